Source: an optimization exercise on an open RTL-to-GDS flow (aim: small area, a short achievable clock period and few clock cycles per item). Production flows keep margins and buffers that such runs may drop. Only simulation tests tie the RTL to the original design; equivalence was not proved. Runs are listed by start time; runs that overlapped did not see each other's results, and the first one shown may already differ from the original design. Some runs may be left out. An edit can pass the tests and still lose a function that they never use.

===== flow/design.v =====
module mixpcm_lzc64 (
    input  wire [63:0] x,
    output wire [5:0]  lz,
    output wire        nz
);
    wire [63:0] v0 = x;
    wire [31:0] v1;  wire [31:0] c1;
    wire [15:0] v2;  wire [31:0] c2;
    wire [7:0]  v3;  wire [23:0] c3;
    wire [3:0]  v4;  wire [15:0] c4;
    wire [1:0]  v5;  wire [9:0]  c5;
    genvar g;
    generate
        for (g = 0; g < 32; g = g + 1) begin : l1
            assign v1[g] = v0[2*g+1] | v0[2*g];
            assign c1[g] = !v0[2*g+1];
        end
        for (g = 0; g < 16; g = g + 1) begin : l2
            assign v2[g] = v1[2*g+1] | v1[2*g];
            assign c2[2*g+1:2*g] = v1[2*g+1] ? {1'b0, c1[2*g+1]} : {1'b1, c1[2*g]};
        end
        for (g = 0; g < 8; g = g + 1) begin : l3
            assign v3[g] = v2[2*g+1] | v2[2*g];
            assign c3[3*g+2:3*g] = v2[2*g+1] ? {1'b0, c2[4*g+3:4*g+2]} : {1'b1, c2[4*g+1:4*g]};
        end
        for (g = 0; g < 4; g = g + 1) begin : l4
            assign v4[g] = v3[2*g+1] | v3[2*g];
            assign c4[4*g+3:4*g] = v3[2*g+1] ? {1'b0, c3[6*g+5:6*g+3]} : {1'b1, c3[6*g+2:6*g]};
        end
        for (g = 0; g < 2; g = g + 1) begin : l5
            assign v5[g] = v4[2*g+1] | v4[2*g];
            assign c5[5*g+4:5*g] = v4[2*g+1] ? {1'b0, c4[8*g+7:8*g+4]} : {1'b1, c4[8*g+3:8*g]};
        end
    endgenerate
    assign nz = v5[1] | v5[0];
    assign lz = v5[1] ? {1'b0, c5[9:5]} : {1'b1, c5[4:0]};
endmodule
module mixpcm_prod (
    input  wire              sa, ha,
    input  wire [22:0]       ma,
    input  wire signed [8:0] xa,
    input  wire              sb, hb,
    input  wire [22:0]       mb,
    input  wire signed [8:0] xb,
    output wire              nan,
    output wire              inf,
    output wire              zero,
    output wire              sign,
    output wire [46:0]       pn,
    output wire signed [9:0] en
);
    wire a_max  = (xa == 9'sd255);
    wire b_max  = (xb == 9'sd255);
    wire a_mz   = (ma == 0);
    wire b_mz   = (mb == 0);
    wire a_nan  = a_max && !a_mz;
    wire b_nan  = b_max && !b_mz;
    wire a_inf  = a_max && a_mz;
    wire b_inf  = b_max && b_mz;
    wire a_zero = !ha && a_mz;
    wire b_zero = !hb && b_mz;
    assign sign = sa ^ sb;
    assign nan  = a_nan || b_nan || (a_inf && b_zero) || (b_inf && a_zero);
    assign inf  = !nan && (a_inf || b_inf);
    assign zero = !nan && !inf && (a_zero || b_zero);
    wire [47:0] p;
    mixpcm_mul24 u_mul (.a(ma), .b(mb), .p(p));
    assign pn = p[47] ? p[46:0] : p[45:0] << 1;
    assign en = $signed({xa[8], xa}) + $signed({xb[8], xb}) - $signed({9'b0, !p[47]});
endmodule
module mixpcm_add (
    input  wire [46:0]       p1, p2,
    input  wire signed [9:0] e1, e2,
    input  wire              s1, s2, z1, z2,
    output wire [57:0]       r,
    output wire [5:0]        lz,
    output wire signed [9:0] ea,
    output wire              sa
);
    wire        ge   = {!e1[9], e1[8:0], p1} >= {!e2[9], e2[8:0], p2};
    wire        big1 = z2 || (!z1 && ge);
    wire [46:0] pa = big1 ? p1 : p2;
    wire [46:0] pb = big1 ? p2 : p1;
    wire        zb = big1 ? z2 : z1;
    assign ea = big1 ? e1 : e2;
    assign sa = big1 ? s1 : s2;
    wire        sub = s1 ^ s2;
    wire signed [10:0] de = e1 - e2;
    wire [10:0] d  = big1 ? de : -de;
    wire        far = zb || (d > 11'd57);
    wire [5:0]  dc = far ? 6'd58 : d[5:0];
    wire [57:0] bw = {2'b01, pb, 9'b0} >> dc;
    wire [47:0] bb = {1'b1, pb};
    reg  [47:0] lowm;
    integer j;
    always @(*)
        for (j = 0; j < 48; j = j + 1)
            lowm[j] = (d > j + 9);
    wire        bst = !zb && (|(bb & lowm));
    wire [57:0] bj  = {bw[57:1], bw[0] | bst};
    wire [57:0] aw  = {2'b01, pa, 9'b0};
    assign r = aw + (bj ^ {58{sub}}) + {57'b0, sub};
    wire nz;
    mixpcm_lzc64 u_lzc (.x({r, 6'b111111}), .lz(lz), .nz(nz));
endmodule
module mixpcm_round (
    input  wire [57:0]       r,
    input  wire [5:0]        lz,
    input  wire signed [9:0] ea,
    input  wire              sg, bz, bs, nan, inf, is,
    output reg  [31:0]       mix,
    output reg  [15:0]       pcm
);
    wire rz = (r == 0);
    wire [57:0] rn = r << lz;
    wire signed [11:0] x2 = $signed({ea[9], ea[9], ea}) - 12'sd252 - $signed({6'b0, lz});
    wire [52:0] k53  = rn[57:5];
    wire        g64  = rn[4];
    wire        up64 = g64 && ((|rn[3:0]) || rn[5]);
    wire over  = (x2 >= 12'sd0);
    wire tiny  = (x2 < -12'sd151);
    wire sub32 = (x2 < -12'sd126);
    wire [11:0] kk = -12'sd126 - x2;
    wire [4:0]  ks = sub32 ? kk[4:0] : 5'd0;      
    wire [52:0] qv = k53 >> ks;
    wire        g  = qv[28];
    wire [23:0] kept = qv[52:29];
    reg  [52:0] lm;
    integer t;
    always @(*)
        for (t = 0; t < 53; t = t + 1)
            lm[t] = (t < 28 + ks);
    wire or_low = |(k53 & lm);
    wire all1   = &(k53 | ~lm);
    reg g32, st32, c32;
    always @(*) begin
        if (g64 && all1) begin
            g32 = !g; st32 = 1'b0; c32 = g;
        end else if (up64) begin
            g32 = g;  st32 = 1'b1; c32 = 1'b0;
        end else begin
            g32 = g;  st32 = or_low; c32 = 1'b0;
        end
    end
    wire inc = c32 || (g32 && (st32 || kept[0]));
    wire [23:0] lo   = {1'b0, kept[22:0]} + {23'b0, inc};
    wire [7:0]  ef   = sub32 ? 8'd0 : x2[7:0] + 8'd127;
    wire [30:0] magn = {ef + {7'b0, lo[23]}, lo[22:0]};
    wire [24:0] mm   = {kept[23] & lo[23], kept[23] ^ lo[23], lo[22:0]};
    wire [4:0]  qs  = -x2[4:0] + 5'd7;                
    wire [24:0] qh  = mm >> qs;                       
    wire [15:0] qt  = qh[16:1];
    wire        qz  = (x2 < -12'sd17);
    wire [15:0] qa  = (qt ^ {16{sg}}) + {15'b0, qh[0] ^ sg};    
    wire        qov = !sg && qa[15];                  
    always @(*) begin
        if (nan) begin
            mix = 32'h0000_0000;
            pcm = 16'h0000;
        end else if (inf) begin
            mix = {is, 31'h3F80_0000};
            pcm = is ? 16'h8000 : 16'h7FFF;
        end else if (bz) begin
            mix = {bs, 31'b0};
            pcm = 16'h0000;
        end else if (rz) begin
            mix = 32'h0000_0000;
            pcm = 16'h0000;
        end else if (over) begin
            mix = {sg, 31'h3F80_0000};
            pcm = sg ? 16'h8000 : 16'h7FFF;
        end else if (tiny) begin
            mix = {sg, 31'b0};
            pcm = 16'h0000;
        end else begin
            mix = {sg, magn};
            if (qz)
                pcm = 16'h0000;
            else if (qov)
                pcm = 16'h7FFF;
            else
                pcm = qa;
        end
    end
endmodule
module mixpcm (
    input  wire        clk,
    input  wire        rst,
    input  wire        in_valid,
    output wire        in_ready,
    input  wire [31:0] in_v,
    input  wire [31:0] in_x,
    input  wire [31:0] in_gv,
    input  wire [31:0] in_gi,
    output reg         out_valid,
    output reg  [31:0] out_mix,
    output reg  [15:0] out_pcm,
    output reg         out_nan
);
    reg         ir, v0;
    reg [3:0]   os, oh;
    reg [91:0]  om;
    reg [35:0]  ox;
    assign in_ready = ir;
    wire [127:0] iw = {in_gi, in_x, in_gv, in_v};
    wire [3:0] need, need2, isub;
    genvar k;
    generate
        for (k = 0; k < 4; k = k + 1) begin : g_op
            wire [31:0] w  = iw[32*k +: 32];
            wire [22:0] mk = om[23*k +: 23];
            assign need[k]  = !oh[k] && (mk != 0);
            assign need2[k] = need[k] && !mk[22];
            assign isub[k]  = (w[30:23] == 8'd0) && (w[22:0] != 0);
            always @(posedge clk) begin
                if (ir) begin
                    os[k]          <= w[31];
                    oh[k]          <= (w[30:23] != 8'd0);
                    om[23*k +: 23] <= w[22:0];
                    ox[9*k +: 9]   <= {1'b0, w[30:24], w[23] | (w[30:23] == 8'd0)};
                end else if (need[k]) begin
                    oh[k]          <= mk[22];
                    om[23*k +: 23] <= {mk[21:0], 1'b0};
                    ox[9*k +: 9]   <= ox[9*k +: 9] - 9'd1;
                end
            end
        end
    endgenerate
    always @(posedge clk) begin
        if (rst) begin
            ir <= 1'b1;
            v0 <= 1'b0;
        end else if (ir) begin
            ir <= !(in_valid && (|isub));
            v0 <= in_valid;
        end else begin
            ir <= !(|need2);
        end
    end
    wire              q1_nan, q1_inf, q1_zero, q1_sign;
    wire [46:0]       q1_p;
    wire signed [9:0] q1_e;
    wire              q2_nan, q2_inf, q2_zero, q2_sign;
    wire [46:0]       q2_p;
    wire signed [9:0] q2_e;
    mixpcm_prod u_p1 (.sa(os[0]), .ha(oh[0]), .ma(om[22:0]), .xa(ox[8:0]),
                      .sb(os[1]), .hb(oh[1]), .mb(om[45:23]), .xb(ox[17:9]),
                      .nan(q1_nan), .inf(q1_inf), .zero(q1_zero), .sign(q1_sign),
                      .pn(q1_p), .en(q1_e));
    mixpcm_prod u_p2 (.sa(os[2]), .ha(oh[2]), .ma(om[68:46]), .xa(ox[26:18]),
                      .sb(os[3]), .hb(oh[3]), .mb(om[91:69]), .xb(ox[35:27]),
                      .nan(q2_nan), .inf(q2_inf), .zero(q2_zero), .sign(q2_sign),
                      .pn(q2_p), .en(q2_e));
    reg              v1;
    reg [46:0]       p1, p2;
    reg signed [9:0] e1, e2;
    reg              s1, s2, z1, z2, n1, i1, is1;
    always @(posedge clk) begin
        v1  <= v0 && ir && !rst;
        p1  <= q1_p;
        p2  <= q2_p;
        e1  <= q1_e;
        e2  <= q2_e;
        s1  <= q1_sign;
        s2  <= q2_sign;
        z1  <= q1_zero;
        z2  <= q2_zero;
        n1  <= q1_nan || q2_nan || (q1_inf && q2_inf && (q1_sign != q2_sign));
        i1  <= q1_inf || q2_inf;
        is1 <= q1_inf ? q1_sign : q2_sign;
    end
    wire [57:0]       q_r;
    wire [5:0]        q_lz;
    wire signed [9:0] q_ea;
    wire              q_sa;
    mixpcm_add u_add (.p1(p1), .p2(p2), .e1(e1), .e2(e2), .s1(s1), .s2(s2),
                      .z1(z1), .z2(z2), .r(q_r), .lz(q_lz), .ea(q_ea), .sa(q_sa));
    reg              v2;
    reg [57:0]       r2;
    reg [5:0]        lz2;
    reg signed [9:0] ea2;
    reg              sg2, bz2, bs2, n2, i2, is2;
    always @(posedge clk) begin
        v2  <= v1 && !rst;
        r2  <= q_r;
        lz2 <= q_lz;
        ea2 <= q_ea;
        sg2 <= q_sa;
        bz2 <= z1 && z2;
        bs2 <= s1 && s2;
        n2  <= n1;
        i2  <= i1;
        is2 <= is1;
    end
    wire [31:0] mix;
    wire [15:0] pcm;
    mixpcm_round u_rnd (.r(r2), .lz(lz2), .ea(ea2), .sg(sg2), .bz(bz2), .bs(bs2),
                        .nan(n2), .inf(i2), .is(is2), .mix(mix), .pcm(pcm));
    always @(posedge clk) begin
        out_valid <= v2 && !rst;
        out_mix   <= mix;
        out_pcm   <= pcm;
        out_nan   <= n2;
    end
endmodule
module mixpcm_mul24 (input wire [22:0] a, input wire [22:0] b, output wire [47:0] p);
    wire [528:0] pp;
    genvar gi, gj;
    generate
        for (gi = 0; gi < 23; gi = gi + 1) begin : g_row
            for (gj = 0; gj < 23; gj = gj + 1) begin : g_col
                assign pp[gi * 23 + gj] = a[gi] & b[gj];
            end
        end
    endgenerate
    wire t1, t2;
    mixpcm_ha u_t1 (.a(pp[19]), .b(pp[41]), .s(t1), .co(t2));
    wire t3, t4;
    mixpcm_fa u_t3 (.a(pp[20]), .b(pp[42]), .c(pp[64]), .s(t3), .co(t4));
    wire t5, t6;
    mixpcm_ha u_t5 (.a(pp[86]), .b(pp[108]), .s(t5), .co(t6));
    wire t7, t8;
    mixpcm_fa u_t7 (.a(pp[21]), .b(pp[43]), .c(pp[65]), .s(t7), .co(t8));
    wire t9, t10;
    mixpcm_fa u_t9 (.a(pp[87]), .b(pp[109]), .c(pp[131]), .s(t9), .co(t10));
    wire t11, t12;
    mixpcm_ha u_t11 (.a(pp[153]), .b(pp[175]), .s(t11), .co(t12));
    wire t13, t14;
    mixpcm_fa u_t13 (.a(pp[22]), .b(pp[44]), .c(pp[66]), .s(t13), .co(t14));
    wire t15, t16;
    mixpcm_fa u_t15 (.a(pp[88]), .b(pp[110]), .c(pp[132]), .s(t15), .co(t16));
    wire t17, t18;
    mixpcm_fa u_t17 (.a(pp[154]), .b(pp[176]), .c(pp[198]), .s(t17), .co(t18));
    wire t19, t20;
    mixpcm_ha u_t19 (.a(pp[220]), .b(pp[242]), .s(t19), .co(t20));
    wire t21, t22;
    mixpcm_fa u_t21 (.a(pp[45]), .b(pp[67]), .c(pp[89]), .s(t21), .co(t22));
    wire t23, t24;
    mixpcm_fa u_t23 (.a(pp[111]), .b(pp[133]), .c(pp[155]), .s(t23), .co(t24));
    wire t25, t26;
    mixpcm_fa u_t25 (.a(pp[177]), .b(pp[199]), .c(pp[221]), .s(t25), .co(t26));
    wire t27, t28;
    mixpcm_fa u_t27 (.a(pp[243]), .b(pp[265]), .c(pp[287]), .s(t27), .co(t28));
    wire t29, t30;
    mixpcm_ha u_t29 (.a(pp[309]), .b(pp[331]), .s(t29), .co(t30));
    wire t31, t32;
    mixpcm_fa u_t31 (.a(pp[68]), .b(pp[90]), .c(pp[112]), .s(t31), .co(t32));
    wire t33, t34;
    mixpcm_fa u_t33 (.a(pp[134]), .b(pp[156]), .c(pp[178]), .s(t33), .co(t34));
    wire t35, t36;
    mixpcm_fa u_t35 (.a(pp[200]), .b(pp[222]), .c(pp[244]), .s(t35), .co(t36));
    wire t37, t38;
    mixpcm_fa u_t37 (.a(pp[266]), .b(pp[288]), .c(pp[310]), .s(t37), .co(t38));
    wire t39, t40;
    mixpcm_ha u_t39 (.a(pp[332]), .b(pp[354]), .s(t39), .co(t40));
    wire t41, t42;
    mixpcm_fa u_t41 (.a(pp[91]), .b(pp[113]), .c(pp[135]), .s(t41), .co(t42));
    wire t43, t44;
    mixpcm_fa u_t43 (.a(pp[157]), .b(pp[179]), .c(pp[201]), .s(t43), .co(t44));
    wire t45, t46;
    mixpcm_fa u_t45 (.a(pp[223]), .b(pp[245]), .c(pp[267]), .s(t45), .co(t46));
    wire t47, t48;
    mixpcm_fa u_t47 (.a(pp[289]), .b(pp[311]), .c(pp[333]), .s(t47), .co(t48));
    wire t49, t50;
    mixpcm_fa u_t49 (.a(pp[114]), .b(pp[136]), .c(pp[158]), .s(t49), .co(t50));
    wire t51, t52;
    mixpcm_fa u_t51 (.a(pp[180]), .b(pp[202]), .c(pp[224]), .s(t51), .co(t52));
    wire t53, t54;
    mixpcm_fa u_t53 (.a(pp[246]), .b(pp[268]), .c(pp[290]), .s(t53), .co(t54));
    wire t55, t56;
    mixpcm_fa u_t55 (.a(pp[137]), .b(pp[159]), .c(pp[181]), .s(t55), .co(t56));
    wire t57, t58;
    mixpcm_fa u_t57 (.a(pp[203]), .b(pp[225]), .c(pp[247]), .s(t57), .co(t58));
    wire t59, t60;
    mixpcm_fa u_t59 (.a(pp[160]), .b(pp[182]), .c(pp[204]), .s(t59), .co(t60));
    wire t61, t62;
    mixpcm_ha u_t61 (.a(pp[13]), .b(pp[35]), .s(t61), .co(t62));
    wire t63, t64;
    mixpcm_fa u_t63 (.a(pp[14]), .b(pp[36]), .c(pp[58]), .s(t63), .co(t64));
    wire t65, t66;
    mixpcm_ha u_t65 (.a(pp[80]), .b(pp[102]), .s(t65), .co(t66));
    wire t67, t68;
    mixpcm_fa u_t67 (.a(pp[15]), .b(pp[37]), .c(pp[59]), .s(t67), .co(t68));
    wire t69, t70;
    mixpcm_fa u_t69 (.a(pp[81]), .b(pp[103]), .c(pp[125]), .s(t69), .co(t70));
    wire t71, t72;
    mixpcm_ha u_t71 (.a(pp[147]), .b(pp[169]), .s(t71), .co(t72));
    wire t73, t74;
    mixpcm_fa u_t73 (.a(pp[16]), .b(pp[38]), .c(pp[60]), .s(t73), .co(t74));
    wire t75, t76;
    mixpcm_fa u_t75 (.a(pp[82]), .b(pp[104]), .c(pp[126]), .s(t75), .co(t76));
    wire t77, t78;
    mixpcm_fa u_t77 (.a(pp[148]), .b(pp[170]), .c(pp[192]), .s(t77), .co(t78));
    wire t79, t80;
    mixpcm_ha u_t79 (.a(pp[214]), .b(pp[236]), .s(t79), .co(t80));
    wire t81, t82;
    mixpcm_fa u_t81 (.a(pp[17]), .b(pp[39]), .c(pp[61]), .s(t81), .co(t82));
    wire t83, t84;
    mixpcm_fa u_t83 (.a(pp[83]), .b(pp[105]), .c(pp[127]), .s(t83), .co(t84));
    wire t85, t86;
    mixpcm_fa u_t85 (.a(pp[149]), .b(pp[171]), .c(pp[193]), .s(t85), .co(t86));
    wire t87, t88;
    mixpcm_fa u_t87 (.a(pp[215]), .b(pp[237]), .c(pp[259]), .s(t87), .co(t88));
    wire t89, t90;
    mixpcm_ha u_t89 (.a(pp[281]), .b(pp[303]), .s(t89), .co(t90));
    wire t91, t92;
    mixpcm_fa u_t91 (.a(pp[18]), .b(pp[40]), .c(pp[62]), .s(t91), .co(t92));
    wire t93, t94;
    mixpcm_fa u_t93 (.a(pp[84]), .b(pp[106]), .c(pp[128]), .s(t93), .co(t94));
    wire t95, t96;
    mixpcm_fa u_t95 (.a(pp[150]), .b(pp[172]), .c(pp[194]), .s(t95), .co(t96));
    wire t97, t98;
    mixpcm_fa u_t97 (.a(pp[216]), .b(pp[238]), .c(pp[260]), .s(t97), .co(t98));
    wire t99, t100;
    mixpcm_fa u_t99 (.a(pp[282]), .b(pp[304]), .c(pp[326]), .s(t99), .co(t100));
    wire t101, t102;
    mixpcm_ha u_t101 (.a(pp[348]), .b(pp[370]), .s(t101), .co(t102));
    wire t103, t104;
    mixpcm_fa u_t103 (.a(t1), .b(pp[63]), .c(pp[85]), .s(t103), .co(t104));
    wire t105, t106;
    mixpcm_fa u_t105 (.a(pp[107]), .b(pp[129]), .c(pp[151]), .s(t105), .co(t106));
    wire t107, t108;
    mixpcm_fa u_t107 (.a(pp[173]), .b(pp[195]), .c(pp[217]), .s(t107), .co(t108));
    wire t109, t110;
    mixpcm_fa u_t109 (.a(pp[239]), .b(pp[261]), .c(pp[283]), .s(t109), .co(t110));
    wire t111, t112;
    mixpcm_fa u_t111 (.a(pp[305]), .b(pp[327]), .c(pp[349]), .s(t111), .co(t112));
    wire t113, t114;
    mixpcm_fa u_t113 (.a(pp[371]), .b(pp[393]), .c(pp[415]), .s(t113), .co(t114));
    wire t115, t116;
    mixpcm_fa u_t115 (.a(t2), .b(t3), .c(t5), .s(t115), .co(t116));
    wire t117, t118;
    mixpcm_fa u_t117 (.a(pp[130]), .b(pp[152]), .c(pp[174]), .s(t117), .co(t118));
    wire t119, t120;
    mixpcm_fa u_t119 (.a(pp[196]), .b(pp[218]), .c(pp[240]), .s(t119), .co(t120));
    wire t121, t122;
    mixpcm_fa u_t121 (.a(pp[262]), .b(pp[284]), .c(pp[306]), .s(t121), .co(t122));
    wire t123, t124;
    mixpcm_fa u_t123 (.a(pp[328]), .b(pp[350]), .c(pp[372]), .s(t123), .co(t124));
    wire t125, t126;
    mixpcm_fa u_t125 (.a(pp[394]), .b(pp[416]), .c(pp[438]), .s(t125), .co(t126));
    wire t127, t128;
    mixpcm_fa u_t127 (.a(t4), .b(t6), .c(t7), .s(t127), .co(t128));
    wire t129, t130;
    mixpcm_fa u_t129 (.a(t9), .b(t11), .c(pp[197]), .s(t129), .co(t130));
    wire t131, t132;
    mixpcm_fa u_t131 (.a(pp[219]), .b(pp[241]), .c(pp[263]), .s(t131), .co(t132));
    wire t133, t134;
    mixpcm_fa u_t133 (.a(pp[285]), .b(pp[307]), .c(pp[329]), .s(t133), .co(t134));
    wire t135, t136;
    mixpcm_fa u_t135 (.a(pp[351]), .b(pp[373]), .c(pp[395]), .s(t135), .co(t136));
    wire t137, t138;
    mixpcm_fa u_t137 (.a(pp[417]), .b(pp[439]), .c(pp[461]), .s(t137), .co(t138));
    wire t139, t140;
    mixpcm_fa u_t139 (.a(t8), .b(t10), .c(t12), .s(t139), .co(t140));
    wire t141, t142;
    mixpcm_fa u_t141 (.a(t13), .b(t15), .c(t17), .s(t141), .co(t142));
    wire t143, t144;
    mixpcm_fa u_t143 (.a(t19), .b(pp[264]), .c(pp[286]), .s(t143), .co(t144));
    wire t145, t146;
    mixpcm_fa u_t145 (.a(pp[308]), .b(pp[330]), .c(pp[352]), .s(t145), .co(t146));
    wire t147, t148;
    mixpcm_fa u_t147 (.a(pp[374]), .b(pp[396]), .c(pp[418]), .s(t147), .co(t148));
    wire t149, t150;
    mixpcm_fa u_t149 (.a(pp[440]), .b(pp[462]), .c(pp[484]), .s(t149), .co(t150));
    wire t151, t152;
    mixpcm_fa u_t151 (.a(t14), .b(t16), .c(t18), .s(t151), .co(t152));
    wire t153, t154;
    mixpcm_fa u_t153 (.a(t20), .b(t21), .c(t23), .s(t153), .co(t154));
    wire t155, t156;
    mixpcm_fa u_t155 (.a(t25), .b(t27), .c(t29), .s(t155), .co(t156));
    wire t157, t158;
    mixpcm_fa u_t157 (.a(pp[353]), .b(pp[375]), .c(pp[397]), .s(t157), .co(t158));
    wire t159, t160;
    mixpcm_fa u_t159 (.a(pp[419]), .b(pp[441]), .c(pp[463]), .s(t159), .co(t160));
    wire t161, t162;
    mixpcm_fa u_t161 (.a(pp[485]), .b(pp[507]), .c(a[0]), .s(t161), .co(t162));
    wire t163, t164;
    mixpcm_fa u_t163 (.a(t22), .b(t24), .c(t26), .s(t163), .co(t164));
    wire t165, t166;
    mixpcm_fa u_t165 (.a(t28), .b(t30), .c(t31), .s(t165), .co(t166));
    wire t167, t168;
    mixpcm_fa u_t167 (.a(t33), .b(t35), .c(t37), .s(t167), .co(t168));
    wire t169, t170;
    mixpcm_fa u_t169 (.a(t39), .b(pp[376]), .c(pp[398]), .s(t169), .co(t170));
    wire t171, t172;
    mixpcm_fa u_t171 (.a(pp[420]), .b(pp[442]), .c(pp[464]), .s(t171), .co(t172));
    wire t173, t174;
    mixpcm_fa u_t173 (.a(pp[486]), .b(pp[508]), .c(a[1]), .s(t173), .co(t174));
    wire t175, t176;
    mixpcm_fa u_t175 (.a(t32), .b(t34), .c(t36), .s(t175), .co(t176));
    wire t177, t178;
    mixpcm_fa u_t177 (.a(t38), .b(t40), .c(t41), .s(t177), .co(t178));
    wire t179, t180;
    mixpcm_fa u_t179 (.a(t43), .b(t45), .c(t47), .s(t179), .co(t180));
    wire t181, t182;
    mixpcm_fa u_t181 (.a(pp[355]), .b(pp[377]), .c(pp[399]), .s(t181), .co(t182));
    wire t183, t184;
    mixpcm_fa u_t183 (.a(pp[421]), .b(pp[443]), .c(pp[465]), .s(t183), .co(t184));
    wire t185, t186;
    mixpcm_fa u_t185 (.a(pp[487]), .b(pp[509]), .c(a[2]), .s(t185), .co(t186));
    wire t187, t188;
    mixpcm_fa u_t187 (.a(t42), .b(t44), .c(t46), .s(t187), .co(t188));
    wire t189, t190;
    mixpcm_fa u_t189 (.a(t48), .b(t49), .c(t51), .s(t189), .co(t190));
    wire t191, t192;
    mixpcm_fa u_t191 (.a(t53), .b(pp[312]), .c(pp[334]), .s(t191), .co(t192));
    wire t193, t194;
    mixpcm_fa u_t193 (.a(pp[356]), .b(pp[378]), .c(pp[400]), .s(t193), .co(t194));
    wire t195, t196;
    mixpcm_fa u_t195 (.a(pp[422]), .b(pp[444]), .c(pp[466]), .s(t195), .co(t196));
    wire t197, t198;
    mixpcm_fa u_t197 (.a(pp[488]), .b(pp[510]), .c(a[3]), .s(t197), .co(t198));
    wire t199, t200;
    mixpcm_fa u_t199 (.a(t50), .b(t52), .c(t54), .s(t199), .co(t200));
    wire t201, t202;
    mixpcm_fa u_t201 (.a(t55), .b(t57), .c(pp[269]), .s(t201), .co(t202));
    wire t203, t204;
    mixpcm_fa u_t203 (.a(pp[291]), .b(pp[313]), .c(pp[335]), .s(t203), .co(t204));
    wire t205, t206;
    mixpcm_fa u_t205 (.a(pp[357]), .b(pp[379]), .c(pp[401]), .s(t205), .co(t206));
    wire t207, t208;
    mixpcm_fa u_t207 (.a(pp[423]), .b(pp[445]), .c(pp[467]), .s(t207), .co(t208));
    wire t209, t210;
    mixpcm_fa u_t209 (.a(pp[489]), .b(pp[511]), .c(a[4]), .s(t209), .co(t210));
    wire t211, t212;
    mixpcm_fa u_t211 (.a(t56), .b(t58), .c(t59), .s(t211), .co(t212));
    wire t213, t214;
    mixpcm_fa u_t213 (.a(pp[226]), .b(pp[248]), .c(pp[270]), .s(t213), .co(t214));
    wire t215, t216;
    mixpcm_fa u_t215 (.a(pp[292]), .b(pp[314]), .c(pp[336]), .s(t215), .co(t216));
    wire t217, t218;
    mixpcm_fa u_t217 (.a(pp[358]), .b(pp[380]), .c(pp[402]), .s(t217), .co(t218));
    wire t219, t220;
    mixpcm_fa u_t219 (.a(pp[424]), .b(pp[446]), .c(pp[468]), .s(t219), .co(t220));
    wire t221, t222;
    mixpcm_fa u_t221 (.a(pp[490]), .b(pp[512]), .c(a[5]), .s(t221), .co(t222));
    wire t223, t224;
    mixpcm_fa u_t223 (.a(t60), .b(pp[183]), .c(pp[205]), .s(t223), .co(t224));
    wire t225, t226;
    mixpcm_fa u_t225 (.a(pp[227]), .b(pp[249]), .c(pp[271]), .s(t225), .co(t226));
    wire t227, t228;
    mixpcm_fa u_t227 (.a(pp[293]), .b(pp[315]), .c(pp[337]), .s(t227), .co(t228));
    wire t229, t230;
    mixpcm_fa u_t229 (.a(pp[359]), .b(pp[381]), .c(pp[403]), .s(t229), .co(t230));
    wire t231, t232;
    mixpcm_fa u_t231 (.a(pp[425]), .b(pp[447]), .c(pp[469]), .s(t231), .co(t232));
    wire t233, t234;
    mixpcm_fa u_t233 (.a(pp[491]), .b(pp[513]), .c(a[6]), .s(t233), .co(t234));
    wire t235, t236;
    mixpcm_fa u_t235 (.a(pp[206]), .b(pp[228]), .c(pp[250]), .s(t235), .co(t236));
    wire t237, t238;
    mixpcm_fa u_t237 (.a(pp[272]), .b(pp[294]), .c(pp[316]), .s(t237), .co(t238));
    wire t239, t240;
    mixpcm_fa u_t239 (.a(pp[338]), .b(pp[360]), .c(pp[382]), .s(t239), .co(t240));
    wire t241, t242;
    mixpcm_fa u_t241 (.a(pp[404]), .b(pp[426]), .c(pp[448]), .s(t241), .co(t242));
    wire t243, t244;
    mixpcm_fa u_t243 (.a(pp[470]), .b(pp[492]), .c(pp[514]), .s(t243), .co(t244));
    wire t245, t246;
    mixpcm_fa u_t245 (.a(pp[229]), .b(pp[251]), .c(pp[273]), .s(t245), .co(t246));
    wire t247, t248;
    mixpcm_fa u_t247 (.a(pp[295]), .b(pp[317]), .c(pp[339]), .s(t247), .co(t248));
    wire t249, t250;
    mixpcm_fa u_t249 (.a(pp[361]), .b(pp[383]), .c(pp[405]), .s(t249), .co(t250));
    wire t251, t252;
    mixpcm_fa u_t251 (.a(pp[427]), .b(pp[449]), .c(pp[471]), .s(t251), .co(t252));
    wire t253, t254;
    mixpcm_fa u_t253 (.a(pp[252]), .b(pp[274]), .c(pp[296]), .s(t253), .co(t254));
    wire t255, t256;
    mixpcm_fa u_t255 (.a(pp[318]), .b(pp[340]), .c(pp[362]), .s(t255), .co(t256));
    wire t257, t258;
    mixpcm_fa u_t257 (.a(pp[384]), .b(pp[406]), .c(pp[428]), .s(t257), .co(t258));
    wire t259, t260;
    mixpcm_fa u_t259 (.a(pp[275]), .b(pp[297]), .c(pp[319]), .s(t259), .co(t260));
    wire t261, t262;
    mixpcm_fa u_t261 (.a(pp[341]), .b(pp[363]), .c(pp[385]), .s(t261), .co(t262));
    wire t263, t264;
    mixpcm_fa u_t263 (.a(pp[298]), .b(pp[320]), .c(pp[342]), .s(t263), .co(t264));
    wire t265, t266;
    mixpcm_ha u_t265 (.a(pp[9]), .b(pp[31]), .s(t265), .co(t266));
    wire t267, t268;
    mixpcm_fa u_t267 (.a(pp[10]), .b(pp[32]), .c(pp[54]), .s(t267), .co(t268));
    wire t269, t270;
    mixpcm_ha u_t269 (.a(pp[76]), .b(pp[98]), .s(t269), .co(t270));
    wire t271, t272;
    mixpcm_fa u_t271 (.a(pp[11]), .b(pp[33]), .c(pp[55]), .s(t271), .co(t272));
    wire t273, t274;
    mixpcm_fa u_t273 (.a(pp[77]), .b(pp[99]), .c(pp[121]), .s(t273), .co(t274));
    wire t275, t276;
    mixpcm_ha u_t275 (.a(pp[143]), .b(pp[165]), .s(t275), .co(t276));
    wire t277, t278;
    mixpcm_fa u_t277 (.a(pp[12]), .b(pp[34]), .c(pp[56]), .s(t277), .co(t278));
    wire t279, t280;
    mixpcm_fa u_t279 (.a(pp[78]), .b(pp[100]), .c(pp[122]), .s(t279), .co(t280));
    wire t281, t282;
    mixpcm_fa u_t281 (.a(pp[144]), .b(pp[166]), .c(pp[188]), .s(t281), .co(t282));
    wire t283, t284;
    mixpcm_ha u_t283 (.a(pp[210]), .b(pp[232]), .s(t283), .co(t284));
    wire t285, t286;
    mixpcm_fa u_t285 (.a(t61), .b(pp[57]), .c(pp[79]), .s(t285), .co(t286));
    wire t287, t288;
    mixpcm_fa u_t287 (.a(pp[101]), .b(pp[123]), .c(pp[145]), .s(t287), .co(t288));
    wire t289, t290;
    mixpcm_fa u_t289 (.a(pp[167]), .b(pp[189]), .c(pp[211]), .s(t289), .co(t290));
    wire t291, t292;
    mixpcm_fa u_t291 (.a(pp[233]), .b(pp[255]), .c(pp[277]), .s(t291), .co(t292));
    wire t293, t294;
    mixpcm_fa u_t293 (.a(t62), .b(t63), .c(t65), .s(t293), .co(t294));
    wire t295, t296;
    mixpcm_fa u_t295 (.a(pp[124]), .b(pp[146]), .c(pp[168]), .s(t295), .co(t296));
    wire t297, t298;
    mixpcm_fa u_t297 (.a(pp[190]), .b(pp[212]), .c(pp[234]), .s(t297), .co(t298));
    wire t299, t300;
    mixpcm_fa u_t299 (.a(pp[256]), .b(pp[278]), .c(pp[300]), .s(t299), .co(t300));
    wire t301, t302;
    mixpcm_fa u_t301 (.a(t64), .b(t66), .c(t67), .s(t301), .co(t302));
    wire t303, t304;
    mixpcm_fa u_t303 (.a(t69), .b(t71), .c(pp[191]), .s(t303), .co(t304));
    wire t305, t306;
    mixpcm_fa u_t305 (.a(pp[213]), .b(pp[235]), .c(pp[257]), .s(t305), .co(t306));
    wire t307, t308;
    mixpcm_fa u_t307 (.a(pp[279]), .b(pp[301]), .c(pp[323]), .s(t307), .co(t308));
    wire t309, t310;
    mixpcm_fa u_t309 (.a(t68), .b(t70), .c(t72), .s(t309), .co(t310));
    wire t311, t312;
    mixpcm_fa u_t311 (.a(t73), .b(t75), .c(t77), .s(t311), .co(t312));
    wire t313, t314;
    mixpcm_fa u_t313 (.a(t79), .b(pp[258]), .c(pp[280]), .s(t313), .co(t314));
    wire t315, t316;
    mixpcm_fa u_t315 (.a(pp[302]), .b(pp[324]), .c(pp[346]), .s(t315), .co(t316));
    wire t317, t318;
    mixpcm_fa u_t317 (.a(t74), .b(t76), .c(t78), .s(t317), .co(t318));
    wire t319, t320;
    mixpcm_fa u_t319 (.a(t80), .b(t81), .c(t83), .s(t319), .co(t320));
    wire t321, t322;
    mixpcm_fa u_t321 (.a(t85), .b(t87), .c(t89), .s(t321), .co(t322));
    wire t323, t324;
    mixpcm_fa u_t323 (.a(pp[325]), .b(pp[347]), .c(pp[369]), .s(t323), .co(t324));
    wire t325, t326;
    mixpcm_fa u_t325 (.a(t82), .b(t84), .c(t86), .s(t325), .co(t326));
    wire t327, t328;
    mixpcm_fa u_t327 (.a(t88), .b(t90), .c(t91), .s(t327), .co(t328));
    wire t329, t330;
    mixpcm_fa u_t329 (.a(t93), .b(t95), .c(t97), .s(t329), .co(t330));
    wire t331, t332;
    mixpcm_fa u_t331 (.a(t99), .b(t101), .c(pp[392]), .s(t331), .co(t332));
    wire t333, t334;
    mixpcm_fa u_t333 (.a(t92), .b(t94), .c(t96), .s(t333), .co(t334));
    wire t335, t336;
    mixpcm_fa u_t335 (.a(t98), .b(t100), .c(t102), .s(t335), .co(t336));
    wire t337, t338;
    mixpcm_fa u_t337 (.a(t103), .b(t105), .c(t107), .s(t337), .co(t338));
    wire t339, t340;
    mixpcm_fa u_t339 (.a(t109), .b(t111), .c(t113), .s(t339), .co(t340));
    wire t341, t342;
    mixpcm_fa u_t341 (.a(t104), .b(t106), .c(t108), .s(t341), .co(t342));
    wire t343, t344;
    mixpcm_fa u_t343 (.a(t110), .b(t112), .c(t114), .s(t343), .co(t344));
    wire t345, t346;
    mixpcm_fa u_t345 (.a(t115), .b(t117), .c(t119), .s(t345), .co(t346));
    wire t347, t348;
    mixpcm_fa u_t347 (.a(t121), .b(t123), .c(t125), .s(t347), .co(t348));
    wire t349, t350;
    mixpcm_fa u_t349 (.a(t116), .b(t118), .c(t120), .s(t349), .co(t350));
    wire t351, t352;
    mixpcm_fa u_t351 (.a(t122), .b(t124), .c(t126), .s(t351), .co(t352));
    wire t353, t354;
    mixpcm_fa u_t353 (.a(t127), .b(t129), .c(t131), .s(t353), .co(t354));
    wire t355, t356;
    mixpcm_fa u_t355 (.a(t133), .b(t135), .c(t137), .s(t355), .co(t356));
    wire t357, t358;
    mixpcm_fa u_t357 (.a(t128), .b(t130), .c(t132), .s(t357), .co(t358));
    wire t359, t360;
    mixpcm_fa u_t359 (.a(t134), .b(t136), .c(t138), .s(t359), .co(t360));
    wire t361, t362;
    mixpcm_fa u_t361 (.a(t139), .b(t141), .c(t143), .s(t361), .co(t362));
    wire t363, t364;
    mixpcm_fa u_t363 (.a(t145), .b(t147), .c(t149), .s(t363), .co(t364));
    wire t365, t366;
    mixpcm_fa u_t365 (.a(t140), .b(t142), .c(t144), .s(t365), .co(t366));
    wire t367, t368;
    mixpcm_fa u_t367 (.a(t146), .b(t148), .c(t150), .s(t367), .co(t368));
    wire t369, t370;
    mixpcm_fa u_t369 (.a(t151), .b(t153), .c(t155), .s(t369), .co(t370));
    wire t371, t372;
    mixpcm_fa u_t371 (.a(t157), .b(t159), .c(t161), .s(t371), .co(t372));
    wire t373, t374;
    mixpcm_fa u_t373 (.a(t152), .b(t154), .c(t156), .s(t373), .co(t374));
    wire t375, t376;
    mixpcm_fa u_t375 (.a(t158), .b(t160), .c(t162), .s(t375), .co(t376));
    wire t377, t378;
    mixpcm_fa u_t377 (.a(t163), .b(t165), .c(t167), .s(t377), .co(t378));
    wire t379, t380;
    mixpcm_fa u_t379 (.a(t169), .b(t171), .c(t173), .s(t379), .co(t380));
    wire t381, t382;
    mixpcm_fa u_t381 (.a(t164), .b(t166), .c(t168), .s(t381), .co(t382));
    wire t383, t384;
    mixpcm_fa u_t383 (.a(t170), .b(t172), .c(t174), .s(t383), .co(t384));
    wire t385, t386;
    mixpcm_fa u_t385 (.a(t175), .b(t177), .c(t179), .s(t385), .co(t386));
    wire t387, t388;
    mixpcm_fa u_t387 (.a(t181), .b(t183), .c(t185), .s(t387), .co(t388));
    wire t389, t390;
    mixpcm_fa u_t389 (.a(t176), .b(t178), .c(t180), .s(t389), .co(t390));
    wire t391, t392;
    mixpcm_fa u_t391 (.a(t182), .b(t184), .c(t186), .s(t391), .co(t392));
    wire t393, t394;
    mixpcm_fa u_t393 (.a(t187), .b(t189), .c(t191), .s(t393), .co(t394));
    wire t395, t396;
    mixpcm_fa u_t395 (.a(t193), .b(t195), .c(t197), .s(t395), .co(t396));
    wire t397, t398;
    mixpcm_fa u_t397 (.a(t188), .b(t190), .c(t192), .s(t397), .co(t398));
    wire t399, t400;
    mixpcm_fa u_t399 (.a(t194), .b(t196), .c(t198), .s(t399), .co(t400));
    wire t401, t402;
    mixpcm_fa u_t401 (.a(t199), .b(t201), .c(t203), .s(t401), .co(t402));
    wire t403, t404;
    mixpcm_fa u_t403 (.a(t205), .b(t207), .c(t209), .s(t403), .co(t404));
    wire t405, t406;
    mixpcm_fa u_t405 (.a(t200), .b(t202), .c(t204), .s(t405), .co(t406));
    wire t407, t408;
    mixpcm_fa u_t407 (.a(t206), .b(t208), .c(t210), .s(t407), .co(t408));
    wire t409, t410;
    mixpcm_fa u_t409 (.a(t211), .b(t213), .c(t215), .s(t409), .co(t410));
    wire t411, t412;
    mixpcm_fa u_t411 (.a(t217), .b(t219), .c(t221), .s(t411), .co(t412));
    wire t413, t414;
    mixpcm_fa u_t413 (.a(t212), .b(t214), .c(t216), .s(t413), .co(t414));
    wire t415, t416;
    mixpcm_fa u_t415 (.a(t218), .b(t220), .c(t222), .s(t415), .co(t416));
    wire t417, t418;
    mixpcm_fa u_t417 (.a(t223), .b(t225), .c(t227), .s(t417), .co(t418));
    wire t419, t420;
    mixpcm_fa u_t419 (.a(t229), .b(t231), .c(t233), .s(t419), .co(t420));
    wire t421, t422;
    mixpcm_fa u_t421 (.a(t224), .b(t226), .c(t228), .s(t421), .co(t422));
    wire t423, t424;
    mixpcm_fa u_t423 (.a(t230), .b(t232), .c(t234), .s(t423), .co(t424));
    wire t425, t426;
    mixpcm_fa u_t425 (.a(t235), .b(t237), .c(t239), .s(t425), .co(t426));
    wire t427, t428;
    mixpcm_fa u_t427 (.a(t241), .b(t243), .c(a[7]), .s(t427), .co(t428));
    wire t429, t430;
    mixpcm_fa u_t429 (.a(t236), .b(t238), .c(t240), .s(t429), .co(t430));
    wire t431, t432;
    mixpcm_fa u_t431 (.a(t242), .b(t244), .c(t245), .s(t431), .co(t432));
    wire t433, t434;
    mixpcm_fa u_t433 (.a(t247), .b(t249), .c(t251), .s(t433), .co(t434));
    wire t435, t436;
    mixpcm_fa u_t435 (.a(pp[493]), .b(pp[515]), .c(a[8]), .s(t435), .co(t436));
    wire t437, t438;
    mixpcm_fa u_t437 (.a(t246), .b(t248), .c(t250), .s(t437), .co(t438));
    wire t439, t440;
    mixpcm_fa u_t439 (.a(t252), .b(t253), .c(t255), .s(t439), .co(t440));
    wire t441, t442;
    mixpcm_fa u_t441 (.a(t257), .b(pp[450]), .c(pp[472]), .s(t441), .co(t442));
    wire t443, t444;
    mixpcm_fa u_t443 (.a(pp[494]), .b(pp[516]), .c(a[9]), .s(t443), .co(t444));
    wire t445, t446;
    mixpcm_fa u_t445 (.a(t254), .b(t256), .c(t258), .s(t445), .co(t446));
    wire t447, t448;
    mixpcm_fa u_t447 (.a(t259), .b(t261), .c(pp[407]), .s(t447), .co(t448));
    wire t449, t450;
    mixpcm_fa u_t449 (.a(pp[429]), .b(pp[451]), .c(pp[473]), .s(t449), .co(t450));
    wire t451, t452;
    mixpcm_fa u_t451 (.a(pp[495]), .b(pp[517]), .c(a[10]), .s(t451), .co(t452));
    wire t453, t454;
    mixpcm_fa u_t453 (.a(t260), .b(t262), .c(t263), .s(t453), .co(t454));
    wire t455, t456;
    mixpcm_fa u_t455 (.a(pp[364]), .b(pp[386]), .c(pp[408]), .s(t455), .co(t456));
    wire t457, t458;
    mixpcm_fa u_t457 (.a(pp[430]), .b(pp[452]), .c(pp[474]), .s(t457), .co(t458));
    wire t459, t460;
    mixpcm_fa u_t459 (.a(pp[496]), .b(pp[518]), .c(a[11]), .s(t459), .co(t460));
    wire t461, t462;
    mixpcm_fa u_t461 (.a(t264), .b(pp[321]), .c(pp[343]), .s(t461), .co(t462));
    wire t463, t464;
    mixpcm_fa u_t463 (.a(pp[365]), .b(pp[387]), .c(pp[409]), .s(t463), .co(t464));
    wire t465, t466;
    mixpcm_fa u_t465 (.a(pp[431]), .b(pp[453]), .c(pp[475]), .s(t465), .co(t466));
    wire t467, t468;
    mixpcm_fa u_t467 (.a(pp[497]), .b(pp[519]), .c(a[12]), .s(t467), .co(t468));
    wire t469, t470;
    mixpcm_fa u_t469 (.a(pp[344]), .b(pp[366]), .c(pp[388]), .s(t469), .co(t470));
    wire t471, t472;
    mixpcm_fa u_t471 (.a(pp[410]), .b(pp[432]), .c(pp[454]), .s(t471), .co(t472));
    wire t473, t474;
    mixpcm_fa u_t473 (.a(pp[476]), .b(pp[498]), .c(pp[520]), .s(t473), .co(t474));
    wire t475, t476;
    mixpcm_fa u_t475 (.a(pp[367]), .b(pp[389]), .c(pp[411]), .s(t475), .co(t476));
    wire t477, t478;
    mixpcm_fa u_t477 (.a(pp[433]), .b(pp[455]), .c(pp[477]), .s(t477), .co(t478));
    wire t479, t480;
    mixpcm_fa u_t479 (.a(pp[390]), .b(pp[412]), .c(pp[434]), .s(t479), .co(t480));
    wire t481, t482;
    mixpcm_ha u_t481 (.a(pp[6]), .b(pp[28]), .s(t481), .co(t482));
    wire t483, t484;
    mixpcm_fa u_t483 (.a(pp[7]), .b(pp[29]), .c(pp[51]), .s(t483), .co(t484));
    wire t485, t486;
    mixpcm_ha u_t485 (.a(pp[73]), .b(pp[95]), .s(t485), .co(t486));
    wire t487, t488;
    mixpcm_fa u_t487 (.a(pp[8]), .b(pp[30]), .c(pp[52]), .s(t487), .co(t488));
    wire t489, t490;
    mixpcm_fa u_t489 (.a(pp[74]), .b(pp[96]), .c(pp[118]), .s(t489), .co(t490));
    wire t491, t492;
    mixpcm_ha u_t491 (.a(pp[140]), .b(pp[162]), .s(t491), .co(t492));
    wire t493, t494;
    mixpcm_fa u_t493 (.a(t265), .b(pp[53]), .c(pp[75]), .s(t493), .co(t494));
    wire t495, t496;
    mixpcm_fa u_t495 (.a(pp[97]), .b(pp[119]), .c(pp[141]), .s(t495), .co(t496));
    wire t497, t498;
    mixpcm_fa u_t497 (.a(pp[163]), .b(pp[185]), .c(pp[207]), .s(t497), .co(t498));
    wire t499, t500;
    mixpcm_fa u_t499 (.a(t266), .b(t267), .c(t269), .s(t499), .co(t500));
    wire t501, t502;
    mixpcm_fa u_t501 (.a(pp[120]), .b(pp[142]), .c(pp[164]), .s(t501), .co(t502));
    wire t503, t504;
    mixpcm_fa u_t503 (.a(pp[186]), .b(pp[208]), .c(pp[230]), .s(t503), .co(t504));
    wire t505, t506;
    mixpcm_fa u_t505 (.a(t268), .b(t270), .c(t271), .s(t505), .co(t506));
    wire t507, t508;
    mixpcm_fa u_t507 (.a(t273), .b(t275), .c(pp[187]), .s(t507), .co(t508));
    wire t509, t510;
    mixpcm_fa u_t509 (.a(pp[209]), .b(pp[231]), .c(pp[253]), .s(t509), .co(t510));
    wire t511, t512;
    mixpcm_fa u_t511 (.a(t272), .b(t274), .c(t276), .s(t511), .co(t512));
    wire t513, t514;
    mixpcm_fa u_t513 (.a(t277), .b(t279), .c(t281), .s(t513), .co(t514));
    wire t515, t516;
    mixpcm_fa u_t515 (.a(t283), .b(pp[254]), .c(pp[276]), .s(t515), .co(t516));
    wire t517, t518;
    mixpcm_fa u_t517 (.a(t278), .b(t280), .c(t282), .s(t517), .co(t518));
    wire t519, t520;
    mixpcm_fa u_t519 (.a(t284), .b(t285), .c(t287), .s(t519), .co(t520));
    wire t521, t522;
    mixpcm_fa u_t521 (.a(t289), .b(t291), .c(pp[299]), .s(t521), .co(t522));
    wire t523, t524;
    mixpcm_fa u_t523 (.a(t286), .b(t288), .c(t290), .s(t523), .co(t524));
    wire t525, t526;
    mixpcm_fa u_t525 (.a(t292), .b(t293), .c(t295), .s(t525), .co(t526));
    wire t527, t528;
    mixpcm_fa u_t527 (.a(t297), .b(t299), .c(pp[322]), .s(t527), .co(t528));
    wire t529, t530;
    mixpcm_fa u_t529 (.a(t294), .b(t296), .c(t298), .s(t529), .co(t530));
    wire t531, t532;
    mixpcm_fa u_t531 (.a(t300), .b(t301), .c(t303), .s(t531), .co(t532));
    wire t533, t534;
    mixpcm_fa u_t533 (.a(t305), .b(t307), .c(pp[345]), .s(t533), .co(t534));
    wire t535, t536;
    mixpcm_fa u_t535 (.a(t302), .b(t304), .c(t306), .s(t535), .co(t536));
    wire t537, t538;
    mixpcm_fa u_t537 (.a(t308), .b(t309), .c(t311), .s(t537), .co(t538));
    wire t539, t540;
    mixpcm_fa u_t539 (.a(t313), .b(t315), .c(pp[368]), .s(t539), .co(t540));
    wire t541, t542;
    mixpcm_fa u_t541 (.a(t310), .b(t312), .c(t314), .s(t541), .co(t542));
    wire t543, t544;
    mixpcm_fa u_t543 (.a(t316), .b(t317), .c(t319), .s(t543), .co(t544));
    wire t545, t546;
    mixpcm_fa u_t545 (.a(t321), .b(t323), .c(pp[391]), .s(t545), .co(t546));
    wire t547, t548;
    mixpcm_fa u_t547 (.a(t318), .b(t320), .c(t322), .s(t547), .co(t548));
    wire t549, t550;
    mixpcm_fa u_t549 (.a(t324), .b(t325), .c(t327), .s(t549), .co(t550));
    wire t551, t552;
    mixpcm_fa u_t551 (.a(t329), .b(t331), .c(pp[414]), .s(t551), .co(t552));
    wire t553, t554;
    mixpcm_fa u_t553 (.a(t326), .b(t328), .c(t330), .s(t553), .co(t554));
    wire t555, t556;
    mixpcm_fa u_t555 (.a(t332), .b(t333), .c(t335), .s(t555), .co(t556));
    wire t557, t558;
    mixpcm_fa u_t557 (.a(t337), .b(t339), .c(pp[437]), .s(t557), .co(t558));
    wire t559, t560;
    mixpcm_fa u_t559 (.a(t334), .b(t336), .c(t338), .s(t559), .co(t560));
    wire t561, t562;
    mixpcm_fa u_t561 (.a(t340), .b(t341), .c(t343), .s(t561), .co(t562));
    wire t563, t564;
    mixpcm_fa u_t563 (.a(t345), .b(t347), .c(pp[460]), .s(t563), .co(t564));
    wire t565, t566;
    mixpcm_fa u_t565 (.a(t342), .b(t344), .c(t346), .s(t565), .co(t566));
    wire t567, t568;
    mixpcm_fa u_t567 (.a(t348), .b(t349), .c(t351), .s(t567), .co(t568));
    wire t569, t570;
    mixpcm_fa u_t569 (.a(t353), .b(t355), .c(pp[483]), .s(t569), .co(t570));
    wire t571, t572;
    mixpcm_fa u_t571 (.a(t350), .b(t352), .c(t354), .s(t571), .co(t572));
    wire t573, t574;
    mixpcm_fa u_t573 (.a(t356), .b(t357), .c(t359), .s(t573), .co(t574));
    wire t575, t576;
    mixpcm_fa u_t575 (.a(t361), .b(t363), .c(pp[506]), .s(t575), .co(t576));
    wire t577, t578;
    mixpcm_fa u_t577 (.a(t358), .b(t360), .c(t362), .s(t577), .co(t578));
    wire t579, t580;
    mixpcm_fa u_t579 (.a(t364), .b(t365), .c(t367), .s(t579), .co(t580));
    wire t581, t582;
    mixpcm_fa u_t581 (.a(t369), .b(t371), .c(b[0]), .s(t581), .co(t582));
    wire t583, t584;
    mixpcm_fa u_t583 (.a(t366), .b(t368), .c(t370), .s(t583), .co(t584));
    wire t585, t586;
    mixpcm_fa u_t585 (.a(t372), .b(t373), .c(t375), .s(t585), .co(t586));
    wire t587, t588;
    mixpcm_fa u_t587 (.a(t377), .b(t379), .c(b[1]), .s(t587), .co(t588));
    wire t589, t590;
    mixpcm_fa u_t589 (.a(t374), .b(t376), .c(t378), .s(t589), .co(t590));
    wire t591, t592;
    mixpcm_fa u_t591 (.a(t380), .b(t381), .c(t383), .s(t591), .co(t592));
    wire t593, t594;
    mixpcm_fa u_t593 (.a(t385), .b(t387), .c(b[2]), .s(t593), .co(t594));
    wire t595, t596;
    mixpcm_fa u_t595 (.a(t382), .b(t384), .c(t386), .s(t595), .co(t596));
    wire t597, t598;
    mixpcm_fa u_t597 (.a(t388), .b(t389), .c(t391), .s(t597), .co(t598));
    wire t599, t600;
    mixpcm_fa u_t599 (.a(t393), .b(t395), .c(b[3]), .s(t599), .co(t600));
    wire t601, t602;
    mixpcm_fa u_t601 (.a(t390), .b(t392), .c(t394), .s(t601), .co(t602));
    wire t603, t604;
    mixpcm_fa u_t603 (.a(t396), .b(t397), .c(t399), .s(t603), .co(t604));
    wire t605, t606;
    mixpcm_fa u_t605 (.a(t401), .b(t403), .c(b[4]), .s(t605), .co(t606));
    wire t607, t608;
    mixpcm_fa u_t607 (.a(t398), .b(t400), .c(t402), .s(t607), .co(t608));
    wire t609, t610;
    mixpcm_fa u_t609 (.a(t404), .b(t405), .c(t407), .s(t609), .co(t610));
    wire t611, t612;
    mixpcm_fa u_t611 (.a(t409), .b(t411), .c(b[5]), .s(t611), .co(t612));
    wire t613, t614;
    mixpcm_fa u_t613 (.a(t406), .b(t408), .c(t410), .s(t613), .co(t614));
    wire t615, t616;
    mixpcm_fa u_t615 (.a(t412), .b(t413), .c(t415), .s(t615), .co(t616));
    wire t617, t618;
    mixpcm_fa u_t617 (.a(t417), .b(t419), .c(b[6]), .s(t617), .co(t618));
    wire t619, t620;
    mixpcm_fa u_t619 (.a(t414), .b(t416), .c(t418), .s(t619), .co(t620));
    wire t621, t622;
    mixpcm_fa u_t621 (.a(t420), .b(t421), .c(t423), .s(t621), .co(t622));
    wire t623, t624;
    mixpcm_fa u_t623 (.a(t425), .b(t427), .c(b[7]), .s(t623), .co(t624));
    wire t625, t626;
    mixpcm_fa u_t625 (.a(t422), .b(t424), .c(t426), .s(t625), .co(t626));
    wire t627, t628;
    mixpcm_fa u_t627 (.a(t428), .b(t429), .c(t431), .s(t627), .co(t628));
    wire t629, t630;
    mixpcm_fa u_t629 (.a(t433), .b(t435), .c(b[8]), .s(t629), .co(t630));
    wire t631, t632;
    mixpcm_fa u_t631 (.a(t430), .b(t432), .c(t434), .s(t631), .co(t632));
    wire t633, t634;
    mixpcm_fa u_t633 (.a(t436), .b(t437), .c(t439), .s(t633), .co(t634));
    wire t635, t636;
    mixpcm_fa u_t635 (.a(t441), .b(t443), .c(b[9]), .s(t635), .co(t636));
    wire t637, t638;
    mixpcm_fa u_t637 (.a(t438), .b(t440), .c(t442), .s(t637), .co(t638));
    wire t639, t640;
    mixpcm_fa u_t639 (.a(t444), .b(t445), .c(t447), .s(t639), .co(t640));
    wire t641, t642;
    mixpcm_fa u_t641 (.a(t449), .b(t451), .c(b[10]), .s(t641), .co(t642));
    wire t643, t644;
    mixpcm_fa u_t643 (.a(t446), .b(t448), .c(t450), .s(t643), .co(t644));
    wire t645, t646;
    mixpcm_fa u_t645 (.a(t452), .b(t453), .c(t455), .s(t645), .co(t646));
    wire t647, t648;
    mixpcm_fa u_t647 (.a(t457), .b(t459), .c(b[11]), .s(t647), .co(t648));
    wire t649, t650;
    mixpcm_fa u_t649 (.a(t454), .b(t456), .c(t458), .s(t649), .co(t650));
    wire t651, t652;
    mixpcm_fa u_t651 (.a(t460), .b(t461), .c(t463), .s(t651), .co(t652));
    wire t653, t654;
    mixpcm_fa u_t653 (.a(t465), .b(t467), .c(b[12]), .s(t653), .co(t654));
    wire t655, t656;
    mixpcm_fa u_t655 (.a(t462), .b(t464), .c(t466), .s(t655), .co(t656));
    wire t657, t658;
    mixpcm_fa u_t657 (.a(t468), .b(t469), .c(t471), .s(t657), .co(t658));
    wire t659, t660;
    mixpcm_fa u_t659 (.a(t473), .b(a[13]), .c(b[13]), .s(t659), .co(t660));
    wire t661, t662;
    mixpcm_fa u_t661 (.a(t470), .b(t472), .c(t474), .s(t661), .co(t662));
    wire t663, t664;
    mixpcm_fa u_t663 (.a(t475), .b(t477), .c(pp[499]), .s(t663), .co(t664));
    wire t665, t666;
    mixpcm_fa u_t665 (.a(pp[521]), .b(a[14]), .c(b[14]), .s(t665), .co(t666));
    wire t667, t668;
    mixpcm_fa u_t667 (.a(t476), .b(t478), .c(t479), .s(t667), .co(t668));
    wire t669, t670;
    mixpcm_fa u_t669 (.a(pp[456]), .b(pp[478]), .c(pp[500]), .s(t669), .co(t670));
    wire t671, t672;
    mixpcm_fa u_t671 (.a(pp[522]), .b(a[15]), .c(b[15]), .s(t671), .co(t672));
    wire t673, t674;
    mixpcm_fa u_t673 (.a(t480), .b(pp[413]), .c(pp[435]), .s(t673), .co(t674));
    wire t675, t676;
    mixpcm_fa u_t675 (.a(pp[457]), .b(pp[479]), .c(pp[501]), .s(t675), .co(t676));
    wire t677, t678;
    mixpcm_fa u_t677 (.a(pp[523]), .b(a[16]), .c(b[16]), .s(t677), .co(t678));
    wire t679, t680;
    mixpcm_fa u_t679 (.a(pp[436]), .b(pp[458]), .c(pp[480]), .s(t679), .co(t680));
    wire t681, t682;
    mixpcm_fa u_t681 (.a(pp[502]), .b(pp[524]), .c(a[17]), .s(t681), .co(t682));
    wire t683, t684;
    mixpcm_fa u_t683 (.a(pp[459]), .b(pp[481]), .c(pp[503]), .s(t683), .co(t684));
    wire t685, t686;
    mixpcm_ha u_t685 (.a(pp[4]), .b(pp[26]), .s(t685), .co(t686));
    wire t687, t688;
    mixpcm_fa u_t687 (.a(pp[5]), .b(pp[27]), .c(pp[49]), .s(t687), .co(t688));
    wire t689, t690;
    mixpcm_ha u_t689 (.a(pp[71]), .b(pp[93]), .s(t689), .co(t690));
    wire t691, t692;
    mixpcm_fa u_t691 (.a(t481), .b(pp[50]), .c(pp[72]), .s(t691), .co(t692));
    wire t693, t694;
    mixpcm_fa u_t693 (.a(pp[94]), .b(pp[116]), .c(pp[138]), .s(t693), .co(t694));
    wire t695, t696;
    mixpcm_fa u_t695 (.a(t482), .b(t483), .c(t485), .s(t695), .co(t696));
    wire t697, t698;
    mixpcm_fa u_t697 (.a(pp[117]), .b(pp[139]), .c(pp[161]), .s(t697), .co(t698));
    wire t699, t700;
    mixpcm_fa u_t699 (.a(t484), .b(t486), .c(t487), .s(t699), .co(t700));
    wire t701, t702;
    mixpcm_fa u_t701 (.a(t489), .b(t491), .c(pp[184]), .s(t701), .co(t702));
    wire t703, t704;
    mixpcm_fa u_t703 (.a(t488), .b(t490), .c(t492), .s(t703), .co(t704));
    wire t705, t706;
    mixpcm_fa u_t705 (.a(t493), .b(t495), .c(t497), .s(t705), .co(t706));
    wire t707, t708;
    mixpcm_fa u_t707 (.a(t494), .b(t496), .c(t498), .s(t707), .co(t708));
    wire t709, t710;
    mixpcm_fa u_t709 (.a(t499), .b(t501), .c(t503), .s(t709), .co(t710));
    wire t711, t712;
    mixpcm_fa u_t711 (.a(t500), .b(t502), .c(t504), .s(t711), .co(t712));
    wire t713, t714;
    mixpcm_fa u_t713 (.a(t505), .b(t507), .c(t509), .s(t713), .co(t714));
    wire t715, t716;
    mixpcm_fa u_t715 (.a(t506), .b(t508), .c(t510), .s(t715), .co(t716));
    wire t717, t718;
    mixpcm_fa u_t717 (.a(t511), .b(t513), .c(t515), .s(t717), .co(t718));
    wire t719, t720;
    mixpcm_fa u_t719 (.a(t512), .b(t514), .c(t516), .s(t719), .co(t720));
    wire t721, t722;
    mixpcm_fa u_t721 (.a(t517), .b(t519), .c(t521), .s(t721), .co(t722));
    wire t723, t724;
    mixpcm_fa u_t723 (.a(t518), .b(t520), .c(t522), .s(t723), .co(t724));
    wire t725, t726;
    mixpcm_fa u_t725 (.a(t523), .b(t525), .c(t527), .s(t725), .co(t726));
    wire t727, t728;
    mixpcm_fa u_t727 (.a(t524), .b(t526), .c(t528), .s(t727), .co(t728));
    wire t729, t730;
    mixpcm_fa u_t729 (.a(t529), .b(t531), .c(t533), .s(t729), .co(t730));
    wire t731, t732;
    mixpcm_fa u_t731 (.a(t530), .b(t532), .c(t534), .s(t731), .co(t732));
    wire t733, t734;
    mixpcm_fa u_t733 (.a(t535), .b(t537), .c(t539), .s(t733), .co(t734));
    wire t735, t736;
    mixpcm_fa u_t735 (.a(t536), .b(t538), .c(t540), .s(t735), .co(t736));
    wire t737, t738;
    mixpcm_fa u_t737 (.a(t541), .b(t543), .c(t545), .s(t737), .co(t738));
    wire t739, t740;
    mixpcm_fa u_t739 (.a(t542), .b(t544), .c(t546), .s(t739), .co(t740));
    wire t741, t742;
    mixpcm_fa u_t741 (.a(t547), .b(t549), .c(t551), .s(t741), .co(t742));
    wire t743, t744;
    mixpcm_fa u_t743 (.a(t548), .b(t550), .c(t552), .s(t743), .co(t744));
    wire t745, t746;
    mixpcm_fa u_t745 (.a(t553), .b(t555), .c(t557), .s(t745), .co(t746));
    wire t747, t748;
    mixpcm_fa u_t747 (.a(t554), .b(t556), .c(t558), .s(t747), .co(t748));
    wire t749, t750;
    mixpcm_fa u_t749 (.a(t559), .b(t561), .c(t563), .s(t749), .co(t750));
    wire t751, t752;
    mixpcm_fa u_t751 (.a(t560), .b(t562), .c(t564), .s(t751), .co(t752));
    wire t753, t754;
    mixpcm_fa u_t753 (.a(t565), .b(t567), .c(t569), .s(t753), .co(t754));
    wire t755, t756;
    mixpcm_fa u_t755 (.a(t566), .b(t568), .c(t570), .s(t755), .co(t756));
    wire t757, t758;
    mixpcm_fa u_t757 (.a(t571), .b(t573), .c(t575), .s(t757), .co(t758));
    wire t759, t760;
    mixpcm_fa u_t759 (.a(t572), .b(t574), .c(t576), .s(t759), .co(t760));
    wire t761, t762;
    mixpcm_fa u_t761 (.a(t577), .b(t579), .c(t581), .s(t761), .co(t762));
    wire t763, t764;
    mixpcm_fa u_t763 (.a(t578), .b(t580), .c(t582), .s(t763), .co(t764));
    wire t765, t766;
    mixpcm_fa u_t765 (.a(t583), .b(t585), .c(t587), .s(t765), .co(t766));
    wire t767, t768;
    mixpcm_fa u_t767 (.a(t584), .b(t586), .c(t588), .s(t767), .co(t768));
    wire t769, t770;
    mixpcm_fa u_t769 (.a(t589), .b(t591), .c(t593), .s(t769), .co(t770));
    wire t771, t772;
    mixpcm_fa u_t771 (.a(t590), .b(t592), .c(t594), .s(t771), .co(t772));
    wire t773, t774;
    mixpcm_fa u_t773 (.a(t595), .b(t597), .c(t599), .s(t773), .co(t774));
    wire t775, t776;
    mixpcm_fa u_t775 (.a(t596), .b(t598), .c(t600), .s(t775), .co(t776));
    wire t777, t778;
    mixpcm_fa u_t777 (.a(t601), .b(t603), .c(t605), .s(t777), .co(t778));
    wire t779, t780;
    mixpcm_fa u_t779 (.a(t602), .b(t604), .c(t606), .s(t779), .co(t780));
    wire t781, t782;
    mixpcm_fa u_t781 (.a(t607), .b(t609), .c(t611), .s(t781), .co(t782));
    wire t783, t784;
    mixpcm_fa u_t783 (.a(t608), .b(t610), .c(t612), .s(t783), .co(t784));
    wire t785, t786;
    mixpcm_fa u_t785 (.a(t613), .b(t615), .c(t617), .s(t785), .co(t786));
    wire t787, t788;
    mixpcm_fa u_t787 (.a(t614), .b(t616), .c(t618), .s(t787), .co(t788));
    wire t789, t790;
    mixpcm_fa u_t789 (.a(t619), .b(t621), .c(t623), .s(t789), .co(t790));
    wire t791, t792;
    mixpcm_fa u_t791 (.a(t620), .b(t622), .c(t624), .s(t791), .co(t792));
    wire t793, t794;
    mixpcm_fa u_t793 (.a(t625), .b(t627), .c(t629), .s(t793), .co(t794));
    wire t795, t796;
    mixpcm_fa u_t795 (.a(t626), .b(t628), .c(t630), .s(t795), .co(t796));
    wire t797, t798;
    mixpcm_fa u_t797 (.a(t631), .b(t633), .c(t635), .s(t797), .co(t798));
    wire t799, t800;
    mixpcm_fa u_t799 (.a(t632), .b(t634), .c(t636), .s(t799), .co(t800));
    wire t801, t802;
    mixpcm_fa u_t801 (.a(t637), .b(t639), .c(t641), .s(t801), .co(t802));
    wire t803, t804;
    mixpcm_fa u_t803 (.a(t638), .b(t640), .c(t642), .s(t803), .co(t804));
    wire t805, t806;
    mixpcm_fa u_t805 (.a(t643), .b(t645), .c(t647), .s(t805), .co(t806));
    wire t807, t808;
    mixpcm_fa u_t807 (.a(t644), .b(t646), .c(t648), .s(t807), .co(t808));
    wire t809, t810;
    mixpcm_fa u_t809 (.a(t649), .b(t651), .c(t653), .s(t809), .co(t810));
    wire t811, t812;
    mixpcm_fa u_t811 (.a(t650), .b(t652), .c(t654), .s(t811), .co(t812));
    wire t813, t814;
    mixpcm_fa u_t813 (.a(t655), .b(t657), .c(t659), .s(t813), .co(t814));
    wire t815, t816;
    mixpcm_fa u_t815 (.a(t656), .b(t658), .c(t660), .s(t815), .co(t816));
    wire t817, t818;
    mixpcm_fa u_t817 (.a(t661), .b(t663), .c(t665), .s(t817), .co(t818));
    wire t819, t820;
    mixpcm_fa u_t819 (.a(t662), .b(t664), .c(t666), .s(t819), .co(t820));
    wire t821, t822;
    mixpcm_fa u_t821 (.a(t667), .b(t669), .c(t671), .s(t821), .co(t822));
    wire t823, t824;
    mixpcm_fa u_t823 (.a(t668), .b(t670), .c(t672), .s(t823), .co(t824));
    wire t825, t826;
    mixpcm_fa u_t825 (.a(t673), .b(t675), .c(t677), .s(t825), .co(t826));
    wire t827, t828;
    mixpcm_fa u_t827 (.a(t674), .b(t676), .c(t678), .s(t827), .co(t828));
    wire t829, t830;
    mixpcm_fa u_t829 (.a(t679), .b(t681), .c(b[17]), .s(t829), .co(t830));
    wire t831, t832;
    mixpcm_fa u_t831 (.a(t680), .b(t682), .c(t683), .s(t831), .co(t832));
    wire t833, t834;
    mixpcm_fa u_t833 (.a(pp[525]), .b(a[18]), .c(b[18]), .s(t833), .co(t834));
    wire t835, t836;
    mixpcm_fa u_t835 (.a(t684), .b(pp[482]), .c(pp[504]), .s(t835), .co(t836));
    wire t837, t838;
    mixpcm_fa u_t837 (.a(pp[526]), .b(a[19]), .c(b[19]), .s(t837), .co(t838));
    wire t839, t840;
    mixpcm_fa u_t839 (.a(pp[505]), .b(pp[527]), .c(a[20]), .s(t839), .co(t840));
    wire t841, t842;
    mixpcm_ha u_t841 (.a(pp[3]), .b(pp[25]), .s(t841), .co(t842));
    wire t843, t844;
    mixpcm_fa u_t843 (.a(t685), .b(pp[48]), .c(pp[70]), .s(t843), .co(t844));
    wire t845, t846;
    mixpcm_fa u_t845 (.a(t686), .b(t687), .c(t689), .s(t845), .co(t846));
    wire t847, t848;
    mixpcm_fa u_t847 (.a(t688), .b(t690), .c(t691), .s(t847), .co(t848));
    wire t849, t850;
    mixpcm_fa u_t849 (.a(t692), .b(t694), .c(t695), .s(t849), .co(t850));
    wire t851, t852;
    mixpcm_fa u_t851 (.a(t696), .b(t698), .c(t699), .s(t851), .co(t852));
    wire t853, t854;
    mixpcm_fa u_t853 (.a(t700), .b(t702), .c(t703), .s(t853), .co(t854));
    wire t855, t856;
    mixpcm_fa u_t855 (.a(t704), .b(t706), .c(t707), .s(t855), .co(t856));
    wire t857, t858;
    mixpcm_fa u_t857 (.a(t708), .b(t710), .c(t711), .s(t857), .co(t858));
    wire t859, t860;
    mixpcm_fa u_t859 (.a(t712), .b(t714), .c(t715), .s(t859), .co(t860));
    wire t861, t862;
    mixpcm_fa u_t861 (.a(t716), .b(t718), .c(t719), .s(t861), .co(t862));
    wire t863, t864;
    mixpcm_fa u_t863 (.a(t720), .b(t722), .c(t723), .s(t863), .co(t864));
    wire t865, t866;
    mixpcm_fa u_t865 (.a(t724), .b(t726), .c(t727), .s(t865), .co(t866));
    wire t867, t868;
    mixpcm_fa u_t867 (.a(t728), .b(t730), .c(t731), .s(t867), .co(t868));
    wire t869, t870;
    mixpcm_fa u_t869 (.a(t732), .b(t734), .c(t735), .s(t869), .co(t870));
    wire t871, t872;
    mixpcm_fa u_t871 (.a(t736), .b(t738), .c(t739), .s(t871), .co(t872));
    wire t873, t874;
    mixpcm_fa u_t873 (.a(t740), .b(t742), .c(t743), .s(t873), .co(t874));
    wire t875, t876;
    mixpcm_fa u_t875 (.a(t744), .b(t746), .c(t747), .s(t875), .co(t876));
    wire t877, t878;
    mixpcm_fa u_t877 (.a(t748), .b(t750), .c(t751), .s(t877), .co(t878));
    wire t879, t880;
    mixpcm_fa u_t879 (.a(t752), .b(t754), .c(t755), .s(t879), .co(t880));
    wire t881, t882;
    mixpcm_fa u_t881 (.a(t756), .b(t758), .c(t759), .s(t881), .co(t882));
    wire t883, t884;
    mixpcm_fa u_t883 (.a(t760), .b(t762), .c(t763), .s(t883), .co(t884));
    wire t885, t886;
    mixpcm_fa u_t885 (.a(t764), .b(t766), .c(t767), .s(t885), .co(t886));
    wire t887, t888;
    mixpcm_fa u_t887 (.a(t768), .b(t770), .c(t771), .s(t887), .co(t888));
    wire t889, t890;
    mixpcm_fa u_t889 (.a(t772), .b(t774), .c(t775), .s(t889), .co(t890));
    wire t891, t892;
    mixpcm_fa u_t891 (.a(t776), .b(t778), .c(t779), .s(t891), .co(t892));
    wire t893, t894;
    mixpcm_fa u_t893 (.a(t780), .b(t782), .c(t783), .s(t893), .co(t894));
    wire t895, t896;
    mixpcm_fa u_t895 (.a(t784), .b(t786), .c(t787), .s(t895), .co(t896));
    wire t897, t898;
    mixpcm_fa u_t897 (.a(t788), .b(t790), .c(t791), .s(t897), .co(t898));
    wire t899, t900;
    mixpcm_fa u_t899 (.a(t792), .b(t794), .c(t795), .s(t899), .co(t900));
    wire t901, t902;
    mixpcm_fa u_t901 (.a(t796), .b(t798), .c(t799), .s(t901), .co(t902));
    wire t903, t904;
    mixpcm_fa u_t903 (.a(t800), .b(t802), .c(t803), .s(t903), .co(t904));
    wire t905, t906;
    mixpcm_fa u_t905 (.a(t804), .b(t806), .c(t807), .s(t905), .co(t906));
    wire t907, t908;
    mixpcm_fa u_t907 (.a(t808), .b(t810), .c(t811), .s(t907), .co(t908));
    wire t909, t910;
    mixpcm_fa u_t909 (.a(t812), .b(t814), .c(t815), .s(t909), .co(t910));
    wire t911, t912;
    mixpcm_fa u_t911 (.a(t816), .b(t818), .c(t819), .s(t911), .co(t912));
    wire t913, t914;
    mixpcm_fa u_t913 (.a(t820), .b(t822), .c(t823), .s(t913), .co(t914));
    wire t915, t916;
    mixpcm_fa u_t915 (.a(t824), .b(t826), .c(t827), .s(t915), .co(t916));
    wire t917, t918;
    mixpcm_fa u_t917 (.a(t828), .b(t830), .c(t831), .s(t917), .co(t918));
    wire t919, t920;
    mixpcm_fa u_t919 (.a(t832), .b(t834), .c(t835), .s(t919), .co(t920));
    wire t921, t922;
    mixpcm_fa u_t921 (.a(t836), .b(t838), .c(t839), .s(t921), .co(t922));
    wire t923, t924;
    mixpcm_fa u_t923 (.a(t840), .b(pp[528]), .c(a[21]), .s(t923), .co(t924));
    wire t925, t926;
    mixpcm_ha u_t925 (.a(pp[2]), .b(pp[24]), .s(t925), .co(t926));
    wire t927, t928;
    mixpcm_fa u_t927 (.a(t841), .b(pp[47]), .c(pp[69]), .s(t927), .co(t928));
    wire t929, t930;
    mixpcm_fa u_t929 (.a(t842), .b(t843), .c(pp[92]), .s(t929), .co(t930));
    wire t931, t932;
    mixpcm_fa u_t931 (.a(t844), .b(t845), .c(pp[115]), .s(t931), .co(t932));
    wire t933, t934;
    mixpcm_fa u_t933 (.a(t846), .b(t847), .c(t693), .s(t933), .co(t934));
    wire t935, t936;
    mixpcm_fa u_t935 (.a(t848), .b(t849), .c(t697), .s(t935), .co(t936));
    wire t937, t938;
    mixpcm_fa u_t937 (.a(t850), .b(t851), .c(t701), .s(t937), .co(t938));
    wire t939, t940;
    mixpcm_fa u_t939 (.a(t852), .b(t853), .c(t705), .s(t939), .co(t940));
    wire t941, t942;
    mixpcm_fa u_t941 (.a(t854), .b(t855), .c(t709), .s(t941), .co(t942));
    wire t943, t944;
    mixpcm_fa u_t943 (.a(t856), .b(t857), .c(t713), .s(t943), .co(t944));
    wire t945, t946;
    mixpcm_fa u_t945 (.a(t858), .b(t859), .c(t717), .s(t945), .co(t946));
    wire t947, t948;
    mixpcm_fa u_t947 (.a(t860), .b(t861), .c(t721), .s(t947), .co(t948));
    wire t949, t950;
    mixpcm_fa u_t949 (.a(t862), .b(t863), .c(t725), .s(t949), .co(t950));
    wire t951, t952;
    mixpcm_fa u_t951 (.a(t864), .b(t865), .c(t729), .s(t951), .co(t952));
    wire t953, t954;
    mixpcm_fa u_t953 (.a(t866), .b(t867), .c(t733), .s(t953), .co(t954));
    wire t955, t956;
    mixpcm_fa u_t955 (.a(t868), .b(t869), .c(t737), .s(t955), .co(t956));
    wire t957, t958;
    mixpcm_fa u_t957 (.a(t870), .b(t871), .c(t741), .s(t957), .co(t958));
    wire t959, t960;
    mixpcm_fa u_t959 (.a(t872), .b(t873), .c(t745), .s(t959), .co(t960));
    wire t961, t962;
    mixpcm_fa u_t961 (.a(t874), .b(t875), .c(t749), .s(t961), .co(t962));
    wire t963, t964;
    mixpcm_fa u_t963 (.a(t876), .b(t877), .c(t753), .s(t963), .co(t964));
    wire t965, t966;
    mixpcm_fa u_t965 (.a(t878), .b(t879), .c(t757), .s(t965), .co(t966));
    wire t967, t968;
    mixpcm_fa u_t967 (.a(t880), .b(t881), .c(t761), .s(t967), .co(t968));
    wire t969, t970;
    mixpcm_fa u_t969 (.a(t882), .b(t883), .c(t765), .s(t969), .co(t970));
    wire t971, t972;
    mixpcm_fa u_t971 (.a(t884), .b(t885), .c(t769), .s(t971), .co(t972));
    wire t973, t974;
    mixpcm_fa u_t973 (.a(t886), .b(t887), .c(t773), .s(t973), .co(t974));
    wire t975, t976;
    mixpcm_fa u_t975 (.a(t888), .b(t889), .c(t777), .s(t975), .co(t976));
    wire t977, t978;
    mixpcm_fa u_t977 (.a(t890), .b(t891), .c(t781), .s(t977), .co(t978));
    wire t979, t980;
    mixpcm_fa u_t979 (.a(t892), .b(t893), .c(t785), .s(t979), .co(t980));
    wire t981, t982;
    mixpcm_fa u_t981 (.a(t894), .b(t895), .c(t789), .s(t981), .co(t982));
    wire t983, t984;
    mixpcm_fa u_t983 (.a(t896), .b(t897), .c(t793), .s(t983), .co(t984));
    wire t985, t986;
    mixpcm_fa u_t985 (.a(t898), .b(t899), .c(t797), .s(t985), .co(t986));
    wire t987, t988;
    mixpcm_fa u_t987 (.a(t900), .b(t901), .c(t801), .s(t987), .co(t988));
    wire t989, t990;
    mixpcm_fa u_t989 (.a(t902), .b(t903), .c(t805), .s(t989), .co(t990));
    wire t991, t992;
    mixpcm_fa u_t991 (.a(t904), .b(t905), .c(t809), .s(t991), .co(t992));
    wire t993, t994;
    mixpcm_fa u_t993 (.a(t906), .b(t907), .c(t813), .s(t993), .co(t994));
    wire t995, t996;
    mixpcm_fa u_t995 (.a(t908), .b(t909), .c(t817), .s(t995), .co(t996));
    wire t997, t998;
    mixpcm_fa u_t997 (.a(t910), .b(t911), .c(t821), .s(t997), .co(t998));
    wire t999, t1000;
    mixpcm_fa u_t999 (.a(t912), .b(t913), .c(t825), .s(t999), .co(t1000));
    wire t1001, t1002;
    mixpcm_fa u_t1001 (.a(t914), .b(t915), .c(t829), .s(t1001), .co(t1002));
    wire t1003, t1004;
    mixpcm_fa u_t1003 (.a(t916), .b(t917), .c(t833), .s(t1003), .co(t1004));
    wire t1005, t1006;
    mixpcm_fa u_t1005 (.a(t918), .b(t919), .c(t837), .s(t1005), .co(t1006));
    wire t1007, t1008;
    mixpcm_fa u_t1007 (.a(t920), .b(t921), .c(b[20]), .s(t1007), .co(t1008));
    wire t1009, t1010;
    mixpcm_fa u_t1009 (.a(t922), .b(t923), .c(b[21]), .s(t1009), .co(t1010));
    wire t1011, t1012;
    mixpcm_fa u_t1011 (.a(t924), .b(a[22]), .c(b[22]), .s(t1011), .co(t1012));
    wire [47:0] r0 = {1'b0, t1012, t1010, t1008, t1006, t1004, t1002, t1000, t998, t996, t994, t992, t990, t988, t986, t984, t982, t980, t978, t976, t974, t972, t970, t968, t966, t964, t962, t960, t958, t956, t954, t952, t950, t948, t946, t944, t942, t940, t938, t936, t934, t932, t930, t928, t926, t925, pp[1], pp[0]};
    wire [47:0] r1 = {1'b0, 1'b0, t1011, t1009, t1007, t1005, t1003, t1001, t999, t997, t995, t993, t991, t989, t987, t985, t983, t981, t979, t977, t975, t973, t971, t969, t967, t965, t963, t961, t959, t957, t955, t953, t951, t949, t947, t945, t943, t941, t939, t937, t935, t933, t931, t929, t927, pp[46], pp[23], 1'b0};
    assign p = r0 + r1 + (48'd1 << 46);
endmodule
module mixpcm_fa (input wire a, input wire b, input wire c, output wire s, output wire co);
    assign s  = a ^ b ^ c;
    assign co = (a & b) | (c & (a ^ b));
endmodule
module mixpcm_ha (input wire a, input wire b, output wire s, output wire co);
    assign s  = a ^ b;
    assign co = a & b;
endmodule

===== flow/run.sh =====
#!/bin/bash
# synth_recipe.tcl (not shown) runs the flow's synth.tcl, then flattens the netlist and writes it again
# the make line also repeats each setting of config.mk as NAME=value (left out here)
make -C /OpenROAD-flow-scripts/flow DESIGN_CONFIG=/design/flow/config.mk WORK_HOME=/design/flow/orfs CLKGATE_MAP_FILE= SYNTH_SCRIPT=/design/flow/synth_recipe.tcl finish

===== flow/config.mk =====
export PLATFORM = sky130hd
export DESIGN_NAME = mixpcm
export DESIGN_NICKNAME = mixpcm
export VERILOG_FILES = /design/flow/design.v
export SDC_FILE = /design/flow/constraint.sdc
export NUM_CORES = 4
export LEC_CHECK = 0
export CAP_MARGIN = 20
export CORE_MARGIN = 2
export CORE_UTILIZATION = 55
export SETUP_SLACK_MARGIN = 1.0
export SLEW_MARGIN = 20
export SYNTH_HIERARCHICAL = 1
export SYNTH_MINIMUM_KEEP_SIZE = 0

===== flow/constraint.sdc =====
create_clock -name core_clock -period 45.0 [get_ports {clk}]
set_input_delay 9.0000 -clock core_clock [delete_from_list [all_inputs] [get_ports {clk}]]
set_output_delay 9.0000 -clock core_clock [all_outputs]
set_load 0.01 [all_outputs]

==> metrics list, run 1 <==
* Sequential cell area: 9160 µm²
- In the post-route analysis, the smallest setup slack over all paths is 31.43 ns.
* Number of buffers inserted during clock tree synthesis: 48
- Maximum clock skew at final layout: 0.0427 ns
- Worst setup EP type: flop
- Post-Syn Area per Cell: 8.97 µm²
- Buffers placed on the I/O ports in this run total 181.
* Clock latency at the later pin of the worst-skew pair: 0.65 ns
- Global placer's final weighted congestion: 1.05
- For this configuration, the core starts out at a cell density of 55.3%.
- The root buffer cell chosen for the clock tree is sky130_fd_sc_hd__clkbuf_16.
- The startpoint identified for the worst register-to-register timing path is lz2[1].
- Setup violations remaining at the end of the flow were counted as 0.
- Max-slew headroom at the worst pin: 8.66%
- Hold wc startpoint: is1
- Clock period minus final worst setup slack: 13.57 ns
- Share of the clock period used by the worst path: 30.1%
* Reg2Reg Capture Point: out_pcm[8]
- The floorplan has 134 rows.
* Total placed instance area: 76900 µm²
* Max incr delay on CP: 0.78 ns
- The path class of the tightest hold or removal check is reg -> reg.
- Fillers: 11.8k
- The worst hold path was traced through 0 stages.
- In this run the register-to-register setup slack is 31.43 ns.
- Clock Tree Buf Depth: 3
- For this run, global-route usage on met2 was measured as 64.9%.
- Once detail routing completed, the nets flagged for antenna violations numbered 0.
- Compared with the post-synthesis result, the final layout area differs by 6.83%.
- The cell count after synthesis came out at 8204.
- Static timing analysis puts the maximum clock frequency at 73.7 MHz.
- Global routing used 41.7% of the available tracks.
- CTS tree: built
- DR pass1 iterations: 12
- The total count of max-transition violations in the final report came to 0.
- For the final routed database, the setup TNS stands at 0 ns.
- Post-CTS Setup Inserts: 0
- Most congested layer reported by global routing: met2
- Summing all non-filler instances in the final layout gives an area of 78600 µm².
- Endpoint required time on the critical path: 45.45 ns
- Initial antenna violation count: 9
- Sink Count: 391
- After synthesis the cells add up to 73600 µm².
- I/O pin count: 182
- Global-route wire length before repair: 434 mm
- Number of cells on the worst reg-to-reg path: 42
* Slew at the pin closest to its max-slew limit: 1.33 ns
* Final Hold Fails: 0
- For this block, the routed nets add up to 290 mm of wire.
- Pre-CTS setup slack: 31.75 ns
- Setup repair after global routing left no endpoint under its margin.
- Via count of the first global-routing pass: 68.6k
- Critical path class: reg -> reg
- In this run, the number of DRC markers left after iteration 0 of detailed routing was 8180.
- DIE HEIGHT: 370 µm
- Summed over all nets, the half-perimeter wirelength after detailed placement is 217 mm.
- Core region area: 133000 µm²
* Vias per cell: 6.81
* Post-detailed-route wirelength per cell: 29.2 µm
- Critical-path maximum fanout: 43
* Fraction of final layout cells with drive strength greater than 1: 9.59%
* Overall die area: 137000 µm²
* Cell with the largest stage delay on the worst path: sky130_fd_sc_hd__mux2i_2
- Global route total overflow: 0
- Most frequent cell on the critical path: sky130_fd_sc_hd__ha_1
* Sort of element at the start of the critical path: flop
* Met3 track demand over resource in global routing: 10.6%
- The library cell used most frequently in the layout, excluding fill and tap cells, is sky130_fd_sc_hd__and2_1.
- Die extent in x: 370 µm
* Count of maximum capacitance violations: 0
* Status: finished clean
- The multi-input combinational cells in the finished layout cover a total of 61400 µm².
* Number of nets in the finished design: 9523
- Clock-pin slew was measured on the worst setup and hold paths at 0.06 ns.
* Ys Warns: 9
- The path with the worst hold slack has its endpoint at is2.
* Critical path arrival: 14.01 ns
- Pin count of the biggest net entering global routing: 85
- For this run, global-route usage on met1 was measured as 53.7%.
- Number of gates resized after cts: 0
* Vias: 67.6k
- Maximum level of the CTS H-tree: 2
* Commonest cells after routing, fill and taps aside: sky130_fd_sc_hd__and2_1, sky130_fd_sc_hd__fa_1, sky130_fd_sc_hd__nand2_1, sky130_fd_sc_hd__nor2_1, sky130_fd_sc_hd__a21oi_1
- For this run, design rule violations remaining after detail routing come to 0.
- Hold_buf cts: 0
-- worst max path at each step --
stage              from          end  slack, ns  depth (start not counted)
4_1_cts          lz2[1]   out_pcm[8]      31.76                         42
3_3_place_gp     lz2[1]  out_pcm[11]      31.94                         42
5_1_grt          lz2[1]   out_pcm[8]      30.63                         42
3_5_place_dp     lz2[1]   out_pcm[8]      31.75                         42
2_1_floorplan  in_v[25]           ir      35.00                          5
6_report         lz2[1]   out_pcm[8]      31.43                         42
-- state kept, by name, indices dropped and copies added, names as in the netlist, 4 cells and up --
name     cells
om          92
r2          58
p1          47
p2          47
ox          36
out_mix     32
out_pcm     16
e1          10
e2          10
ea2         10
lz2          6
oh           4
os           4
-- through the flow --
step | hold slack, ns | util [%] | instances
2_1_floorplan | 0.310 | - | 8214
3_3_place_gp | 0.310 | 57.8 | 9820
3_5_place_dp | 0.313 | 57.8 | 9821
4_1_cts | 0.325 | 59.0 | 9909
5_1_grt | 0.331 | 59.0 | 9911
6_report | 0.326 | 59.1 | 9916
-- per-layer routing --
layer	share of wire (%)	up-vias
li1	-	28800
met1	39	33600
met2	45	4164
met3	11	919
met4	5.9	8
met5	0.017	-
-- worst max-delay path, delay by kind of cell, from the launching register on --
kind | cells | cell delay [ns]
compound gates | 15 | 4.59
simple gates | 9 | 2.58
fa+ha+maj | 7 | 2.33
buf+inv | 9 | 2.37
flops | 1 | 0.31
mux | 1 | 0.78
xor+xnor | 1 | 0.33
-- final cells by class --
type                    instances  area share, %
multi-input cells            7038           78.1
flip-flops and latches        391           11.7
repair buffers                375           4.16
well taps                    1768           2.81
clock buffers                  55           1.68
inverters                     249           1.19
clock inverters                33          0.398
diodes                          7         0.0223
Testbench counts, summed over its fixed seeds: cycles 32,032, items 32,000.
Power of run 1 is not shown: default switching activity piles up to over one toggle a cycle in this logic, so the estimate is an artifact.
==> inputs of run 2 (changes only) <==
==> flow/design.v (replaced) <==
module mixpcm_lzc64 (
    input  wire [63:0] x,
    output wire [5:0]  lz,
    output wire        nz
);
    wire [63:0] v0 = x;
    wire [31:0] v1;  wire [31:0] c1;
    wire [15:0] v2;  wire [31:0] c2;
    wire [7:0]  v3;  wire [23:0] c3;
    wire [3:0]  v4;  wire [15:0] c4;
    wire [1:0]  v5;  wire [9:0]  c5;
    genvar g;
    generate
        for (g = 0; g < 32; g = g + 1) begin : l1
            assign v1[g] = v0[2*g+1] | v0[2*g];
            assign c1[g] = !v0[2*g+1];
        end
        for (g = 0; g < 16; g = g + 1) begin : l2
            assign v2[g] = v1[2*g+1] | v1[2*g];
            assign c2[2*g+1:2*g] = v1[2*g+1] ? {1'b0, c1[2*g+1]} : {1'b1, c1[2*g]};
        end
        for (g = 0; g < 8; g = g + 1) begin : l3
            assign v3[g] = v2[2*g+1] | v2[2*g];
            assign c3[3*g+2:3*g] = v2[2*g+1] ? {1'b0, c2[4*g+3:4*g+2]} : {1'b1, c2[4*g+1:4*g]};
        end
        for (g = 0; g < 4; g = g + 1) begin : l4
            assign v4[g] = v3[2*g+1] | v3[2*g];
            assign c4[4*g+3:4*g] = v3[2*g+1] ? {1'b0, c3[6*g+5:6*g+3]} : {1'b1, c3[6*g+2:6*g]};
        end
        for (g = 0; g < 2; g = g + 1) begin : l5
            assign v5[g] = v4[2*g+1] | v4[2*g];
            assign c5[5*g+4:5*g] = v4[2*g+1] ? {1'b0, c4[8*g+7:8*g+4]} : {1'b1, c4[8*g+3:8*g]};
        end
    endgenerate
    assign nz = v5[1] | v5[0];
    assign lz = v5[1] ? {1'b0, c5[9:5]} : {1'b1, c5[4:0]};
endmodule
module mixpcm_prod (
    input  wire              sa, ha,
    input  wire [22:0]       ma,
    input  wire signed [8:0] xa,
    input  wire              sb, hb,
    input  wire [22:0]       mb,
    input  wire signed [8:0] xb,
    output wire              nan,
    output wire              inf,
    output wire              zero,
    output wire              sign,
    output wire [46:0]       pn,
    output wire signed [9:0] en
);
    wire a_max  = (xa == 9'sd255);
    wire b_max  = (xb == 9'sd255);
    wire a_mz   = (ma == 0);
    wire b_mz   = (mb == 0);
    wire a_nan  = a_max && !a_mz;
    wire b_nan  = b_max && !b_mz;
    wire a_inf  = a_max && a_mz;
    wire b_inf  = b_max && b_mz;
    wire a_zero = !ha && a_mz;
    wire b_zero = !hb && b_mz;
    assign sign = sa ^ sb;
    assign nan  = a_nan || b_nan || (a_inf && b_zero) || (b_inf && a_zero);
    assign inf  = !nan && (a_inf || b_inf);
    assign zero = !nan && !inf && (a_zero || b_zero);
    wire [47:0] p;
    mixpcm_mul24 u_mul (.a(ma), .b(mb), .p(p));
    assign pn = p[47] ? p[46:0] : p[45:0] << 1;
    assign en = $signed({xa[8], xa}) + $signed({xb[8], xb}) - $signed({9'b0, !p[47]});
endmodule
module mixpcm_add (
    input  wire [46:0]       p1, p2,
    input  wire signed [9:0] e1, e2,
    input  wire              s1, s2, z1, z2,
    output wire [57:0]       r,
    output wire [5:0]        lz,
    output wire signed [9:0] ea,
    output wire              sa
);
    wire        ge   = {!e1[9], e1[8:0], p1} >= {!e2[9], e2[8:0], p2};
    wire        big1 = z2 || (!z1 && ge);
    wire [46:0] pa = big1 ? p1 : p2;
    wire [46:0] pb = big1 ? p2 : p1;
    wire        zb = big1 ? z2 : z1;
    assign ea = big1 ? e1 : e2;
    assign sa = big1 ? s1 : s2;
    wire        sub = s1 ^ s2;
    wire signed [10:0] de = e1 - e2;
    wire [10:0] d  = big1 ? de : -de;
    wire        far = zb || (d > 11'd57);
    wire [5:0]  dc = far ? 6'd58 : d[5:0];
    wire [57:0] bw = {2'b01, pb, 9'b0} >> dc;
    wire [47:0] bb = {1'b1, pb};
    reg  [47:0] lowm;
    integer j;
    always @(*)
        for (j = 0; j < 48; j = j + 1)
            lowm[j] = (d > j + 9);
    wire        bst = !zb && (|(bb & lowm));
    wire [57:0] bj  = {bw[57:1], bw[0] | bst};
    wire [57:0] aw  = {2'b01, pa, 9'b0};
    assign r = aw + (bj ^ {58{sub}}) + {57'b0, sub};
    wire nz;
    mixpcm_lzc64 u_lzc (.x({r, 6'b111111}), .lz(lz), .nz(nz));
endmodule
module mixpcm_round (
    input  wire [57:0]       r,
    input  wire [5:0]        lz,
    input  wire signed [9:0] ea,
    input  wire              sg, bz, bs, nan, inf, is,
    output reg  [31:0]       mix,
    output reg  [15:0]       pcm
);
    wire rz = (r == 0);
    wire signed [11:0] x2 = $signed({ea[9], ea[9], ea}) - 12'sd252 - $signed({6'b0, lz});
    wire over  = (x2 >= 12'sd0);
    wire tiny  = (x2 < -12'sd151);
    wire sub32 = (x2 < -12'sd126);
    wire [6:0]  sn  = 7'd57 - {1'b0, lz};
    wire [10:0] ssb = 11'd183 - {ea[9], ea};
    wire [6:0]  sh  = sub32 ? ssb[6:0] : sn;
    wire [81:0] f7 = {r, 24'b0};
    wire [87:0] f6 = sh[6] ? {70'b0, f7[81:64]} : {6'b0, f7};
    wire [55:0] f5 = sh[5] ? f6[87:32] : f6[55:0];
    wire [39:0] f4 = sh[4] ? f5[55:16] : f5[39:0];
    wire [31:0] f3 = sh[3] ? f4[39:8]  : f4[31:0];
    wire [27:0] f2 = sh[2] ? f3[31:4]  : f3[27:0];
    wire [25:0] f1 = sh[1] ? f2[27:2]  : f2[25:0];
    wire [24:0] f0 = sh[0] ? f1[25:1]  : f1[24:0];
    wire [23:0] kept = f0[24:1];
    wire        g    = f0[0];
    reg g64, st64, l64;
    reg [4:0] below;                  
    always @(*) begin
        case (lz)
            6'd0:    begin l64 = r[5]; g64 = r[4]; st64 = |r[3:0]; below = 5'b11111; end
            6'd1:    begin l64 = r[4]; g64 = r[3]; st64 = |r[2:0]; below = 5'b01111; end
            6'd2:    begin l64 = r[3]; g64 = r[2]; st64 = |r[1:0]; below = 5'b00111; end
            default: begin l64 = 1'b0; g64 = 1'b0; st64 = 1'b0;    below = 5'b00000; end
        endcase
    end
    wire up64 = g64 && (st64 || l64);
    reg [57:0] ml;
    integer t;
    always @(*)
        for (t = 0; t < 58; t = t + 1)
            ml[t] = (t + 24 < sh);
    wire [57:0] rm = {r[57:5], r[4:0] & ~below};
    wire [57:0] ra = {r[57:5], r[4:0] | below};
    wire or_low = |(rm & ml);
    wire all1   = &(ra | ~ml);
    reg g32, st32, c32;
    always @(*) begin
        if (g64 && all1) begin
            g32 = !g; st32 = 1'b0; c32 = g;
        end else if (up64) begin
            g32 = g;  st32 = 1'b1; c32 = 1'b0;
        end else begin
            g32 = g;  st32 = or_low; c32 = 1'b0;
        end
    end
    wire inc = c32 || (g32 && (st32 || kept[0]));
    wire [23:0] lo   = {1'b0, kept[22:0]} + {23'b0, inc};
    wire [7:0]  ef   = sub32 ? 8'd0 : x2[7:0] + 8'd127;
    wire [30:0] magn = {ef + {7'b0, lo[23]}, lo[22:0]};
    wire [4:0]  qs  = 5'd7 - x2[4:0];                 
    wire [23:0] qk  = kept >> qs;
    reg  [23:0] qm;
    integer u;
    always @(*)
        for (u = 0; u < 24; u = u + 1)
            qm[u] = (u < qs);
    wire        qc  = inc && (&(kept | ~qm));         
    wire [15:0] qt  = qk[16:1];
    wire        qh  = qk[0] | qc;
    wire        qz  = (x2 < -12'sd17);
    wire [15:0] qa  = (qt ^ {16{sg}}) + {15'b0, qh ^ sg};     
    wire        qov = !sg && qa[15];                  
    always @(*) begin
        if (nan) begin
            mix = 32'h0000_0000;
            pcm = 16'h0000;
        end else if (inf) begin
            mix = {is, 31'h3F80_0000};
            pcm = is ? 16'h8000 : 16'h7FFF;
        end else if (bz) begin
            mix = {bs, 31'b0};
            pcm = 16'h0000;
        end else if (rz) begin
            mix = 32'h0000_0000;
            pcm = 16'h0000;
        end else if (over) begin
            mix = {sg, 31'h3F80_0000};
            pcm = sg ? 16'h8000 : 16'h7FFF;
        end else if (tiny) begin
            mix = {sg, 31'b0};
            pcm = 16'h0000;
        end else begin
            mix = {sg, magn};
            if (qz)
                pcm = 16'h0000;
            else if (qov)
                pcm = 16'h7FFF;
            else
                pcm = qa;
        end
    end
endmodule
module mixpcm (
    input  wire        clk,
    input  wire        rst,
    input  wire        in_valid,
    output wire        in_ready,
    input  wire [31:0] in_v,
    input  wire [31:0] in_x,
    input  wire [31:0] in_gv,
    input  wire [31:0] in_gi,
    output reg         out_valid,
    output reg  [31:0] out_mix,
    output reg  [15:0] out_pcm,
    output reg         out_nan
);
    reg         ir, v0;
    reg [3:0]   os, oh;
    reg [91:0]  om;
    reg [35:0]  ox;
    assign in_ready = ir;
    wire [127:0] iw = {in_gi, in_x, in_gv, in_v};
    wire [3:0] need, need2, isub;
    genvar k;
    generate
        for (k = 0; k < 4; k = k + 1) begin : g_op
            wire [31:0] w  = iw[32*k +: 32];
            wire [22:0] mk = om[23*k +: 23];
            assign need[k]  = !oh[k] && (mk != 0);
            assign need2[k] = need[k] && !mk[22];
            assign isub[k]  = (w[30:23] == 8'd0) && (w[22:0] != 0);
            always @(posedge clk) begin
                if (ir) begin
                    os[k]          <= w[31];
                    oh[k]          <= (w[30:23] != 8'd0);
                    om[23*k +: 23] <= w[22:0];
                    ox[9*k +: 9]   <= {1'b0, w[30:24], w[23] | (w[30:23] == 8'd0)};
                end else if (need[k]) begin
                    oh[k]          <= mk[22];
                    om[23*k +: 23] <= {mk[21:0], 1'b0};
                    ox[9*k +: 9]   <= ox[9*k +: 9] - 9'd1;
                end
            end
        end
    endgenerate
    always @(posedge clk) begin
        if (rst) begin
            ir <= 1'b1;
            v0 <= 1'b0;
        end else if (ir) begin
            ir <= !(in_valid && (|isub));
            v0 <= in_valid;
        end else begin
            ir <= !(|need2);
        end
    end
    wire              q1_nan, q1_inf, q1_zero, q1_sign;
    wire [46:0]       q1_p;
    wire signed [9:0] q1_e;
    wire              q2_nan, q2_inf, q2_zero, q2_sign;
    wire [46:0]       q2_p;
    wire signed [9:0] q2_e;
    mixpcm_prod u_p1 (.sa(os[0]), .ha(oh[0]), .ma(om[22:0]), .xa(ox[8:0]),
                      .sb(os[1]), .hb(oh[1]), .mb(om[45:23]), .xb(ox[17:9]),
                      .nan(q1_nan), .inf(q1_inf), .zero(q1_zero), .sign(q1_sign),
                      .pn(q1_p), .en(q1_e));
    mixpcm_prod u_p2 (.sa(os[2]), .ha(oh[2]), .ma(om[68:46]), .xa(ox[26:18]),
                      .sb(os[3]), .hb(oh[3]), .mb(om[91:69]), .xb(ox[35:27]),
                      .nan(q2_nan), .inf(q2_inf), .zero(q2_zero), .sign(q2_sign),
                      .pn(q2_p), .en(q2_e));
    reg              v1;
    reg [46:0]       p1, p2;
    reg signed [9:0] e1, e2;
    reg              s1, s2, z1, z2, n1, i1, is1;
    always @(posedge clk) begin
        v1  <= v0 && ir && !rst;
        p1  <= q1_p;
        p2  <= q2_p;
        e1  <= q1_e;
        e2  <= q2_e;
        s1  <= q1_sign;
        s2  <= q2_sign;
        z1  <= q1_zero;
        z2  <= q2_zero;
        n1  <= q1_nan || q2_nan || (q1_inf && q2_inf && (q1_sign != q2_sign));
        i1  <= q1_inf || q2_inf;
        is1 <= q1_inf ? q1_sign : q2_sign;
    end
    wire [57:0]       q_r;
    wire [5:0]        q_lz;
    wire signed [9:0] q_ea;
    wire              q_sa;
    mixpcm_add u_add (.p1(p1), .p2(p2), .e1(e1), .e2(e2), .s1(s1), .s2(s2),
                      .z1(z1), .z2(z2), .r(q_r), .lz(q_lz), .ea(q_ea), .sa(q_sa));
    reg              v2;
    reg [57:0]       r2;
    reg [5:0]        lz2;
    reg signed [9:0] ea2;
    reg              sg2, bz2, bs2, n2, i2, is2;
    always @(posedge clk) begin
        v2  <= v1 && !rst;
        r2  <= q_r;
        lz2 <= q_lz;
        ea2 <= q_ea;
        sg2 <= q_sa;
        bz2 <= z1 && z2;
        bs2 <= s1 && s2;
        n2  <= n1;
        i2  <= i1;
        is2 <= is1;
    end
    wire [31:0] mix;
    wire [15:0] pcm;
    mixpcm_round u_rnd (.r(r2), .lz(lz2), .ea(ea2), .sg(sg2), .bz(bz2), .bs(bs2),
                        .nan(n2), .inf(i2), .is(is2), .mix(mix), .pcm(pcm));
    always @(posedge clk) begin
        out_valid <= v2 && !rst;
        out_mix   <= mix;
        out_pcm   <= pcm;
        out_nan   <= n2;
    end
endmodule
module mixpcm_mul24 (input wire [22:0] a, input wire [22:0] b, output wire [47:0] p);
    wire [528:0] pn;
    genvar gi, gj;
    generate
        for (gi = 0; gi < 23; gi = gi + 1) begin : g_row
            for (gj = 0; gj < 23; gj = gj + 1) begin : g_col
                assign pn[gi * 23 + gj] = !(a[gi] & b[gj]);
            end
        end
    endgenerate
    wire [22:0] an = ~a;
    wire [22:0] bn = ~b;
    wire t1, t2;
    mixpcm_ha u_t1 (.a(pn[18]), .b(pn[40]), .s(t1), .co(t2));
    wire t3, t4;
    mixpcm_fa u_t3 (.a(pn[19]), .b(pn[41]), .c(pn[63]), .s(t3), .co(t4));
    wire t5, t6;
    mixpcm_ha u_t5 (.a(pn[85]), .b(pn[107]), .s(t5), .co(t6));
    wire t7, t8;
    mixpcm_fa u_t7 (.a(pn[20]), .b(pn[42]), .c(pn[64]), .s(t7), .co(t8));
    wire t9, t10;
    mixpcm_fa u_t9 (.a(pn[86]), .b(pn[108]), .c(pn[130]), .s(t9), .co(t10));
    wire t11, t12;
    mixpcm_ha u_t11 (.a(pn[152]), .b(pn[174]), .s(t11), .co(t12));
    wire t13, t14;
    mixpcm_fa u_t13 (.a(pn[21]), .b(pn[43]), .c(pn[65]), .s(t13), .co(t14));
    wire t15, t16;
    mixpcm_fa u_t15 (.a(pn[87]), .b(pn[109]), .c(pn[131]), .s(t15), .co(t16));
    wire t17, t18;
    mixpcm_fa u_t17 (.a(pn[153]), .b(pn[175]), .c(pn[197]), .s(t17), .co(t18));
    wire t19, t20;
    mixpcm_ha u_t19 (.a(pn[219]), .b(pn[241]), .s(t19), .co(t20));
    wire t21, t22;
    mixpcm_fa u_t21 (.a(pn[22]), .b(pn[44]), .c(pn[66]), .s(t21), .co(t22));
    wire t23, t24;
    mixpcm_fa u_t23 (.a(pn[88]), .b(pn[110]), .c(pn[132]), .s(t23), .co(t24));
    wire t25, t26;
    mixpcm_fa u_t25 (.a(pn[154]), .b(pn[176]), .c(pn[198]), .s(t25), .co(t26));
    wire t27, t28;
    mixpcm_fa u_t27 (.a(pn[220]), .b(pn[242]), .c(pn[264]), .s(t27), .co(t28));
    wire t29, t30;
    mixpcm_ha u_t29 (.a(pn[286]), .b(pn[308]), .s(t29), .co(t30));
    wire t31, t32;
    mixpcm_fa u_t31 (.a(pn[45]), .b(pn[67]), .c(pn[89]), .s(t31), .co(t32));
    wire t33, t34;
    mixpcm_fa u_t33 (.a(pn[111]), .b(pn[133]), .c(pn[155]), .s(t33), .co(t34));
    wire t35, t36;
    mixpcm_fa u_t35 (.a(pn[177]), .b(pn[199]), .c(pn[221]), .s(t35), .co(t36));
    wire t37, t38;
    mixpcm_fa u_t37 (.a(pn[243]), .b(pn[265]), .c(pn[287]), .s(t37), .co(t38));
    wire t39, t40;
    mixpcm_fa u_t39 (.a(pn[309]), .b(pn[331]), .c(pn[353]), .s(t39), .co(t40));
    wire t41, t42;
    mixpcm_ha u_t41 (.a(pn[375]), .b(pn[397]), .s(t41), .co(t42));
    wire t43, t44;
    mixpcm_fa u_t43 (.a(pn[68]), .b(pn[90]), .c(pn[112]), .s(t43), .co(t44));
    wire t45, t46;
    mixpcm_fa u_t45 (.a(pn[134]), .b(pn[156]), .c(pn[178]), .s(t45), .co(t46));
    wire t47, t48;
    mixpcm_fa u_t47 (.a(pn[200]), .b(pn[222]), .c(pn[244]), .s(t47), .co(t48));
    wire t49, t50;
    mixpcm_fa u_t49 (.a(pn[266]), .b(pn[288]), .c(pn[310]), .s(t49), .co(t50));
    wire t51, t52;
    mixpcm_fa u_t51 (.a(pn[332]), .b(pn[354]), .c(pn[376]), .s(t51), .co(t52));
    wire t53, t54;
    mixpcm_ha u_t53 (.a(pn[398]), .b(pn[420]), .s(t53), .co(t54));
    wire t55, t56;
    mixpcm_fa u_t55 (.a(pn[91]), .b(pn[113]), .c(pn[135]), .s(t55), .co(t56));
    wire t57, t58;
    mixpcm_fa u_t57 (.a(pn[157]), .b(pn[179]), .c(pn[201]), .s(t57), .co(t58));
    wire t59, t60;
    mixpcm_fa u_t59 (.a(pn[223]), .b(pn[245]), .c(pn[267]), .s(t59), .co(t60));
    wire t61, t62;
    mixpcm_fa u_t61 (.a(pn[289]), .b(pn[311]), .c(pn[333]), .s(t61), .co(t62));
    wire t63, t64;
    mixpcm_ha u_t63 (.a(pn[355]), .b(pn[377]), .s(t63), .co(t64));
    wire t65, t66;
    mixpcm_fa u_t65 (.a(pn[114]), .b(pn[136]), .c(pn[158]), .s(t65), .co(t66));
    wire t67, t68;
    mixpcm_fa u_t67 (.a(pn[180]), .b(pn[202]), .c(pn[224]), .s(t67), .co(t68));
    wire t69, t70;
    mixpcm_fa u_t69 (.a(pn[246]), .b(pn[268]), .c(pn[290]), .s(t69), .co(t70));
    wire t71, t72;
    mixpcm_ha u_t71 (.a(pn[312]), .b(pn[334]), .s(t71), .co(t72));
    wire t73, t74;
    mixpcm_fa u_t73 (.a(pn[137]), .b(pn[159]), .c(pn[181]), .s(t73), .co(t74));
    wire t75, t76;
    mixpcm_fa u_t75 (.a(pn[203]), .b(pn[225]), .c(pn[247]), .s(t75), .co(t76));
    wire t77, t78;
    mixpcm_ha u_t77 (.a(pn[269]), .b(pn[291]), .s(t77), .co(t78));
    wire t79, t80;
    mixpcm_fa u_t79 (.a(pn[160]), .b(pn[182]), .c(pn[204]), .s(t79), .co(t80));
    wire t81, t82;
    mixpcm_ha u_t81 (.a(pn[226]), .b(pn[248]), .s(t81), .co(t82));
    wire t83, t84;
    mixpcm_ha u_t83 (.a(pn[183]), .b(pn[205]), .s(t83), .co(t84));
    wire t85, t86;
    mixpcm_ha u_t85 (.a(pn[12]), .b(pn[34]), .s(t85), .co(t86));
    wire t87, t88;
    mixpcm_fa u_t87 (.a(pn[13]), .b(pn[35]), .c(pn[57]), .s(t87), .co(t88));
    wire t89, t90;
    mixpcm_ha u_t89 (.a(pn[79]), .b(pn[101]), .s(t89), .co(t90));
    wire t91, t92;
    mixpcm_fa u_t91 (.a(pn[14]), .b(pn[36]), .c(pn[58]), .s(t91), .co(t92));
    wire t93, t94;
    mixpcm_fa u_t93 (.a(pn[80]), .b(pn[102]), .c(pn[124]), .s(t93), .co(t94));
    wire t95, t96;
    mixpcm_ha u_t95 (.a(pn[146]), .b(pn[168]), .s(t95), .co(t96));
    wire t97, t98;
    mixpcm_fa u_t97 (.a(pn[15]), .b(pn[37]), .c(pn[59]), .s(t97), .co(t98));
    wire t99, t100;
    mixpcm_fa u_t99 (.a(pn[81]), .b(pn[103]), .c(pn[125]), .s(t99), .co(t100));
    wire t101, t102;
    mixpcm_fa u_t101 (.a(pn[147]), .b(pn[169]), .c(pn[191]), .s(t101), .co(t102));
    wire t103, t104;
    mixpcm_ha u_t103 (.a(pn[213]), .b(pn[235]), .s(t103), .co(t104));
    wire t105, t106;
    mixpcm_fa u_t105 (.a(pn[16]), .b(pn[38]), .c(pn[60]), .s(t105), .co(t106));
    wire t107, t108;
    mixpcm_fa u_t107 (.a(pn[82]), .b(pn[104]), .c(pn[126]), .s(t107), .co(t108));
    wire t109, t110;
    mixpcm_fa u_t109 (.a(pn[148]), .b(pn[170]), .c(pn[192]), .s(t109), .co(t110));
    wire t111, t112;
    mixpcm_fa u_t111 (.a(pn[214]), .b(pn[236]), .c(pn[258]), .s(t111), .co(t112));
    wire t113, t114;
    mixpcm_ha u_t113 (.a(pn[280]), .b(pn[302]), .s(t113), .co(t114));
    wire t115, t116;
    mixpcm_fa u_t115 (.a(pn[17]), .b(pn[39]), .c(pn[61]), .s(t115), .co(t116));
    wire t117, t118;
    mixpcm_fa u_t117 (.a(pn[83]), .b(pn[105]), .c(pn[127]), .s(t117), .co(t118));
    wire t119, t120;
    mixpcm_fa u_t119 (.a(pn[149]), .b(pn[171]), .c(pn[193]), .s(t119), .co(t120));
    wire t121, t122;
    mixpcm_fa u_t121 (.a(pn[215]), .b(pn[237]), .c(pn[259]), .s(t121), .co(t122));
    wire t123, t124;
    mixpcm_fa u_t123 (.a(pn[281]), .b(pn[303]), .c(pn[325]), .s(t123), .co(t124));
    wire t125, t126;
    mixpcm_ha u_t125 (.a(pn[347]), .b(pn[369]), .s(t125), .co(t126));
    wire t127, t128;
    mixpcm_fa u_t127 (.a(t1), .b(pn[62]), .c(pn[84]), .s(t127), .co(t128));
    wire t129, t130;
    mixpcm_fa u_t129 (.a(pn[106]), .b(pn[128]), .c(pn[150]), .s(t129), .co(t130));
    wire t131, t132;
    mixpcm_fa u_t131 (.a(pn[172]), .b(pn[194]), .c(pn[216]), .s(t131), .co(t132));
    wire t133, t134;
    mixpcm_fa u_t133 (.a(pn[238]), .b(pn[260]), .c(pn[282]), .s(t133), .co(t134));
    wire t135, t136;
    mixpcm_fa u_t135 (.a(pn[304]), .b(pn[326]), .c(pn[348]), .s(t135), .co(t136));
    wire t137, t138;
    mixpcm_fa u_t137 (.a(pn[370]), .b(pn[392]), .c(pn[414]), .s(t137), .co(t138));
    wire t139, t140;
    mixpcm_fa u_t139 (.a(t2), .b(t3), .c(t5), .s(t139), .co(t140));
    wire t141, t142;
    mixpcm_fa u_t141 (.a(pn[129]), .b(pn[151]), .c(pn[173]), .s(t141), .co(t142));
    wire t143, t144;
    mixpcm_fa u_t143 (.a(pn[195]), .b(pn[217]), .c(pn[239]), .s(t143), .co(t144));
    wire t145, t146;
    mixpcm_fa u_t145 (.a(pn[261]), .b(pn[283]), .c(pn[305]), .s(t145), .co(t146));
    wire t147, t148;
    mixpcm_fa u_t147 (.a(pn[327]), .b(pn[349]), .c(pn[371]), .s(t147), .co(t148));
    wire t149, t150;
    mixpcm_fa u_t149 (.a(pn[393]), .b(pn[415]), .c(pn[437]), .s(t149), .co(t150));
    wire t151, t152;
    mixpcm_fa u_t151 (.a(t4), .b(t6), .c(t7), .s(t151), .co(t152));
    wire t153, t154;
    mixpcm_fa u_t153 (.a(t9), .b(t11), .c(pn[196]), .s(t153), .co(t154));
    wire t155, t156;
    mixpcm_fa u_t155 (.a(pn[218]), .b(pn[240]), .c(pn[262]), .s(t155), .co(t156));
    wire t157, t158;
    mixpcm_fa u_t157 (.a(pn[284]), .b(pn[306]), .c(pn[328]), .s(t157), .co(t158));
    wire t159, t160;
    mixpcm_fa u_t159 (.a(pn[350]), .b(pn[372]), .c(pn[394]), .s(t159), .co(t160));
    wire t161, t162;
    mixpcm_fa u_t161 (.a(pn[416]), .b(pn[438]), .c(pn[460]), .s(t161), .co(t162));
    wire t163, t164;
    mixpcm_fa u_t163 (.a(t8), .b(t10), .c(t12), .s(t163), .co(t164));
    wire t165, t166;
    mixpcm_fa u_t165 (.a(t13), .b(t15), .c(t17), .s(t165), .co(t166));
    wire t167, t168;
    mixpcm_fa u_t167 (.a(t19), .b(pn[263]), .c(pn[285]), .s(t167), .co(t168));
    wire t169, t170;
    mixpcm_fa u_t169 (.a(pn[307]), .b(pn[329]), .c(pn[351]), .s(t169), .co(t170));
    wire t171, t172;
    mixpcm_fa u_t171 (.a(pn[373]), .b(pn[395]), .c(pn[417]), .s(t171), .co(t172));
    wire t173, t174;
    mixpcm_fa u_t173 (.a(pn[439]), .b(pn[461]), .c(pn[483]), .s(t173), .co(t174));
    wire t175, t176;
    mixpcm_fa u_t175 (.a(t14), .b(t16), .c(t18), .s(t175), .co(t176));
    wire t177, t178;
    mixpcm_fa u_t177 (.a(t20), .b(t21), .c(t23), .s(t177), .co(t178));
    wire t179, t180;
    mixpcm_fa u_t179 (.a(t25), .b(t27), .c(t29), .s(t179), .co(t180));
    wire t181, t182;
    mixpcm_fa u_t181 (.a(pn[330]), .b(pn[352]), .c(pn[374]), .s(t181), .co(t182));
    wire t183, t184;
    mixpcm_fa u_t183 (.a(pn[396]), .b(pn[418]), .c(pn[440]), .s(t183), .co(t184));
    wire t185, t186;
    mixpcm_fa u_t185 (.a(pn[462]), .b(pn[484]), .c(pn[506]), .s(t185), .co(t186));
    wire t187, t188;
    mixpcm_fa u_t187 (.a(t22), .b(t24), .c(t26), .s(t187), .co(t188));
    wire t189, t190;
    mixpcm_fa u_t189 (.a(t28), .b(t30), .c(t31), .s(t189), .co(t190));
    wire t191, t192;
    mixpcm_fa u_t191 (.a(t33), .b(t35), .c(t37), .s(t191), .co(t192));
    wire t193, t194;
    mixpcm_fa u_t193 (.a(t39), .b(t41), .c(pn[419]), .s(t193), .co(t194));
    wire t195, t196;
    mixpcm_fa u_t195 (.a(pn[441]), .b(pn[463]), .c(pn[485]), .s(t195), .co(t196));
    wire t197, t198;
    mixpcm_fa u_t197 (.a(pn[507]), .b(an[0]), .c(bn[0]), .s(t197), .co(t198));
    wire t199, t200;
    mixpcm_fa u_t199 (.a(t32), .b(t34), .c(t36), .s(t199), .co(t200));
    wire t201, t202;
    mixpcm_fa u_t201 (.a(t38), .b(t40), .c(t42), .s(t201), .co(t202));
    wire t203, t204;
    mixpcm_fa u_t203 (.a(t43), .b(t45), .c(t47), .s(t203), .co(t204));
    wire t205, t206;
    mixpcm_fa u_t205 (.a(t49), .b(t51), .c(t53), .s(t205), .co(t206));
    wire t207, t208;
    mixpcm_fa u_t207 (.a(pn[442]), .b(pn[464]), .c(pn[486]), .s(t207), .co(t208));
    wire t209, t210;
    mixpcm_fa u_t209 (.a(pn[508]), .b(an[1]), .c(bn[1]), .s(t209), .co(t210));
    wire t211, t212;
    mixpcm_fa u_t211 (.a(t44), .b(t46), .c(t48), .s(t211), .co(t212));
    wire t213, t214;
    mixpcm_fa u_t213 (.a(t50), .b(t52), .c(t54), .s(t213), .co(t214));
    wire t215, t216;
    mixpcm_fa u_t215 (.a(t55), .b(t57), .c(t59), .s(t215), .co(t216));
    wire t217, t218;
    mixpcm_fa u_t217 (.a(t61), .b(t63), .c(pn[399]), .s(t217), .co(t218));
    wire t219, t220;
    mixpcm_fa u_t219 (.a(pn[421]), .b(pn[443]), .c(pn[465]), .s(t219), .co(t220));
    wire t221, t222;
    mixpcm_fa u_t221 (.a(pn[487]), .b(pn[509]), .c(an[2]), .s(t221), .co(t222));
    wire t223, t224;
    mixpcm_fa u_t223 (.a(t56), .b(t58), .c(t60), .s(t223), .co(t224));
    wire t225, t226;
    mixpcm_fa u_t225 (.a(t62), .b(t64), .c(t65), .s(t225), .co(t226));
    wire t227, t228;
    mixpcm_fa u_t227 (.a(t67), .b(t69), .c(t71), .s(t227), .co(t228));
    wire t229, t230;
    mixpcm_fa u_t229 (.a(pn[356]), .b(pn[378]), .c(pn[400]), .s(t229), .co(t230));
    wire t231, t232;
    mixpcm_fa u_t231 (.a(pn[422]), .b(pn[444]), .c(pn[466]), .s(t231), .co(t232));
    wire t233, t234;
    mixpcm_fa u_t233 (.a(pn[488]), .b(pn[510]), .c(an[3]), .s(t233), .co(t234));
    wire t235, t236;
    mixpcm_fa u_t235 (.a(t66), .b(t68), .c(t70), .s(t235), .co(t236));
    wire t237, t238;
    mixpcm_fa u_t237 (.a(t72), .b(t73), .c(t75), .s(t237), .co(t238));
    wire t239, t240;
    mixpcm_fa u_t239 (.a(t77), .b(pn[313]), .c(pn[335]), .s(t239), .co(t240));
    wire t241, t242;
    mixpcm_fa u_t241 (.a(pn[357]), .b(pn[379]), .c(pn[401]), .s(t241), .co(t242));
    wire t243, t244;
    mixpcm_fa u_t243 (.a(pn[423]), .b(pn[445]), .c(pn[467]), .s(t243), .co(t244));
    wire t245, t246;
    mixpcm_fa u_t245 (.a(pn[489]), .b(pn[511]), .c(an[4]), .s(t245), .co(t246));
    wire t247, t248;
    mixpcm_fa u_t247 (.a(t74), .b(t76), .c(t78), .s(t247), .co(t248));
    wire t249, t250;
    mixpcm_fa u_t249 (.a(t79), .b(t81), .c(pn[270]), .s(t249), .co(t250));
    wire t251, t252;
    mixpcm_fa u_t251 (.a(pn[292]), .b(pn[314]), .c(pn[336]), .s(t251), .co(t252));
    wire t253, t254;
    mixpcm_fa u_t253 (.a(pn[358]), .b(pn[380]), .c(pn[402]), .s(t253), .co(t254));
    wire t255, t256;
    mixpcm_fa u_t255 (.a(pn[424]), .b(pn[446]), .c(pn[468]), .s(t255), .co(t256));
    wire t257, t258;
    mixpcm_fa u_t257 (.a(pn[490]), .b(pn[512]), .c(an[5]), .s(t257), .co(t258));
    wire t259, t260;
    mixpcm_fa u_t259 (.a(t80), .b(t82), .c(t83), .s(t259), .co(t260));
    wire t261, t262;
    mixpcm_fa u_t261 (.a(pn[227]), .b(pn[249]), .c(pn[271]), .s(t261), .co(t262));
    wire t263, t264;
    mixpcm_fa u_t263 (.a(pn[293]), .b(pn[315]), .c(pn[337]), .s(t263), .co(t264));
    wire t265, t266;
    mixpcm_fa u_t265 (.a(pn[359]), .b(pn[381]), .c(pn[403]), .s(t265), .co(t266));
    wire t267, t268;
    mixpcm_fa u_t267 (.a(pn[425]), .b(pn[447]), .c(pn[469]), .s(t267), .co(t268));
    wire t269, t270;
    mixpcm_fa u_t269 (.a(pn[491]), .b(pn[513]), .c(an[6]), .s(t269), .co(t270));
    wire t271, t272;
    mixpcm_fa u_t271 (.a(t84), .b(pn[206]), .c(pn[228]), .s(t271), .co(t272));
    wire t273, t274;
    mixpcm_fa u_t273 (.a(pn[250]), .b(pn[272]), .c(pn[294]), .s(t273), .co(t274));
    wire t275, t276;
    mixpcm_fa u_t275 (.a(pn[316]), .b(pn[338]), .c(pn[360]), .s(t275), .co(t276));
    wire t277, t278;
    mixpcm_fa u_t277 (.a(pn[382]), .b(pn[404]), .c(pn[426]), .s(t277), .co(t278));
    wire t279, t280;
    mixpcm_fa u_t279 (.a(pn[448]), .b(pn[470]), .c(pn[492]), .s(t279), .co(t280));
    wire t281, t282;
    mixpcm_ha u_t281 (.a(pn[514]), .b(an[7]), .s(t281), .co(t282));
    wire t283, t284;
    mixpcm_fa u_t283 (.a(pn[229]), .b(pn[251]), .c(pn[273]), .s(t283), .co(t284));
    wire t285, t286;
    mixpcm_fa u_t285 (.a(pn[295]), .b(pn[317]), .c(pn[339]), .s(t285), .co(t286));
    wire t287, t288;
    mixpcm_fa u_t287 (.a(pn[361]), .b(pn[383]), .c(pn[405]), .s(t287), .co(t288));
    wire t289, t290;
    mixpcm_fa u_t289 (.a(pn[427]), .b(pn[449]), .c(pn[471]), .s(t289), .co(t290));
    wire t291, t292;
    mixpcm_ha u_t291 (.a(pn[493]), .b(pn[515]), .s(t291), .co(t292));
    wire t293, t294;
    mixpcm_fa u_t293 (.a(pn[252]), .b(pn[274]), .c(pn[296]), .s(t293), .co(t294));
    wire t295, t296;
    mixpcm_fa u_t295 (.a(pn[318]), .b(pn[340]), .c(pn[362]), .s(t295), .co(t296));
    wire t297, t298;
    mixpcm_fa u_t297 (.a(pn[384]), .b(pn[406]), .c(pn[428]), .s(t297), .co(t298));
    wire t299, t300;
    mixpcm_ha u_t299 (.a(pn[450]), .b(pn[472]), .s(t299), .co(t300));
    wire t301, t302;
    mixpcm_fa u_t301 (.a(pn[275]), .b(pn[297]), .c(pn[319]), .s(t301), .co(t302));
    wire t303, t304;
    mixpcm_fa u_t303 (.a(pn[341]), .b(pn[363]), .c(pn[385]), .s(t303), .co(t304));
    wire t305, t306;
    mixpcm_ha u_t305 (.a(pn[407]), .b(pn[429]), .s(t305), .co(t306));
    wire t307, t308;
    mixpcm_fa u_t307 (.a(pn[298]), .b(pn[320]), .c(pn[342]), .s(t307), .co(t308));
    wire t309, t310;
    mixpcm_ha u_t309 (.a(pn[364]), .b(pn[386]), .s(t309), .co(t310));
    wire t311, t312;
    mixpcm_ha u_t311 (.a(pn[321]), .b(pn[343]), .s(t311), .co(t312));
    wire t313, t314;
    mixpcm_ha u_t313 (.a(pn[8]), .b(pn[30]), .s(t313), .co(t314));
    wire t315, t316;
    mixpcm_fa u_t315 (.a(pn[9]), .b(pn[31]), .c(pn[53]), .s(t315), .co(t316));
    wire t317, t318;
    mixpcm_ha u_t317 (.a(pn[75]), .b(pn[97]), .s(t317), .co(t318));
    wire t319, t320;
    mixpcm_fa u_t319 (.a(pn[10]), .b(pn[32]), .c(pn[54]), .s(t319), .co(t320));
    wire t321, t322;
    mixpcm_fa u_t321 (.a(pn[76]), .b(pn[98]), .c(pn[120]), .s(t321), .co(t322));
    wire t323, t324;
    mixpcm_ha u_t323 (.a(pn[142]), .b(pn[164]), .s(t323), .co(t324));
    wire t325, t326;
    mixpcm_fa u_t325 (.a(pn[11]), .b(pn[33]), .c(pn[55]), .s(t325), .co(t326));
    wire t327, t328;
    mixpcm_fa u_t327 (.a(pn[77]), .b(pn[99]), .c(pn[121]), .s(t327), .co(t328));
    wire t329, t330;
    mixpcm_fa u_t329 (.a(pn[143]), .b(pn[165]), .c(pn[187]), .s(t329), .co(t330));
    wire t331, t332;
    mixpcm_ha u_t331 (.a(pn[209]), .b(pn[231]), .s(t331), .co(t332));
    wire t333, t334;
    mixpcm_fa u_t333 (.a(t85), .b(pn[56]), .c(pn[78]), .s(t333), .co(t334));
    wire t335, t336;
    mixpcm_fa u_t335 (.a(pn[100]), .b(pn[122]), .c(pn[144]), .s(t335), .co(t336));
    wire t337, t338;
    mixpcm_fa u_t337 (.a(pn[166]), .b(pn[188]), .c(pn[210]), .s(t337), .co(t338));
    wire t339, t340;
    mixpcm_fa u_t339 (.a(pn[232]), .b(pn[254]), .c(pn[276]), .s(t339), .co(t340));
    wire t341, t342;
    mixpcm_fa u_t341 (.a(t86), .b(t87), .c(t89), .s(t341), .co(t342));
    wire t343, t344;
    mixpcm_fa u_t343 (.a(pn[123]), .b(pn[145]), .c(pn[167]), .s(t343), .co(t344));
    wire t345, t346;
    mixpcm_fa u_t345 (.a(pn[189]), .b(pn[211]), .c(pn[233]), .s(t345), .co(t346));
    wire t347, t348;
    mixpcm_fa u_t347 (.a(pn[255]), .b(pn[277]), .c(pn[299]), .s(t347), .co(t348));
    wire t349, t350;
    mixpcm_fa u_t349 (.a(t88), .b(t90), .c(t91), .s(t349), .co(t350));
    wire t351, t352;
    mixpcm_fa u_t351 (.a(t93), .b(t95), .c(pn[190]), .s(t351), .co(t352));
    wire t353, t354;
    mixpcm_fa u_t353 (.a(pn[212]), .b(pn[234]), .c(pn[256]), .s(t353), .co(t354));
    wire t355, t356;
    mixpcm_fa u_t355 (.a(pn[278]), .b(pn[300]), .c(pn[322]), .s(t355), .co(t356));
    wire t357, t358;
    mixpcm_fa u_t357 (.a(t92), .b(t94), .c(t96), .s(t357), .co(t358));
    wire t359, t360;
    mixpcm_fa u_t359 (.a(t97), .b(t99), .c(t101), .s(t359), .co(t360));
    wire t361, t362;
    mixpcm_fa u_t361 (.a(t103), .b(pn[257]), .c(pn[279]), .s(t361), .co(t362));
    wire t363, t364;
    mixpcm_fa u_t363 (.a(pn[301]), .b(pn[323]), .c(pn[345]), .s(t363), .co(t364));
    wire t365, t366;
    mixpcm_fa u_t365 (.a(t98), .b(t100), .c(t102), .s(t365), .co(t366));
    wire t367, t368;
    mixpcm_fa u_t367 (.a(t104), .b(t105), .c(t107), .s(t367), .co(t368));
    wire t369, t370;
    mixpcm_fa u_t369 (.a(t109), .b(t111), .c(t113), .s(t369), .co(t370));
    wire t371, t372;
    mixpcm_fa u_t371 (.a(pn[324]), .b(pn[346]), .c(pn[368]), .s(t371), .co(t372));
    wire t373, t374;
    mixpcm_fa u_t373 (.a(t106), .b(t108), .c(t110), .s(t373), .co(t374));
    wire t375, t376;
    mixpcm_fa u_t375 (.a(t112), .b(t114), .c(t115), .s(t375), .co(t376));
    wire t377, t378;
    mixpcm_fa u_t377 (.a(t117), .b(t119), .c(t121), .s(t377), .co(t378));
    wire t379, t380;
    mixpcm_fa u_t379 (.a(t123), .b(t125), .c(pn[391]), .s(t379), .co(t380));
    wire t381, t382;
    mixpcm_fa u_t381 (.a(t116), .b(t118), .c(t120), .s(t381), .co(t382));
    wire t383, t384;
    mixpcm_fa u_t383 (.a(t122), .b(t124), .c(t126), .s(t383), .co(t384));
    wire t385, t386;
    mixpcm_fa u_t385 (.a(t127), .b(t129), .c(t131), .s(t385), .co(t386));
    wire t387, t388;
    mixpcm_fa u_t387 (.a(t133), .b(t135), .c(t137), .s(t387), .co(t388));
    wire t389, t390;
    mixpcm_fa u_t389 (.a(t128), .b(t130), .c(t132), .s(t389), .co(t390));
    wire t391, t392;
    mixpcm_fa u_t391 (.a(t134), .b(t136), .c(t138), .s(t391), .co(t392));
    wire t393, t394;
    mixpcm_fa u_t393 (.a(t139), .b(t141), .c(t143), .s(t393), .co(t394));
    wire t395, t396;
    mixpcm_fa u_t395 (.a(t145), .b(t147), .c(t149), .s(t395), .co(t396));
    wire t397, t398;
    mixpcm_fa u_t397 (.a(t140), .b(t142), .c(t144), .s(t397), .co(t398));
    wire t399, t400;
    mixpcm_fa u_t399 (.a(t146), .b(t148), .c(t150), .s(t399), .co(t400));
    wire t401, t402;
    mixpcm_fa u_t401 (.a(t151), .b(t153), .c(t155), .s(t401), .co(t402));
    wire t403, t404;
    mixpcm_fa u_t403 (.a(t157), .b(t159), .c(t161), .s(t403), .co(t404));
    wire t405, t406;
    mixpcm_fa u_t405 (.a(t152), .b(t154), .c(t156), .s(t405), .co(t406));
    wire t407, t408;
    mixpcm_fa u_t407 (.a(t158), .b(t160), .c(t162), .s(t407), .co(t408));
    wire t409, t410;
    mixpcm_fa u_t409 (.a(t163), .b(t165), .c(t167), .s(t409), .co(t410));
    wire t411, t412;
    mixpcm_fa u_t411 (.a(t169), .b(t171), .c(t173), .s(t411), .co(t412));
    wire t413, t414;
    mixpcm_fa u_t413 (.a(t164), .b(t166), .c(t168), .s(t413), .co(t414));
    wire t415, t416;
    mixpcm_fa u_t415 (.a(t170), .b(t172), .c(t174), .s(t415), .co(t416));
    wire t417, t418;
    mixpcm_fa u_t417 (.a(t175), .b(t177), .c(t179), .s(t417), .co(t418));
    wire t419, t420;
    mixpcm_fa u_t419 (.a(t181), .b(t183), .c(t185), .s(t419), .co(t420));
    wire t421, t422;
    mixpcm_fa u_t421 (.a(t176), .b(t178), .c(t180), .s(t421), .co(t422));
    wire t423, t424;
    mixpcm_fa u_t423 (.a(t182), .b(t184), .c(t186), .s(t423), .co(t424));
    wire t425, t426;
    mixpcm_fa u_t425 (.a(t187), .b(t189), .c(t191), .s(t425), .co(t426));
    wire t427, t428;
    mixpcm_fa u_t427 (.a(t193), .b(t195), .c(t197), .s(t427), .co(t428));
    wire t429, t430;
    mixpcm_fa u_t429 (.a(t188), .b(t190), .c(t192), .s(t429), .co(t430));
    wire t431, t432;
    mixpcm_fa u_t431 (.a(t194), .b(t196), .c(t198), .s(t431), .co(t432));
    wire t433, t434;
    mixpcm_fa u_t433 (.a(t199), .b(t201), .c(t203), .s(t433), .co(t434));
    wire t435, t436;
    mixpcm_fa u_t435 (.a(t205), .b(t207), .c(t209), .s(t435), .co(t436));
    wire t437, t438;
    mixpcm_fa u_t437 (.a(t200), .b(t202), .c(t204), .s(t437), .co(t438));
    wire t439, t440;
    mixpcm_fa u_t439 (.a(t206), .b(t208), .c(t210), .s(t439), .co(t440));
    wire t441, t442;
    mixpcm_fa u_t441 (.a(t211), .b(t213), .c(t215), .s(t441), .co(t442));
    wire t443, t444;
    mixpcm_fa u_t443 (.a(t217), .b(t219), .c(t221), .s(t443), .co(t444));
    wire t445, t446;
    mixpcm_fa u_t445 (.a(t212), .b(t214), .c(t216), .s(t445), .co(t446));
    wire t447, t448;
    mixpcm_fa u_t447 (.a(t218), .b(t220), .c(t222), .s(t447), .co(t448));
    wire t449, t450;
    mixpcm_fa u_t449 (.a(t223), .b(t225), .c(t227), .s(t449), .co(t450));
    wire t451, t452;
    mixpcm_fa u_t451 (.a(t229), .b(t231), .c(t233), .s(t451), .co(t452));
    wire t453, t454;
    mixpcm_fa u_t453 (.a(t224), .b(t226), .c(t228), .s(t453), .co(t454));
    wire t455, t456;
    mixpcm_fa u_t455 (.a(t230), .b(t232), .c(t234), .s(t455), .co(t456));
    wire t457, t458;
    mixpcm_fa u_t457 (.a(t235), .b(t237), .c(t239), .s(t457), .co(t458));
    wire t459, t460;
    mixpcm_fa u_t459 (.a(t241), .b(t243), .c(t245), .s(t459), .co(t460));
    wire t461, t462;
    mixpcm_fa u_t461 (.a(t236), .b(t238), .c(t240), .s(t461), .co(t462));
    wire t463, t464;
    mixpcm_fa u_t463 (.a(t242), .b(t244), .c(t246), .s(t463), .co(t464));
    wire t465, t466;
    mixpcm_fa u_t465 (.a(t247), .b(t249), .c(t251), .s(t465), .co(t466));
    wire t467, t468;
    mixpcm_fa u_t467 (.a(t253), .b(t255), .c(t257), .s(t467), .co(t468));
    wire t469, t470;
    mixpcm_fa u_t469 (.a(t248), .b(t250), .c(t252), .s(t469), .co(t470));
    wire t471, t472;
    mixpcm_fa u_t471 (.a(t254), .b(t256), .c(t258), .s(t471), .co(t472));
    wire t473, t474;
    mixpcm_fa u_t473 (.a(t259), .b(t261), .c(t263), .s(t473), .co(t474));
    wire t475, t476;
    mixpcm_fa u_t475 (.a(t265), .b(t267), .c(t269), .s(t475), .co(t476));
    wire t477, t478;
    mixpcm_fa u_t477 (.a(t260), .b(t262), .c(t264), .s(t477), .co(t478));
    wire t479, t480;
    mixpcm_fa u_t479 (.a(t266), .b(t268), .c(t270), .s(t479), .co(t480));
    wire t481, t482;
    mixpcm_fa u_t481 (.a(t271), .b(t273), .c(t275), .s(t481), .co(t482));
    wire t483, t484;
    mixpcm_fa u_t483 (.a(t277), .b(t279), .c(t281), .s(t483), .co(t484));
    wire t485, t486;
    mixpcm_fa u_t485 (.a(t272), .b(t274), .c(t276), .s(t485), .co(t486));
    wire t487, t488;
    mixpcm_fa u_t487 (.a(t278), .b(t280), .c(t282), .s(t487), .co(t488));
    wire t489, t490;
    mixpcm_fa u_t489 (.a(t283), .b(t285), .c(t287), .s(t489), .co(t490));
    wire t491, t492;
    mixpcm_fa u_t491 (.a(t289), .b(t291), .c(an[8]), .s(t491), .co(t492));
    wire t493, t494;
    mixpcm_fa u_t493 (.a(t284), .b(t286), .c(t288), .s(t493), .co(t494));
    wire t495, t496;
    mixpcm_fa u_t495 (.a(t290), .b(t292), .c(t293), .s(t495), .co(t496));
    wire t497, t498;
    mixpcm_fa u_t497 (.a(t295), .b(t297), .c(t299), .s(t497), .co(t498));
    wire t499, t500;
    mixpcm_fa u_t499 (.a(pn[494]), .b(pn[516]), .c(an[9]), .s(t499), .co(t500));
    wire t501, t502;
    mixpcm_fa u_t501 (.a(t294), .b(t296), .c(t298), .s(t501), .co(t502));
    wire t503, t504;
    mixpcm_fa u_t503 (.a(t300), .b(t301), .c(t303), .s(t503), .co(t504));
    wire t505, t506;
    mixpcm_fa u_t505 (.a(t305), .b(pn[451]), .c(pn[473]), .s(t505), .co(t506));
    wire t507, t508;
    mixpcm_fa u_t507 (.a(pn[495]), .b(pn[517]), .c(an[10]), .s(t507), .co(t508));
    wire t509, t510;
    mixpcm_fa u_t509 (.a(t302), .b(t304), .c(t306), .s(t509), .co(t510));
    wire t511, t512;
    mixpcm_fa u_t511 (.a(t307), .b(t309), .c(pn[408]), .s(t511), .co(t512));
    wire t513, t514;
    mixpcm_fa u_t513 (.a(pn[430]), .b(pn[452]), .c(pn[474]), .s(t513), .co(t514));
    wire t515, t516;
    mixpcm_fa u_t515 (.a(pn[496]), .b(pn[518]), .c(an[11]), .s(t515), .co(t516));
    wire t517, t518;
    mixpcm_fa u_t517 (.a(t308), .b(t310), .c(t311), .s(t517), .co(t518));
    wire t519, t520;
    mixpcm_fa u_t519 (.a(pn[365]), .b(pn[387]), .c(pn[409]), .s(t519), .co(t520));
    wire t521, t522;
    mixpcm_fa u_t521 (.a(pn[431]), .b(pn[453]), .c(pn[475]), .s(t521), .co(t522));
    wire t523, t524;
    mixpcm_fa u_t523 (.a(pn[497]), .b(pn[519]), .c(an[12]), .s(t523), .co(t524));
    wire t525, t526;
    mixpcm_fa u_t525 (.a(t312), .b(pn[344]), .c(pn[366]), .s(t525), .co(t526));
    wire t527, t528;
    mixpcm_fa u_t527 (.a(pn[388]), .b(pn[410]), .c(pn[432]), .s(t527), .co(t528));
    wire t529, t530;
    mixpcm_fa u_t529 (.a(pn[454]), .b(pn[476]), .c(pn[498]), .s(t529), .co(t530));
    wire t531, t532;
    mixpcm_ha u_t531 (.a(pn[520]), .b(an[13]), .s(t531), .co(t532));
    wire t533, t534;
    mixpcm_fa u_t533 (.a(pn[367]), .b(pn[389]), .c(pn[411]), .s(t533), .co(t534));
    wire t535, t536;
    mixpcm_fa u_t535 (.a(pn[433]), .b(pn[455]), .c(pn[477]), .s(t535), .co(t536));
    wire t537, t538;
    mixpcm_ha u_t537 (.a(pn[499]), .b(pn[521]), .s(t537), .co(t538));
    wire t539, t540;
    mixpcm_fa u_t539 (.a(pn[390]), .b(pn[412]), .c(pn[434]), .s(t539), .co(t540));
    wire t541, t542;
    mixpcm_ha u_t541 (.a(pn[456]), .b(pn[478]), .s(t541), .co(t542));
    wire t543, t544;
    mixpcm_ha u_t543 (.a(pn[413]), .b(pn[435]), .s(t543), .co(t544));
    wire t545, t546;
    mixpcm_ha u_t545 (.a(pn[5]), .b(pn[27]), .s(t545), .co(t546));
    wire t547, t548;
    mixpcm_fa u_t547 (.a(pn[6]), .b(pn[28]), .c(pn[50]), .s(t547), .co(t548));
    wire t549, t550;
    mixpcm_ha u_t549 (.a(pn[72]), .b(pn[94]), .s(t549), .co(t550));
    wire t551, t552;
    mixpcm_fa u_t551 (.a(pn[7]), .b(pn[29]), .c(pn[51]), .s(t551), .co(t552));
    wire t553, t554;
    mixpcm_fa u_t553 (.a(pn[73]), .b(pn[95]), .c(pn[117]), .s(t553), .co(t554));
    wire t555, t556;
    mixpcm_ha u_t555 (.a(pn[139]), .b(pn[161]), .s(t555), .co(t556));
    wire t557, t558;
    mixpcm_fa u_t557 (.a(t313), .b(pn[52]), .c(pn[74]), .s(t557), .co(t558));
    wire t559, t560;
    mixpcm_fa u_t559 (.a(pn[96]), .b(pn[118]), .c(pn[140]), .s(t559), .co(t560));
    wire t561 = !(pn[162] ^ pn[184]);
    wire t562 = pn[162] | pn[184];
    wire t563, t564;
    mixpcm_fa u_t563 (.a(t314), .b(t315), .c(t317), .s(t563), .co(t564));
    wire t565, t566;
    mixpcm_fa u_t565 (.a(pn[119]), .b(pn[141]), .c(pn[163]), .s(t565), .co(t566));
    wire t567 = !(pn[185] ^ pn[207]);
    wire t568 = pn[185] | pn[207];
    wire t569, t570;
    mixpcm_fa u_t569 (.a(t316), .b(t318), .c(t319), .s(t569), .co(t570));
    wire t571, t572;
    mixpcm_fa u_t571 (.a(t321), .b(t323), .c(pn[186]), .s(t571), .co(t572));
    wire t573 = !(pn[208] ^ pn[230]);
    wire t574 = pn[208] | pn[230];
    wire t575, t576;
    mixpcm_fa u_t575 (.a(t320), .b(t322), .c(t324), .s(t575), .co(t576));
    wire t577, t578;
    mixpcm_fa u_t577 (.a(t325), .b(t327), .c(t329), .s(t577), .co(t578));
    wire t579 = !(t331 ^ pn[253]);
    wire t580 = t331 | pn[253];
    wire t581, t582;
    mixpcm_fa u_t581 (.a(t326), .b(t328), .c(t330), .s(t581), .co(t582));
    wire t583, t584;
    mixpcm_fa u_t583 (.a(t332), .b(t333), .c(t335), .s(t583), .co(t584));
    wire t585 = !(t337 ^ t339);
    wire t586 = t337 | t339;
    wire t587, t588;
    mixpcm_fa u_t587 (.a(t334), .b(t336), .c(t338), .s(t587), .co(t588));
    wire t589, t590;
    mixpcm_fa u_t589 (.a(t340), .b(t341), .c(t343), .s(t589), .co(t590));
    wire t591 = !(t345 ^ t347);
    wire t592 = t345 | t347;
    wire t593, t594;
    mixpcm_fa u_t593 (.a(t342), .b(t344), .c(t346), .s(t593), .co(t594));
    wire t595, t596;
    mixpcm_fa u_t595 (.a(t348), .b(t349), .c(t351), .s(t595), .co(t596));
    wire t597 = !(t353 ^ t355);
    wire t598 = t353 | t355;
    wire t599, t600;
    mixpcm_fa u_t599 (.a(t350), .b(t352), .c(t354), .s(t599), .co(t600));
    wire t601, t602;
    mixpcm_fa u_t601 (.a(t356), .b(t357), .c(t359), .s(t601), .co(t602));
    wire t603 = !(t361 ^ t363);
    wire t604 = t361 | t363;
    wire t605, t606;
    mixpcm_fa u_t605 (.a(t358), .b(t360), .c(t362), .s(t605), .co(t606));
    wire t607, t608;
    mixpcm_fa u_t607 (.a(t364), .b(t365), .c(t367), .s(t607), .co(t608));
    wire t609 = !(t369 ^ t371);
    wire t610 = t369 | t371;
    wire t611, t612;
    mixpcm_fa u_t611 (.a(t366), .b(t368), .c(t370), .s(t611), .co(t612));
    wire t613, t614;
    mixpcm_fa u_t613 (.a(t372), .b(t373), .c(t375), .s(t613), .co(t614));
    wire t615 = !(t377 ^ t379);
    wire t616 = t377 | t379;
    wire t617, t618;
    mixpcm_fa u_t617 (.a(t374), .b(t376), .c(t378), .s(t617), .co(t618));
    wire t619, t620;
    mixpcm_fa u_t619 (.a(t380), .b(t381), .c(t383), .s(t619), .co(t620));
    wire t621 = !(t385 ^ t387);
    wire t622 = t385 | t387;
    wire t623, t624;
    mixpcm_fa u_t623 (.a(t382), .b(t384), .c(t386), .s(t623), .co(t624));
    wire t625, t626;
    mixpcm_fa u_t625 (.a(t388), .b(t389), .c(t391), .s(t625), .co(t626));
    wire t627 = !(t393 ^ t395);
    wire t628 = t393 | t395;
    wire t629, t630;
    mixpcm_fa u_t629 (.a(t390), .b(t392), .c(t394), .s(t629), .co(t630));
    wire t631, t632;
    mixpcm_fa u_t631 (.a(t396), .b(t397), .c(t399), .s(t631), .co(t632));
    wire t633 = !(t401 ^ t403);
    wire t634 = t401 | t403;
    wire t635, t636;
    mixpcm_fa u_t635 (.a(t398), .b(t400), .c(t402), .s(t635), .co(t636));
    wire t637, t638;
    mixpcm_fa u_t637 (.a(t404), .b(t405), .c(t407), .s(t637), .co(t638));
    wire t639 = !(t409 ^ t411);
    wire t640 = t409 | t411;
    wire t641, t642;
    mixpcm_fa u_t641 (.a(t406), .b(t408), .c(t410), .s(t641), .co(t642));
    wire t643, t644;
    mixpcm_fa u_t643 (.a(t412), .b(t413), .c(t415), .s(t643), .co(t644));
    wire t645 = !(t417 ^ t419);
    wire t646 = t417 | t419;
    wire t647, t648;
    mixpcm_fa u_t647 (.a(t414), .b(t416), .c(t418), .s(t647), .co(t648));
    wire t649, t650;
    mixpcm_fa u_t649 (.a(t420), .b(t421), .c(t423), .s(t649), .co(t650));
    wire t651 = !(t425 ^ t427);
    wire t652 = t425 | t427;
    wire t653, t654;
    mixpcm_fa u_t653 (.a(t422), .b(t424), .c(t426), .s(t653), .co(t654));
    wire t655, t656;
    mixpcm_fa u_t655 (.a(t428), .b(t429), .c(t431), .s(t655), .co(t656));
    wire t657 = !(t433 ^ t435);
    wire t658 = t433 | t435;
    wire t659, t660;
    mixpcm_fa u_t659 (.a(t430), .b(t432), .c(t434), .s(t659), .co(t660));
    wire t661, t662;
    mixpcm_fa u_t661 (.a(t436), .b(t437), .c(t439), .s(t661), .co(t662));
    wire t663, t664;
    mixpcm_fa u_t663 (.a(t441), .b(t443), .c(bn[2]), .s(t663), .co(t664));
    wire t665, t666;
    mixpcm_fa u_t665 (.a(t438), .b(t440), .c(t442), .s(t665), .co(t666));
    wire t667, t668;
    mixpcm_fa u_t667 (.a(t444), .b(t445), .c(t447), .s(t667), .co(t668));
    wire t669, t670;
    mixpcm_fa u_t669 (.a(t449), .b(t451), .c(bn[3]), .s(t669), .co(t670));
    wire t671, t672;
    mixpcm_fa u_t671 (.a(t446), .b(t448), .c(t450), .s(t671), .co(t672));
    wire t673, t674;
    mixpcm_fa u_t673 (.a(t452), .b(t453), .c(t455), .s(t673), .co(t674));
    wire t675, t676;
    mixpcm_fa u_t675 (.a(t457), .b(t459), .c(bn[4]), .s(t675), .co(t676));
    wire t677, t678;
    mixpcm_fa u_t677 (.a(t454), .b(t456), .c(t458), .s(t677), .co(t678));
    wire t679, t680;
    mixpcm_fa u_t679 (.a(t460), .b(t461), .c(t463), .s(t679), .co(t680));
    wire t681, t682;
    mixpcm_fa u_t681 (.a(t465), .b(t467), .c(bn[5]), .s(t681), .co(t682));
    wire t683, t684;
    mixpcm_fa u_t683 (.a(t462), .b(t464), .c(t466), .s(t683), .co(t684));
    wire t685, t686;
    mixpcm_fa u_t685 (.a(t468), .b(t469), .c(t471), .s(t685), .co(t686));
    wire t687, t688;
    mixpcm_fa u_t687 (.a(t473), .b(t475), .c(bn[6]), .s(t687), .co(t688));
    wire t689, t690;
    mixpcm_fa u_t689 (.a(t470), .b(t472), .c(t474), .s(t689), .co(t690));
    wire t691, t692;
    mixpcm_fa u_t691 (.a(t476), .b(t477), .c(t479), .s(t691), .co(t692));
    wire t693, t694;
    mixpcm_fa u_t693 (.a(t481), .b(t483), .c(bn[7]), .s(t693), .co(t694));
    wire t695, t696;
    mixpcm_fa u_t695 (.a(t478), .b(t480), .c(t482), .s(t695), .co(t696));
    wire t697, t698;
    mixpcm_fa u_t697 (.a(t484), .b(t485), .c(t487), .s(t697), .co(t698));
    wire t699, t700;
    mixpcm_fa u_t699 (.a(t489), .b(t491), .c(bn[8]), .s(t699), .co(t700));
    wire t701, t702;
    mixpcm_fa u_t701 (.a(t486), .b(t488), .c(t490), .s(t701), .co(t702));
    wire t703, t704;
    mixpcm_fa u_t703 (.a(t492), .b(t493), .c(t495), .s(t703), .co(t704));
    wire t705, t706;
    mixpcm_fa u_t705 (.a(t497), .b(t499), .c(bn[9]), .s(t705), .co(t706));
    wire t707, t708;
    mixpcm_fa u_t707 (.a(t494), .b(t496), .c(t498), .s(t707), .co(t708));
    wire t709, t710;
    mixpcm_fa u_t709 (.a(t500), .b(t501), .c(t503), .s(t709), .co(t710));
    wire t711, t712;
    mixpcm_fa u_t711 (.a(t505), .b(t507), .c(bn[10]), .s(t711), .co(t712));
    wire t713, t714;
    mixpcm_fa u_t713 (.a(t502), .b(t504), .c(t506), .s(t713), .co(t714));
    wire t715, t716;
    mixpcm_fa u_t715 (.a(t508), .b(t509), .c(t511), .s(t715), .co(t716));
    wire t717, t718;
    mixpcm_fa u_t717 (.a(t513), .b(t515), .c(bn[11]), .s(t717), .co(t718));
    wire t719, t720;
    mixpcm_fa u_t719 (.a(t510), .b(t512), .c(t514), .s(t719), .co(t720));
    wire t721, t722;
    mixpcm_fa u_t721 (.a(t516), .b(t517), .c(t519), .s(t721), .co(t722));
    wire t723, t724;
    mixpcm_fa u_t723 (.a(t521), .b(t523), .c(bn[12]), .s(t723), .co(t724));
    wire t725, t726;
    mixpcm_fa u_t725 (.a(t518), .b(t520), .c(t522), .s(t725), .co(t726));
    wire t727, t728;
    mixpcm_fa u_t727 (.a(t524), .b(t525), .c(t527), .s(t727), .co(t728));
    wire t729, t730;
    mixpcm_fa u_t729 (.a(t529), .b(t531), .c(bn[13]), .s(t729), .co(t730));
    wire t731, t732;
    mixpcm_fa u_t731 (.a(t526), .b(t528), .c(t530), .s(t731), .co(t732));
    wire t733, t734;
    mixpcm_fa u_t733 (.a(t532), .b(t533), .c(t535), .s(t733), .co(t734));
    wire t735, t736;
    mixpcm_fa u_t735 (.a(t537), .b(an[14]), .c(bn[14]), .s(t735), .co(t736));
    wire t737, t738;
    mixpcm_fa u_t737 (.a(t534), .b(t536), .c(t538), .s(t737), .co(t738));
    wire t739, t740;
    mixpcm_fa u_t739 (.a(t539), .b(t541), .c(pn[500]), .s(t739), .co(t740));
    wire t741, t742;
    mixpcm_fa u_t741 (.a(pn[522]), .b(an[15]), .c(bn[15]), .s(t741), .co(t742));
    wire t743, t744;
    mixpcm_fa u_t743 (.a(t540), .b(t542), .c(t543), .s(t743), .co(t744));
    wire t745, t746;
    mixpcm_fa u_t745 (.a(pn[457]), .b(pn[479]), .c(pn[501]), .s(t745), .co(t746));
    wire t747, t748;
    mixpcm_fa u_t747 (.a(pn[523]), .b(an[16]), .c(bn[16]), .s(t747), .co(t748));
    wire t749, t750;
    mixpcm_fa u_t749 (.a(t544), .b(pn[436]), .c(pn[458]), .s(t749), .co(t750));
    wire t751, t752;
    mixpcm_fa u_t751 (.a(pn[480]), .b(pn[502]), .c(pn[524]), .s(t751), .co(t752));
    wire t753, t754;
    mixpcm_ha u_t753 (.a(an[17]), .b(bn[17]), .s(t753), .co(t754));
    wire t755, t756;
    mixpcm_fa u_t755 (.a(pn[459]), .b(pn[481]), .c(pn[503]), .s(t755), .co(t756));
    wire t757, t758;
    mixpcm_ha u_t757 (.a(pn[525]), .b(an[18]), .s(t757), .co(t758));
    wire t759, t760;
    mixpcm_ha u_t759 (.a(pn[482]), .b(pn[504]), .s(t759), .co(t760));
    wire t761, t762;
    mixpcm_ha u_t761 (.a(pn[3]), .b(pn[25]), .s(t761), .co(t762));
    wire t763, t764;
    mixpcm_fa u_t763 (.a(pn[4]), .b(pn[26]), .c(pn[48]), .s(t763), .co(t764));
    wire t765, t766;
    mixpcm_ha u_t765 (.a(pn[70]), .b(pn[92]), .s(t765), .co(t766));
    wire t767, t768;
    mixpcm_fa u_t767 (.a(t545), .b(pn[49]), .c(pn[71]), .s(t767), .co(t768));
    wire t769 = !(pn[93] ^ pn[115]);
    wire t770 = pn[93] | pn[115];
    wire t771, t772;
    mixpcm_fa u_t771 (.a(t546), .b(t547), .c(t549), .s(t771), .co(t772));
    wire t773 = !(pn[116] ^ pn[138]);
    wire t774 = pn[116] | pn[138];
    wire t775, t776;
    mixpcm_fa u_t775 (.a(t548), .b(t550), .c(t551), .s(t775), .co(t776));
    wire t777 = !(t553 ^ t555);
    wire t778 = t553 | t555;
    wire t779, t780;
    mixpcm_fa u_t779 (.a(t552), .b(t554), .c(t556), .s(t779), .co(t780));
    wire t781, t782;
    mixpcm_fa u_t781 (.a(t557), .b(t559), .c(t561), .s(t781), .co(t782));
    wire t783, t784;
    mixpcm_fa u_t783 (.a(t558), .b(t560), .c(t562), .s(t783), .co(t784));
    wire t785, t786;
    mixpcm_fa u_t785 (.a(t563), .b(t565), .c(t567), .s(t785), .co(t786));
    wire t787, t788;
    mixpcm_fa u_t787 (.a(t564), .b(t566), .c(t568), .s(t787), .co(t788));
    wire t789, t790;
    mixpcm_fa u_t789 (.a(t569), .b(t571), .c(t573), .s(t789), .co(t790));
    wire t791, t792;
    mixpcm_fa u_t791 (.a(t570), .b(t572), .c(t574), .s(t791), .co(t792));
    wire t793, t794;
    mixpcm_fa u_t793 (.a(t575), .b(t577), .c(t579), .s(t793), .co(t794));
    wire t795, t796;
    mixpcm_fa u_t795 (.a(t576), .b(t578), .c(t580), .s(t795), .co(t796));
    wire t797, t798;
    mixpcm_fa u_t797 (.a(t581), .b(t583), .c(t585), .s(t797), .co(t798));
    wire t799, t800;
    mixpcm_fa u_t799 (.a(t582), .b(t584), .c(t586), .s(t799), .co(t800));
    wire t801, t802;
    mixpcm_fa u_t801 (.a(t587), .b(t589), .c(t591), .s(t801), .co(t802));
    wire t803, t804;
    mixpcm_fa u_t803 (.a(t588), .b(t590), .c(t592), .s(t803), .co(t804));
    wire t805, t806;
    mixpcm_fa u_t805 (.a(t593), .b(t595), .c(t597), .s(t805), .co(t806));
    wire t807, t808;
    mixpcm_fa u_t807 (.a(t594), .b(t596), .c(t598), .s(t807), .co(t808));
    wire t809, t810;
    mixpcm_fa u_t809 (.a(t599), .b(t601), .c(t603), .s(t809), .co(t810));
    wire t811, t812;
    mixpcm_fa u_t811 (.a(t600), .b(t602), .c(t604), .s(t811), .co(t812));
    wire t813, t814;
    mixpcm_fa u_t813 (.a(t605), .b(t607), .c(t609), .s(t813), .co(t814));
    wire t815, t816;
    mixpcm_fa u_t815 (.a(t606), .b(t608), .c(t610), .s(t815), .co(t816));
    wire t817, t818;
    mixpcm_fa u_t817 (.a(t611), .b(t613), .c(t615), .s(t817), .co(t818));
    wire t819, t820;
    mixpcm_fa u_t819 (.a(t612), .b(t614), .c(t616), .s(t819), .co(t820));
    wire t821, t822;
    mixpcm_fa u_t821 (.a(t617), .b(t619), .c(t621), .s(t821), .co(t822));
    wire t823, t824;
    mixpcm_fa u_t823 (.a(t618), .b(t620), .c(t622), .s(t823), .co(t824));
    wire t825, t826;
    mixpcm_fa u_t825 (.a(t623), .b(t625), .c(t627), .s(t825), .co(t826));
    wire t827, t828;
    mixpcm_fa u_t827 (.a(t624), .b(t626), .c(t628), .s(t827), .co(t828));
    wire t829, t830;
    mixpcm_fa u_t829 (.a(t629), .b(t631), .c(t633), .s(t829), .co(t830));
    wire t831, t832;
    mixpcm_fa u_t831 (.a(t630), .b(t632), .c(t634), .s(t831), .co(t832));
    wire t833, t834;
    mixpcm_fa u_t833 (.a(t635), .b(t637), .c(t639), .s(t833), .co(t834));
    wire t835, t836;
    mixpcm_fa u_t835 (.a(t636), .b(t638), .c(t640), .s(t835), .co(t836));
    wire t837, t838;
    mixpcm_fa u_t837 (.a(t641), .b(t643), .c(t645), .s(t837), .co(t838));
    wire t839, t840;
    mixpcm_fa u_t839 (.a(t642), .b(t644), .c(t646), .s(t839), .co(t840));
    wire t841, t842;
    mixpcm_fa u_t841 (.a(t647), .b(t649), .c(t651), .s(t841), .co(t842));
    wire t843, t844;
    mixpcm_fa u_t843 (.a(t648), .b(t650), .c(t652), .s(t843), .co(t844));
    wire t845, t846;
    mixpcm_fa u_t845 (.a(t653), .b(t655), .c(t657), .s(t845), .co(t846));
    wire t847, t848;
    mixpcm_fa u_t847 (.a(t654), .b(t656), .c(t658), .s(t847), .co(t848));
    wire t849, t850;
    mixpcm_fa u_t849 (.a(t659), .b(t661), .c(t663), .s(t849), .co(t850));
    wire t851, t852;
    mixpcm_fa u_t851 (.a(t660), .b(t662), .c(t664), .s(t851), .co(t852));
    wire t853, t854;
    mixpcm_fa u_t853 (.a(t665), .b(t667), .c(t669), .s(t853), .co(t854));
    wire t855, t856;
    mixpcm_fa u_t855 (.a(t666), .b(t668), .c(t670), .s(t855), .co(t856));
    wire t857, t858;
    mixpcm_fa u_t857 (.a(t671), .b(t673), .c(t675), .s(t857), .co(t858));
    wire t859, t860;
    mixpcm_fa u_t859 (.a(t672), .b(t674), .c(t676), .s(t859), .co(t860));
    wire t861, t862;
    mixpcm_fa u_t861 (.a(t677), .b(t679), .c(t681), .s(t861), .co(t862));
    wire t863, t864;
    mixpcm_fa u_t863 (.a(t678), .b(t680), .c(t682), .s(t863), .co(t864));
    wire t865, t866;
    mixpcm_fa u_t865 (.a(t683), .b(t685), .c(t687), .s(t865), .co(t866));
    wire t867, t868;
    mixpcm_fa u_t867 (.a(t684), .b(t686), .c(t688), .s(t867), .co(t868));
    wire t869, t870;
    mixpcm_fa u_t869 (.a(t689), .b(t691), .c(t693), .s(t869), .co(t870));
    wire t871, t872;
    mixpcm_fa u_t871 (.a(t690), .b(t692), .c(t694), .s(t871), .co(t872));
    wire t873, t874;
    mixpcm_fa u_t873 (.a(t695), .b(t697), .c(t699), .s(t873), .co(t874));
    wire t875, t876;
    mixpcm_fa u_t875 (.a(t696), .b(t698), .c(t700), .s(t875), .co(t876));
    wire t877, t878;
    mixpcm_fa u_t877 (.a(t701), .b(t703), .c(t705), .s(t877), .co(t878));
    wire t879, t880;
    mixpcm_fa u_t879 (.a(t702), .b(t704), .c(t706), .s(t879), .co(t880));
    wire t881, t882;
    mixpcm_fa u_t881 (.a(t707), .b(t709), .c(t711), .s(t881), .co(t882));
    wire t883, t884;
    mixpcm_fa u_t883 (.a(t708), .b(t710), .c(t712), .s(t883), .co(t884));
    wire t885, t886;
    mixpcm_fa u_t885 (.a(t713), .b(t715), .c(t717), .s(t885), .co(t886));
    wire t887, t888;
    mixpcm_fa u_t887 (.a(t714), .b(t716), .c(t718), .s(t887), .co(t888));
    wire t889, t890;
    mixpcm_fa u_t889 (.a(t719), .b(t721), .c(t723), .s(t889), .co(t890));
    wire t891, t892;
    mixpcm_fa u_t891 (.a(t720), .b(t722), .c(t724), .s(t891), .co(t892));
    wire t893, t894;
    mixpcm_fa u_t893 (.a(t725), .b(t727), .c(t729), .s(t893), .co(t894));
    wire t895, t896;
    mixpcm_fa u_t895 (.a(t726), .b(t728), .c(t730), .s(t895), .co(t896));
    wire t897, t898;
    mixpcm_fa u_t897 (.a(t731), .b(t733), .c(t735), .s(t897), .co(t898));
    wire t899, t900;
    mixpcm_fa u_t899 (.a(t732), .b(t734), .c(t736), .s(t899), .co(t900));
    wire t901, t902;
    mixpcm_fa u_t901 (.a(t737), .b(t739), .c(t741), .s(t901), .co(t902));
    wire t903, t904;
    mixpcm_fa u_t903 (.a(t738), .b(t740), .c(t742), .s(t903), .co(t904));
    wire t905, t906;
    mixpcm_fa u_t905 (.a(t743), .b(t745), .c(t747), .s(t905), .co(t906));
    wire t907, t908;
    mixpcm_fa u_t907 (.a(t744), .b(t746), .c(t748), .s(t907), .co(t908));
    wire t909, t910;
    mixpcm_fa u_t909 (.a(t749), .b(t751), .c(t753), .s(t909), .co(t910));
    wire t911, t912;
    mixpcm_fa u_t911 (.a(t750), .b(t752), .c(t754), .s(t911), .co(t912));
    wire t913, t914;
    mixpcm_fa u_t913 (.a(t755), .b(t757), .c(bn[18]), .s(t913), .co(t914));
    wire t915, t916;
    mixpcm_fa u_t915 (.a(t756), .b(t758), .c(t759), .s(t915), .co(t916));
    wire t917, t918;
    mixpcm_fa u_t917 (.a(pn[526]), .b(an[19]), .c(bn[19]), .s(t917), .co(t918));
    wire t919, t920;
    mixpcm_fa u_t919 (.a(t760), .b(pn[505]), .c(pn[527]), .s(t919), .co(t920));
    wire t921, t922;
    mixpcm_ha u_t921 (.a(an[20]), .b(bn[20]), .s(t921), .co(t922));
    wire t923, t924;
    mixpcm_ha u_t923 (.a(pn[528]), .b(an[21]), .s(t923), .co(t924));
    wire t925, t926;
    mixpcm_ha u_t925 (.a(pn[2]), .b(pn[24]), .s(t925), .co(t926));
    wire t927, t928;
    mixpcm_fa u_t927 (.a(t761), .b(pn[47]), .c(pn[69]), .s(t927), .co(t928));
    wire t929, t930;
    mixpcm_fa u_t929 (.a(t762), .b(t763), .c(t765), .s(t929), .co(t930));
    wire t931, t932;
    mixpcm_fa u_t931 (.a(t764), .b(t766), .c(t767), .s(t931), .co(t932));
    wire t933, t934;
    mixpcm_fa u_t933 (.a(t768), .b(t770), .c(t771), .s(t933), .co(t934));
    wire t935, t936;
    mixpcm_fa u_t935 (.a(t772), .b(t774), .c(t775), .s(t935), .co(t936));
    wire t937, t938;
    mixpcm_fa u_t937 (.a(t776), .b(t778), .c(t779), .s(t937), .co(t938));
    wire t939, t940;
    mixpcm_fa u_t939 (.a(t780), .b(t782), .c(t783), .s(t939), .co(t940));
    wire t941, t942;
    mixpcm_fa u_t941 (.a(t784), .b(t786), .c(t787), .s(t941), .co(t942));
    wire t943, t944;
    mixpcm_fa u_t943 (.a(t788), .b(t790), .c(t791), .s(t943), .co(t944));
    wire t945, t946;
    mixpcm_fa u_t945 (.a(t792), .b(t794), .c(t795), .s(t945), .co(t946));
    wire t947, t948;
    mixpcm_fa u_t947 (.a(t796), .b(t798), .c(t799), .s(t947), .co(t948));
    wire t949, t950;
    mixpcm_fa u_t949 (.a(t800), .b(t802), .c(t803), .s(t949), .co(t950));
    wire t951, t952;
    mixpcm_fa u_t951 (.a(t804), .b(t806), .c(t807), .s(t951), .co(t952));
    wire t953, t954;
    mixpcm_fa u_t953 (.a(t808), .b(t810), .c(t811), .s(t953), .co(t954));
    wire t955, t956;
    mixpcm_fa u_t955 (.a(t812), .b(t814), .c(t815), .s(t955), .co(t956));
    wire t957, t958;
    mixpcm_fa u_t957 (.a(t816), .b(t818), .c(t819), .s(t957), .co(t958));
    wire t959, t960;
    mixpcm_fa u_t959 (.a(t820), .b(t822), .c(t823), .s(t959), .co(t960));
    wire t961, t962;
    mixpcm_fa u_t961 (.a(t824), .b(t826), .c(t827), .s(t961), .co(t962));
    wire t963, t964;
    mixpcm_fa u_t963 (.a(t828), .b(t830), .c(t831), .s(t963), .co(t964));
    wire t965, t966;
    mixpcm_fa u_t965 (.a(t832), .b(t834), .c(t835), .s(t965), .co(t966));
    wire t967, t968;
    mixpcm_fa u_t967 (.a(t836), .b(t838), .c(t839), .s(t967), .co(t968));
    wire t969, t970;
    mixpcm_fa u_t969 (.a(t840), .b(t842), .c(t843), .s(t969), .co(t970));
    wire t971, t972;
    mixpcm_fa u_t971 (.a(t844), .b(t846), .c(t847), .s(t971), .co(t972));
    wire t973, t974;
    mixpcm_fa u_t973 (.a(t848), .b(t850), .c(t851), .s(t973), .co(t974));
    wire t975, t976;
    mixpcm_fa u_t975 (.a(t852), .b(t854), .c(t855), .s(t975), .co(t976));
    wire t977, t978;
    mixpcm_fa u_t977 (.a(t856), .b(t858), .c(t859), .s(t977), .co(t978));
    wire t979, t980;
    mixpcm_fa u_t979 (.a(t860), .b(t862), .c(t863), .s(t979), .co(t980));
    wire t981, t982;
    mixpcm_fa u_t981 (.a(t864), .b(t866), .c(t867), .s(t981), .co(t982));
    wire t983, t984;
    mixpcm_fa u_t983 (.a(t868), .b(t870), .c(t871), .s(t983), .co(t984));
    wire t985, t986;
    mixpcm_fa u_t985 (.a(t872), .b(t874), .c(t875), .s(t985), .co(t986));
    wire t987, t988;
    mixpcm_fa u_t987 (.a(t876), .b(t878), .c(t879), .s(t987), .co(t988));
    wire t989, t990;
    mixpcm_fa u_t989 (.a(t880), .b(t882), .c(t883), .s(t989), .co(t990));
    wire t991, t992;
    mixpcm_fa u_t991 (.a(t884), .b(t886), .c(t887), .s(t991), .co(t992));
    wire t993, t994;
    mixpcm_fa u_t993 (.a(t888), .b(t890), .c(t891), .s(t993), .co(t994));
    wire t995, t996;
    mixpcm_fa u_t995 (.a(t892), .b(t894), .c(t895), .s(t995), .co(t996));
    wire t997, t998;
    mixpcm_fa u_t997 (.a(t896), .b(t898), .c(t899), .s(t997), .co(t998));
    wire t999, t1000;
    mixpcm_fa u_t999 (.a(t900), .b(t902), .c(t903), .s(t999), .co(t1000));
    wire t1001, t1002;
    mixpcm_fa u_t1001 (.a(t904), .b(t906), .c(t907), .s(t1001), .co(t1002));
    wire t1003, t1004;
    mixpcm_fa u_t1003 (.a(t908), .b(t910), .c(t911), .s(t1003), .co(t1004));
    wire t1005, t1006;
    mixpcm_fa u_t1005 (.a(t912), .b(t914), .c(t915), .s(t1005), .co(t1006));
    wire t1007, t1008;
    mixpcm_fa u_t1007 (.a(t916), .b(t918), .c(t919), .s(t1007), .co(t1008));
    wire t1009, t1010;
    mixpcm_fa u_t1009 (.a(t920), .b(t922), .c(t923), .s(t1009), .co(t1010));
    wire t1011, t1012;
    mixpcm_ha u_t1011 (.a(t924), .b(an[22]), .s(t1011), .co(t1012));
    wire t1013, t1014;
    mixpcm_ha u_t1013 (.a(pn[1]), .b(pn[23]), .s(t1013), .co(t1014));
    wire t1015 = !(t925 ^ pn[46]);
    wire t1016 = t925 | pn[46];
    wire t1017 = !(t926 ^ t927);
    wire t1018 = t926 | t927;
    wire t1019 = !(t928 ^ t929);
    wire t1020 = t928 | t929;
    wire t1021, t1022;
    mixpcm_fa u_t1021 (.a(t930), .b(t931), .c(t769), .s(t1021), .co(t1022));
    wire t1023, t1024;
    mixpcm_fa u_t1023 (.a(t932), .b(t933), .c(t773), .s(t1023), .co(t1024));
    wire t1025, t1026;
    mixpcm_fa u_t1025 (.a(t934), .b(t935), .c(t777), .s(t1025), .co(t1026));
    wire t1027, t1028;
    mixpcm_fa u_t1027 (.a(t936), .b(t937), .c(t781), .s(t1027), .co(t1028));
    wire t1029, t1030;
    mixpcm_fa u_t1029 (.a(t938), .b(t939), .c(t785), .s(t1029), .co(t1030));
    wire t1031, t1032;
    mixpcm_fa u_t1031 (.a(t940), .b(t941), .c(t789), .s(t1031), .co(t1032));
    wire t1033, t1034;
    mixpcm_fa u_t1033 (.a(t942), .b(t943), .c(t793), .s(t1033), .co(t1034));
    wire t1035, t1036;
    mixpcm_fa u_t1035 (.a(t944), .b(t945), .c(t797), .s(t1035), .co(t1036));
    wire t1037, t1038;
    mixpcm_fa u_t1037 (.a(t946), .b(t947), .c(t801), .s(t1037), .co(t1038));
    wire t1039, t1040;
    mixpcm_fa u_t1039 (.a(t948), .b(t949), .c(t805), .s(t1039), .co(t1040));
    wire t1041, t1042;
    mixpcm_fa u_t1041 (.a(t950), .b(t951), .c(t809), .s(t1041), .co(t1042));
    wire t1043, t1044;
    mixpcm_fa u_t1043 (.a(t952), .b(t953), .c(t813), .s(t1043), .co(t1044));
    wire t1045, t1046;
    mixpcm_fa u_t1045 (.a(t954), .b(t955), .c(t817), .s(t1045), .co(t1046));
    wire t1047, t1048;
    mixpcm_fa u_t1047 (.a(t956), .b(t957), .c(t821), .s(t1047), .co(t1048));
    wire t1049, t1050;
    mixpcm_fa u_t1049 (.a(t958), .b(t959), .c(t825), .s(t1049), .co(t1050));
    wire t1051, t1052;
    mixpcm_fa u_t1051 (.a(t960), .b(t961), .c(t829), .s(t1051), .co(t1052));
    wire t1053, t1054;
    mixpcm_fa u_t1053 (.a(t962), .b(t963), .c(t833), .s(t1053), .co(t1054));
    wire t1055, t1056;
    mixpcm_fa u_t1055 (.a(t964), .b(t965), .c(t837), .s(t1055), .co(t1056));
    wire t1057, t1058;
    mixpcm_fa u_t1057 (.a(t966), .b(t967), .c(t841), .s(t1057), .co(t1058));
    wire t1059, t1060;
    mixpcm_fa u_t1059 (.a(t968), .b(t969), .c(t845), .s(t1059), .co(t1060));
    wire t1061, t1062;
    mixpcm_fa u_t1061 (.a(t970), .b(t971), .c(t849), .s(t1061), .co(t1062));
    wire t1063, t1064;
    mixpcm_fa u_t1063 (.a(t972), .b(t973), .c(t853), .s(t1063), .co(t1064));
    wire t1065, t1066;
    mixpcm_fa u_t1065 (.a(t974), .b(t975), .c(t857), .s(t1065), .co(t1066));
    wire t1067, t1068;
    mixpcm_fa u_t1067 (.a(t976), .b(t977), .c(t861), .s(t1067), .co(t1068));
    wire t1069, t1070;
    mixpcm_fa u_t1069 (.a(t978), .b(t979), .c(t865), .s(t1069), .co(t1070));
    wire t1071, t1072;
    mixpcm_fa u_t1071 (.a(t980), .b(t981), .c(t869), .s(t1071), .co(t1072));
    wire t1073, t1074;
    mixpcm_fa u_t1073 (.a(t982), .b(t983), .c(t873), .s(t1073), .co(t1074));
    wire t1075, t1076;
    mixpcm_fa u_t1075 (.a(t984), .b(t985), .c(t877), .s(t1075), .co(t1076));
    wire t1077, t1078;
    mixpcm_fa u_t1077 (.a(t986), .b(t987), .c(t881), .s(t1077), .co(t1078));
    wire t1079, t1080;
    mixpcm_fa u_t1079 (.a(t988), .b(t989), .c(t885), .s(t1079), .co(t1080));
    wire t1081, t1082;
    mixpcm_fa u_t1081 (.a(t990), .b(t991), .c(t889), .s(t1081), .co(t1082));
    wire t1083, t1084;
    mixpcm_fa u_t1083 (.a(t992), .b(t993), .c(t893), .s(t1083), .co(t1084));
    wire t1085, t1086;
    mixpcm_fa u_t1085 (.a(t994), .b(t995), .c(t897), .s(t1085), .co(t1086));
    wire t1087, t1088;
    mixpcm_fa u_t1087 (.a(t996), .b(t997), .c(t901), .s(t1087), .co(t1088));
    wire t1089, t1090;
    mixpcm_fa u_t1089 (.a(t998), .b(t999), .c(t905), .s(t1089), .co(t1090));
    wire t1091, t1092;
    mixpcm_fa u_t1091 (.a(t1000), .b(t1001), .c(t909), .s(t1091), .co(t1092));
    wire t1093, t1094;
    mixpcm_fa u_t1093 (.a(t1002), .b(t1003), .c(t913), .s(t1093), .co(t1094));
    wire t1095, t1096;
    mixpcm_fa u_t1095 (.a(t1004), .b(t1005), .c(t917), .s(t1095), .co(t1096));
    wire t1097, t1098;
    mixpcm_fa u_t1097 (.a(t1006), .b(t1007), .c(t921), .s(t1097), .co(t1098));
    wire t1099, t1100;
    mixpcm_fa u_t1099 (.a(t1008), .b(t1009), .c(bn[21]), .s(t1099), .co(t1100));
    wire t1101, t1102;
    mixpcm_fa u_t1101 (.a(t1010), .b(t1011), .c(bn[22]), .s(t1101), .co(t1102));
    wire [47:0] r0 = {1'b0, t1102, t1100, t1098, t1096, t1094, t1092, t1090, t1088, t1086, t1084, t1082, t1080, t1078, t1076, t1074, t1072, t1070, t1068, t1066, t1064, t1062, t1060, t1058, t1056, t1054, t1052, t1050, t1048, t1046, t1044, t1042, t1040, t1038, t1036, t1034, t1032, t1030, t1028, t1026, t1024, t1022, t1020, t1018, t1016, t1014, t1013, pn[0]};
    wire [47:0] r1 = {1'b0, t1012, t1101, t1099, t1097, t1095, t1093, t1091, t1089, t1087, t1085, t1083, t1081, t1079, t1077, t1075, t1073, t1071, t1069, t1067, t1065, t1063, t1061, t1059, t1057, t1055, t1053, t1051, t1049, t1047, t1045, t1043, t1041, t1039, t1037, t1035, t1033, t1031, t1029, t1027, t1025, t1023, t1021, t1019, t1017, t1015, 1'b1, 1'b0};
    assign p = ~(r0 + r1);
endmodule
module mixpcm_fa (input wire a, input wire b, input wire c, output wire s, output wire co);
    assign s  = a ^ b ^ c;
    assign co = (a & b) | (c & (a ^ b));
endmodule
module mixpcm_ha (input wire a, input wire b, output wire s, output wire co);
    assign s  = a ^ b;
    assign co = a & b;
endmodule
==> run 2 against run 1 <==
Core utilization is 0.28 points higher; cell count down 0.14%; register-to-register slack better by 2.0 ns; sequential share of layout area rose by 0.46 points; synthesized area decreased by 4.2%; synthesized cell count rose by 0.79%; clock-buffer cell count fell by 5.
==> metrics list, run 2 <==
- The number of placed I/O pins came to 182 (unchanged).
* Share of the core filled with cells: 59.3% (+0.28 points)
* CTS tree: built
- The cell area after placement was 74000 µm² (-3.8%).
- Worst setup EP type: flop
- The startpoint identified for the worst register-to-register timing path is e1[0].
* Number of nets in the finished design: 9704 (+1.9%)
* Initial Util: 55.4% (+0.096 points)
- The clock transition time at the flip-flop clock pins of the worst setup and hold paths came to 0.06 ns (about the same).
- The final setup TNS came to 0 ns (unchanged).
- Most frequent cell on the critical path: sky130_fd_sc_hd__o21ai_0
- Post-Syn Area per Cell: 8.53 µm² (-4.9%)
- DR pass1 iterations: 10 (-2)
* Global route total overflow: 0 (unchanged)
* Post-Syn Area: 70500 µm² (-4.2%)
- Max incr delay on CP: 0.76 ns (-0.02 ns)
- In the layout the commonest cells are sky130_fd_sc_hd__nand2_1, sky130_fd_sc_hd__fa_1, sky130_fd_sc_hd__inv_1, sky130_fd_sc_hd__nor2_1, sky130_fd_sc_hd__a21oi_1.
- Port buffer count: 181 (unchanged)
- Die extent in x: 362 µm (-2.1%)
- The CTS H-tree depth was 2 (unchanged).
- Max-slew headroom at the worst pin: 13.6% (+5.0 points)
- The number of global-route vias before repair was 66.8k (-2.6%).
* Ys Warns: 9 (unchanged)
* CP bufs+invs: 4 (-5)
- The initial detailed-routing violation count came to 10.3k (+26%).
* Clock Root Buffer: sky130_fd_sc_hd__clkbuf_16
- The vias after detailed routing is 67.9k (+0.52%).
- The final number of hold-violating endpoints is 0 (unchanged).
- Clock Tree Buf Depth: 3 (unchanged)
* Hold wc startpoint: is1
- Critical path startpoint: e1[0]
- Fraction of final layout cells with drive strength greater than 1: 8.35% (-1.2 points)
- The global routing usage summed across all routing layers came to 41.4% (-0.26 points).
* Area grow syn2layout: 7.16%
* Cell count after synthesis: 8269 (+0.79%)
* Count of antenna-violating nets left after detailed routing: 0 (unchanged)
* Sort of element at the start of the critical path: flop
* Clock latency at the later pin of the worst-skew pair: 0.65 ns (about the same)
- The worst-margin pin slew came to 1.28 ns (-0.0547 ns).
- Largest register by flop count: om
- The wire length of the first global-routing pass is 414 mm (-4.5%).
- Critical path class: reg -> reg
* Sink Count: 391 (unchanged)
- Number of flip-flops under the largest register name: 92 (unchanged)
- Maximum clock frequency: 86.6 MHz (+18%)
* Overall routed net length: 278 mm (-3.8%)
- The placed wire-length estimate is 210 mm (-3.0%).
- DIE HEIGHT: 362 µm (-2.1%)
- Critical-path maximum fanout: 63 (+47%)
* Initial antenna violation count: 9 (unchanged)
- The arrival time reported for the critical path endpoint is 12.07 ns (-1.94 ns).
- Setup repair after global routing missed its margin: no
- The final weighted congestion in routability-driven placement came to 1.08 (+2.5%).
- The full die area is 131000 µm² (-4.1%).
- Number of buffers inserted during clock tree synthesis: 44 (-8.3%)
- In this design, the largest share of critical-path delay is due to compound AO/OA/AOI/OAI gates.
- The count of instances resized after the clock tree is built came to 0 (unchanged).
* Type of the worst min-delay path: reg -> reg
* Endpoint required time on the critical path: 45.53 ns (+0.08 ns)
- The worst clock skew came to 0.0203 ns (-0.0224 ns).
- Clock period minus final worst setup slack: 11.54 ns (-2.02 ns)
- Count of maximum capacitance violations: 0 (unchanged)
- Row count: 131 (-2.2%)
- Share of the clock period used by the worst path: 25.7% (-4.5 points)
- Most common cell after layout, fill and taps aside: sky130_fd_sc_hd__nand2_1
* Core region area: 127000 µm² (-4.3%)
- The average via count per standard cell is 6.86 (+0.66%).
- The number of buffers inserted for hold repair after clock tree synthesis is 0 (unchanged).
* Post-CTS Setup Inserts: 0 (unchanged)
- The residual DRC count was 0 (unchanged).
- In the final layout, the registers with the most flip-flops are om (92), r2 (58).
- Pin count of the biggest net entering global routing: 111 (+31%)
* Post-detailed-route wirelength per cell: 28.1 µm (-3.7%)
* Final instance area: 75600 µm² (-3.9%)
- Cell with the largest stage delay on the worst path: sky130_fd_sc_hd__ha_2
- Final-report setup violation count: 0 (unchanged)
* Status: finished clean
* Max-slew violation count: 0 (unchanged)
-- run 2: changes by cell type in the layout (fill, tap and decap cells not counted), moves of 26 or more --
| cell | before | now |
|---|---|---|
| sky130_fd_sc_hd__inv_1 | 239 | 531 |
| sky130_fd_sc_hd__nand3_1 | 199 | 134 |
| sky130_fd_sc_hd__and2_1 | 1097 | 30 |
| sky130_fd_sc_hd__o21ai_1 | 47 | 75 |
| sky130_fd_sc_hd__a221oi_1 | 20 | 67 |
| sky130_fd_sc_hd__mux2i_1 | 176 | 134 |
| sky130_fd_sc_hd__xor2_1 | 70 | 97 |
| sky130_fd_sc_hd__mux4_2 | 47 | 4 |
| sky130_fd_sc_hd__a21oi_1 | 404 | 430 |
| sky130_fd_sc_hd__a22oi_1 | 74 | 48 |
| sky130_fd_sc_hd__ha_1 | 315 | 402 |
| sky130_fd_sc_hd__nor2_1 | 542 | 453 |
| sky130_fd_sc_hd__nand2_1 | 601 | 1589 |
-- run 2: area by class of cell --
class	instances	area [µm²]
fillers	11300	51800
clock buffers	50	1160
multi-input cells	6836	57400
well taps	1662	2080
clock inverters	29	355
diodes	9	22.5
inverters	536	2010
flip-flops and latches	391	9150
repair buffers	389	3370
-- run 2: per-layer routing --
layer  wire [µm]  global-route usage [%]  vias up
met4       15200                    19.0        2
met2      118000                    61.4     5013
met5          13                       0        -
met3       36800                    12.7     1047
li1            -                       -    28800
met1      108000                    55.5    33100
-- run 2: final timing paths --
path	endpoint	slack, ns	cells past startpoint
setup reg to reg	lz2[0]	33.46	38
hold / removal	is2	0.32	0
hold reg to reg	is2	0.32	0
setup / recovery	lz2[0]	33.46	38
-- run 2: metrics by stage --
stage	setup WS, ns	cells	hold WS [ns]
2_1_floorplan	35.00	8279	0.310
3_3_place_gp	34.08	9814	0.317
3_5_place_dp	34.04	9814	0.314
4_1_cts	33.85	9893	0.327
5_1_grt	32.72	9893	0.333
6_report	33.46	9902	0.325
-- run 2: worst register-to-register path: cells and delay by family (launching register included) --
| family | cells | cell delay [ns] |
|---|---|---|
| AOI/OAI and AO/OA | 15 | 4.30 |
| xor gates and xnor gates | 2 | 0.40 |
| adders and majority gates | 2 | 1.12 |
| buffers and inverters | 4 | 0.86 |
| DFF | 1 | 0.34 |
| muxes | 1 | 0.54 |
| and+or+nand+nor | 14 | 3.85 |
Testbench counts for the RTL of run 2, summed over its fixed seeds: cycles 32,032, items 32,000.
Power of run 2 is left out for the same reason.
==> inputs of run 3 (changes only) <==
--- a/flow/design.v
+++ b/flow/design.v
@@ -77,29 +77,33 @@
     output wire signed [9:0] ea,
     output wire              sa
 );
-    wire        ge   = {!e1[9], e1[8:0], p1} >= {!e2[9], e2[8:0], p2};
+    wire        ge;
+    mixpcm_ge57 u_ge (.a({!e1[9], e1[8:0], p1}), .b({!e2[9], e2[8:0], p2}), .ge(ge));
     wire        big1 = z2 || (!z1 && ge);
     wire [46:0] pa = big1 ? p1 : p2;
     wire [46:0] pb = big1 ? p2 : p1;
-    wire        zb = big1 ? z2 : z1;
     assign ea = big1 ? e1 : e2;
     assign sa = big1 ? s1 : s2;
     wire        sub = s1 ^ s2;
     wire signed [10:0] de = e1 - e2;
-    wire [10:0] d  = big1 ? de : -de;
-    wire        far = zb || (d > 11'd57);
-    wire [5:0]  dc = far ? 6'd58 : d[5:0];
-    wire [57:0] bw = {2'b01, pb, 9'b0} >> dc;
-    wire [47:0] bb = {1'b1, pb};
-    reg  [47:0] lowm;
-    integer j;
-    always @(*)
-        for (j = 0; j < 48; j = j + 1)
-            lowm[j] = (d > j + 9);
-    wire        bst = !zb && (|(bb & lowm));
-    wire [57:0] bj  = {bw[57:1], bw[0] | bst};
+    wire [10:0] d   = de[10] ? -de : de;
+    wire        far = z1 || z2 || (d > 11'd57);
+    wire [5:0]  dc  = far ? 6'd58 : d[5:0];
+    wire [57:0] b6 = {2'b01, pb, 9'b0};
+    wire [57:0] b5 = dc[5] ? {32'b0, b6[57:32]} : b6;
+    wire [57:0] b4 = dc[4] ? {16'b0, b5[57:16]} : b5;
+    wire [57:0] b3 = dc[3] ? {8'b0,  b4[57:8]}  : b4;
+    wire [57:0] b2 = dc[2] ? {4'b0,  b3[57:4]}  : b3;
+    wire [57:0] b1 = dc[1] ? {2'b0,  b2[57:2]}  : b2;
+    wire [57:0] bw = dc[0] ? {1'b0,  b1[57:1]}  : b1;
+    wire        bst = (dc[5] && (|b6[31:0])) || (dc[4] && (|b5[15:0])) ||
+                      (dc[3] && (|b4[7:0]))  || (dc[2] && (|b3[3:0])) ||
+                      (dc[1] && (|b2[1:0]))  || (dc[0] && b1[0]);
+    wire        bstz = bst && !(z1 || z2);
+    wire [57:0] bj  = {bw[57:1], bw[0] | bstz};
     wire [57:0] aw  = {2'b01, pa, 9'b0};
-    assign r = aw + (bj ^ {58{sub}}) + {57'b0, sub};
+    wire        co;
+    mixpcm_add58 u_sum (.a(aw), .b(bj ^ {58{sub}}), .ci(sub), .s(r), .co(co));
     wire nz;
     mixpcm_lzc64 u_lzc (.x({r, 6'b111111}), .lz(lz), .nz(nz));
 endmodule
@@ -1448,6 +1452,467 @@
     assign s  = a ^ b ^ c;
     assign co = (a & b) | (c & (a ^ b));
 endmodule
+module mixpcm_add58 (input wire [57:0] a, input wire [57:0] b, input wire ci, output wire [57:0] s, output wire co);
+    wire [57:0] p0 = a ^ b;
+    wire [58:0] g0 = {a & b, ci};
+    wire [58:0] q0 = {p0, 1'b0};
+    wire gl0_1 = g0[1] | (q0[1] & g0[0]);
+    wire pl0_1 = q0[1] & q0[0];
+    wire gl0_3 = g0[3] | (q0[3] & g0[2]);
+    wire pl0_3 = q0[3] & q0[2];
+    wire gl0_5 = g0[5] | (q0[5] & g0[4]);
+    wire pl0_5 = q0[5] & q0[4];
+    wire gl0_7 = g0[7] | (q0[7] & g0[6]);
+    wire pl0_7 = q0[7] & q0[6];
+    wire gl0_9 = g0[9] | (q0[9] & g0[8]);
+    wire pl0_9 = q0[9] & q0[8];
+    wire gl0_11 = g0[11] | (q0[11] & g0[10]);
+    wire pl0_11 = q0[11] & q0[10];
+    wire gl0_13 = g0[13] | (q0[13] & g0[12]);
+    wire pl0_13 = q0[13] & q0[12];
+    wire gl0_15 = g0[15] | (q0[15] & g0[14]);
+    wire pl0_15 = q0[15] & q0[14];
+    wire gl0_17 = g0[17] | (q0[17] & g0[16]);
+    wire pl0_17 = q0[17] & q0[16];
+    wire gl0_19 = g0[19] | (q0[19] & g0[18]);
+    wire pl0_19 = q0[19] & q0[18];
+    wire gl0_21 = g0[21] | (q0[21] & g0[20]);
+    wire pl0_21 = q0[21] & q0[20];
+    wire gl0_23 = g0[23] | (q0[23] & g0[22]);
+    wire pl0_23 = q0[23] & q0[22];
+    wire gl0_25 = g0[25] | (q0[25] & g0[24]);
+    wire pl0_25 = q0[25] & q0[24];
+    wire gl0_27 = g0[27] | (q0[27] & g0[26]);
+    wire pl0_27 = q0[27] & q0[26];
+    wire gl0_29 = g0[29] | (q0[29] & g0[28]);
+    wire pl0_29 = q0[29] & q0[28];
+    wire gl0_31 = g0[31] | (q0[31] & g0[30]);
+    wire pl0_31 = q0[31] & q0[30];
+    wire gl0_33 = g0[33] | (q0[33] & g0[32]);
+    wire pl0_33 = q0[33] & q0[32];
+    wire gl0_35 = g0[35] | (q0[35] & g0[34]);
+    wire pl0_35 = q0[35] & q0[34];
+    wire gl0_37 = g0[37] | (q0[37] & g0[36]);
+    wire pl0_37 = q0[37] & q0[36];
+    wire gl0_39 = g0[39] | (q0[39] & g0[38]);
+    wire pl0_39 = q0[39] & q0[38];
+    wire gl0_41 = g0[41] | (q0[41] & g0[40]);
+    wire pl0_41 = q0[41] & q0[40];
+    wire gl0_43 = g0[43] | (q0[43] & g0[42]);
+    wire pl0_43 = q0[43] & q0[42];
+    wire gl0_45 = g0[45] | (q0[45] & g0[44]);
+    wire pl0_45 = q0[45] & q0[44];
+    wire gl0_47 = g0[47] | (q0[47] & g0[46]);
+    wire pl0_47 = q0[47] & q0[46];
+    wire gl0_49 = g0[49] | (q0[49] & g0[48]);
+    wire pl0_49 = q0[49] & q0[48];
+    wire gl0_51 = g0[51] | (q0[51] & g0[50]);
+    wire pl0_51 = q0[51] & q0[50];
+    wire gl0_53 = g0[53] | (q0[53] & g0[52]);
+    wire pl0_53 = q0[53] & q0[52];
+    wire gl0_55 = g0[55] | (q0[55] & g0[54]);
+    wire pl0_55 = q0[55] & q0[54];
+    wire gl0_57 = g0[57] | (q0[57] & g0[56]);
+    wire pl0_57 = q0[57] & q0[56];
+    wire gl1_2 = g0[2] | (q0[2] & gl0_1);
+    wire pl1_2 = q0[2] & pl0_1;
+    wire gl1_3 = gl0_3 | (pl0_3 & gl0_1);
+    wire pl1_3 = pl0_3 & pl0_1;
+    wire gl1_6 = g0[6] | (q0[6] & gl0_5);
+    wire pl1_6 = q0[6] & pl0_5;
+    wire gl1_7 = gl0_7 | (pl0_7 & gl0_5);
+    wire pl1_7 = pl0_7 & pl0_5;
+    wire gl1_10 = g0[10] | (q0[10] & gl0_9);
+    wire pl1_10 = q0[10] & pl0_9;
+    wire gl1_11 = gl0_11 | (pl0_11 & gl0_9);
+    wire pl1_11 = pl0_11 & pl0_9;
+    wire gl1_14 = g0[14] | (q0[14] & gl0_13);
+    wire pl1_14 = q0[14] & pl0_13;
+    wire gl1_15 = gl0_15 | (pl0_15 & gl0_13);
+    wire pl1_15 = pl0_15 & pl0_13;
+    wire gl1_18 = g0[18] | (q0[18] & gl0_17);
+    wire pl1_18 = q0[18] & pl0_17;
+    wire gl1_19 = gl0_19 | (pl0_19 & gl0_17);
+    wire pl1_19 = pl0_19 & pl0_17;
+    wire gl1_22 = g0[22] | (q0[22] & gl0_21);
+    wire pl1_22 = q0[22] & pl0_21;
+    wire gl1_23 = gl0_23 | (pl0_23 & gl0_21);
+    wire pl1_23 = pl0_23 & pl0_21;
+    wire gl1_26 = g0[26] | (q0[26] & gl0_25);
+    wire pl1_26 = q0[26] & pl0_25;
+    wire gl1_27 = gl0_27 | (pl0_27 & gl0_25);
+    wire pl1_27 = pl0_27 & pl0_25;
+    wire gl1_30 = g0[30] | (q0[30] & gl0_29);
+    wire pl1_30 = q0[30] & pl0_29;
+    wire gl1_31 = gl0_31 | (pl0_31 & gl0_29);
+    wire pl1_31 = pl0_31 & pl0_29;
+    wire gl1_34 = g0[34] | (q0[34] & gl0_33);
+    wire pl1_34 = q0[34] & pl0_33;
+    wire gl1_35 = gl0_35 | (pl0_35 & gl0_33);
+    wire pl1_35 = pl0_35 & pl0_33;
+    wire gl1_38 = g0[38] | (q0[38] & gl0_37);
+    wire pl1_38 = q0[38] & pl0_37;
+    wire gl1_39 = gl0_39 | (pl0_39 & gl0_37);
+    wire pl1_39 = pl0_39 & pl0_37;
+    wire gl1_42 = g0[42] | (q0[42] & gl0_41);
+    wire pl1_42 = q0[42] & pl0_41;
+    wire gl1_43 = gl0_43 | (pl0_43 & gl0_41);
+    wire pl1_43 = pl0_43 & pl0_41;
+    wire gl1_46 = g0[46] | (q0[46] & gl0_45);
+    wire pl1_46 = q0[46] & pl0_45;
+    wire gl1_47 = gl0_47 | (pl0_47 & gl0_45);
+    wire pl1_47 = pl0_47 & pl0_45;
+    wire gl1_50 = g0[50] | (q0[50] & gl0_49);
+    wire pl1_50 = q0[50] & pl0_49;
+    wire gl1_51 = gl0_51 | (pl0_51 & gl0_49);
+    wire pl1_51 = pl0_51 & pl0_49;
+    wire gl1_54 = g0[54] | (q0[54] & gl0_53);
+    wire pl1_54 = q0[54] & pl0_53;
+    wire gl1_55 = gl0_55 | (pl0_55 & gl0_53);
+    wire pl1_55 = pl0_55 & pl0_53;
+    wire gl1_58 = g0[58] | (q0[58] & gl0_57);
+    wire pl1_58 = q0[58] & pl0_57;
+    wire gl2_4 = g0[4] | (q0[4] & gl1_3);
+    wire pl2_4 = q0[4] & pl1_3;
+    wire gl2_5 = gl0_5 | (pl0_5 & gl1_3);
+    wire pl2_5 = pl0_5 & pl1_3;
+    wire gl2_6 = gl1_6 | (pl1_6 & gl1_3);
+    wire pl2_6 = pl1_6 & pl1_3;
+    wire gl2_7 = gl1_7 | (pl1_7 & gl1_3);
+    wire pl2_7 = pl1_7 & pl1_3;
+    wire gl2_12 = g0[12] | (q0[12] & gl1_11);
+    wire pl2_12 = q0[12] & pl1_11;
+    wire gl2_13 = gl0_13 | (pl0_13 & gl1_11);
+    wire pl2_13 = pl0_13 & pl1_11;
+    wire gl2_14 = gl1_14 | (pl1_14 & gl1_11);
+    wire pl2_14 = pl1_14 & pl1_11;
+    wire gl2_15 = gl1_15 | (pl1_15 & gl1_11);
+    wire pl2_15 = pl1_15 & pl1_11;
+    wire gl2_20 = g0[20] | (q0[20] & gl1_19);
+    wire pl2_20 = q0[20] & pl1_19;
+    wire gl2_21 = gl0_21 | (pl0_21 & gl1_19);
+    wire pl2_21 = pl0_21 & pl1_19;
+    wire gl2_22 = gl1_22 | (pl1_22 & gl1_19);
+    wire pl2_22 = pl1_22 & pl1_19;
+    wire gl2_23 = gl1_23 | (pl1_23 & gl1_19);
+    wire pl2_23 = pl1_23 & pl1_19;
+    wire gl2_28 = g0[28] | (q0[28] & gl1_27);
+    wire pl2_28 = q0[28] & pl1_27;
+    wire gl2_29 = gl0_29 | (pl0_29 & gl1_27);
+    wire pl2_29 = pl0_29 & pl1_27;
+    wire gl2_30 = gl1_30 | (pl1_30 & gl1_27);
+    wire pl2_30 = pl1_30 & pl1_27;
+    wire gl2_31 = gl1_31 | (pl1_31 & gl1_27);
+    wire pl2_31 = pl1_31 & pl1_27;
+    wire gl2_36 = g0[36] | (q0[36] & gl1_35);
+    wire pl2_36 = q0[36] & pl1_35;
+    wire gl2_37 = gl0_37 | (pl0_37 & gl1_35);
+    wire pl2_37 = pl0_37 & pl1_35;
+    wire gl2_38 = gl1_38 | (pl1_38 & gl1_35);
+    wire pl2_38 = pl1_38 & pl1_35;
+    wire gl2_39 = gl1_39 | (pl1_39 & gl1_35);
+    wire pl2_39 = pl1_39 & pl1_35;
+    wire gl2_44 = g0[44] | (q0[44] & gl1_43);
+    wire pl2_44 = q0[44] & pl1_43;
+    wire gl2_45 = gl0_45 | (pl0_45 & gl1_43);
+    wire pl2_45 = pl0_45 & pl1_43;
+    wire gl2_46 = gl1_46 | (pl1_46 & gl1_43);
+    wire pl2_46 = pl1_46 & pl1_43;
+    wire gl2_47 = gl1_47 | (pl1_47 & gl1_43);
+    wire pl2_47 = pl1_47 & pl1_43;
+    wire gl2_52 = g0[52] | (q0[52] & gl1_51);
+    wire pl2_52 = q0[52] & pl1_51;
+    wire gl2_53 = gl0_53 | (pl0_53 & gl1_51);
+    wire pl2_53 = pl0_53 & pl1_51;
+    wire gl2_54 = gl1_54 | (pl1_54 & gl1_51);
+    wire pl2_54 = pl1_54 & pl1_51;
+    wire gl2_55 = gl1_55 | (pl1_55 & gl1_51);
+    wire pl2_55 = pl1_55 & pl1_51;
+    wire gl3_8 = g0[8] | (q0[8] & gl2_7);
+    wire pl3_8 = q0[8] & pl2_7;
+    wire gl3_9 = gl0_9 | (pl0_9 & gl2_7);
+    wire pl3_9 = pl0_9 & pl2_7;
+    wire gl3_10 = gl1_10 | (pl1_10 & gl2_7);
+    wire pl3_10 = pl1_10 & pl2_7;
+    wire gl3_11 = gl1_11 | (pl1_11 & gl2_7);
+    wire pl3_11 = pl1_11 & pl2_7;
+    wire gl3_12 = gl2_12 | (pl2_12 & gl2_7);
+    wire pl3_12 = pl2_12 & pl2_7;
+    wire gl3_13 = gl2_13 | (pl2_13 & gl2_7);
+    wire pl3_13 = pl2_13 & pl2_7;
+    wire gl3_14 = gl2_14 | (pl2_14 & gl2_7);
+    wire pl3_14 = pl2_14 & pl2_7;
+    wire gl3_15 = gl2_15 | (pl2_15 & gl2_7);
+    wire pl3_15 = pl2_15 & pl2_7;
+    wire gl3_24 = g0[24] | (q0[24] & gl2_23);
+    wire pl3_24 = q0[24] & pl2_23;
+    wire gl3_25 = gl0_25 | (pl0_25 & gl2_23);
+    wire pl3_25 = pl0_25 & pl2_23;
+    wire gl3_26 = gl1_26 | (pl1_26 & gl2_23);
+    wire pl3_26 = pl1_26 & pl2_23;
+    wire gl3_27 = gl1_27 | (pl1_27 & gl2_23);
+    wire pl3_27 = pl1_27 & pl2_23;
+    wire gl3_28 = gl2_28 | (pl2_28 & gl2_23);
+    wire pl3_28 = pl2_28 & pl2_23;
+    wire gl3_29 = gl2_29 | (pl2_29 & gl2_23);
+    wire pl3_29 = pl2_29 & pl2_23;
+    wire gl3_30 = gl2_30 | (pl2_30 & gl2_23);
+    wire pl3_30 = pl2_30 & pl2_23;
+    wire gl3_31 = gl2_31 | (pl2_31 & gl2_23);
+    wire pl3_31 = pl2_31 & pl2_23;
+    wire gl3_40 = g0[40] | (q0[40] & gl2_39);
+    wire pl3_40 = q0[40] & pl2_39;
+    wire gl3_41 = gl0_41 | (pl0_41 & gl2_39);
+    wire pl3_41 = pl0_41 & pl2_39;
+    wire gl3_42 = gl1_42 | (pl1_42 & gl2_39);
+    wire pl3_42 = pl1_42 & pl2_39;
+    wire gl3_43 = gl1_43 | (pl1_43 & gl2_39);
+    wire pl3_43 = pl1_43 & pl2_39;
+    wire gl3_44 = gl2_44 | (pl2_44 & gl2_39);
+    wire pl3_44 = pl2_44 & pl2_39;
+    wire gl3_45 = gl2_45 | (pl2_45 & gl2_39);
+    wire pl3_45 = pl2_45 & pl2_39;
+    wire gl3_46 = gl2_46 | (pl2_46 & gl2_39);
+    wire pl3_46 = pl2_46 & pl2_39;
+    wire gl3_47 = gl2_47 | (pl2_47 & gl2_39);
+    wire pl3_47 = pl2_47 & pl2_39;
+    wire gl3_56 = g0[56] | (q0[56] & gl2_55);
+    wire pl3_56 = q0[56] & pl2_55;
+    wire gl3_57 = gl0_57 | (pl0_57 & gl2_55);
+    wire pl3_57 = pl0_57 & pl2_55;
+    wire gl3_58 = gl1_58 | (pl1_58 & gl2_55);
+    wire pl3_58 = pl1_58 & pl2_55;
+    wire gl4_16 = g0[16] | (q0[16] & gl3_15);
+    wire pl4_16 = q0[16] & pl3_15;
+    wire gl4_17 = gl0_17 | (pl0_17 & gl3_15);
+    wire pl4_17 = pl0_17 & pl3_15;
+    wire gl4_18 = gl1_18 | (pl1_18 & gl3_15);
+    wire pl4_18 = pl1_18 & pl3_15;
+    wire gl4_19 = gl1_19 | (pl1_19 & gl3_15);
+    wire pl4_19 = pl1_19 & pl3_15;
+    wire gl4_20 = gl2_20 | (pl2_20 & gl3_15);
+    wire pl4_20 = pl2_20 & pl3_15;
+    wire gl4_21 = gl2_21 | (pl2_21 & gl3_15);
+    wire pl4_21 = pl2_21 & pl3_15;
+    wire gl4_22 = gl2_22 | (pl2_22 & gl3_15);
+    wire pl4_22 = pl2_22 & pl3_15;
+    wire gl4_23 = gl2_23 | (pl2_23 & gl3_15);
+    wire pl4_23 = pl2_23 & pl3_15;
+    wire gl4_24 = gl3_24 | (pl3_24 & gl3_15);
+    wire pl4_24 = pl3_24 & pl3_15;
+    wire gl4_25 = gl3_25 | (pl3_25 & gl3_15);
+    wire pl4_25 = pl3_25 & pl3_15;
+    wire gl4_26 = gl3_26 | (pl3_26 & gl3_15);
+    wire pl4_26 = pl3_26 & pl3_15;
+    wire gl4_27 = gl3_27 | (pl3_27 & gl3_15);
+    wire pl4_27 = pl3_27 & pl3_15;
+    wire gl4_28 = gl3_28 | (pl3_28 & gl3_15);
+    wire pl4_28 = pl3_28 & pl3_15;
+    wire gl4_29 = gl3_29 | (pl3_29 & gl3_15);
+    wire pl4_29 = pl3_29 & pl3_15;
+    wire gl4_30 = gl3_30 | (pl3_30 & gl3_15);
+    wire pl4_30 = pl3_30 & pl3_15;
+    wire gl4_31 = gl3_31 | (pl3_31 & gl3_15);
+    wire pl4_31 = pl3_31 & pl3_15;
+    wire gl4_48 = g0[48] | (q0[48] & gl3_47);
+    wire pl4_48 = q0[48] & pl3_47;
+    wire gl4_49 = gl0_49 | (pl0_49 & gl3_47);
+    wire pl4_49 = pl0_49 & pl3_47;
+    wire gl4_50 = gl1_50 | (pl1_50 & gl3_47);
+    wire pl4_50 = pl1_50 & pl3_47;
+    wire gl4_51 = gl1_51 | (pl1_51 & gl3_47);
+    wire pl4_51 = pl1_51 & pl3_47;
+    wire gl4_52 = gl2_52 | (pl2_52 & gl3_47);
+    wire pl4_52 = pl2_52 & pl3_47;
+    wire gl4_53 = gl2_53 | (pl2_53 & gl3_47);
+    wire pl4_53 = pl2_53 & pl3_47;
+    wire gl4_54 = gl2_54 | (pl2_54 & gl3_47);
+    wire pl4_54 = pl2_54 & pl3_47;
+    wire gl4_55 = gl2_55 | (pl2_55 & gl3_47);
+    wire pl4_55 = pl2_55 & pl3_47;
+    wire gl4_56 = gl3_56 | (pl3_56 & gl3_47);
+    wire pl4_56 = pl3_56 & pl3_47;
+    wire gl4_57 = gl3_57 | (pl3_57 & gl3_47);
+    wire pl4_57 = pl3_57 & pl3_47;
+    wire gl4_58 = gl3_58 | (pl3_58 & gl3_47);
+    wire pl4_58 = pl3_58 & pl3_47;
+    wire gl5_32 = g0[32] | (q0[32] & gl4_31);
+    wire pl5_32 = q0[32] & pl4_31;
+    wire gl5_33 = gl0_33 | (pl0_33 & gl4_31);
+    wire pl5_33 = pl0_33 & pl4_31;
+    wire gl5_34 = gl1_34 | (pl1_34 & gl4_31);
+    wire pl5_34 = pl1_34 & pl4_31;
+    wire gl5_35 = gl1_35 | (pl1_35 & gl4_31);
+    wire pl5_35 = pl1_35 & pl4_31;
+    wire gl5_36 = gl2_36 | (pl2_36 & gl4_31);
+    wire pl5_36 = pl2_36 & pl4_31;
+    wire gl5_37 = gl2_37 | (pl2_37 & gl4_31);
+    wire pl5_37 = pl2_37 & pl4_31;
+    wire gl5_38 = gl2_38 | (pl2_38 & gl4_31);
+    wire pl5_38 = pl2_38 & pl4_31;
+    wire gl5_39 = gl2_39 | (pl2_39 & gl4_31);
+    wire pl5_39 = pl2_39 & pl4_31;
+    wire gl5_40 = gl3_40 | (pl3_40 & gl4_31);
+    wire pl5_40 = pl3_40 & pl4_31;
+    wire gl5_41 = gl3_41 | (pl3_41 & gl4_31);
+    wire pl5_41 = pl3_41 & pl4_31;
+    wire gl5_42 = gl3_42 | (pl3_42 & gl4_31);
+    wire pl5_42 = pl3_42 & pl4_31;
+    wire gl5_43 = gl3_43 | (pl3_43 & gl4_31);
+    wire pl5_43 = pl3_43 & pl4_31;
+    wire gl5_44 = gl3_44 | (pl3_44 & gl4_31);
+    wire pl5_44 = pl3_44 & pl4_31;
+    wire gl5_45 = gl3_45 | (pl3_45 & gl4_31);
+    wire pl5_45 = pl3_45 & pl4_31;
+    wire gl5_46 = gl3_46 | (pl3_46 & gl4_31);
+    wire pl5_46 = pl3_46 & pl4_31;
+    wire gl5_47 = gl3_47 | (pl3_47 & gl4_31);
+    wire pl5_47 = pl3_47 & pl4_31;
+    wire gl5_48 = gl4_48 | (pl4_48 & gl4_31);
+    wire pl5_48 = pl4_48 & pl4_31;
+    wire gl5_49 = gl4_49 | (pl4_49 & gl4_31);
+    wire pl5_49 = pl4_49 & pl4_31;
+    wire gl5_50 = gl4_50 | (pl4_50 & gl4_31);
+    wire pl5_50 = pl4_50 & pl4_31;
+    wire gl5_51 = gl4_51 | (pl4_51 & gl4_31);
+    wire pl5_51 = pl4_51 & pl4_31;
+    wire gl5_52 = gl4_52 | (pl4_52 & gl4_31);
+    wire pl5_52 = pl4_52 & pl4_31;
+    wire gl5_53 = gl4_53 | (pl4_53 & gl4_31);
+    wire pl5_53 = pl4_53 & pl4_31;
+    wire gl5_54 = gl4_54 | (pl4_54 & gl4_31);
+    wire pl5_54 = pl4_54 & pl4_31;
+    wire gl5_55 = gl4_55 | (pl4_55 & gl4_31);
+    wire pl5_55 = pl4_55 & pl4_31;
+    wire gl5_56 = gl4_56 | (pl4_56 & gl4_31);
+    wire pl5_56 = pl4_56 & pl4_31;
+    wire gl5_57 = gl4_57 | (pl4_57 & gl4_31);
+    wire pl5_57 = pl4_57 & pl4_31;
+    wire gl5_58 = gl4_58 | (pl4_58 & gl4_31);
+    wire pl5_58 = pl4_58 & pl4_31;
+    wire [58:0] c = {gl5_58, gl5_57, gl5_56, gl5_55, gl5_54, gl5_53, gl5_52, gl5_51, gl5_50, gl5_49, gl5_48, gl5_47, gl5_46, gl5_45, gl5_44, gl5_43, gl5_42, gl5_41, gl5_40, gl5_39, gl5_38, gl5_37, gl5_36, gl5_35, gl5_34, gl5_33, gl5_32, gl4_31, gl4_30, gl4_29, gl4_28, gl4_27, gl4_26, gl4_25, gl4_24, gl4_23, gl4_22, gl4_21, gl4_20, gl4_19, gl4_18, gl4_17, gl4_16, gl3_15, gl3_14, gl3_13, gl3_12, gl3_11, gl3_10, gl3_9, gl3_8, gl2_7, gl2_6, gl2_5, gl2_4, gl1_3, gl1_2, gl0_1, g0[0]};
+    assign s = p0 ^ c[57:0];
+    assign co = c[58];
+endmodule
+module mixpcm_ge57 (input wire [56:0] a, input wire [56:0] b, output wire ge);
+    wire [56:0] g0 = a & ~b;
+    wire [56:0] p0 = a | ~b;
+    wire cg1 = g0[0] | p0[0];
+    wire cp1 = p0[0] & 1'b0;
+    wire cg2 = g0[2] | (p0[2] & g0[1]);
+    wire cp2 = p0[2] & p0[1];
+    wire cg3 = g0[4] | (p0[4] & g0[3]);
+    wire cp3 = p0[4] & p0[3];
+    wire cg4 = g0[6] | (p0[6] & g0[5]);
+    wire cp4 = p0[6] & p0[5];
+    wire cg5 = g0[8] | (p0[8] & g0[7]);
+    wire cp5 = p0[8] & p0[7];
+    wire cg6 = g0[10] | (p0[10] & g0[9]);
+    wire cp6 = p0[10] & p0[9];
+    wire cg7 = g0[12] | (p0[12] & g0[11]);
+    wire cp7 = p0[12] & p0[11];
+    wire cg8 = g0[14] | (p0[14] & g0[13]);
+    wire cp8 = p0[14] & p0[13];
+    wire cg9 = g0[16] | (p0[16] & g0[15]);
+    wire cp9 = p0[16] & p0[15];
+    wire cg10 = g0[18] | (p0[18] & g0[17]);
+    wire cp10 = p0[18] & p0[17];
+    wire cg11 = g0[20] | (p0[20] & g0[19]);
+    wire cp11 = p0[20] & p0[19];
+    wire cg12 = g0[22] | (p0[22] & g0[21]);
+    wire cp12 = p0[22] & p0[21];
+    wire cg13 = g0[24] | (p0[24] & g0[23]);
+    wire cp13 = p0[24] & p0[23];
+    wire cg14 = g0[26] | (p0[26] & g0[25]);
+    wire cp14 = p0[26] & p0[25];
+    wire cg15 = g0[28] | (p0[28] & g0[27]);
+    wire cp15 = p0[28] & p0[27];
+    wire cg16 = g0[30] | (p0[30] & g0[29]);
+    wire cp16 = p0[30] & p0[29];
+    wire cg17 = g0[32] | (p0[32] & g0[31]);
+    wire cp17 = p0[32] & p0[31];
+    wire cg18 = g0[34] | (p0[34] & g0[33]);
+    wire cp18 = p0[34] & p0[33];
+    wire cg19 = g0[36] | (p0[36] & g0[35]);
+    wire cp19 = p0[36] & p0[35];
+    wire cg20 = g0[38] | (p0[38] & g0[37]);
+    wire cp20 = p0[38] & p0[37];
+    wire cg21 = g0[40] | (p0[40] & g0[39]);
+    wire cp21 = p0[40] & p0[39];
+    wire cg22 = g0[42] | (p0[42] & g0[41]);
+    wire cp22 = p0[42] & p0[41];
+    wire cg23 = g0[44] | (p0[44] & g0[43]);
+    wire cp23 = p0[44] & p0[43];
+    wire cg24 = g0[46] | (p0[46] & g0[45]);
+    wire cp24 = p0[46] & p0[45];
+    wire cg25 = g0[48] | (p0[48] & g0[47]);
+    wire cp25 = p0[48] & p0[47];
+    wire cg26 = g0[50] | (p0[50] & g0[49]);
+    wire cp26 = p0[50] & p0[49];
+    wire cg27 = g0[52] | (p0[52] & g0[51]);
+    wire cp27 = p0[52] & p0[51];
+    wire cg28 = g0[54] | (p0[54] & g0[53]);
+    wire cp28 = p0[54] & p0[53];
+    wire cg29 = g0[56] | (p0[56] & g0[55]);
+    wire cp29 = p0[56] & p0[55];
+    wire cg30 = cg2 | (cp2 & cg1);
+    wire cp30 = cp2 & cp1;
+    wire cg31 = cg4 | (cp4 & cg3);
+    wire cp31 = cp4 & cp3;
+    wire cg32 = cg6 | (cp6 & cg5);
+    wire cp32 = cp6 & cp5;
+    wire cg33 = cg8 | (cp8 & cg7);
+    wire cp33 = cp8 & cp7;
+    wire cg34 = cg10 | (cp10 & cg9);
+    wire cp34 = cp10 & cp9;
+    wire cg35 = cg12 | (cp12 & cg11);
+    wire cp35 = cp12 & cp11;
+    wire cg36 = cg14 | (cp14 & cg13);
+    wire cp36 = cp14 & cp13;
+    wire cg37 = cg16 | (cp16 & cg15);
+    wire cp37 = cp16 & cp15;
+    wire cg38 = cg18 | (cp18 & cg17);
+    wire cp38 = cp18 & cp17;
+    wire cg39 = cg20 | (cp20 & cg19);
+    wire cp39 = cp20 & cp19;
+    wire cg40 = cg22 | (cp22 & cg21);
+    wire cp40 = cp22 & cp21;
+    wire cg41 = cg24 | (cp24 & cg23);
+    wire cp41 = cp24 & cp23;
+    wire cg42 = cg26 | (cp26 & cg25);
+    wire cp42 = cp26 & cp25;
+    wire cg43 = cg28 | (cp28 & cg27);
+    wire cp43 = cp28 & cp27;
+    wire cg44 = cg31 | (cp31 & cg30);
+    wire cp44 = cp31 & cp30;
+    wire cg45 = cg33 | (cp33 & cg32);
+    wire cp45 = cp33 & cp32;
+    wire cg46 = cg35 | (cp35 & cg34);
+    wire cp46 = cp35 & cp34;
+    wire cg47 = cg37 | (cp37 & cg36);
+    wire cp47 = cp37 & cp36;
+    wire cg48 = cg39 | (cp39 & cg38);
+    wire cp48 = cp39 & cp38;
+    wire cg49 = cg41 | (cp41 & cg40);
+    wire cp49 = cp41 & cp40;
+    wire cg50 = cg43 | (cp43 & cg42);
+    wire cp50 = cp43 & cp42;
+    wire cg51 = cg45 | (cp45 & cg44);
+    wire cp51 = cp45 & cp44;
+    wire cg52 = cg47 | (cp47 & cg46);
+    wire cp52 = cp47 & cp46;
+    wire cg53 = cg49 | (cp49 & cg48);
+    wire cp53 = cp49 & cp48;
+    wire cg54 = cg29 | (cp29 & cg50);
+    wire cp54 = cp29 & cp50;
+    wire cg55 = cg52 | (cp52 & cg51);
+    wire cp55 = cp52 & cp51;
+    wire cg56 = cg54 | (cp54 & cg53);
+    wire cp56 = cp54 & cp53;
+    wire cg57 = cg56 | (cp56 & cg55);
+    wire cp57 = cp56 & cp55;
+    assign ge = cg57;
+endmodule
 module mixpcm_ha (input wire a, input wire b, output wire s, output wire co);
     assign s  = a ^ b;
     assign co = a & b;
==> flow/flow/run.sh (new file) <==
#!/bin/bash
# The standard layout (standard.sh) with two changes to how it is made:
# - the ports get plain sky130 buffers (buf_2) instead of the delay buffers
#   buffer_ports picks by default (still one buffer on every input and output);
# - ORFS's setup repair steps are asked for a slack margin close to the clock
#   period, so that they work the register-to-register paths down towards the
#   period the fixed I/O delays allow.
# Constraints, synthesis and every other step are the standard ones.
set -euo pipefail
bash standard.sh synth > synth.log 2>&1
bash standard.sh "BUFFER_PORTS_ARGS=-buffer_cell sky130_fd_sc_hd__buf_2" \
    SETUP_SLACK_MARGIN=34.8 finish > layout.log 2>&1
==> flow/standard.sh (new file) <==
#!/bin/bash
# synth_recipe.tcl (not shown) runs the flow's synth.tcl, then flattens the netlist and writes it again
# the make line also repeats each setting of config.mk as NAME=value (left out here)
make -C /OpenROAD-flow-scripts/flow DESIGN_CONFIG=/design/flow/config.mk WORK_HOME=/design/flow/orfs CLKGATE_MAP_FILE= SYNTH_SCRIPT=/design/flow/synth_recipe.tcl "${@:-finish}"
--- a/flow/config.mk
+++ b/flow/config.mk
@@ -8,7 +8,6 @@
 export CAP_MARGIN = 20
 export CORE_MARGIN = 2
 export CORE_UTILIZATION = 55
-export SETUP_SLACK_MARGIN = 1.0
 export SLEW_MARGIN = 20
 export SYNTH_HIERARCHICAL = 1
 export SYNTH_MINIMUM_KEEP_SIZE = 0
removed: flow/run.sh
==> run 3 against run 2 <==
Via count is 7.2% lower; sequential cell count stayed put; first-iteration DRC count is 30% lower; critical endpoint is now out_mix[27]; clock skew is 0.0067 ns higher; global-route usage is 1.1 points lower; final area is 3.3% lower; critical path type is now reg -> out.
==> metrics list, run 3 <==
- The worst register-to-register path ends at e1[6].
- Max incr delay on CP: 0.35 ns (-0.41 ns)
* Number of buffers inserted during clock tree synthesis: 46 (+4.5%)
- Ys Warns: 8 (-1)
- The worst hold path depth came to 0 (unchanged).
* Detail Route met3 WL: 28.2 mm (-23%)
- Post-DP HPWL: 199 mm (-5.3%)
- The footprint of the multi-input gates is 56100 µm² (-2.2%).
- The initial core utilization was 55.4% (about the same).
- Endpoint required time on the critical path: 36.00 ns (-9.53 ns)
* DRC: 0 (unchanged)
- Type of the worst min-delay path: reg -> reg
* Post-placement cell count: 9303 (-5.2%)
- Among all stages on the critical path, the largest delay is contributed by sky130_fd_sc_hd__dfxtp_1.
- The overall routed net length is 261 mm (-6.3%).
* Row count: 129 (-1.5%)
* Number of nets in the finished design: 9197 (-5.2%)
* Initial antenna violation count: 7 (-2)
- The worst-margin pin slew was 1.18 ns (-0.0938 ns).
* Post-detailed-route wirelength per cell: 27.7 µm (-1.4%)
- The wire length of the first global-routing pass is 391 mm (-5.6%).
* Hold wc startpoint: i1
- Critical path class: reg -> out
- Vias per cell: 6.70 (-2.3%)
* Sink Count: 391 (unchanged)
- DIE HEIGHT: 357 µm (-1.4%)
- The fill cell total of the finished layout came to 11.1k (-1.7%).
* Critical-path maximum fanout: 1 (-98%)
- Pin count of the biggest net entering global routing: 70 (-37%)
- Maximum clock skew at final layout: 0.0270 ns (+0.00672 ns)
- Overall die area: 127000 µm² (-2.8%)
- Maximum clock frequency: 98.5 MHz (+14%)
* Worst-case hold slack: 0.330 ns (+0.00535 ns)
* Final-report setup violation count: 0 (unchanged)
* Sequential cell area: 9160 µm² (about the same)
- The number of instances in the synthesized netlist is 7735 (-6.5%).
- In the final layout, the registers with the most flip-flops are om (92), r2 (58).
- The flip-flop count of the largest register, all copies and words added is 92 (unchanged).
- Violation count after the first detailed-route iteration: 7252 (-30%)
- The clock latency of the later-clocked register in the worst-skew pair came to 0.66 ns (about the same).
- The final weighted congestion in routability-driven placement is 1.06 (-1.6%).
- Setup repair after global routing missed its margin: no
* I/O pin count: 182 (unchanged)
- Max-slew violation count: 0 (unchanged)
* Fraction of final layout cells with drive strength greater than 1: 12.8% (+4.5 points)
* Largest register by flop count: om
- Most common cell after layout, fill and taps aside: sky130_fd_sc_hd__nand2_1
- Clock-pin slew on the worst setup and hold paths: 0.07 ns (about the same)
- The tree is rooted in a sky130_fd_sc_hd__clkbuf_16.
- The number of buffers and inverters on the critical path came to 1 (-3).
* Commonest cells after routing, fill and taps aside: sky130_fd_sc_hd__nand2_1, sky130_fd_sc_hd__fa_1, sky130_fd_sc_hd__inv_1, sky130_fd_sc_hd__nor2_1, sky130_fd_sc_hd__a21oi_1
* Setup TNS: 0 ns (unchanged)
- Port buffer count: 181 (unchanged)
- The final number of hold-violating endpoints came to 0 (unchanged).
- Area grow syn2layout: 6.69%
- The run finished with no timing, DRC or antenna violations.
* DR pass1 iterations: 8 (-2)
* Length of routed met2 wiring: 115 mm (-2.5%)
- STA classifies the critical path endpoint as an output port.
* Maximum level of the CTS H-tree: 2 (unchanged)
* Total placed instance area: 71000 µm² (-4.1%)
- Post-Syn Area: 68500 µm² (-2.8%)
- Number of cells on the worst reg-to-reg path: 30 (-21%)
* Die extent in x: 357 µm (-1.4%)
- Via count of the first global-routing pass: 62.9k (-5.9%)
* Terminating pin of the worst hold path: i2
* Final instance area: 73100 µm² (-3.3%)
* Overall track demand over capacity in global routing: 40.3% (-1.1 points)
* Count of maximum capacitance violations: 0 (unchanged)
- Reg-to-reg slack, setup: 35.24 ns (+1.78 ns)
- Family with the most delay on the worst path: flip-flops
- The signal on the critical path passes through buf_2.
- The arrival time reported for the critical path endpoint is 1.15 ns (-10.92 ns).
- The non-filler instance count after layout is 9406 (-5.0%).
- Met1 routed wirelength after detailed routing: 103 mm (-5.0%)
- Clock period minus final worst setup slack: 10.15 ns (-1.39 ns)
- CTS tree: built
* Share of the clock period used by the worst path: 22.6% (-3.1 points)
- Hold_buf cts: 0 (unchanged)
- Launch instance of the worst register-to-register path: om[34]
* Max-slew headroom at the worst pin: 20.2% (+6.6 points)
- The worst setup path is launched from a flop.
* Count of antenna-violating nets left after detailed routing: 0 (unchanged)
- Signal routing reaches up to met5.
- Core region area: 124000 µm² (-2.9%)
- Global route total overflow: 0 (unchanged)
- The worst-case clock buffer depth was 3 (unchanged).
- The vias after detailed routing was 63.0k (-7.2%).
- Post-Syn Area per Cell: 8.86 µm² (+3.9%)
-- run 3: changes by cell type in the layout (fill, tap and decap cells not counted), moves of 59 or more --
| cell | before | now |
|---|---|---|
| sky130_fd_sc_hd__nor2_1 | 453 | 389 |
| sky130_fd_sc_hd__clkdlybuf4s50_1 | 181 | 0 |
| sky130_fd_sc_hd__xnor2_1 | 220 | 161 |
| sky130_fd_sc_hd__nand2_1 | 1589 | 1394 |
| sky130_fd_sc_hd__o21ai_0 | 365 | 256 |
| sky130_fd_sc_hd__buf_2 | 0 | 181 |
| sky130_fd_sc_hd__mux2_2 | 203 | 278 |
-- run 3: final cells by class --
class	instances	share of cell area (%)
clock inverter	20	0.354
antenna	9	0.0308
timing repair buffer	353	3.12
clock buffer	63	1.76
inverter	508	2.61
sequential	391	12.5
tap	1637	2.80
multi-input combinational	6425	76.8
-- run 3: layer usage --
layer	vias up	GRT usage, %
met5	-	0
met4	12	19.3
met3	814	9.52
met2	3901	62.4
met1	31200	53.4
li1	27100	-
-- run 3: how the worst max path moves through the flow --
| stage | startpoint | endpoint | slack, ns | cells past startpoint |
|---|---|---|---|---|
| after floorplan | in_v[25] | ir | 35.00 | 5 |
| after global placement | lz2[1] | out_pcm[3] | 34.55 | 36 |
| after detailed placement | lz2[1] | out_pcm[4] | 34.31 | 36 |
| after CTS | out_mix[27] | out_mix[27] | 34.80 | 1 |
| after global routing | lz2[1] | out_pcm[6] | 34.80 | 35 |
| final | out_mix[27] | out_mix[27] | 34.85 | 1 |
-- run 3: worst register-to-register path, delay by kind of cell, from the launching register on --
kind	cells	cell delay [ns]
DFF	1	0.83
buffers and inverters	4	0.82
and+or+nand+nor	4	0.41
adders and majority gates	11	4.77
xor gates and xnor gates	1	0.41
AOI/OAI and AO/OA	10	2.34
-- run 3: through the flow --
stage / setup slack, ns / util [%]
after global placement: 34.55 / 57.4
after detailed placement: 34.31 / 57.4
after CTS: 34.80 / 58.8
after floorplan: 35.00 / -
final: 34.85 / 59.1
after global routing: 34.80 / 59.1
-- run 3: repair_timing --
item,CTS,global route
setup buffers,5,2
gates resized for setup,17,73
pin swaps,1,5
setup endpoints to repair,22,28
gates cloned,1,2
Testbench counts for the RTL of run 3, summed over its fixed seeds: cycles 32,032, items 32,000.
Power of run 3 is left out for the same reason.
==> inputs of run 4 (changes only) <==
--- a/flow/design.v
+++ b/flow/design.v
@@ -66,7 +66,9 @@
     wire [47:0] p;
     mixpcm_mul24 u_mul (.a(ma), .b(mb), .p(p));
     assign pn = p[47] ? p[46:0] : p[45:0] << 1;
-    assign en = $signed({xa[8], xa}) + $signed({xb[8], xb}) - $signed({9'b0, !p[47]});
+    wire signed [9:0] es  = $signed({xa[8], xa}) + $signed({xb[8], xb});
+    wire signed [9:0] es1 = es - 10'sd1;
+    assign en = p[47] ? es : es1;
 endmodule
 module mixpcm_add (
     input  wire [46:0]       p1, p2,
==> run 4 against run 3 <==
Critical endpoint unchanged; fmax hardly changed; first-iteration DRC count increased by 1.9%; wire length shrank 3.4%; register-to-register slack got worse by 0.24 ns; global-route usage shrank 0.95 points; hold slack got worse by 0.0041 ns; cell count down 1.7%; still clean on timing, DRC and antenna; setup slack better by 0.0042 ns; non-clock buffer count fell by 1; critical path depth did not move.
==> metrics list, run 4 <==
- From synthesis to final layout, the design area changed by 6.44%.
- The internal reg-to-reg setup slack was 35.00 ns (-0.24 ns).
* DRC: 0 (unchanged)
- The average detailed-routed wire length per instance came to 27.3 µm (-1.8%).
- The path class of the tightest hold or removal check is reg -> reg.
- Global-route wire length before repair: 381 mm (-2.6%)
- STA classifies the critical path endpoint as an output port.
- List of cells traversed by the critical path: buf_2
- The fill cell total of the finished layout was 10.9k (-2.1%).
- Number of instances on the worst hold path: 0 (unchanged)
- The number of sinks driven by the clock tree is 391 (unchanged).
- The share of final-layout standard cells stronger than drive strength 1 was 12.3% (-0.58 points).
- The arrival time reported for the critical path endpoint came to 1.15 ns (about the same).
- In the layout the commonest cells are sky130_fd_sc_hd__nand2_1, sky130_fd_sc_hd__fa_1, sky130_fd_sc_hd__inv_1, sky130_fd_sc_hd__nor2_1, sky130_fd_sc_hd__ha_1.
* Reg2Reg Capture Point: out_mix[29]
- Core region area: 122000 µm² (-1.3%)
- CTS tree: built
* Share of the clock period used by the worst path: 22.6% (about the same)
* Final Hold Fails: 0 (unchanged)
* Endpoint required time on the critical path: 36.00 ns (about the same)
* Clock latency at the later pin of the worst-skew pair: 0.69 ns (+0.03 ns)
- The global-route track usage on met2 came to 61.2% (-1.2 points).
- Family with the most delay on the worst path: flip-flops
* Maximum clock skew at final layout: 0.0695 ns (+0.0425 ns)
- The number of synthesis warnings is 8 (unchanged).
* Clock Root Buffer: sky130_fd_sc_hd__clkbuf_16
* Post-Syn Area: 67800 µm² (-1.0%)
- Final-report setup violation count: 0 (unchanged)
- The number of core rows was 128 (-0.78%).
- The number of global-route vias before repair came to 62.2k (-1.2%).
- Number of flip-flops under the largest register name: 92 (unchanged)
- Count of maximum capacitance violations: 0 (unchanged)
* Setup TNS: 0 ns (unchanged)
- The die outline height was 355 µm (-0.50%).
- The register area came to 9160 µm² (about the same).
- The number of clock buffers inserted by TritonCTS was 47 (+2.2%).
* Sort of element at the start of the critical path: flop
- Number of nets in the finished design: 9038 (-1.7%)
* Clock Tree Buf Depth: 3 (unchanged)
- Global route total overflow: 0 (unchanged)
* Max-slew headroom at the worst pin: 21.6% (+1.4 points)
* Hold_buf cts: 0 (unchanged)
* Met3 track demand over resource in global routing: 8.98% (-0.53 points)
- The footprint of the multi-input gates was 55500 µm² (-1.2%).
* Slew at the pin closest to its max-slew limit: 1.16 ns (-0.0205 ns)
- Vias per cell: 6.69 (-0.14%)
* Critical path class: reg -> out
- Number of cells on the worst reg-to-reg path: 35 (+17%)
- Max incr delay on CP: 0.34 ns (about the same)
- For hold timing, the worst endpoint is is2.
- The vias after detailed routing was 61.9k (-1.8%).
- Overall track demand over capacity in global routing: 39.3% (-0.95 points)
* CP bufs+invs: 1 (unchanged)
- Clock period minus final worst setup slack: 10.15 ns (-0.00420 ns)
- The number of instances in the synthesized netlist was 7604 (-1.7%).
- The number of buffers added on ports was 181 (unchanged).
- Post-Syn Area per Cell: 8.92 µm² (+0.69%)
- Clock-pin slew on the worst setup and hold paths: 0.06 ns (about the same)
- Largest regs: om (92), r2 (58)
- The initial core utilization was 55.6% (+0.16 points).
- The number of iterations in the first detailed-routing pass was 6 (-2).
- The total count of max-transition violations in the final report is 0 (unchanged).
- The library cell used most frequently in the layout, excluding fill and tap cells, is sky130_fd_sc_hd__nand2_1.
- Violation count after the first detailed-route iteration: 7388 (+1.9%)
- Post-DP HPWL: 193 mm (-2.8%)
- The maximum clock frequency is 98.5 MHz (about the same).
- The slowest stage of the critical path belongs to the cell sky130_fd_sc_hd__dfxtp_1.
- Setup repair after global routing could not meet its margin everywhere.
* I/O pin count: 182 (unchanged)
* Status: finished clean
- The count of antenna-violating nets left after detailed routing was 0 (unchanged).
* Pin count of the biggest net entering global routing: 89 (+27%)
* Launch instance of the worst register-to-register path: lz2[1]
- The met1 track demand over resource in global routing is 52.5% (-0.91 points).
- The final weighted congestion in routability-driven placement came to 1.05 (-1.2%).
* Initial antenna violation count: 1 (-6)
- Overall die area: 126000 µm² (-1.0%)
* Critical-path maximum fanout: 1 (unchanged)
- Critical path startpoint: out_mix[27]
- Overall routed net length: 252 mm (-3.4%)
* Maximum level of the CTS H-tree: 2 (unchanged)
- The layer flagged by global routing as most heavily used is met2.
- om holds more flip-flops than any other register.
- Hold wc startpoint: is1
* Die extent in x: 355 µm (-0.50%)
[run 4: cell types whose count changed in the layout (fill, tap and decap cells not counted), sizes merged, moves of 27 or more]
| cell | change |
|---|---|
| nand3 | -27 |
| nand2 | +30 |
| inv | -63 |
| a21oi | -47 |
| o21ai | -51 |
| nor3 | -31 |
[run 4: how the worst max path moves through the flow]
stage                        endpoint  slack [ns]  depth (start not counted)
after CTS                 out_mix[28]       34.81                         36
after detailed placement  out_mix[28]       34.15                         35
final                     out_mix[27]       34.85                          1
after global routing      out_mix[29]       34.77                         35
after global placement         lz2[0]       34.18                         36
after floorplan                    ir       35.00                          5
[run 4: timing repair]
| action | 4_1_cts | 5_1_grt |
|---|---|---|
| setup buffers | 4 | 1 |
| resized for setup | 17 | 25 |
| pin swaps | 0 | 3 |
| setup endpoints to repair | 34 | 29 |
| gates cloned | 0 | 1 |
[run 4: layout make-up]
class,count,share of cell area (%)
Antenna cell,2,0.00693
Clock buffer,59,1.75
Clock inverter,28,0.494
Inverter,437,2.28
Multi-Input combinational cell,6353,76.8
Sequential cell,391,12.7
Tap cell,1625,2.82
Timing Repair Buffer,352,3.14
[run 4: metrics by stage]
stage / cells / instance area (µm²) / hold WS [ns] / setup WS (ns) / util, %
floorplan: 7627 / 67900 / 0.310 / 35.00 / -
global placement: 9152 / 70300 / 0.313 / 34.18 / 57.6
detailed placement: 9152 / 70300 / 0.315 / 34.15 / 57.6
CTS: 9243 / 72000 / 0.327 / 34.81 / 59.0
global route: 9245 / 72200 / 0.338 / 34.77 / 59.1
finish: 9247 / 72200 / 0.326 / 34.85 / 59.1
[run 4: worst reg2reg max path: cells and delay by family, from the launching register on]
| family | cells | cell delay [ns] |
|---|---|---|
| buffers and inverters | 5 | 1.36 |
| AO/OA/AOI/OAI | 12 | 3.35 |
| flip-flops | 1 | 0.47 |
| XOR/XNOR | 2 | 0.34 |
| adder cells (fa/ha/maj) | 6 | 1.79 |
| AND/OR/NAND/NOR | 10 | 2.56 |
[run 4: per-layer routing]
metal  share of wire, %  vias up
met4                5.2        2
met5             0.0052        -
met1                 39    30600
met3                 11      779
li1                   -    26600
met2                 45     3925
Testbench counts for the RTL of run 4, summed over its fixed seeds: cycles 32,032, items 32,000.
Power of run 4 is left out for the same reason.
==> inputs of run 5 (changes only) <==
--- a/flow/config.mk
+++ b/flow/config.mk
@@ -7,7 +7,8 @@
 export LEC_CHECK = 0
 export CAP_MARGIN = 20
 export CORE_MARGIN = 2
-export CORE_UTILIZATION = 55
+export CORE_UTILIZATION = 68
+export PLACE_DENSITY = 0.75
 export SLEW_MARGIN = 20
 export SYNTH_HIERARCHICAL = 1
 export SYNTH_MINIMUM_KEEP_SIZE = 0
==> run 5 against run 4 <==
Fmax barely moved; clock skew fell by 0.036 ns; synthesized cell count did not move; critical path depth did not move; core utilization rose by 14 points; global-route usage rose by 8.6 points; sequential cell count did not move; sequential share of layout area rose by 0.070 points; first-iteration DRC count rose by 19%; wire length fell by 0.98%; setup slack got worse by 0.0084 ns; critical path type unchanged; highest routed layer unchanged.
==> metrics list, run 5 <==
- The average via count per standard cell is 7.25 (+8.3%).
* Initial Util: 68.8% (+13 points)
- The setup violation total in the final timing report is 0 (unchanged).
* Clock period minus final worst setup slack: 10.16 ns (+0.00840 ns)
* Global placer's final weighted congestion: 1.09 (+3.7%)
- Pin count of the biggest net entering global routing: 88 (-1.1%)
- The initial detailed-routing violation count is 8797 (+19%).
- Port buffer count: 181 (unchanged)
* Post-placement cell count: 8809 (-3.7%)
- The stage delay of the slowest cell on the critical path came to 0.37 ns (+0.03 ns).
* Sink Count: 391 (unchanged)
- CTS tree: built
- The min-delay analysis places its worst path in the category reg -> reg.
* Largest register by flop count: om
* Largest regs: om (92), r2 (58)
- Fillers: 7260 (-33%)
* Row count: 115 (-10%)
- The final instance area is 71700 µm² (-0.62%).
- Family with the most delay on the worst path: flip-flops
* Slew at the pin closest to its max-slew limit: 1.20 ns (+0.0362 ns)
* Via count of the first global-routing pass: 64.6k (+4.0%)
* Post-Syn Area per Cell: 8.92 µm² (unchanged)
- The library cells used most frequently in the layout, excluding fill and tap cells, are sky130_fd_sc_hd__nand2_1, sky130_fd_sc_hd__fa_1, sky130_fd_sc_hd__inv_1, sky130_fd_sc_hd__nor2_1, sky130_fd_sc_hd__ha_1.
- The overall routed net length is 250 mm (-0.98%).
- The worst clock skew was 0.0339 ns (-0.0356 ns).
- Fraction of final layout cells with drive strength greater than 1: 12.2% (-0.038 points)
* Area grow syn2layout: 5.78%
* Share of the clock period used by the worst path: 22.6% (about the same)
* Initial antenna violation count: 6 (+5)
- Worst setup EP type: output port
- The signal on the critical path passes through buf_2.
- Total placed instance area: 69800 µm² (-0.66%)
* Status: finished clean
- The average detailed-routed wire length per instance came to 28.0 µm (+2.8%).
- The CTS H-tree depth was 2 (unchanged).
- The total count of max-transition violations in the final report is 0 (unchanged).
- Clock-pin slew on the worst setup and hold paths: 0.06 ns (about the same)
- The worst-case clock buffer depth came to 3 (unchanged).
* Critical path arrival: 1.16 ns (about the same)
- Hold_buf cts: 0 (unchanged)
- Max-slew headroom at the worst pin: 18.0% (-3.7 points)
- The core footprint came to 98600 µm² (-19%).
- Most common cell after layout, fill and taps aside: sky130_fd_sc_hd__nand2_1
* Length of routed met2 wiring: 109 mm (-3.5%)
- Post-DP HPWL: 187 mm (-3.6%)
* Global route total overflow: 0 (unchanged)
- The residual DRC count is 0 (unchanged).
- The full die area is 102000 µm² (-19%).
- STA classifies the critical path startpoint as a flop.
* Setup repair after global routing missed its margin: yes
- Diodes inserted: 0 (-2)
* Ys Warns: 8 (unchanged)
- The number of clock buffers inserted by TritonCTS came to 46 (-2.1%).
* Vias: 64.5k (+4.3%)
- DR pass1 iterations: 8 (+2)
- The final number of hold-violating endpoints came to 0 (unchanged).
* Endpoint required time on the critical path: 36.00 ns (about the same)
- The post-synthesis instance area was 67800 µm² (unchanged).
* Die extent in x: 320 µm (-10%)
- I/O pin count: 182 (unchanged)
- Worst-case hold slack: 0.346 ns (+0.0202 ns)
- The non-filler instance count after layout is 8906 (-3.7%).
- Maximum clock frequency: 98.4 MHz (about the same)
- The number of instances in the synthesized netlist was 7604 (unchanged).
- Critical-path maximum fanout: 1 (unchanged)
* Cell with the largest stage delay on the worst path: sky130_fd_sc_hd__dfxtp_1
* Number of flip-flops under the largest register name: 92 (unchanged)
* Overall track demand over capacity in global routing: 47.9% (+8.6 points)
* Clock Root Buffer: sky130_fd_sc_hd__clkbuf_16
* Clock latency at the later pin of the worst-skew pair: 0.64 ns (-0.05 ns)
- Number of nets in the finished design: 9038 (unchanged)
- Detail Route met3 WL: 35.7 mm (+31%)
* Setup TNS: 0 ns (unchanged)
* Highest routing layer actually used: met5
- Count of antenna-violating nets left after detailed routing: 0 (unchanged)
- Critical path class: reg -> out
* CP bufs+invs: 1 (unchanged)
* DIE HEIGHT: 320 µm (-10%)
* Met1 routed wirelength after detailed routing: 87.0 mm (-12%)
* Global-route wire length before repair: 377 mm (-1.0%)
- The reported max-cap violation count came to 0 (unchanged).
==> run 5: layer usage <==
metal	up-vias	GRT usage (%)
met5	-	0
met4	12	29.1
met3	1419	15.4
met2	5687	72.8
met1	30900	59.8
li1	26600	-
==> run 5: cell type report <==
cell class | count | area, µm² | share of cell area (%)
Multi-Input combinational cell | 6354 | 55400 | 77.3
Sequential cell | 391 | 9150 | 12.8
Timing Repair Buffer | 352 | 2240 | 3.13
Inverter | 437 | 1640 | 2.29
Tap cell | 1287 | 1610 | 2.24
Clock buffer | 59 | 1290 | 1.80
Clock inverter | 26 | 365 | 0.509
==> run 5: path summary, 6_finish.rpt <==
path	startpoint	endpoint	slack, ns	cells after the start
worst min-delay path	is1	is2	0.35	0
worst max register to register	lz2[1]	out_pcm[2]	35.26	30
worst max-delay path	out_mix[30]	out_mix[30]	34.84	1
worst min register to register	is1	is2	0.35	0
==> run 5: repair_timing <==
action / 4_1_cts / 5_1_grt
resized for setup: 3 / 32
pin swaps: 0 / 3
endpoints found under the setup margin: 7 / 29
setup buffers: 2 / 6
cloned: 0 / 2
==> run 5: stage by stage <==
step                utilization, %  setup WS, ns
floorplan                        -         35.00
global placement              70.8         34.52
detailed placement            70.8         34.49
CTS                           72.6         34.83
global route                  72.8         34.82
finish                        72.8         34.84
==> run 5: worst reg2reg max path: cells and delay by family (launching register included) <==
family | cells | cell delay (ns)
AO/OA/AOI/OAI | 11 | 3.69
XOR/XNOR | 2 | 0.33
flip-flops | 1 | 0.53
buffers and inverters | 4 | 1.23
AND/OR/NAND/NOR | 7 | 1.86
multiplexers | 2 | 0.63
adder cells (fa/ha/maj) | 4 | 1.32
Power of run 5 is left out for the same reason.
==> inputs of run 6 (changes only) <==
--- a/flow/flow/run.sh
+++ b/flow/flow/run.sh
@@ -9,4 +9,4 @@
 set -euo pipefail
 bash standard.sh synth > synth.log 2>&1
 bash standard.sh "BUFFER_PORTS_ARGS=-buffer_cell sky130_fd_sc_hd__buf_2" \
-    SETUP_SLACK_MARGIN=34.8 finish > layout.log 2>&1
+    SETUP_SLACK_MARGIN=34.9 finish > layout.log 2>&1
--- a/flow/config.mk
+++ b/flow/config.mk
@@ -7,8 +7,7 @@
 export LEC_CHECK = 0
 export CAP_MARGIN = 20
 export CORE_MARGIN = 2
-export CORE_UTILIZATION = 68
-export PLACE_DENSITY = 0.75
+export CORE_UTILIZATION = 55
 export SLEW_MARGIN = 20
 export SYNTH_HIERARCHICAL = 1
 export SYNTH_MINIMUM_KEEP_SIZE = 0
==> run 6 against run 5 <==
Synthesized area unchanged; die area up 23%; setup slack better by 0.026 ns; synthesized cell count unchanged; via count down 4.1%; register-to-register slack worse by 0.26 ns; critical path type unchanged; core utilization down 13 points; clock skew up 0.036 ns; fmax up 0.26%; cell count up 3.8%.
==> metrics list, run 6 <==
- In the layout the commonest cells are sky130_fd_sc_hd__nand2_1, sky130_fd_sc_hd__fa_1, sky130_fd_sc_hd__inv_1, sky130_fd_sc_hd__nor2_1, sky130_fd_sc_hd__ha_1.
- The share of final-layout standard cells stronger than drive strength 1 was 12.6% (+0.39 points).
* Share of the clock period used by the worst path: 22.5% (-0.059 points)
* Status: finished clean
- Critical-path maximum fanout: 1 (unchanged)
- The critical path in this run is classified as reg -> out.
* Worst setup EP type: output port
- The width of the chip is 355 µm (+11%).
- Number of instances on the worst hold path: 0 (unchanged)
- Violation count after the first detailed-route iteration: 7424 (-16%)
* Maximum clock skew at final layout: 0.0694 ns (+0.0355 ns)
- DRC: 0 (unchanged)
- Area grow syn2layout: 6.85%
* Critical path startpoint: out_mix[28]
- In the final layout, the registers with the most flip-flops are om (92), r2 (58).
- The post-synthesis instance area is 67800 µm² (unchanged).
- The reported max-cap violation count is 0 (unchanged).
* Number of gates on the worst path with buffers counted: 1 (unchanged)
* Share of the core filled with cells: 59.4% (-13 points)
- Overall die area: 126000 µm² (+23%)
- Setup repair after global routing missed its margin: yes
* Clock latency at the later pin of the worst-skew pair: 0.69 ns (+0.05 ns)
- The number of placed I/O pins was 182 (unchanged).
* Type of the worst min-delay path: reg -> reg
- The fill cell total of the finished layout is 10.8k (+49%).
* Endpoint required time on the critical path: 36.00 ns (about the same)
- The maximum number of pins on one net before global-route repair was 89 (+1.1%).
- Slew at the pin closest to its max-slew limit: 1.17 ns (-0.0250 ns)
* Post-Syn Area per Cell: 8.92 µm² (unchanged)
* Post-DP HPWL: 193 mm (+3.7%)
* Number of cells on the worst reg-to-reg path: 35 (+17%)
* Global placer's final weighted congestion: 1.05 (-3.5%)
- The number of global-route vias before repair was 62.2k (-3.8%).
* Final Hold Fails: 0 (unchanged)
- The worst-case clock buffer depth came to 3 (unchanged).
* Maximum clock frequency: 98.7 MHz (+0.26%)
* Clock period minus final worst setup slack: 10.13 ns (-0.0264 ns)
- The internal reg-to-reg setup slack is 35.00 ns (-0.26 ns).
- Final-report setup violation count: 0 (unchanged)
- The count of antenna-violating nets left after detailed routing is 0 (unchanged).
* Post-detailed-route wirelength per cell: 27.4 µm (-2.4%)
- Number of buffers inserted during clock tree synthesis: 47 (+2.2%)
* Max-slew headroom at the worst pin: 20.9% (+2.9 points)
- DR pass1 iterations: 6 (-2)
- The total count of max-transition violations in the final report was 0 (unchanged).
- The initial antenna violation count was 1 (-5).
* Global route total overflow: 0 (unchanged)
- The initial core utilization was 55.6% (-13 points).
- Max incr delay on CP: 0.36 ns (about the same)
- The average via count per standard cell is 6.69 (-7.6%).
- Setup TNS: 0 ns (unchanged)
- Port buffer count: 181 (unchanged)
* Cell count after synthesis: 7604 (unchanged)
- The largest individual stage delay along the critical path comes from the cell sky130_fd_sc_hd__dfxtp_2.
- Critical path arrival: 1.13 ns (-0.03 ns)
* DIE HEIGHT: 355 µm (+11%)
* Reg2Reg Capture Point: out_mix[29]
- Sink Count: 391 (unchanged)
- The core footprint is 122000 µm² (+24%).
* Number of nets in the finished design: 9040 (+0.022%)
- Traced cell by cell, the critical path runs through buf_6.
* Most common cell after layout, fill and taps aside: sky130_fd_sc_hd__nand2_1
- Overall routed net length: 253 mm (+1.4%)
* Ys Warns: 8 (unchanged)
- Clock-pin slew on the worst setup and hold paths: 0.06 ns (about the same)
- The CTS H-tree depth is 2 (unchanged).
- TritonCTS built the clock tree.
* Overall track demand over capacity in global routing: 39.4% (-8.6 points)
- Number of flip-flops under the largest register name: 92 (unchanged)
* Row count: 128 (+11%)
* Family with the most delay on the worst path: flip-flops
- Global-route wire length before repair: 381 mm (+1.1%)
- STA classifies the critical path startpoint as a flop.
- CP bufs+invs: 1 (unchanged)
- om holds more flip-flops than any other register.
- Vias: 61.9k (-4.1%)
- Destination of the critical timing path: out_mix[28]
* Clock Root Buffer: sky130_fd_sc_hd__clkbuf_16
- Hold_buf cts: 0 (unchanged)
- Launch instance of the worst register-to-register path: lz2[1]
[run 6: routing by layer]
metal | vias to the layer above | part of all wire [%] | track usage (%)
met1 | 30700 | 39 | 52.4
met3 | 764 | 11 | 9.13
li1 | 26600 | - | -
met2 | 3855 | 45 | 61.3
met4 | 2 | 5.1 | 17.6
met5 | - | 0.0051 | 0
[run 6: worst min-delay path by stage]
stage | start | endpoint | slack, ns
detailed placement | is1 | is2 | 0.31
CTS | is1 | is2 | 0.33
finish | is1 | is2 | 0.33
floorplan | i1 | i2 | 0.31
global route | is1 | is2 | 0.34
global placement | is1 | is2 | 0.31
[run 6: repair_timing]
item,4_1_cts,5_1_grt
gates cloned,0,3
gates resized for setup,40,58
endpoints found under the setup margin,80,76
setup buffers,5,0
pin swaps,1,3
[run 6: stage by stage]
stage / setup slack (ns) / hold slack [ns] / instances / cell area [µm²]
finish: 34.87 / 0.326 / 9248 / 72500
detailed placement: 34.15 / 0.315 / 9152 / 70300
global route: 34.77 / 0.338 / 9247 / 72500
global placement: 34.18 / 0.313 / 9152 / 70300
CTS: 34.84 / 0.327 / 9244 / 72100
floorplan: 35.00 / 0.310 / 7627 / 67900
[run 6: final cells by class]
class                   instances  area (µm²)  share of cell area [%]
multi-input cells            6354       55500                    76.6
repair buffers                353        2460                    3.40
clock buffers                  59        1260                    1.74
inverters                     437        1650                    2.27
clock inverters                28         357                   0.492
well taps                    1625        2030                    2.81
flip-flops and latches        391        9190                    12.7
diodes                          1        2.50                 0.00345
Power of run 6 is left out for the same reason.
==> inputs of run 7 (changes only) <==
--- a/flow/config.mk
+++ b/flow/config.mk
@@ -7,7 +7,8 @@
 export LEC_CHECK = 0
 export CAP_MARGIN = 20
 export CORE_MARGIN = 2
-export CORE_UTILIZATION = 55
+export CORE_UTILIZATION = 68
+export PLACE_DENSITY = 0.75
 export SLEW_MARGIN = 20
 export SYNTH_HIERARCHICAL = 1
 export SYNTH_MINIMUM_KEEP_SIZE = 0
==> run 7 against run 6 <==
Final area is 0.89% lower; critical path depth unchanged; sequential share of layout area grew 0.089 points; global-route usage increased by 8.6 points; critical path type unchanged; wire length fell by 1.3%; highest routed layer unchanged; core utilization is 13 points higher; synthesized cell count did not move.
==> metrics list, run 7 <==
- Ys Warns: 8 (unchanged)
- The global-route congestion overflow total is 0 (unchanged).
* Cell count after synthesis: 7604 (unchanged)
- Number of standard cells in the final layout excluding fillers: 8905 (-3.7%)
- The final-stage net count came to 9037 (-0.033%).
- The final number of hold-violating endpoints was 0 (unchanged).
- The worst slew slack as a fraction of its limit is 17.4% (-3.5 points).
- Port buffer count: 181 (unchanged)
- The maximum number of pins on one net before global-route repair was 88 (-1.1%).
- The number of core rows was 115 (-10%).
- List of cells traversed by the critical path: buf_4
- The vias after detailed routing was 64.7k (+4.6%).
* Sink Count: 391 (unchanged)
- Post-Syn Area per Cell: 8.92 µm² (unchanged)
- Critical-path maximum fanout: 1 (unchanged)
- The setup violation total in the final timing report came to 0 (unchanged).
- Maximum clock frequency: 99.1 MHz (+0.39%)
- Ranked by flip-flop count, first place goes to om.
* Setup repair after global routing missed its margin: yes
- Max incr delay on CP: 0.33 ns (-0.03 ns)
- The average detailed-routed wire length per instance came to 28.1 µm (+2.5%).
* Global placer's final weighted congestion: 1.09 (+3.7%)
* DIE HEIGHT: 320 µm (-10%)
* Largest regs: om (92), r2 (58)
- From synthesis to final layout, the design area changed by 5.90%.
- Violation count after the first detailed-route iteration: 9003 (+21%)
* Overall track demand over capacity in global routing: 48.0% (+8.6 points)
* Hold_buf cts: 0 (unchanged)
* Overall routed net length: 250 mm (-1.3%)
* I/O pin count: 182 (unchanged)
- STA classifies the critical path startpoint as a flop.
- The initial core utilization is 68.8% (+13 points).
- Count of antenna-violating nets left after detailed routing: 0 (unchanged)
* Post-placement cell count: 8809 (-3.7%)
- The placed wire-length estimate came to 187 mm (-3.6%).
* DR pass1 iterations: 8 (+2)
- The clock transition time at the flip-flop clock pins of the worst setup and hold paths came to 0.06 ns (about the same).
- Endpoint required time on the critical path: 36.00 ns (about the same)
- Clock period minus final worst setup slack: 10.09 ns (-0.0393 ns)
* Family with the most delay on the worst path: flip-flops
* Number of flip-flops under the largest register name: 92 (unchanged)
- CTS tree: built
- Via count of the first global-routing pass: 64.7k (+4.0%)
- The reported max-cap violation count came to 0 (unchanged).
* Pre-CTS setup slack: 34.49 ns (+0.334 ns)
- Worst setup EP type: output port
- The initial antenna violation count is 6 (+5).
- The total count of max-transition violations in the final report is 0 (unchanged).
- Maximum level of the CTS H-tree: 2 (unchanged)
- Global-route wire length before repair: 377 mm (-1.0%)
* Diodes inserted: 0 (-1)
- Critical path class: reg -> out
- The library cell used most frequently in the layout, excluding fill and tap cells, is sky130_fd_sc_hd__nand2_1.
- The run finished with no timing, DRC or antenna violations.
- Maximum clock skew at final layout: 0.0271 ns (-0.0424 ns)
- Overall die area: 102000 µm² (-19%)
- DRC: 0 (unchanged)
* Vias per cell: 7.27 (+8.6%)
- The arrival time reported for the critical path endpoint is 1.09 ns (-0.04 ns).
- Share of the clock period used by the worst path: 22.4% (-0.087 points)
* Type of the worst min-delay path: reg -> reg
* Clock Root Buffer: sky130_fd_sc_hd__clkbuf_16
- On the critical path, the stage with the largest delay is an instance of sky130_fd_sc_hd__dfxtp_1.
* Clock latency at the later pin of the worst-skew pair: 0.64 ns (-0.05 ns)
- Setup TNS: 0 ns (unchanged)
* CP bufs+invs: 1 (unchanged)
- Slew at the pin closest to its max-slew limit: 1.21 ns (+0.0339 ns)
* Core region area: 98600 µm² (-19%)
- Commonest cells after routing, fill and taps aside: sky130_fd_sc_hd__nand2_1, sky130_fd_sc_hd__fa_1, sky130_fd_sc_hd__inv_1, sky130_fd_sc_hd__nor2_1, sky130_fd_sc_hd__ha_1
- The number of clock buffers inserted by TritonCTS is 46 (-2.1%).
- Fraction of final layout cells with drive strength greater than 1: 12.4% (-0.22 points)
- The worst-case clock buffer depth was 3 (unchanged).
* Final Worst Setup Slack: 34.91 ns (+0.0393 ns)
- Die extent in x: 320 µm (-10%)
- The post-synthesis instance area is 67800 µm² (unchanged).
run 7: worst paths after layout:
check,end,cells after the start,slack [ns],start
setup / recovery,out_valid,1,34.91,out_valid
hold / removal,is2,0,0.34,is1
setup reg to reg,out_pcm[2],28,35.14,lz2[1]
hold reg to reg,is2,0,0.34,is1
run 7: stage by stage:
step                      hold slack [ns]  area (µm²)  utilization (%)
after global routing                0.344       71800             72.9
after floorplan                     0.310       67900                -
after detailed placement            0.337       69800             70.8
after CTS                           0.344       71600             72.6
final                               0.345       71800             72.9
after global placement              0.338       69800             70.8
run 7: repair_timing:
| item | CTS | global route |
|---|---|---|
| resized for setup | 18 | 42 |
| setup buffers | 2 | 4 |
| endpoints found under the setup margin | 20 | 35 |
| pin swaps | 0 | 3 |
| cloned | 0 | 3 |
run 7: metal layers:
layer,routed length (µm),track usage [%],up-vias,share of wire [%]
met5,92,0,-,0.037
met4,18300,29.1,12,7.3
met3,36000,15.5,1426,14
met2,109000,72.9,5807,43
met1,86800,59.7,30900,35
li1,-,-,26600,-
run 7: layout make-up:
type	count	area, µm²
repair buffers	351	2290
well taps	1287	1610
flip-flops and latches	391	9170
multi-input cells	6354	55400
inverters	437	1650
fillers	7248	26700
clock inverters	26	365
clock buffers	59	1290
Power of run 7 is left out for the same reason.
==> inputs of run 8 (changes only) <==
--- a/flow/flow/run.sh
+++ b/flow/flow/run.sh
@@ -9,4 +9,4 @@
 set -euo pipefail
 bash standard.sh synth > synth.log 2>&1
 bash standard.sh "BUFFER_PORTS_ARGS=-buffer_cell sky130_fd_sc_hd__buf_2" \
-    SETUP_SLACK_MARGIN=34.9 finish > layout.log 2>&1
+    SETUP_SLACK_MARGIN=35.1 finish > layout.log 2>&1
==> run 8 against run 7 <==
Sequential share of layout area is essentially flat; synthesized cell count unchanged; clock skew up 0.033 ns; setup slack got worse by 0.0052 ns; fmax is essentially flat; still clean on timing, DRC and antenna; hold slack got worse by 0.016 ns; critical path depth did not move; critical endpoint is now out_pcm[14]; core utilization increased by 0.10 points; via count fell by 0.65%; global-route usage fell by 0.19 points; clock-buffer cell count decreased by 6; first-iteration DRC count up 6.0%.
==> metrics list, run 8 <==
- The flow ran to the end and the layout has no timing, DRC or antenna violations.
- The number of buffers inserted for hold repair after clock tree synthesis came to 0 (unchanged).
- Max-slew headroom at the worst pin: 21.5% (+4.2 points)
- Post-Syn Area per Cell: 8.92 µm² (unchanged)
* Pin count of the biggest net entering global routing: 89 (+1.1%)
* Clock Tree Buf Depth: 3 (unchanged)
- The worst-margin pin slew came to 1.17 ns (-0.0413 ns).
* Overall routed net length: 248 mm (-0.52%)
- Max incr delay on CP: 0.33 ns (about the same)
* CP bufs+invs: 1 (unchanged)
* Number of gates on the worst path with buffers counted: 1 (unchanged)
- In this run the critical register-to-register path is captured at lz2[0].
- Critical path arrival: 1.10 ns (about the same)
- Max-slew violation count: 0 (unchanged)
- Overall die area: 102000 µm² (unchanged)
- Number of standard cells in the final layout excluding fillers: 8904 (-0.011%)
- Most common cell after layout, fill and taps aside: sky130_fd_sc_hd__nand2_1
- The post-layout minimum cycle time came to 10.10 ns (+0.00520 ns).
* Worst setup EP type: output port
- The reported max-cap violation count was 0 (unchanged).
- The maximum clock frequency is 99.0 MHz (about the same).
* Vias per cell: 7.22 (-0.63%)
- The post-placement worst setup slack came to 34.44 ns (-0.0486 ns).
* Port buffer count: 181 (unchanged)
- Cell count after synthesis: 7604 (unchanged)
- The register with the most flip-flops in the final layout is om.
- The placed wire-length estimate is 185 mm (-1.0%).
* Launch instance of the worst register-to-register path: p1[0]
- The width of the chip came to 320 µm (unchanged).
* Met1 usage in global routing: 59.8% (+0.12 points)
- The global routing usage summed across all routing layers was 47.8% (-0.19 points).
- Global-route wire length before repair: 377 mm (-0.11%)
- The residual DRC count is 0 (unchanged).
- The internal reg-to-reg setup slack was 35.39 ns (+0.25 ns).
* Post-detailed-route wirelength per cell: 27.9 µm (-0.51%)
* Most congested layer reported by global routing: met2
- Number of cells on the worst reg-to-reg path: 32 (+14%)
- Relative to the synthesized area, the layout overhead comes to 6.05%.
* Type of the worst min-delay path: reg -> reg
- The number of core rows came to 115 (unchanged).
* DR pass1 iterations: 12 (+4)
- I/O pin count: 182 (unchanged)
- The global-route track usage on met2 was 73.2% (+0.24 points).
* Endpoint required time on the critical path: 36.00 ns (about the same)
- The number of synthesis warnings came to 8 (unchanged).
* Final Worst Setup Slack: 34.90 ns (-0.00520 ns)
- Final-report setup violation count: 0 (unchanged)
- Number of buffers inserted during clock tree synthesis: 44 (-4.3%)
* Fraction of final layout cells with drive strength greater than 1: 12.7% (+0.29 points)
- The final number of hold-violating endpoints is 0 (unchanged).
* Global placer's final weighted congestion: 1.09 (-0.25%)
- Cell with the largest stage delay on the worst path: sky130_fd_sc_hd__dfxtp_1
- The post-synthesis instance area came to 67800 µm² (unchanged).
* Maximum clock skew at final layout: 0.0604 ns (+0.0333 ns)
- Share of the core filled with cells: 73.0% (+0.10 points)
* Vias: 64.3k (-0.65%)
- The count of antenna-violating nets left after detailed routing is 0 (unchanged).
* DIE HEIGHT: 320 µm (unchanged)
- Setup repair after global routing missed its margin: yes
* Sink Count: 391 (unchanged)
* List of cells traversed by the critical path: buf_2
- The final cycle utilization of the critical path is 22.4% (about the same).
* Initial Util: 68.8% (unchanged)
* Sort of element at the start of the critical path: flop
- Family with the most delay on the worst path: flip-flops
* Via count of the first global-routing pass: 64.6k (-0.12%)
- Critical path class: reg -> out
- Core region area: 98600 µm² (unchanged)
- The flip-flop count of the largest register, all copies and words added is 92 (unchanged).
- In this run the worst setup path begins at out_pcm[14].
* Clock latency at the later pin of the worst-skew pair: 0.67 ns (+0.03 ns)
* Post-placement cell count: 8807 (-0.023%)
- The initial detailed-routing violation count came to 9543 (+6.0%).
- In this run the worst setup path terminates at out_pcm[14].
- CTS tree: built
- Maximum level of the CTS H-tree: 2 (unchanged)
* Critical-path maximum fanout: 1 (unchanged)
- Setup TNS: 0 ns (unchanged)
* Largest regs: om (92), r2 (58)
- Commonest cells after routing, fill and taps aside: sky130_fd_sc_hd__nand2_1, sky130_fd_sc_hd__fa_1, sky130_fd_sc_hd__inv_1, sky130_fd_sc_hd__nor2_1, sky130_fd_sc_hd__ha_1
* Clock-pin slew on the worst setup and hold paths: 0.06 ns (about the same)
- Global route total overflow: 0 (unchanged)
- Initial antenna violation count: 10 (+4)
- Clock Root Buffer: sky130_fd_sc_hd__clkbuf_16
- Met3 track demand over resource in global routing: 14.4% (-1.1 points)
- Number of nets in the finished design: 9039 (+0.022%)
[run 8: repair_timing]
| action | 4_1_cts | 5_1_grt |
|---|---|---|
| gates resized for setup | 49 | 52 |
| pin swaps | 4 | 3 |
| cloned | 1 | 1 |
| endpoints found under the setup margin | 80 | 82 |
| hold endpoints to repair | 0 | 0 |
| setup buffers | 6 | 8 |
[run 8: how the worst min path moves through the flow]
stage	startpoint	to	slack (ns)	cells past startpoint
2_1_floorplan	i1	i2	0.31	0
3_3_place_gp	is1	is2	0.31	0
3_5_place_dp	is1	is2	0.32	0
4_1_cts	is1	is2	0.33	0
5_1_grt	is1	is2	0.33	0
6_report	is1	is2	0.33	0
[run 8: cell type report]
type,count,area (µm²)
repair buffers,356,2480
diodes,1,2.50
multi-input cells,6353,55500
well taps,1287,1610
clock inverters,26,300
fillers,7209,26600
inverters,437,1650
clock buffers,53,1160
flip-flops and latches,391,9190
[run 8: stage by stage]
stage	area (µm²)	hold slack, ns
finish	71900	0.329
CTS	71600	0.330
global placement	69800	0.314
floorplan	67900	0.310
global route	71900	0.335
detailed placement	69900	0.318
[run 8: per-layer routing]
layer / vias to the layer above / part of all wire (%) / wire length [µm]
met2: 5620 / 44 / 109000
met1: 30700 / 35 / 87200
met3: 1357 / 14 / 34600
met5: - / 0.020 / 49
met4: 8 / 7.2 / 17900
li1: 26600 / - / -
Power of run 8 is left out for the same reason.

## re-timing with driven ports
The flow's constraints put no driver on any port. The routed layouts listed below were extracted and timed again, unchanged, in two steps.
Step 1 sets driving cells, clkbuf_16 on the clock port and buf_2 on the other inputs (assumed; they add their load-dependent delay and slew).
Step 2 also shifts input and output timing later by t, the mid clock arrival at the registers, as if the neighbouring blocks saw the same clock.
a / b / c = ideal / step 1 / step 2; a / b = the first two.
| run | t (ns) | slack for setup (ns) | hold slack, ns | worst register clock-pin slew, ns | cell pins on the clock port's net |
|---|---|---|---|---|---|
| run 1 | 0.713 | 31.434 / 31.434 / 31.434 | 0.326 / 0.326 / 0.326 | 0.07 / 0.07 | 1 |
| run 2 | 0.718 | 33.457 / 33.457 / 33.457 | 0.325 / 0.325 / 0.325 | 0.07 / 0.07 | 1 |
| run 3 | 0.726 | 34.845 / 34.764 / 34.710 | 0.330 / 0.330 / 0.330 | 0.07 / 0.07 | 1 |
| run 4 | 0.735 | 34.850 / 34.768 / 34.581 | 0.326 / 0.326 / 0.326 | 0.09 / 0.09 | 1 |
| run 5 | 0.702 | 34.841 / 34.764 / 34.474 | 0.346 / 0.346 / 0.346 | 0.07 / 0.07 | 1 |
| run 6 | 0.736 | 34.868 / 34.786 / 34.573 | 0.326 / 0.326 / 0.326 | 0.09 / 0.09 | 1 |
| run 7 | 0.704 | 34.907 / 34.829 / 34.406 | 0.345 / 0.345 / 0.345 | 0.07 / 0.07 | 1 |
| run 8 | 0.718 | 34.902 / 34.823 / 34.495 | 0.329 / 0.329 / 0.329 | 0.09 / 0.09 | 1 |
After both steps every run listed still meets setup and hold. For run 7, which loses most, drivers alone change the setup slack by -0.078 ns; drivers and shift together by -0.501 ns.
